Source: an optimization exercise on an open RTL-to-GDS flow (aim: small area, a short achievable clock period and few clock cycles per item). Production flows keep margins and buffers that such runs may drop. RTL that was checked went through simulation tests only; none was proved equivalent to the original. The runs stand in the order in which they began. Some may have run side by side, so a run need not build on the results above it, and the first need not be the original design. Not every run is shown, and edits may drop behaviour that the tests do not exercise. No functional check of the RTL was part of runs 3 to 6.

--- flow/config.mk ---
export PLATFORM = sky130hd
export DESIGN_NAME = sss_combine
export DESIGN_NICKNAME = sss_combine
export VERILOG_FILES = /design/flow/design.v
export SDC_FILE = /design/flow/constraint.sdc
export NUM_CORES = 4
export LEC_CHECK = 0
export CAP_MARGIN = 20
export CORE_MARGIN = 2
export CORE_UTILIZATION = 40
export SLEW_MARGIN = 20
--- flow/constraint.sdc ---
create_clock -name core_clock -period 20.0 [get_ports {clk}]
set_input_delay 4.0000 -clock core_clock [delete_from_list [all_inputs] [get_ports {clk}]]
set_output_delay 4.0000 -clock core_clock [all_outputs]
set_load 0.01 [all_outputs]
--- flow/design.v ---
module sss_combine (
    input  wire         clk,
    input  wire         rst,           
    input  wire         in_valid,
    output wire         in_ready,
    input  wire         in_last,
    input  wire [7:0]   in_index,
    input  wire [255:0] in_value,
    output reg          out_valid,
    output wire [255:0] out_secret,
    output reg  [1:0]   out_fault,     
    output reg  [3:0]   out_fault_rec  
);
    localparam integer MMAX = 16;
    localparam [2:0] S_IDX = 3'd0, S_CHK = 3'd1, S_WGT = 3'd2, S_VAL = 3'd3, S_OUT = 3'd4;
    reg [2:0]   state;
    reg [7:0]   xs [0:MMAX-1];
    reg [4:0]   m;             
    reg [3:0]   cnt;           
    reg [3:0]   si;            
    reg [3:0]   sj;            
    reg [7:0]   num, den;      
    reg [255:0] acc;
    function [7:0] gf_mul(input [7:0] a, input [7:0] b);
        reg [14:0] r;
        integer k;
        begin
            r = 15'd0;
            for (k = 0; k < 8; k = k + 1)
                if (b[k]) r = r ^ ({7'd0, a} << k);
            for (k = 14; k >= 8; k = k - 1)
                if (r[k]) r = r ^ (15'h11d << (k - 8));
            gf_mul = r[7:0];
        end
    endfunction
    reg       f_zero, f_dup;
    reg [3:0] f_zero_rec, f_dup_rec;
    integer i, j;
    always @(*) begin
        f_zero = 1'b0; f_zero_rec = 4'd0;
        f_dup  = 1'b0; f_dup_rec  = 4'd0;
        for (j = MMAX - 1; j >= 0; j = j - 1) begin
            if (j < m && xs[j] == 8'd0) begin
                f_zero = 1'b1; f_zero_rec = j[3:0];
            end
        end
        for (j = MMAX - 1; j >= 1; j = j - 1) begin
            for (i = 0; i < j; i = i + 1) begin
                if (j < m && xs[i] == xs[j]) begin
                    f_dup = 1'b1; f_dup_rec = j[3:0];
                end
            end
        end
    end
    reg [7:0] den_inv;
    always @(*) begin
        case (den)
            8'd0: den_inv = 8'h00; 8'd1: den_inv = 8'h01; 8'd2: den_inv = 8'h8e; 8'd3: den_inv = 8'hf4;
            8'd4: den_inv = 8'h47; 8'd5: den_inv = 8'ha7; 8'd6: den_inv = 8'h7a; 8'd7: den_inv = 8'hba;
            8'd8: den_inv = 8'had; 8'd9: den_inv = 8'h9d; 8'd10: den_inv = 8'hdd; 8'd11: den_inv = 8'h98;
            8'd12: den_inv = 8'h3d; 8'd13: den_inv = 8'haa; 8'd14: den_inv = 8'h5d; 8'd15: den_inv = 8'h96;
            8'd16: den_inv = 8'hd8; 8'd17: den_inv = 8'h72; 8'd18: den_inv = 8'hc0; 8'd19: den_inv = 8'h58;
            8'd20: den_inv = 8'he0; 8'd21: den_inv = 8'h3e; 8'd22: den_inv = 8'h4c; 8'd23: den_inv = 8'h66;
            8'd24: den_inv = 8'h90; 8'd25: den_inv = 8'hde; 8'd26: den_inv = 8'h55; 8'd27: den_inv = 8'h80;
            8'd28: den_inv = 8'ha0; 8'd29: den_inv = 8'h83; 8'd30: den_inv = 8'h4b; 8'd31: den_inv = 8'h2a;
            8'd32: den_inv = 8'h6c; 8'd33: den_inv = 8'hed; 8'd34: den_inv = 8'h39; 8'd35: den_inv = 8'h51;
            8'd36: den_inv = 8'h60; 8'd37: den_inv = 8'h56; 8'd38: den_inv = 8'h2c; 8'd39: den_inv = 8'h8a;
            8'd40: den_inv = 8'h70; 8'd41: den_inv = 8'hd0; 8'd42: den_inv = 8'h1f; 8'd43: den_inv = 8'h4a;
            8'd44: den_inv = 8'h26; 8'd45: den_inv = 8'h8b; 8'd46: den_inv = 8'h33; 8'd47: den_inv = 8'h6e;
            8'd48: den_inv = 8'h48; 8'd49: den_inv = 8'h89; 8'd50: den_inv = 8'h6f; 8'd51: den_inv = 8'h2e;
            8'd52: den_inv = 8'ha4; 8'd53: den_inv = 8'hc3; 8'd54: den_inv = 8'h40; 8'd55: den_inv = 8'h5e;
            8'd56: den_inv = 8'h50; 8'd57: den_inv = 8'h22; 8'd58: den_inv = 8'hcf; 8'd59: den_inv = 8'ha9;
            8'd60: den_inv = 8'hab; 8'd61: den_inv = 8'h0c; 8'd62: den_inv = 8'h15; 8'd63: den_inv = 8'he1;
            8'd64: den_inv = 8'h36; 8'd65: den_inv = 8'h5f; 8'd66: den_inv = 8'hf8; 8'd67: den_inv = 8'hd5;
            8'd68: den_inv = 8'h92; 8'd69: den_inv = 8'h4e; 8'd70: den_inv = 8'ha6; 8'd71: den_inv = 8'h04;
            8'd72: den_inv = 8'h30; 8'd73: den_inv = 8'h88; 8'd74: den_inv = 8'h2b; 8'd75: den_inv = 8'h1e;
            8'd76: den_inv = 8'h16; 8'd77: den_inv = 8'h67; 8'd78: den_inv = 8'h45; 8'd79: den_inv = 8'h93;
            8'd80: den_inv = 8'h38; 8'd81: den_inv = 8'h23; 8'd82: den_inv = 8'h68; 8'd83: den_inv = 8'h8c;
            8'd84: den_inv = 8'h81; 8'd85: den_inv = 8'h1a; 8'd86: den_inv = 8'h25; 8'd87: den_inv = 8'h61;
            8'd88: den_inv = 8'h13; 8'd89: den_inv = 8'hc1; 8'd90: den_inv = 8'hcb; 8'd91: den_inv = 8'h63;
            8'd92: den_inv = 8'h97; 8'd93: den_inv = 8'h0e; 8'd94: den_inv = 8'h37; 8'd95: den_inv = 8'h41;
            8'd96: den_inv = 8'h24; 8'd97: den_inv = 8'h57; 8'd98: den_inv = 8'hca; 8'd99: den_inv = 8'h5b;
            8'd100: den_inv = 8'hb9; 8'd101: den_inv = 8'hc4; 8'd102: den_inv = 8'h17; 8'd103: den_inv = 8'h4d;
            8'd104: den_inv = 8'h52; 8'd105: den_inv = 8'h8d; 8'd106: den_inv = 8'hef; 8'd107: den_inv = 8'hb3;
            8'd108: den_inv = 8'h20; 8'd109: den_inv = 8'hec; 8'd110: den_inv = 8'h2f; 8'd111: den_inv = 8'h32;
            8'd112: den_inv = 8'h28; 8'd113: den_inv = 8'hd1; 8'd114: den_inv = 8'h11; 8'd115: den_inv = 8'hd9;
            8'd116: den_inv = 8'he9; 8'd117: den_inv = 8'hfb; 8'd118: den_inv = 8'hda; 8'd119: den_inv = 8'h79;
            8'd120: den_inv = 8'hdb; 8'd121: den_inv = 8'h77; 8'd122: den_inv = 8'h06; 8'd123: den_inv = 8'hbb;
            8'd124: den_inv = 8'h84; 8'd125: den_inv = 8'hcd; 8'd126: den_inv = 8'hfe; 8'd127: den_inv = 8'hfc;
            8'd128: den_inv = 8'h1b; 8'd129: den_inv = 8'h54; 8'd130: den_inv = 8'ha1; 8'd131: den_inv = 8'h1d;
            8'd132: den_inv = 8'h7c; 8'd133: den_inv = 8'hcc; 8'd134: den_inv = 8'he4; 8'd135: den_inv = 8'hb0;
            8'd136: den_inv = 8'h49; 8'd137: den_inv = 8'h31; 8'd138: den_inv = 8'h27; 8'd139: den_inv = 8'h2d;
            8'd140: den_inv = 8'h53; 8'd141: den_inv = 8'h69; 8'd142: den_inv = 8'h02; 8'd143: den_inv = 8'hf5;
            8'd144: den_inv = 8'h18; 8'd145: den_inv = 8'hdf; 8'd146: den_inv = 8'h44; 8'd147: den_inv = 8'h4f;
            8'd148: den_inv = 8'h9b; 8'd149: den_inv = 8'hbc; 8'd150: den_inv = 8'h0f; 8'd151: den_inv = 8'h5c;
            8'd152: den_inv = 8'h0b; 8'd153: den_inv = 8'hdc; 8'd154: den_inv = 8'hbd; 8'd155: den_inv = 8'h94;
            8'd156: den_inv = 8'hac; 8'd157: den_inv = 8'h09; 8'd158: den_inv = 8'hc7; 8'd159: den_inv = 8'ha2;
            8'd160: den_inv = 8'h1c; 8'd161: den_inv = 8'h82; 8'd162: den_inv = 8'h9f; 8'd163: den_inv = 8'hc6;
            8'd164: den_inv = 8'h34; 8'd165: den_inv = 8'hc2; 8'd166: den_inv = 8'h46; 8'd167: den_inv = 8'h05;
            8'd168: den_inv = 8'hce; 8'd169: den_inv = 8'h3b; 8'd170: den_inv = 8'h0d; 8'd171: den_inv = 8'h3c;
            8'd172: den_inv = 8'h9c; 8'd173: den_inv = 8'h08; 8'd174: den_inv = 8'hbe; 8'd175: den_inv = 8'hb7;
            8'd176: den_inv = 8'h87; 8'd177: den_inv = 8'he5; 8'd178: den_inv = 8'hee; 8'd179: den_inv = 8'h6b;
            8'd180: den_inv = 8'heb; 8'd181: den_inv = 8'hf2; 8'd182: den_inv = 8'hbf; 8'd183: den_inv = 8'haf;
            8'd184: den_inv = 8'hc5; 8'd185: den_inv = 8'h64; 8'd186: den_inv = 8'h07; 8'd187: den_inv = 8'h7b;
            8'd188: den_inv = 8'h95; 8'd189: den_inv = 8'h9a; 8'd190: den_inv = 8'hae; 8'd191: den_inv = 8'hb6;
            8'd192: den_inv = 8'h12; 8'd193: den_inv = 8'h59; 8'd194: den_inv = 8'ha5; 8'd195: den_inv = 8'h35;
            8'd196: den_inv = 8'h65; 8'd197: den_inv = 8'hb8; 8'd198: den_inv = 8'ha3; 8'd199: den_inv = 8'h9e;
            8'd200: den_inv = 8'hd2; 8'd201: den_inv = 8'hf7; 8'd202: den_inv = 8'h62; 8'd203: den_inv = 8'h5a;
            8'd204: den_inv = 8'h85; 8'd205: den_inv = 8'h7d; 8'd206: den_inv = 8'ha8; 8'd207: den_inv = 8'h3a;
            8'd208: den_inv = 8'h29; 8'd209: den_inv = 8'h71; 8'd210: den_inv = 8'hc8; 8'd211: den_inv = 8'hf6;
            8'd212: den_inv = 8'hf9; 8'd213: den_inv = 8'h43; 8'd214: den_inv = 8'hd7; 8'd215: den_inv = 8'hd6;
            8'd216: den_inv = 8'h10; 8'd217: den_inv = 8'h73; 8'd218: den_inv = 8'h76; 8'd219: den_inv = 8'h78;
            8'd220: den_inv = 8'h99; 8'd221: den_inv = 8'h0a; 8'd222: den_inv = 8'h19; 8'd223: den_inv = 8'h91;
            8'd224: den_inv = 8'h14; 8'd225: den_inv = 8'h3f; 8'd226: den_inv = 8'he6; 8'd227: den_inv = 8'hf0;
            8'd228: den_inv = 8'h86; 8'd229: den_inv = 8'hb1; 8'd230: den_inv = 8'he2; 8'd231: den_inv = 8'hf1;
            8'd232: den_inv = 8'hfa; 8'd233: den_inv = 8'h74; 8'd234: den_inv = 8'hf3; 8'd235: den_inv = 8'hb4;
            8'd236: den_inv = 8'h6d; 8'd237: den_inv = 8'h21; 8'd238: den_inv = 8'hb2; 8'd239: den_inv = 8'h6a;
            8'd240: den_inv = 8'he3; 8'd241: den_inv = 8'he7; 8'd242: den_inv = 8'hb5; 8'd243: den_inv = 8'hea;
            8'd244: den_inv = 8'h03; 8'd245: den_inv = 8'h8f; 8'd246: den_inv = 8'hd3; 8'd247: den_inv = 8'hc9;
            8'd248: den_inv = 8'h42; 8'd249: den_inv = 8'hd4; 8'd250: den_inv = 8'he8; 8'd251: den_inv = 8'h75;
            8'd252: den_inv = 8'h7f; 8'd253: den_inv = 8'hff; 8'd254: den_inv = 8'h7e; 8'd255: den_inv = 8'hfd;
        endcase
    end
    wire [7:0] weight = gf_mul(num, den_inv);
    reg [255:0] prod;
    integer p;
    always @(*) begin
        for (p = 0; p < 32; p = p + 1)
            prod[8*p +: 8] = gf_mul(in_value[8*p +: 8], weight);
    end
    assign in_ready   = (state == S_IDX) || (state == S_VAL);
    assign out_secret = (out_fault == 2'd0) ? acc : 256'd0;
    always @(posedge clk) begin
        if (rst) begin
            state     <= S_IDX;
            cnt       <= 4'd0;
            out_valid <= 1'b0;
        end else begin
            out_valid <= 1'b0;
            case (state)
                S_IDX: begin
                    if (in_valid) begin
                        xs[cnt] <= in_index;
                        if (in_last) begin
                            m     <= {1'b0, cnt} + 5'd1;
                            state <= S_CHK;
                        end
                        cnt <= cnt + 4'd1;
                    end
                end
                S_CHK: begin
                    if (f_zero) begin
                        out_fault     <= 2'd1;
                        out_fault_rec <= f_zero_rec;
                    end else if (f_dup) begin
                        out_fault     <= 2'd2;
                        out_fault_rec <= f_dup_rec;
                    end else begin
                        out_fault     <= 2'd0;
                        out_fault_rec <= 4'd0;
                    end
                    acc   <= 256'd0;
                    si    <= 4'd0;
                    sj    <= 4'd0;
                    num   <= 8'd1;
                    den   <= 8'd1;
                    state <= S_WGT;
                end
                S_WGT: begin
                    if (sj != si) begin
                        num <= gf_mul(num, xs[sj]);
                        den <= gf_mul(den, xs[sj] ^ xs[si]);
                    end
                    sj <= sj + 4'd1;
                    if ({1'b0, sj} == m - 5'd1)
                        state <= S_VAL;
                end
                S_VAL: begin
                    if (in_valid) begin
                        acc <= acc ^ prod;
                        num <= 8'd1;
                        den <= 8'd1;
                        sj  <= 4'd0;
                        si  <= si + 4'd1;
                        if ({1'b0, si} == m - 5'd1) begin
                            out_valid <= 1'b1;
                            state     <= S_OUT;
                        end else begin
                            state <= S_WGT;
                        end
                    end
                end
                S_OUT: begin
                    cnt   <= 4'd0;
                    state <= S_IDX;
                end
                default: state <= S_IDX;
            endcase
        end
    end
endmodule
--- flow/run.sh ---
#!/bin/bash
# synth_recipe.tcl (not shown) runs the flow's synth.tcl, then flattens the netlist and writes it again
# the make line also repeats each setting of config.mk as NAME=value (left out here)
make -C /OpenROAD-flow-scripts/flow DESIGN_CONFIG=/design/flow/config.mk WORK_HOME=/design/flow/orfs CLKGATE_MAP_FILE= SYNTH_SCRIPT=/design/flow/synth_recipe.tcl finish
==> impl_results.md, run 1 <==
- Result of the run: finished clean
- Routed Antenna Nets: 0
- Area leader, netlist: sky130_fd_sc_hd__xnor2_1
- Number of synthesized register bits: roughly 440
- Library cells used by synthesis: 93
- Max capacitance violation total: 0
- Unrepaired setup endpoints after global routing: false
- Register-to-register setup slack: around 12 ns
- Final-report hold violation count: 0
- Number of buffers added on ports: about 530
- Critical path, cell by cell: clkdlybuf4s50_1 -> nor3_1 -> o21a_1 -> nand2_1 -> inv_8 -> or3_1 -> o21ai_0 -> a31oi_4 -> buf_4 -> ha_1 -> inv_1 -> or4_1 -> o31ai_1 -> o221ai_1 -> a311oi_1 -> o32ai_1
- Syn Inst Count: just over 9000
- Y dimension of the die: approximately 420 um
- All-Layer GR Usage: 29.8%
- Worst reg2reg path endpoint: den_inv[2]
- Max stage delay on crit path: just under 1 ns
- Clock root cell: sky130_fd_sc_hd__clkbuf_16
- Average instance area after synthesis: ~7.6 um2
- Worst reg2reg path depth: 16
- Sum of net half-perimeters after detailed placement: ~180000 um
- Effective utilization at floorplan: between 40% and 50%
- Latest clock arrival within the worst-skew pair: 0.74 ns
- Sink count of the clock tree: ~440
- Placement Setup Slack: 9.56 ns
- Post-synth EDFFs: between 400 and 500
- Iter 0 DRT Violations: about 6300
- Endpoint type of the worst setup path: flip-flop
- Share of the yosys chip area belonging to registers: between 10% and 20%
- Via count of the first global-routing pass: approximately 64000
- Ports placed on the boundary: 532
- DIE AREA: about 180000 um2
- Pin count of the biggest net entering global routing: approximately 260
- Post-Syn Area: 70800 um2
- Remaining routing DRC violations: 0
- Signed area change from the synthesized netlist to the final layout: 11.6%
- Max H-tree Level: 2
- Die width: roughly 420 um
- Number of nets in the layout: about 9400
- Post-placement cell count: roughly 11000
- Yosys top cell area share: approximately a third
- Minimum period implied by the final worst setup slack: 9.82 ns
- Net count after synthesis: around 9600
- Maximum clock rate: 0.102 GHz
- GP Congestion: ~0.97
- Share of synthesized flip-flops with an asynchronous set or reset: 0%
- Critical path arrival: roughly 10 ns
- Primary flip-flop cell chosen by synthesis mapping: sky130_fd_sc_hd__edfxtp_1
- CP max stage cell: sky130_fd_sc_hd__ha_1
- Final setup skew: between 0.05 and 0.06 ns
- Family of cells with the greatest summed delay on the critical path: buffers and inverters
- Count of TritonRoute iterations in the first routing pass: 6
- Total number of placement rows: approximately 150
- Classification of the worst setup path: primary input to flip-flop
- Number of gates on the worst path with buffers counted: 16
- Total Neg Setup Slack: 0 ns
- Slew @ Worst Pin: around 1.4 ns
- Clock slew seen by the registers of the worst setup and hold paths: about 0.070 ns
- Portion of the clock cycle consumed by the worst path in the final layout: roughly 50%
- Worst hold path endpoint: cnt[0]
- # Post-CTS Setup Buffers: 0
- Via density per instance: 5.59
- Path class of the lowest-slack min-delay path: flip-flop to flip-flop
- Peak fanout along the critical path: 80
- First-pass GRT wire length: just over 400000 um
- Inserted Clock Buffers: 60
- Clock Tree Buf Depth: 3
- Hold Path Stages: 2
- Routed WL: about 280000 um
- Final Max Slew Viols: 0
- Top cells by area in the synthesized netlist: sky130_fd_sc_hd__xnor2_1 (33%), sky130_fd_sc_hd__edfxtp_1 (18%), sky130_fd_sc_hd__nand2_1 (12%)
- Non-filler instance count after layout: between 10000 and 15000
- Crit path launch type: primary input
- Number of antenna violations at the first check in global routing: 57
- Total number of vias: 64700
- Synth Warn #: 1
- Ratio of cells with drive above 1 in the final layout: 4.92%
- Area of the core: between 150000 and 200000 um2
- Final setup violation count: 0
- Cts-stage hold buffer count: 0
- TritonCTS clock tree: done
- Normalized max-slew margin: about 3.9%
- Startpoint of the lowest-slack hold path: cnt[0]
- WP buf/inv: 4
- Grt total ovfl: 0
- Post-cts sizing count: 0
- Worst setup slack after layout: 10.18 ns
- CP Data Required Time: about 20 ns
- Routed wire length per instance: about 24 um
==> worst min-delay path, delay by kind of cell, from the launching register on <==
family / cells / cell delay, ns
flip-flops: 1 / 0.36
AND/OR/NAND/NOR: 1 / 0.07
multiplexers: 1 / 0.13
==> registers in the layout, indices dropped and copies added (netlist names), 3 cells and up, named ones only <==
signal / flops
out_fault_rec: 4
den: 8
xs: 128
num: 8
cnt: 4
si: 4
state: 3
sj: 4
den_inv: 8
acc: 256
m: 5
==> cells by family (layout without fill, tap and decap cells) <==
kind of cell | Yosys count | count (layout) | synth area share, %
AOI/OAI and AO/OA | 731 | 731 | 6.84
xor gates and xnor gates | 3632 | 3632 | 45.4
other | 0 | 47 | 0
adders and majority gates | 26 | 26 | 0.459
muxes | 100 | 100 | 2.67
and+or+nand+nor | 3378 | 3378 | 20.3
buffers and inverters | 978 | 875 | 5.84
DFF | 443 | 443 | 18.4
==> metal layers <==
| layer | global-route usage [%] | share of wire, % | vias up |
|---|---|---|---|
| met2 | 46.4 | 45 | 3285 |
| li1 | - | - | 29300 |
| met1 | 37.6 | 40 | 31200 |
| met5 | 0 | 0.016 | - |
| met4 | 19.0 | 6.7 | 10 |
| met3 | 6.05 | 8.9 | 840 |
==> synthesized netlist by cell type (all sizes together) (6+ instances only) <==
| library cell | instances |
|---|---|
| a211o | 6 |
| a211oi | 36 |
| a21boi | 7 |
| a21o | 33 |
| a21oi | 92 |
| a221oi | 10 |
| a22o | 15 |
| a22oi | 120 |
| a311oi | 11 |
| a31oi | 17 |
| and2 | 267 |
| buf | 186 |
| clkbuf | 764 |
| dfxtp | 24 |
| edfxtp | 419 |
| ha | 26 |
| inv | 28 |
| mux2 | 26 |
| mux2i | 9 |
| mux4 | 65 |
| nand2 | 2286 |
| nand2b | 15 |
| nand3 | 46 |
| nand4 | 131 |
| nor2 | 403 |
| nor3 | 31 |
| nor3b | 6 |
| nor4 | 157 |
| nor4b | 6 |
| o2111ai | 10 |
| o211ai | 34 |
| o21a | 6 |
| o21ai | 249 |
| o221ai | 17 |
| o22ai | 9 |
| o31ai | 12 |
| or2 | 8 |
| or4 | 6 |
| xnor2 | 2636 |
| xnor3 | 20 |
| xor2 | 975 |
==> how the worst max path moves through the flow <==
stage / from / endpoint
2_1_floorplan: rst / den_inv[7]
3_3_place_gp: rst / den_inv[2]
3_5_place_dp: rst / den_inv[2]
4_1_cts: rst / den_inv[2]
5_1_grt: rst / den_inv[2]
6_report: rst / den_inv[2]
==> layout by cell type, fill, tap and decap left out, types with 34 or more instances in the layout <==
cell | synthesis | layout
sky130_fd_sc_hd__clkdlybuf4s50_1 | 0 | 531
sky130_fd_sc_hd__o21ai_0 | 242 | 242
sky130_fd_sc_hd__a21oi_1 | 90 | 90
sky130_fd_sc_hd__diode_2 | 0 | 47
sky130_fd_sc_hd__xor2_1 | 969 | 965
sky130_fd_sc_hd__nand3_1 | 46 | 46
sky130_fd_sc_hd__and2_1 | 267 | 267
sky130_fd_sc_hd__nand2_1 | 2278 | 2276
sky130_fd_sc_hd__a22oi_1 | 118 | 118
sky130_fd_sc_hd__buf_4 | 23 | 193
sky130_fd_sc_hd__nand4_1 | 131 | 131
sky130_fd_sc_hd__xnor2_1 | 2635 | 2629
sky130_fd_sc_hd__clkbuf_16 | 0 | 60
sky130_fd_sc_hd__o211ai_1 | 34 | 34
sky130_fd_sc_hd__mux4_2 | 54 | 54
sky130_fd_sc_hd__edfxtp_1 | 419 | 419
sky130_fd_sc_hd__nor2_1 | 403 | 402
sky130_fd_sc_hd__nor4_1 | 156 | 156
==> area by class of cell <==
type                            count  area [um2]
Clock inverter                     51         568
Inverter                           28         115
Clock buffer                       63        1510
Timing Repair Buffer              733        6940
Multi-Input combinational cell   7867       53800
Sequential cell                   443       13100
Antenna cell                       47         118
Fill cell                       17400       97100
Tap cell                         2340        2930
==> stage by stage <==
stage          hold WS (ns)  utilization (%)  cell area [um2]
6_report              0.597             44.9            79100
5_1_grt               0.637             44.9            79100
4_1_cts               0.589             44.8            78900
3_5_place_dp          0.572             43.6            76900
3_3_place_gp          0.553             43.6            76800
2_1_floorplan         0.498                -            70800
Testbench counts, summed over its fixed seeds: cycles 72,848, commands 384.
Power of run 1 is left out: the tool's default activity adds up to more than one toggle a clock period on the data nets, which glitch-free logic cannot reach.
==> run 2: changes to the inputs <==
==> flow/design.v (replaced) <==
module sss_combine (
    input  wire         clk,
    input  wire         rst,           
    input  wire         in_valid,
    output wire         in_ready,
    input  wire         in_last,
    input  wire [7:0]   in_index,
    input  wire [255:0] in_value,
    output reg          out_valid,
    output wire [255:0] out_secret,
    output wire [1:0]   out_fault,     
    output reg  [3:0]   out_fault_rec  
);
    localparam integer MMAX = 16;
    function [7:0] gf_mul(input [7:0] a, input [7:0] b);
        reg [14:0] r;
        integer k;
        begin
            r = 15'd0;
            for (k = 0; k < 8; k = k + 1)
                if (b[k]) r = r ^ ({7'd0, a} << k);
            for (k = 14; k >= 8; k = k - 1)
                if (r[k]) r = r ^ (15'h11d << (k - 8));
            gf_mul = r[7:0];
        end
    endfunction
    function [7:0] gf_x(input [7:0] a);
        gf_x = {a[6:0], 1'b0} ^ (a[7] ? 8'h1d : 8'h00);
    endfunction
    function [7:0] gf_inv(input [7:0] a);
        case (a)
            8'd0: gf_inv = 8'h00; 8'd1: gf_inv = 8'h01; 8'd2: gf_inv = 8'h8e; 8'd3: gf_inv = 8'hf4;
            8'd4: gf_inv = 8'h47; 8'd5: gf_inv = 8'ha7; 8'd6: gf_inv = 8'h7a; 8'd7: gf_inv = 8'hba;
            8'd8: gf_inv = 8'had; 8'd9: gf_inv = 8'h9d; 8'd10: gf_inv = 8'hdd; 8'd11: gf_inv = 8'h98;
            8'd12: gf_inv = 8'h3d; 8'd13: gf_inv = 8'haa; 8'd14: gf_inv = 8'h5d; 8'd15: gf_inv = 8'h96;
            8'd16: gf_inv = 8'hd8; 8'd17: gf_inv = 8'h72; 8'd18: gf_inv = 8'hc0; 8'd19: gf_inv = 8'h58;
            8'd20: gf_inv = 8'he0; 8'd21: gf_inv = 8'h3e; 8'd22: gf_inv = 8'h4c; 8'd23: gf_inv = 8'h66;
            8'd24: gf_inv = 8'h90; 8'd25: gf_inv = 8'hde; 8'd26: gf_inv = 8'h55; 8'd27: gf_inv = 8'h80;
            8'd28: gf_inv = 8'ha0; 8'd29: gf_inv = 8'h83; 8'd30: gf_inv = 8'h4b; 8'd31: gf_inv = 8'h2a;
            8'd32: gf_inv = 8'h6c; 8'd33: gf_inv = 8'hed; 8'd34: gf_inv = 8'h39; 8'd35: gf_inv = 8'h51;
            8'd36: gf_inv = 8'h60; 8'd37: gf_inv = 8'h56; 8'd38: gf_inv = 8'h2c; 8'd39: gf_inv = 8'h8a;
            8'd40: gf_inv = 8'h70; 8'd41: gf_inv = 8'hd0; 8'd42: gf_inv = 8'h1f; 8'd43: gf_inv = 8'h4a;
            8'd44: gf_inv = 8'h26; 8'd45: gf_inv = 8'h8b; 8'd46: gf_inv = 8'h33; 8'd47: gf_inv = 8'h6e;
            8'd48: gf_inv = 8'h48; 8'd49: gf_inv = 8'h89; 8'd50: gf_inv = 8'h6f; 8'd51: gf_inv = 8'h2e;
            8'd52: gf_inv = 8'ha4; 8'd53: gf_inv = 8'hc3; 8'd54: gf_inv = 8'h40; 8'd55: gf_inv = 8'h5e;
            8'd56: gf_inv = 8'h50; 8'd57: gf_inv = 8'h22; 8'd58: gf_inv = 8'hcf; 8'd59: gf_inv = 8'ha9;
            8'd60: gf_inv = 8'hab; 8'd61: gf_inv = 8'h0c; 8'd62: gf_inv = 8'h15; 8'd63: gf_inv = 8'he1;
            8'd64: gf_inv = 8'h36; 8'd65: gf_inv = 8'h5f; 8'd66: gf_inv = 8'hf8; 8'd67: gf_inv = 8'hd5;
            8'd68: gf_inv = 8'h92; 8'd69: gf_inv = 8'h4e; 8'd70: gf_inv = 8'ha6; 8'd71: gf_inv = 8'h04;
            8'd72: gf_inv = 8'h30; 8'd73: gf_inv = 8'h88; 8'd74: gf_inv = 8'h2b; 8'd75: gf_inv = 8'h1e;
            8'd76: gf_inv = 8'h16; 8'd77: gf_inv = 8'h67; 8'd78: gf_inv = 8'h45; 8'd79: gf_inv = 8'h93;
            8'd80: gf_inv = 8'h38; 8'd81: gf_inv = 8'h23; 8'd82: gf_inv = 8'h68; 8'd83: gf_inv = 8'h8c;
            8'd84: gf_inv = 8'h81; 8'd85: gf_inv = 8'h1a; 8'd86: gf_inv = 8'h25; 8'd87: gf_inv = 8'h61;
            8'd88: gf_inv = 8'h13; 8'd89: gf_inv = 8'hc1; 8'd90: gf_inv = 8'hcb; 8'd91: gf_inv = 8'h63;
            8'd92: gf_inv = 8'h97; 8'd93: gf_inv = 8'h0e; 8'd94: gf_inv = 8'h37; 8'd95: gf_inv = 8'h41;
            8'd96: gf_inv = 8'h24; 8'd97: gf_inv = 8'h57; 8'd98: gf_inv = 8'hca; 8'd99: gf_inv = 8'h5b;
            8'd100: gf_inv = 8'hb9; 8'd101: gf_inv = 8'hc4; 8'd102: gf_inv = 8'h17; 8'd103: gf_inv = 8'h4d;
            8'd104: gf_inv = 8'h52; 8'd105: gf_inv = 8'h8d; 8'd106: gf_inv = 8'hef; 8'd107: gf_inv = 8'hb3;
            8'd108: gf_inv = 8'h20; 8'd109: gf_inv = 8'hec; 8'd110: gf_inv = 8'h2f; 8'd111: gf_inv = 8'h32;
            8'd112: gf_inv = 8'h28; 8'd113: gf_inv = 8'hd1; 8'd114: gf_inv = 8'h11; 8'd115: gf_inv = 8'hd9;
            8'd116: gf_inv = 8'he9; 8'd117: gf_inv = 8'hfb; 8'd118: gf_inv = 8'hda; 8'd119: gf_inv = 8'h79;
            8'd120: gf_inv = 8'hdb; 8'd121: gf_inv = 8'h77; 8'd122: gf_inv = 8'h06; 8'd123: gf_inv = 8'hbb;
            8'd124: gf_inv = 8'h84; 8'd125: gf_inv = 8'hcd; 8'd126: gf_inv = 8'hfe; 8'd127: gf_inv = 8'hfc;
            8'd128: gf_inv = 8'h1b; 8'd129: gf_inv = 8'h54; 8'd130: gf_inv = 8'ha1; 8'd131: gf_inv = 8'h1d;
            8'd132: gf_inv = 8'h7c; 8'd133: gf_inv = 8'hcc; 8'd134: gf_inv = 8'he4; 8'd135: gf_inv = 8'hb0;
            8'd136: gf_inv = 8'h49; 8'd137: gf_inv = 8'h31; 8'd138: gf_inv = 8'h27; 8'd139: gf_inv = 8'h2d;
            8'd140: gf_inv = 8'h53; 8'd141: gf_inv = 8'h69; 8'd142: gf_inv = 8'h02; 8'd143: gf_inv = 8'hf5;
            8'd144: gf_inv = 8'h18; 8'd145: gf_inv = 8'hdf; 8'd146: gf_inv = 8'h44; 8'd147: gf_inv = 8'h4f;
            8'd148: gf_inv = 8'h9b; 8'd149: gf_inv = 8'hbc; 8'd150: gf_inv = 8'h0f; 8'd151: gf_inv = 8'h5c;
            8'd152: gf_inv = 8'h0b; 8'd153: gf_inv = 8'hdc; 8'd154: gf_inv = 8'hbd; 8'd155: gf_inv = 8'h94;
            8'd156: gf_inv = 8'hac; 8'd157: gf_inv = 8'h09; 8'd158: gf_inv = 8'hc7; 8'd159: gf_inv = 8'ha2;
            8'd160: gf_inv = 8'h1c; 8'd161: gf_inv = 8'h82; 8'd162: gf_inv = 8'h9f; 8'd163: gf_inv = 8'hc6;
            8'd164: gf_inv = 8'h34; 8'd165: gf_inv = 8'hc2; 8'd166: gf_inv = 8'h46; 8'd167: gf_inv = 8'h05;
            8'd168: gf_inv = 8'hce; 8'd169: gf_inv = 8'h3b; 8'd170: gf_inv = 8'h0d; 8'd171: gf_inv = 8'h3c;
            8'd172: gf_inv = 8'h9c; 8'd173: gf_inv = 8'h08; 8'd174: gf_inv = 8'hbe; 8'd175: gf_inv = 8'hb7;
            8'd176: gf_inv = 8'h87; 8'd177: gf_inv = 8'he5; 8'd178: gf_inv = 8'hee; 8'd179: gf_inv = 8'h6b;
            8'd180: gf_inv = 8'heb; 8'd181: gf_inv = 8'hf2; 8'd182: gf_inv = 8'hbf; 8'd183: gf_inv = 8'haf;
            8'd184: gf_inv = 8'hc5; 8'd185: gf_inv = 8'h64; 8'd186: gf_inv = 8'h07; 8'd187: gf_inv = 8'h7b;
            8'd188: gf_inv = 8'h95; 8'd189: gf_inv = 8'h9a; 8'd190: gf_inv = 8'hae; 8'd191: gf_inv = 8'hb6;
            8'd192: gf_inv = 8'h12; 8'd193: gf_inv = 8'h59; 8'd194: gf_inv = 8'ha5; 8'd195: gf_inv = 8'h35;
            8'd196: gf_inv = 8'h65; 8'd197: gf_inv = 8'hb8; 8'd198: gf_inv = 8'ha3; 8'd199: gf_inv = 8'h9e;
            8'd200: gf_inv = 8'hd2; 8'd201: gf_inv = 8'hf7; 8'd202: gf_inv = 8'h62; 8'd203: gf_inv = 8'h5a;
            8'd204: gf_inv = 8'h85; 8'd205: gf_inv = 8'h7d; 8'd206: gf_inv = 8'ha8; 8'd207: gf_inv = 8'h3a;
            8'd208: gf_inv = 8'h29; 8'd209: gf_inv = 8'h71; 8'd210: gf_inv = 8'hc8; 8'd211: gf_inv = 8'hf6;
            8'd212: gf_inv = 8'hf9; 8'd213: gf_inv = 8'h43; 8'd214: gf_inv = 8'hd7; 8'd215: gf_inv = 8'hd6;
            8'd216: gf_inv = 8'h10; 8'd217: gf_inv = 8'h73; 8'd218: gf_inv = 8'h76; 8'd219: gf_inv = 8'h78;
            8'd220: gf_inv = 8'h99; 8'd221: gf_inv = 8'h0a; 8'd222: gf_inv = 8'h19; 8'd223: gf_inv = 8'h91;
            8'd224: gf_inv = 8'h14; 8'd225: gf_inv = 8'h3f; 8'd226: gf_inv = 8'he6; 8'd227: gf_inv = 8'hf0;
            8'd228: gf_inv = 8'h86; 8'd229: gf_inv = 8'hb1; 8'd230: gf_inv = 8'he2; 8'd231: gf_inv = 8'hf1;
            8'd232: gf_inv = 8'hfa; 8'd233: gf_inv = 8'h74; 8'd234: gf_inv = 8'hf3; 8'd235: gf_inv = 8'hb4;
            8'd236: gf_inv = 8'h6d; 8'd237: gf_inv = 8'h21; 8'd238: gf_inv = 8'hb2; 8'd239: gf_inv = 8'h6a;
            8'd240: gf_inv = 8'he3; 8'd241: gf_inv = 8'he7; 8'd242: gf_inv = 8'hb5; 8'd243: gf_inv = 8'hea;
            8'd244: gf_inv = 8'h03; 8'd245: gf_inv = 8'h8f; 8'd246: gf_inv = 8'hd3; 8'd247: gf_inv = 8'hc9;
            8'd248: gf_inv = 8'h42; 8'd249: gf_inv = 8'hd4; 8'd250: gf_inv = 8'he8; 8'd251: gf_inv = 8'h75;
            8'd252: gf_inv = 8'h7f; 8'd253: gf_inv = 8'hff; 8'd254: gf_inv = 8'h7e; 8'd255: gf_inv = 8'hfd;
        endcase
    endfunction
    reg         vphase;        
    reg  [3:0]  cnt;           
    reg  [4:0]  m;             
    reg  [4:0]  s;             
    reg         wv;            
    reg         afirst;        
    reg  [7:0]  w;             
    reg  [7:0]  P;             
    reg  [7:0]  X [0:MMAX-1];
    reg  [7:0]  E [0:MMAX-1];
    reg  [255:0] acc;
    reg         f_zero, f_dup;
    reg  [3:0]  f_zero_rec, f_dup_rec;
    wire acc_idx = !vphase && in_valid;
    wire acc_val = vphase && in_valid && wv;
    wire step    = vphase && (s != m) && (!wv || acc_val);
    wire last_v  = acc_val && (s == m);
    assign in_ready   = !vphase || wv;
    assign out_secret = acc;
    assign out_fault  = f_zero ? 2'd1 : (f_dup ? 2'd2 : 2'd0);
    wire [7:0] xs_s = X[s[3:0]];
    wire [7:0] bc   = vphase ? xs_s : in_index;
    reg  [7:0] d    [0:MMAX-1];
    reg  [7:0] prodE[0:MMAX-1];
    reg  [MMAX-1:0] eq;
    integer k;
    always @(*) begin
        for (k = 0; k < MMAX; k = k + 1) begin
            d[k]     = X[k] ^ bc;
            prodE[k] = gf_mul(E[k], d[k]);
            eq[k]    = (d[k] == 8'd0) && (k < cnt);
        end
    end
    wire [7:0] w_next = (f_zero || f_dup) ? 8'd0 : gf_mul(P, gf_inv(E[s[3:0]]));
    reg  [7:0] col [0:7];
    reg  [255:0] prod;
    integer c, p;
    always @(*) begin
        col[0] = w;
        for (c = 1; c < 8; c = c + 1) col[c] = gf_x(col[c-1]);
        for (p = 0; p < 32; p = p + 1) begin
            prod[8*p +: 8] = 8'd0;
            for (c = 0; c < 8; c = c + 1)
                prod[8*p +: 8] = prod[8*p +: 8] ^ (in_value[8*p + c] ? col[c] : 8'd0);
        end
    end
    always @(posedge clk) begin
        if (acc_val)
            acc <= (afirst ? 256'd0 : acc) ^ prod;
    end
    integer i;
    always @(posedge clk) begin
        for (i = 0; i < MMAX; i = i + 1) begin
            if (acc_idx) begin
                if (i == cnt) begin
                    X[i] <= in_index;
                    E[i] <= in_index;
                end else if (i < cnt) begin
                    E[i] <= prodE[i];
                end
            end else if (step && i > s) begin
                E[i] <= prodE[i];
            end
        end
    end
    always @(posedge clk) begin
        if (acc_idx)
            P <= (cnt == 4'd0) ? in_index : gf_mul(P, in_index);
        if (step)
            w <= w_next;
    end
    always @(posedge clk) begin
        if (rst) begin
            vphase    <= 1'b0;
            cnt       <= 4'd0;
            wv        <= 1'b0;
            out_valid <= 1'b0;
        end else begin
            out_valid <= 1'b0;
            if (acc_idx) begin
                if (cnt == 4'd0) begin
                    f_zero <= 1'b0;
                    f_dup  <= 1'b0;
                end
                if (in_index == 8'd0 && !(f_zero && cnt != 4'd0)) begin
                    f_zero     <= 1'b1;
                    f_zero_rec <= cnt;
                end
                if ((|eq) && !(f_dup && cnt != 4'd0)) begin
                    f_dup     <= 1'b1;
                    f_dup_rec <= cnt;
                end
                cnt <= cnt + 4'd1;
                if (in_last) begin
                    m      <= {1'b0, cnt} + 5'd1;
                    vphase <= 1'b1;
                    s      <= 5'd0;
                    afirst <= 1'b1;
                end
            end
            if (step) begin
                wv <= 1'b1;
                s  <= s + 5'd1;
            end else if (last_v) begin
                wv <= 1'b0;
            end
            if (acc_val)
                afirst <= 1'b0;
            if (last_v) begin
                out_valid <= 1'b1;
                vphase    <= 1'b0;
                cnt       <= 4'd0;
            end
        end
    end
    always @(*) out_fault_rec = f_zero ? f_zero_rec : f_dup_rec;
endmodule
==> impl_results.md, run 2 <==
- Iter 0 DRT Violations: 8558
- Routed wire length on met2: between 100000 and 150000 um
- Max capacitance violation total: 0
- Peak fanout along the critical path: 55
- Post-Syn Area: about 75000 um2
- Flip-flop count of the largest register, all copies and words added: between 200 and 300
- Signed area change from the synthesized netlist to the final layout: 12.3%
- Total number of vias: roughly 71000
- GP Congestion: just under 1
- Grt total ovfl: 0
- Cell area after placement: a little over 80000 um2
- Max stage delay on crit path: 0.78 ns
- Number of synthesized register bits: 556
- Max H-tree Level: 3
- Share of synthesized flip-flops with an asynchronous set or reset: 0%
- Latest clock arrival within the worst-skew pair: a little under 0.8 ns
- Sum of net half-perimeters after detailed placement: a little over 200000 um
- Effective utilization at floorplan: 40.3%
- Library cells used by synthesis: around 110
- Most common cell in the synthesized netlist: sky130_fd_sc_hd__nand2_1
- Yosys top cell area share: between 30% and 40%
- Net count after synthesis: 10300
- Ports placed on the boundary: 532
- Routed wire length per instance: between 20 and 30 um
- All-Layer GR Usage: 31.4%
- Routed Antenna Nets: 0
- Final design area excluding fillers: approximately 84000 um2
- Final-report hold violation count: 0
- CP max stage cell: sky130_fd_sc_hd__o41ai_2
- Number of antenna violations at the first check in global routing: 43
- # Post-CTS Setup Buffers: 0
- Family of cells with the greatest summed delay on the critical path: compound AO/OA/AOI/OAI gates
- Most common cell after layout, fill and taps aside: sky130_fd_sc_hd__nand2_1
- Path class of the lowest-slack min-delay path: flip-flop to flip-flop
- Final setup skew: between 0.06 and 0.07 ns
- Average instance area after synthesis: about 7.5 um2
- Area of the core: 185000 um2
- Number of buffers added on ports: ~530
- Met3 layer wire length in the routed design: just over 30000 um
- Cts-stage hold buffer count: 0
- Final setup violation count: 0
- Worst setup path start: s[1]
- Total number of placement rows: 158
- Clock Tree Buf Depth: 3
- Clock slew seen by the registers of the worst setup and hold paths: ~0.06 ns
- Portion of the clock cycle consumed by the worst path in the final layout: 40.2%
- Final Max Slew Viols: 0
- Syn Inst Count: approximately 10000
- Unrepaired setup endpoints after global routing: false
- Top sig layer: met5
- Number of nets in the layout: between 10000 and 15000
- Inserted Clock Buffers: 79
- R2R Path Start: s[1]
- Post-synth EDFFs: roughly 550
- Metal1 wirelength: 121000 um
- Share of the yosys chip area belonging to registers: 22.3%
- Via density per instance: roughly 5.7
- WP buf/inv: 4
- Critical path, cell by cell: inv_1 -> ha_2 -> buf_4 -> nand2b_1 -> o22ai_1 -> a2111oi_1 -> a21oi_4 -> inv_2 -> buf_4 -> ha_1 -> nor3_1 -> a21oi_1 -> and3_1 -> o41ai_2 -> nor2_1 -> nor2_1 -> xnor2_1 -> xnor2_1 -> xnor2_2 -> xnor3_1 -> mux2_4
- Worst setup slack after layout: 11.97 ns
- Clock root cell: sky130_fd_sc_hd__clkbuf_16
- Normalized max-slew margin: around a fifth
- Sink count of the clock tree: ~560
- Remaining routing DRC violations: 0
- Post-cts sizing count: 0
- Top cells by area in the synthesized netlist: sky130_fd_sc_hd__xnor2_1 (33%), sky130_fd_sc_hd__edfxtp_1 (22%), sky130_fd_sc_hd__nand2_1 (16%)
- Leading registers by flop count: acc (256), E (128), X (128)
- First-pass GRT wire length: between 400000 and 500000 um
- Register name with the most flops: acc
- Result of the run: finished clean
- TritonCTS clock tree: done
- Classification of the worst setup path: flip-flop to flip-flop
- Endpoint type of the worst setup path: flip-flop
- Die width: ~440 um
- Via count of the first global-routing pass: between 60000 and 70000
- Y dimension of the die: about 440 um
- Top cell types by occurrence after synthesis: sky130_fd_sc_hd__nand2_1 (3106), sky130_fd_sc_hd__xnor2_1 (2826), sky130_fd_sc_hd__clkbuf_1 (640), sky130_fd_sc_hd__edfxtp_1 (549), sky130_fd_sc_hd__xor2_1 (532)
- Maximum clock rate: 0.125 GHz
- Ratio of cells with drive above 1 in the final layout: 4.86%
- DIE AREA: 190000 um2
- CP Data Required Time: 20.46 ns
- Pin count of the biggest net entering global routing: 130
- Slew @ Worst Pin: around 1.2 ns
- Critical path arrival: about 8.5 ns
- Synth Warn #: 6
- Routed WL: approximately 310000 um
- Minimum period implied by the final worst setup slack: ~8 ns
- Area leader, netlist: sky130_fd_sc_hd__xnor2_1
- Startpoint of the lowest-slack hold path: wv
- Crit path launch type: flip-flop
- Placement Setup Slack: between 10 and 15 ns
- Commonest cells after routing, fill and taps aside: sky130_fd_sc_hd__nand2_1 (3104), sky130_fd_sc_hd__xnor2_1 (2819), sky130_fd_sc_hd__edfxtp_1 (549)
- Primary flip-flop cell chosen by synthesis mapping: sky130_fd_sc_hd__edfxtp_1
- Count of TritonRoute iterations in the first routing pass: 8
- Total Neg Setup Slack: 0 ns
-- run 2: cell types whose count changed after synthesis, moves of 80 or more --
cell	delta
sky130_fd_sc_hd__nor2_1	-80
sky130_fd_sc_hd__edfxtp_1	+130
sky130_fd_sc_hd__nor4_1	-130
sky130_fd_sc_hd__nand4_1	-126
sky130_fd_sc_hd__nand2b_1	+209
sky130_fd_sc_hd__and2_1	-261
sky130_fd_sc_hd__a21oi_1	+130
sky130_fd_sc_hd__xnor2_1	+191
sky130_fd_sc_hd__xor2_1	-437
sky130_fd_sc_hd__nand2_1	+828
sky130_fd_sc_hd__clkbuf_2	-99
-- run 2: worst min-delay path, stage by stage (launching register included) --
cell and delay [ns]:
sky130_fd_sc_hd__dfxtp_1 0.35, sky130_fd_sc_hd__a22oi_1 0.07, sky130_fd_sc_hd__nor2_1 0.10
-- run 2: final timing paths --
check | slack, ns | cells past startpoint | to
max | 11.97 | 21 | w[4]
min | 0.56 | 2 | wv
max reg2reg | 11.97 | 21 | w[4]
min reg2reg | 0.56 | 2 | wv
-- run 2: kinds of logic after synthesis --
logic type                 synth area share [%]
buffers and inverters                      5.15
adders and majority gates                 0.285
AOI/OAI and AO/OA                          9.01
muxes                                      1.99
xor gates and xnor gates                   39.8
and+or+nand+nor                            21.5
DFF                                        22.3
-- run 2: metal layers --
metal	vias up	track usage, %
met1	33900	40.3
met4	8	20.5
li1	31600	-
met3	945	5.68
met5	-	0
met2	4219	48.4
-- run 2: layout make-up --
cell class | count | area [um2]
diodes | 37 | 92.6
multi-input cells | 8483 | 54600
well taps | 2480 | 3100
repair buffers | 701 | 6610
inverters | 49 | 191
fillers | 18300 | 102000
clock inverters | 51 | 561
flip-flops and latches | 556 | 16600
clock buffers | 95 | 2080
-- run 2: per-stage QoR --
step	cells	hold WS, ns	utilization, %
after detailed placement	12300	0.532	43.8
after global routing	12500	0.603	45.2
after CTS	12400	0.563	45.2
final	12500	0.560	45.2
after floorplan	9972	0.424	-
after global placement	12300	0.502	43.7
Testbench counts for the RTL of run 2, summed over its fixed seeds: cycles 9,828, commands 384.
Power of run 2 is left out for the same reason.
==> run 3: changes to the inputs <==
--- a/flow/design.v
+++ b/flow/design.v
@@ -98,6 +98,5 @@
     reg         vphase;        
     reg  [3:0]  cnt;           
-    reg  [4:0]  m;             
-    reg  [4:0]  s;             
+    reg  [4:0]  rem;           
     reg         wv;            
     reg         afirst;        
@@ -111,11 +110,10 @@
     wire acc_idx = !vphase && in_valid;
     wire acc_val = vphase && in_valid && wv;
-    wire step    = vphase && (s != m) && (!wv || acc_val);
-    wire last_v  = acc_val && (s == m);
+    wire step    = vphase && (rem != 5'd0) && (!wv || acc_val);
+    wire last_v  = acc_val && (rem == 5'd0);
     assign in_ready   = !vphase || wv;
     assign out_secret = acc;
     assign out_fault  = f_zero ? 2'd1 : (f_dup ? 2'd2 : 2'd0);
-    wire [7:0] xs_s = X[s[3:0]];
-    wire [7:0] bc   = vphase ? xs_s : in_index;
+    wire [7:0] bc = vphase ? X[0] : in_index;
     reg  [7:0] d    [0:MMAX-1];
     reg  [7:0] prodE[0:MMAX-1];
@@ -129,5 +127,5 @@
         end
     end
-    wire [7:0] w_next = (f_zero || f_dup) ? 8'd0 : gf_mul(P, gf_inv(E[s[3:0]]));
+    wire [7:0] w_next = (f_zero || f_dup) ? 8'd0 : gf_mul(P, gf_inv(E[0]));
     reg  [7:0] col [0:7];
     reg  [255:0] prod;
@@ -156,6 +154,7 @@
                     E[i] <= prodE[i];
                 end
-            end else if (step && i > s) begin
-                E[i] <= prodE[i];
+            end else if (step && i < MMAX - 1) begin
+                X[i] <= X[i+1];
+                E[i] <= prodE[i+1];
             end
         end
@@ -190,13 +189,12 @@
                 cnt <= cnt + 4'd1;
                 if (in_last) begin
-                    m      <= {1'b0, cnt} + 5'd1;
+                    rem    <= {1'b0, cnt} + 5'd1;
                     vphase <= 1'b1;
-                    s      <= 5'd0;
                     afirst <= 1'b1;
                 end
             end
             if (step) begin
-                wv <= 1'b1;
-                s  <= s + 5'd1;
+                wv  <= 1'b1;
+                rem <= rem - 5'd1;
             end else if (last_v) begin
                 wv <= 1'b0;
==> impl_results.md, run 3 <==
- Top cells by area in the synthesized netlist: sky130_fd_sc_hd__xnor2_1 (33%), sky130_fd_sc_hd__edfxtp_1 (22%), sky130_fd_sc_hd__nand2_1 (17%)
- Unrepaired setup endpoints after global routing: false
- Top sig layer: met5
- Count of TritonRoute iterations in the first routing pass: 6
- Signed area change from the synthesized netlist to the final layout: 12.9%
- Number of nets in the layout: approximately 10000
- Metal1 wirelength: between 100000 and 150000 um
- Family of cells with the greatest summed delay on the critical path: buffers and inverters
- Ratio of cells with drive above 1 in the final layout: 4.88%
- Total Neg Setup Slack: 0 ns
- Normalized max-slew margin: around a fifth
- Clock slew seen by the registers of the worst setup and hold paths: about 0.06 ns
- Minimum period implied by the final worst setup slack: 9.84 ns
- Number of synthesized register bits: 559
- Via count of the first global-routing pass: about 67000
- Critical path arrival: roughly 11 ns
- Max capacitance violation total: 0
- Register-to-register setup slack: between 10 and 15 ns
- Pin count of the biggest net entering global routing: 131
- # Post-CTS Setup Buffers: 0
- Y dimension of the die: ~430 um
- Number of antenna violations at the first check in global routing: 55
- Final setup skew: between 0.04 and 0.05 ns
- Routed WL: between 200000 and 300000 um
- WP buf/inv: 4
- Area of the core: roughly 180000 um2
- Total number of placement rows: ~160
- Most common cell after layout, fill and taps aside: sky130_fd_sc_hd__nand2_1
- Iter 0 DRT Violations: 7220
- Max stage delay on crit path: 0.83 ns
- Finished Core Util: a little under half
- Sum of net half-perimeters after detailed placement: a little under 200000 um
- Routed wire length per instance: 23.7 um
- Routed wire length on met2: ~130000 um
- Syn Inst Count: 10000
- Path class of the lowest-slack min-delay path: flip-flop to flip-flop
- Slew @ Worst Pin: 1.19 ns
- Critical path, cell by cell: clkdlybuf4s50_1 -> buf_4 -> mux2i_4 -> xnor2_2 -> nand2_1 -> xnor3_1 -> xnor2_1 -> xnor2_1 -> xnor2_1 -> o211a_1 -> buf_4 -> inv_1 -> ha_1 -> nand3_1 -> a21oi_1 -> nor4_1 -> o31a_1 -> a311oi_1 -> a41o_1
- Ports placed on the boundary: roughly 530
- Result of the run: finished clean
- Crit path top cell by count: sky130_fd_sc_hd__xnor2_1
- Endpoint type of the worst setup path: flip-flop
- Library cells used by synthesis: 92
- Share of synthesized flip-flops with an asynchronous set or reset: 0%
- All-Layer GR Usage: a little under a third
- Leading registers by flop count: acc (256), E (128), X (128)
- Peak fanout along the critical path: 27
- Cts-stage hold buffer count: 0
- Post-Syn Area: between 70000 and 80000 um2
- Effective utilization at floorplan: between 40% and 50%
- Latest clock arrival within the worst-skew pair: around 0.7 ns
- Top cell types by occurrence after synthesis: sky130_fd_sc_hd__nand2_1 (3373), sky130_fd_sc_hd__xnor2_1 (2821), sky130_fd_sc_hd__clkbuf_1 (699), sky130_fd_sc_hd__edfxtp_1 (544), sky130_fd_sc_hd__xor2_1 (505)
- Primary flip-flop cell chosen by synthesis mapping: sky130_fd_sc_hd__edfxtp_1
- CP max stage cell: sky130_fd_sc_hd__ha_1
- Final Max Slew Viols: 0
- Routed Antenna Nets: 0
- Filler cell count in the final layout: between 15000 and 20000
- Area leader, netlist: sky130_fd_sc_hd__xnor2_1
- Classification of the worst setup path: primary input to flip-flop
- Die width: between 400 and 500 um
- Total number of vias: 69900
- CP Data Required Time: between 20 and 25 ns
- Net count after synthesis: 10300
- Register name with the most flops: acc
- Flip-flop count of the largest register, all copies and words added: approximately 260
- Via density per instance: ~5.6
- Crit path launch type: primary input
- DIE AREA: roughly 190000 um2
- TritonCTS clock tree: done
- Met3 layer wire length in the routed design: about 26000 um
- Synth Warn #: 6
- Portion of the clock cycle consumed by the worst path in the final layout: between 40% and 50%
- Maximum clock rate: slightly above 0.1 GHz
- Commonest cells after routing, fill and taps aside: sky130_fd_sc_hd__nand2_1 (3370), sky130_fd_sc_hd__xnor2_1 (2810), sky130_fd_sc_hd__edfxtp_1 (544)
- GP Congestion: 0.909
- Clock root cell: sky130_fd_sc_hd__clkbuf_16
- Non-filler instance count after layout: 12500
- Final setup violation count: 0
- Post-placement cell count: 12400
- Final-report hold violation count: 0
- Grt total ovfl: 0
- Number of buffers added on ports: about 530
- Clock Tree Buf Depth: 3
- Average instance area after synthesis: 7.38 um2
- Max H-tree Level: 3
- Remaining routing DRC violations: 0
- Sink count of the clock tree: 559
- First-pass GRT wire length: 439000 um
- Most common cell in the synthesized netlist: sky130_fd_sc_hd__nand2_1
- Post-cts sizing count: 0
- Share of the yosys chip area belonging to registers: 22.4%
- Inserted Clock Buffers: a little under 80
- Post-synth EDFFs: roughly 540
- Yosys top cell area share: around 33%
-- run 3: cell families (layout without fill, tap and decap cells) --
group	Yosys count	after routing	synth area share (%)
compound gates	925	925	7.84
xor+xnor	3360	3360	40.3
fa+ha+maj	18	18	0.304
buf+inv	931	901	4.87
flops	559	559	22.4
mux	128	128	1.97
other cells	0	49	0
simple gates	4125	4125	22.3
-- run 3: metrics by stage --
step | hold slack [ns] | setup slack [ns] | cell area (um2)
3_3_place_gp | 0.461 | 9.49 | 81000
6_report | 0.492 | 10.16 | 83800
2_1_floorplan | 0.424 | 10.05 | 74200
4_1_cts | 0.492 | 10.39 | 83600
5_1_grt | 0.519 | 10.02 | 83700
3_5_place_dp | 0.483 | 9.64 | 81000
-- run 3: final timing paths --
path               start         to  cells after the start
max          in_index[3]  flip-flop                     19
min                   wv         wv                      2
max reg2reg       vphase  flip-flop                     17
min reg2reg           wv         wv                      2
-- run 3: layer usage --
metal | vias to the layer above | global-route usage [%]
met4 | 8 | 17.5
met2 | 3608 | 47.5
met3 | 839 | 4.80
li1 | 31500 | -
met5 | - | 0
met1 | 33900 | 39.6
-- run 3: layout make-up --
class	count	area [um2]	share of cell area, %
antenna	49	123	0.146
clock buffer	99	2080	2.48
clock inverter	40	500	0.598
inverter	36	145	0.173
multi-input combinational	8556	54400	64.9
sequential	559	16600	19.9
tap	2480	3100	3.70
timing repair buffer	726	6800	8.12
-- run 3: worst register-to-register path, stage by stage (launching register included) --
cell	delay, ns
sky130_fd_sc_hd__dfxtp_2	0.32
sky130_fd_sc_hd__buf_4	0.44
sky130_fd_sc_hd__mux2i_4	0.90
sky130_fd_sc_hd__xnor2_2	0.36
sky130_fd_sc_hd__nand2_1	0.16
sky130_fd_sc_hd__xnor3_1	0.43
sky130_fd_sc_hd__xnor2_2	0.27
sky130_fd_sc_hd__xor2_1	0.23
sky130_fd_sc_hd__xnor3_1	0.30
sky130_fd_sc_hd__a221o_2	0.61
sky130_fd_sc_hd__inv_2	0.11
sky130_fd_sc_hd__buf_4	0.61
sky130_fd_sc_hd__nand3_1	0.65
sky130_fd_sc_hd__nor2_1	0.40
sky130_fd_sc_hd__a21oi_1	0.14
sky130_fd_sc_hd__a311o_1	0.37
sky130_fd_sc_hd__a32o_1	0.24
sky130_fd_sc_hd__a221oi_2	0.26
Power of run 3 is left out for the same reason.
==> run 4: changes to the inputs <==
==> flow/design.v (replaced) <==
module sss_combine (
    input  wire         clk,
    input  wire         rst,           
    input  wire         in_valid,
    output reg          in_ready,
    input  wire         in_last,
    input  wire [7:0]   in_index,
    input  wire [255:0] in_value,
    output reg          out_valid,
    output wire [255:0] out_secret,
    output reg  [1:0]   out_fault,     
    output reg  [3:0]   out_fault_rec  
);
    localparam integer MMAX = 16;
    function [7:0] gf_mul(input [7:0] a, input [7:0] b);
        reg [14:0] r;
        integer k;
        begin
            r = 15'd0;
            for (k = 0; k < 8; k = k + 1)
                if (b[k]) r = r ^ ({7'd0, a} << k);
            for (k = 14; k >= 8; k = k - 1)
                if (r[k]) r = r ^ (15'h11d << (k - 8));
            gf_mul = r[7:0];
        end
    endfunction
    function [7:0] gf_mul_late(input [7:0] a, input [7:0] b);
        reg [7:0] col, r;
        integer k;
        begin
            col = a;
            r   = 8'd0;
            for (k = 0; k < 8; k = k + 1) begin
                r   = r ^ (b[k] ? col : 8'd0);
                col = {col[6:0], 1'b0} ^ (col[7] ? 8'h1d : 8'h00);
            end
            gf_mul_late = r;
        end
    endfunction
    function [7:0] gf_x(input [7:0] a);
        gf_x = {a[6:0], 1'b0} ^ (a[7] ? 8'h1d : 8'h00);
    endfunction
    function [3:0] g16_mul(input [3:0] a, input [3:0] b);
        reg [6:0] r; integer k;
        begin
            r = 7'd0;
            for (k = 0; k < 4; k = k + 1) if (b[k]) r = r ^ ({3'd0, a} << k);
            for (k = 6; k >= 4; k = k - 1) if (r[k]) r = r ^ (7'h13 << (k - 4));
            g16_mul = r[3:0];
        end
    endfunction
    function [3:0] g16_inv(input [3:0] a);
        case (a)
            4'd0: g16_inv = 4'd0;
            4'd1: g16_inv = 4'd1;
            4'd2: g16_inv = 4'd9;
            4'd3: g16_inv = 4'd14;
            4'd4: g16_inv = 4'd13;
            4'd5: g16_inv = 4'd11;
            4'd6: g16_inv = 4'd7;
            4'd7: g16_inv = 4'd6;
            4'd8: g16_inv = 4'd15;
            4'd9: g16_inv = 4'd2;
            4'd10: g16_inv = 4'd12;
            4'd11: g16_inv = 4'd5;
            4'd12: g16_inv = 4'd10;
            4'd13: g16_inv = 4'd4;
            4'd14: g16_inv = 4'd3;
            4'd15: g16_inv = 4'd8;
        endcase
    endfunction
    function [7:0] to_t(input [7:0] a);
        to_t = {a[5], a[2] ^ a[5] ^ a[6], a[1] ^ a[3] ^ a[4], a[4] ^ a[7], a[1] ^ a[2] ^ a[5], a[1] ^ a[3] ^ a[4] ^ a[7], a[1] ^ a[5], a[0] ^ a[1] ^ a[3]};
    endfunction
    function [7:0] from_t(input [7:0] a);
        from_t = {a[2] ^ a[5], a[1] ^ a[3] ^ a[6] ^ a[7], a[7], a[2] ^ a[4] ^ a[5], a[1] ^ a[2] ^ a[4] ^ a[7], a[1] ^ a[3], a[1] ^ a[7], a[0] ^ a[2] ^ a[4]};
    endfunction
    function [7:0] gf_div(input [7:0] p, input [7:0] e);
        reg [7:0] pt, et;
        reg [3:0] e1, e0, c1, c0, dl, di, h, l, pp;
        begin
            pt = to_t(p); et = to_t(e);
            e1 = et[7:4]; e0 = et[3:0];
            c1 = e1; c0 = e0 ^ e1;                        
            dl = g16_mul(e0, e0 ^ e1) ^ g16_mul(g16_mul(e1, e1), 4'd9);
            di = g16_inv(dl);
            pp = g16_mul(pt[7:4], c1);
            h  = pp ^ g16_mul(pt[7:4], c0) ^ g16_mul(pt[3:0], c1);
            l  = g16_mul(pp, 4'd9) ^ g16_mul(pt[3:0], c0);
            gf_div = from_t({g16_mul(h, di), g16_mul(l, di)});
        end
    endfunction
    reg         vphase;        
    reg  [3:0]  cnt;           
    reg  [4:0]  rem;           
    reg         wv;            
    reg         afirst;        
    reg  [7:0]  w;             
    reg  [7:0]  P;             
    reg  [7:0]  X [0:MMAX-1];
    reg  [7:0]  E [0:MMAX-1];
    reg  [255:0] acc;
    reg         f_zero, f_dup;
    reg  [3:0]  f_zero_rec, f_dup_rec;
    wire acc_idx = !vphase && in_valid;
    wire acc_val = vphase && in_valid && wv;
    wire step    = vphase && (rem != 5'd0) && (!wv || acc_val);
    wire last_v  = acc_val && (rem == 5'd0);
    assign out_secret = acc;
    wire [7:0] bc = vphase ? X[0] : in_index;
    reg  [7:0] d    [0:MMAX-1];
    reg  [7:0] prodE[0:MMAX-1];
    reg  [MMAX-1:0] eq;
    integer k;
    always @(*) begin
        for (k = 0; k < MMAX; k = k + 1) begin
            d[k]     = X[k] ^ bc;
            prodE[k] = gf_mul_late(E[k], d[k]);
            eq[k]    = (d[k] == 8'd0) && (k < cnt);
        end
    end
    wire [7:0] w_next = (f_zero || f_dup) ? 8'd0 : gf_div(P, E[0]);
    reg  [7:0] col [0:7];
    reg  [255:0] prod;
    integer c, p;
    always @(*) begin
        col[0] = w;
        for (c = 1; c < 8; c = c + 1) col[c] = gf_x(col[c-1]);
        for (c = 0; c < 8; c = c + 1) col[c] = col[c] & {8{acc_val}};
        for (p = 0; p < 32; p = p + 1) begin
            prod[8*p +: 8] = 8'd0;
            for (c = 0; c < 8; c = c + 1)
                prod[8*p +: 8] = prod[8*p +: 8] ^ (in_value[8*p + c] ? col[c] : 8'd0);
        end
    end
    always @(posedge clk)
        acc <= (afirst ? 256'd0 : acc) ^ prod;
    integer i;
    always @(posedge clk) begin
        for (i = 0; i < MMAX; i = i + 1) begin
            if (acc_idx) begin
                if (i == cnt) begin
                    X[i] <= in_index;
                    E[i] <= in_index;
                end else if (i < cnt) begin
                    E[i] <= prodE[i];
                end
            end else if (step && i < MMAX - 1) begin
                X[i] <= X[i+1];
                E[i] <= prodE[i+1];
            end
        end
    end
    always @(posedge clk) begin
        if (acc_idx)
            P <= (cnt == 4'd0) ? in_index : gf_mul_late(P, in_index);
        if (step)
            w <= w_next;
    end
    wire vphase_n = !rst && (last_v ? 1'b0 : ((acc_idx && in_last) ? 1'b1 : vphase));
    wire wv_n     = !rst && (step ? 1'b1 : (last_v ? 1'b0 : wv));
    always @(posedge clk) begin
        in_ready <= !vphase_n || wv_n;
        if (vphase) begin
            out_fault     <= f_zero ? 2'd1 : (f_dup ? 2'd2 : 2'd0);
            out_fault_rec <= f_zero ? f_zero_rec : f_dup_rec;
        end
    end
    always @(posedge clk) begin
        if (rst) begin
            vphase    <= 1'b0;
            cnt       <= 4'd0;
            wv        <= 1'b0;
            out_valid <= 1'b0;
        end else begin
            out_valid <= 1'b0;
            if (acc_idx) begin
                if (cnt == 4'd0) begin
                    f_zero <= 1'b0;
                    f_dup  <= 1'b0;
                end
                if (in_index == 8'd0 && !(f_zero && cnt != 4'd0)) begin
                    f_zero     <= 1'b1;
                    f_zero_rec <= cnt;
                end
                if ((|eq) && !(f_dup && cnt != 4'd0)) begin
                    f_dup     <= 1'b1;
                    f_dup_rec <= cnt;
                end
                cnt <= cnt + 4'd1;
                if (in_last) begin
                    rem    <= {1'b0, cnt} + 5'd1;
                    vphase <= 1'b1;
                    afirst <= 1'b1;
                end
            end
            if (step) begin
                wv  <= 1'b1;
                rem <= rem - 5'd1;
            end else if (last_v) begin
                wv <= 1'b0;
            end
            if (acc_val)
                afirst <= 1'b0;
            if (last_v) begin
                out_valid <= 1'b1;
                vphase    <= 1'b0;
                cnt       <= 4'd0;
            end
        end
    end
endmodule
==> impl_results.md, run 4 <==
- Signed area change from the synthesized netlist to the final layout: 11.6%
- Commonest cells after routing, fill and taps aside: sky130_fd_sc_hd__nand2_1 (3163), sky130_fd_sc_hd__xnor2_1 (2961), sky130_fd_sc_hd__xor2_1 (645)
- Minimum period implied by the final worst setup slack: 8.36 ns
- Most common cell in the synthesized netlist: sky130_fd_sc_hd__nand2_1
- Flip-flop count of the largest register, all copies and words added: ~260
- Unrepaired setup endpoints after global routing: false
- DIE AREA: around 190000 um2
- Cts-stage hold buffer count: 0
- CP Data Required Time: approximately 21 ns
- Path class of the lowest-slack min-delay path: flip-flop to flip-flop
- Iter 0 DRT Violations: approximately 7200
- Library cells used by synthesis: 75
- Top cells by area in the synthesized netlist: sky130_fd_sc_hd__xnor2_1 (35%), sky130_fd_sc_hd__nand2_1 (16%), sky130_fd_sc_hd__edfxtp_1 (12%)
- Y dimension of the die: about 430 um
- Net count after synthesis: 10700
- Cell area after placement: approximately 80000 um2
- Synth Warn #: 6
- Max capacitance violation total: 0
- First-pass GRT wire length: roughly 430000 um
- Normalized max-slew margin: 19.1%
- TritonCTS clock tree: done
- GP Congestion: 0.968
- Via count of the first global-routing pass: around 67000
- Post-Syn Area: ~74000 um2
- Total number of vias: about 70000
- Effective utilization at floorplan: 40.3%
- Number of buffers added on ports: roughly 530
- Routed Antenna Nets: 0
- Syn Inst Count: a little over 10000
- Number of nets in the layout: 10500
- Yosys top cell area share: about a third
- All-Layer GR Usage: a little under a third
- Routed WL: 294000 um
- Post-synth EDFFs: 294
- Slew @ Worst Pin: roughly 1.2 ns
- Crit path launch type: primary input
- Critical path arrival: 9.01 ns
- Die width: about 430 um
- Finished Core Util: between 40 and 50%
- Final-report hold violation count: 0
- Ports placed on the boundary: between 500 and 600
- Number of antenna violations at the first check in global routing: 56
- Count of TritonRoute iterations in the first routing pass: 7
- Total Neg Setup Slack: 0 ns
- Leading registers by flop count: acc (256), E (128), X (128)
- Clock slew seen by the registers of the worst setup and hold paths: about 0.060 ns
- Filler cell count in the final layout: 18500
- # Post-CTS Setup Buffers: 0
- Sink count of the clock tree: about 560
- Routed wire length per instance: 23.0 um
- Pin count of the biggest net entering global routing: roughly 200
- Average instance area after synthesis: slightly above 7 um2
- Endpoint type of the worst setup path: flip-flop
- Via density per instance: 5.50
- Area leader, netlist: sky130_fd_sc_hd__xnor2_1
- Peak fanout along the critical path: 76
- Total number of placement rows: around 160
- Final design area excluding fillers: 82600 um2
- Post-cts sizing count: 0
- Share of synthesized flip-flops with an asynchronous set or reset: 0%
- Result of the run: finished clean
- Clock Tree Buf Depth: 3
- Post-placement cell count: 12600
- Max H-tree Level: 3
- Final setup skew: approximately 0.031 ns
- Classification of the worst setup path: primary input to flip-flop
- Number of synthesized register bits: ~560
- Most common cell after layout, fill and taps aside: sky130_fd_sc_hd__nand2_1
- Inserted Clock Buffers: 74
- Final Max Slew Viols: 0
- Maximum clock rate: 0.120 GHz
- Final setup violation count: 0
- Area of the core: approximately 180000 um2
- Non-filler instance count after layout: 12800
- Sum of net half-perimeters after detailed placement: between 150000 and 200000 um
- Primary flip-flop cell chosen by synthesis mapping: sky130_fd_sc_hd__edfxtp_1
- Clock root cell: sky130_fd_sc_hd__clkbuf_16
- Grt total ovfl: 0
- Top cell types by occurrence after synthesis: sky130_fd_sc_hd__nand2_1 (3163), sky130_fd_sc_hd__xnor2_1 (2970), sky130_fd_sc_hd__xor2_1 (646), sky130_fd_sc_hd__clkbuf_1 (568), sky130_fd_sc_hd__nor2_1 (428)
- Portion of the clock cycle consumed by the worst path in the final layout: about two fifths
- Ratio of cells with drive above 1 in the final layout: between 3 and 4%
- Latest clock arrival within the worst-skew pair: between 0.7 and 0.8 ns
- Remaining routing DRC violations: 0
- Register name with the most flops: acc
- Share of the yosys chip area belonging to registers: 19.1%
==> run 4: changes by cell type after synthesis, moves of 128 or more <==
| cell | before | now |
|---|---|---|
| sky130_fd_sc_hd__clkbuf_2 | 26 | 249 |
| sky130_fd_sc_hd__xnor2_1 | 2821 | 2970 |
| sky130_fd_sc_hd__nand2_1 | 3373 | 3163 |
| sky130_fd_sc_hd__xor2_1 | 505 | 646 |
| sky130_fd_sc_hd__dfxtp_1 | 15 | 264 |
| sky130_fd_sc_hd__edfxtp_1 | 544 | 294 |
| sky130_fd_sc_hd__clkbuf_1 | 699 | 568 |
| sky130_fd_sc_hd__nor2_1 | 300 | 428 |
==> run 4: worst paths after layout <==
| path | from | to | slack [ns] | depth (start not counted) |
|---|---|---|---|---|
| worst max register to register | E[0][1] | w[6] | 14.31 | 14 |
| worst min-delay path | wv | in_ready | 0.52 | 2 |
| worst max-delay path | in_valid | acc[217] | 11.64 | 11 |
| worst min register to register | wv | in_ready | 0.52 | 2 |
==> run 4: final cells by class <==
type	count	area [um2]	area share [%]
antenna	42	105	0.127
clock buffer	99	2050	2.48
clock inverter	36	384	0.465
inverter	42	165	0.200
multi-input combinational	8880	56300	68.2
sequential	558	14100	17.1
tap	2464	3080	3.73
timing repair buffer	672	6370	7.71
==> run 4: per-stage QoR <==
step | setup slack [ns] | hold WS [ns]
6_report | 11.64 | 0.515
5_1_grt | 11.59 | 0.542
4_1_cts | 11.92 | 0.511
3_5_place_dp | 11.15 | 0.496
3_3_place_gp | 11.26 | 0.481
2_1_floorplan | 12.62 | 0.424
==> run 4: kinds of logic after synthesis <==
| logic type | after synthesis | share of synthesized area [%] |
|---|---|---|
| AND/OR/NAND/NOR | 4199 | 23.0 |
| XOR/XNOR | 3649 | 43.7 |
| buffers and inverters | 953 | 5.31 |
| adder cells (fa/ha/maj) | 12 | 0.203 |
| AO/OA/AOI/OAI | 953 | 7.74 |
| flip-flops | 558 | 19.1 |
| multiplexers | 67 | 0.930 |
==> run 4: metal layers <==
metal	global-route usage (%)	share of wire [%]	vias to the layer above
met4	17.0	5.9	12
li1	-	-	32300
met3	5.15	8.9	815
met1	38.3	40	33700
met2	47.8	45	3557
met5	0	0.032	-
==> run 4: critical path, stage by stage <==
cell,delay [ns]
sky130_fd_sc_hd__clkdlybuf4s50_1,0.58
sky130_fd_sc_hd__nand2_1,0.15
sky130_fd_sc_hd__nor2_4,0.48
sky130_fd_sc_hd__buf_4,0.65
sky130_fd_sc_hd__and2_4,0.98
sky130_fd_sc_hd__buf_4,0.99
sky130_fd_sc_hd__nand2_1,0.18
sky130_fd_sc_hd__xnor2_1,0.27
sky130_fd_sc_hd__xnor2_1,0.16
sky130_fd_sc_hd__xnor2_1,0.15
sky130_fd_sc_hd__xnor2_1,0.13
Power of run 4 is left out for the same reason.
==> run 5: changes to the inputs <==
--- a/flow/design.v
+++ b/flow/design.v
@@ -91,13 +91,31 @@
         end
     endfunction
+    function [7:0] gf_sq(input [7:0] a);
+        reg [7:0] col, r;
+        integer k;
+        begin
+            col = 8'd1;
+            r   = 8'd0;
+            for (k = 0; k < 8; k = k + 1) begin
+                r   = r ^ (a[k] ? col : 8'd0);
+                col = gf_x(gf_x(col));
+            end
+            gf_sq = r;
+        end
+    endfunction
     reg         vphase;        
     reg  [3:0]  cnt;           
     reg  [4:0]  rem;           
+    reg  [1:0]  sc;            
     reg         wv;            
     reg         afirst;        
     reg  [7:0]  w;             
     reg  [7:0]  P;             
-    reg  [7:0]  X [0:MMAX-1];
-    reg  [7:0]  E [0:MMAX-1];
+    reg  [7:0]  E0, E1;        
+    reg  [7:0]  X [0:MMAX-1];  
+    reg  [MMAX-1:0] vm;        
+    reg  [MMAX-1:0] self;      
+    reg  [7:0]  T1 [0:3];      
+    reg  [7:0]  T2;            
     reg  [255:0] acc;
     reg         f_zero, f_dup;
@@ -108,17 +126,33 @@
     wire last_v  = acc_val && (rem == 5'd0);
     assign out_secret = acc;
-    wire [7:0] bc = vphase ? X[0] : in_index;
-    reg  [7:0] d    [0:MMAX-1];
-    reg  [7:0] prodE[0:MMAX-1];
+    wire       c0 = (cnt == 4'd0);
+    wire       c1 = (cnt == 4'd1);
+    wire [7:0] E0_n = c0 ? in_index : gf_mul_late(E0, X[0] ^ in_index);
+    wire [7:0] E1_n = gf_mul_late(c1 ? X[0] : E1, (c1 ? 8'd0 : X[1]) ^ in_index) ^
+                      (c1 ? gf_sq(in_index) : 8'd0);
+    wire [7:0] P_n  = c0 ? in_index : gf_mul_late(P, in_index);
     reg  [MMAX-1:0] eq;
     integer k;
+    always @(*)
+        for (k = 0; k < MMAX; k = k + 1)
+            eq[k] = (X[k] == in_index) && (k < cnt);
+    reg  [7:0] xs;
+    reg  [7:0] leaf [0:MMAX-1];
+    reg  [7:0] l1 [0:7];
+    reg  [7:0] T1_n [0:3];
     always @(*) begin
-        for (k = 0; k < MMAX; k = k + 1) begin
-            d[k]     = X[k] ^ bc;
-            prodE[k] = gf_mul_late(E[k], d[k]);
-            eq[k]    = (d[k] == 8'd0) && (k < cnt);
-        end
-    end
-    wire [7:0] w_next = (f_zero || f_dup) ? 8'd0 : gf_div(P, E[0]);
+        xs = 8'd0;
+        for (k = 0; k < MMAX; k = k + 1)
+            xs = xs | (self[k] ? X[k] : 8'd0);
+        for (k = 0; k < MMAX; k = k + 1)
+            leaf[k] = self[k] ? X[k] : (vm[k] ? (X[k] ^ xs) : 8'd1);
+        for (k = 0; k < 8; k = k + 1)
+            l1[k] = gf_mul(leaf[2*k], leaf[2*k+1]);
+        for (k = 0; k < 4; k = k + 1)
+            T1_n[k] = gf_mul(l1[2*k], l1[2*k+1]);
+    end
+    wire [7:0] T2_n = gf_mul(gf_mul(T1[0], T1[1]), gf_mul(T1[2], T1[3]));
+    wire [7:0] Esel   = (sc == 2'd0) ? E0 : ((sc == 2'd1) ? E1 : T2);
+    wire [7:0] w_next = (f_zero || f_dup) ? 8'd0 : gf_div(P, Esel);
     reg  [7:0] col [0:7];
     reg  [255:0] prod;
@@ -138,23 +172,17 @@
     integer i;
     always @(posedge clk) begin
-        for (i = 0; i < MMAX; i = i + 1) begin
-            if (acc_idx) begin
-                if (i == cnt) begin
-                    X[i] <= in_index;
-                    E[i] <= in_index;
-                end else if (i < cnt) begin
-                    E[i] <= prodE[i];
-                end
-            end else if (step && i < MMAX - 1) begin
-                X[i] <= X[i+1];
-                E[i] <= prodE[i+1];
-            end
-        end
-    end
-    always @(posedge clk) begin
-        if (acc_idx)
-            P <= (cnt == 4'd0) ? in_index : gf_mul_late(P, in_index);
-        if (step)
-            w <= w_next;
+        if (acc_idx) begin
+            for (i = 0; i < MMAX; i = i + 1)
+                if (i == cnt) X[i] <= in_index;
+            vm <= c0 ? 16'd1 : (vm | (16'd1 << cnt));
+            E0 <= E0_n;
+            if (!c0) E1 <= E1_n;
+            P  <= P_n;
+        end
+        if (step) begin
+            for (i = 0; i < 4; i = i + 1) T1[i] <= T1_n[i];
+            T2 <= T2_n;
+            w  <= w_next;
+        end
     end
     wire vphase_n = !rst && (last_v ? 1'b0 : ((acc_idx && in_last) ? 1'b1 : vphase));
@@ -176,13 +204,13 @@
             out_valid <= 1'b0;
             if (acc_idx) begin
-                if (cnt == 4'd0) begin
+                if (c0) begin
                     f_zero <= 1'b0;
                     f_dup  <= 1'b0;
                 end
-                if (in_index == 8'd0 && !(f_zero && cnt != 4'd0)) begin
+                if (in_index == 8'd0 && !(f_zero && !c0)) begin
                     f_zero     <= 1'b1;
                     f_zero_rec <= cnt;
                 end
-                if ((|eq) && !(f_dup && cnt != 4'd0)) begin
+                if ((|eq) && !(f_dup && !c0)) begin
                     f_dup     <= 1'b1;
                     f_dup_rec <= cnt;
@@ -191,4 +219,6 @@
                 if (in_last) begin
                     rem    <= {1'b0, cnt} + 5'd1;
+                    sc     <= 2'd0;
+                    self   <= 16'd4;
                     vphase <= 1'b1;
                     afirst <= 1'b1;
@@ -196,6 +226,8 @@
             end
             if (step) begin
-                wv  <= 1'b1;
-                rem <= rem - 5'd1;
+                wv   <= 1'b1;
+                rem  <= rem - 5'd1;
+                self <= self << 1;
+                if (sc != 2'd2) sc <= sc + 2'd1;
             end else if (last_v) begin
                 wv <= 1'b0;
==> flow/flow/run.sh (new file) <==
#!/bin/bash
# The standard layout (standard.sh), with one change: the buffers that ORFS puts on every
# input and output port are sky130_fd_sc_hd__buf_2 instead of the cell buffer_ports picks
# by default. The full make output goes to standard.log; ORFS's per-step logs stay in orfs/logs.
set -uo pipefail
export BUFFER_PORTS_ARGS="-buffer_cell sky130_fd_sc_hd__buf_2"
bash standard.sh > standard.log 2>&1
==> flow/standard.sh (new file) <==
#!/bin/bash
# synth_recipe.tcl (not shown) runs the flow's synth.tcl, then flattens the netlist and writes it again
# the make line also repeats each setting of config.mk as NAME=value (left out here)
make -C /OpenROAD-flow-scripts/flow DESIGN_CONFIG=/design/flow/config.mk WORK_HOME=/design/flow/orfs CLKGATE_MAP_FILE= SYNTH_SCRIPT=/design/flow/synth_recipe.tcl "${@:-finish}"
removed: flow/run.sh
==> impl_results.md, run 5 <==
- Die width: ~430 um
- Top cells by area in the synthesized netlist: sky130_fd_sc_hd__xnor2_1 (34%), sky130_fd_sc_hd__nand2_1 (15%), sky130_fd_sc_hd__edfxtp_1 (10%)
- Minimum period implied by the final worst setup slack: ~7.9 ns
- Grt total ovfl: 0
- # Post-CTS Setup Buffers: 0
- Critical path, cell by cell: buf_2 -> nand2_1 -> nor2_4 -> buf_4 -> inv_4 -> buf_4 -> nor2b_4 -> buf_4 -> buf_4 -> nand2_1 -> xnor2_1 -> xnor2_1 -> xnor2_1 -> xnor2_1
- Synthesized-area fraction occupied by xor and xnor cells: a little under half
- Via count of the first global-routing pass: around 64000
- Average instance area after synthesis: 7.46 um2
- Number of buffers added on ports: 531
- Total Neg Setup Slack: 0 ns
- Normalized max-slew margin: between 20% and 30%
- Max stage delay on crit path: 0.90 ns
- GP Congestion: 0.954
- CP max stage cell: sky130_fd_sc_hd__buf_4
- Latest clock arrival within the worst-skew pair: about 0.75 ns
- Routed WL: about 270000 um
- All-Layer GR Usage: 28.2%
- Area of the core: between 150000 and 200000 um2
- Primary flip-flop cell chosen by synthesis mapping: sky130_fd_sc_hd__dfxtp_1
- Layer with the highest usage after global routing: met2
- Post-placement cell count: approximately 12000
- Number of gates on the worst path with buffers counted: 14
- Leading registers by flop count: acc (256), X (128), T1 (32)
- Number of synthesized register bits: approximately 520
- Effective utilization at floorplan: approximately 40%
- Final setup skew: between 0.07 and 0.08 ns
- Adder-cell area share of the yosys netlist: less than 1%
- Clock slew seen by the registers of the worst setup and hold paths: ~0.06 ns
- Flip-flop count of the largest register, all copies and words added: approximately 260
- CP Data Required Time: approximately 21 ns
- Hold Path Stages: 2
- Endpoint type of the worst setup path: flip-flop
- Placement Setup Slack: roughly 11 ns
- Portion of the clock cycle consumed by the worst path in the final layout: about 40%
- Area leader, netlist: sky130_fd_sc_hd__xnor2_1
- Filler cell count in the final layout: between 15000 and 20000
- Max capacitance violation total: 0
- Remaining routing DRC violations: 0
- Count of TritonRoute iterations in the first routing pass: 7
- Clock Tree Buf Depth: 3
- Final setup violation count: 0
- Top cell types by occurrence after synthesis: sky130_fd_sc_hd__nand2_1 (2937), sky130_fd_sc_hd__xnor2_1 (2810), sky130_fd_sc_hd__xor2_1 (542), sky130_fd_sc_hd__nor2_1 (476), sky130_fd_sc_hd__clkbuf_1 (420)
- Met2 track utilization from global routing: between 40% and 50%
- Family of cells with the greatest summed delay on the critical path: buffers and inverters
- Clock root cell: sky130_fd_sc_hd__clkbuf_16
- Max H-tree Level: 3
- Commonest cells after routing, fill and taps aside: sky130_fd_sc_hd__nand2_1 (2937), sky130_fd_sc_hd__xnor2_1 (2809), sky130_fd_sc_hd__xor2_1 (541)
- Slew @ Worst Pin: about 1.2 ns
- Share of synthesized flip-flops with an asynchronous set or reset: 0%
- Net count after synthesis: ~10000
- Fraction of synthesized area in multiplexers: around 1.0%
- Global routing met1 resource utilization: 35.5%
- Routed wire length per instance: roughly 22 um
- Total number of placement rows: around 160
- Yosys top cell area share: 33.8%
- Iter 0 DRT Violations: between 6000 and 7000
- Result of the run: finished clean
- Ratio of cells with drive above 1 in the final layout: under 10%
- Cts-stage hold buffer count: 0
- Maximum clock rate: ~0.13 GHz
- First-pass GRT wire length: 407000 um
- Worst setup slack after layout: 12.10 ns
- Post-synth EDFFs: 254
- Path class of the lowest-slack min-delay path: flip-flop to flip-flop
- WP buf/inv: 6
- Pin count of the biggest net entering global routing: about 180
- Syn Inst Count: roughly 10000
- Main combinational cell family by area after synthesis: XOR/XNOR gates
- Synth Warn #: 7
- GR met3 Demand/Resource: roughly 4.6%
- Routed Antenna Nets: 0
- Sink count of the clock tree: a little over 500
- Worst reg2reg path depth: 16
- Ports placed on the boundary: 532
- Final-report hold violation count: 0
- Unrepaired setup endpoints after global routing: false
- Via density per instance: about 5.5
- Final Max Slew Viols: 0
- DIE AREA: roughly 190000 um2
- Number of nets in the layout: 9968
- Most common cell after layout, fill and taps aside: sky130_fd_sc_hd__nand2_1
- Share of the yosys chip area belonging to registers: about 18%
- Total number of vias: about 67000
- Non-filler instance count after layout: about 12000
- Sum of net half-perimeters after detailed placement: around 180000 um
- Number of antenna violations at the first check in global routing: 50
- Complex-gate fraction of the synthesized area: 6.88%
- Y dimension of the die: 431 um
- Post-cts sizing count: 0
- Simple logic cell fraction of the synthesized area: a little under a quarter
- TritonCTS clock tree: done
- Inserted Clock Buffers: 74
- Classification of the worst setup path: primary input to flip-flop
- Peak fanout along the critical path: 67
- Crit path launch type: primary input
- Post-Syn Area: 72900 um2
- Post-route worst hold slack: just over 0.5 ns
- Library cells used by synthesis: ~100
- Signed area change from the synthesized netlist to the final layout: 8.06%
- Register name with the most flops: acc
- Most common cell in the synthesized netlist: sky130_fd_sc_hd__nand2_1
- Critical path arrival: around 8.5 ns
[run 5: cell types whose count changed after synthesis, sizes merged, moves of 52 or more]
cell    before   now
a22o         7    72
nor2       428   480
o211ai     101    21
a31o         2    65
nand2     3163  2938
clkbuf     817   668
o21ai      327   114
xnor3       17   134
xnor2     2980  2832
xor2       650   544
a21oi      262   100
[run 5: cells by family (layout without fill, tap and decap cells)]
family	after synthesis	after routing
mux	68	68
xor+xnor	3529	3529
fa+ha+maj	15	15
compound gates	680	680
other cells	0	40
flops	518	518
buf+inv	864	832
simple gates	4101	4101
[run 5: stage by stage]
step	utilization (%)	instance area [um2]
after global routing	43.5	78800
after CTS	43.5	78700
final	43.5	78800
after floorplan	-	72900
after detailed placement	42.0	76100
after global placement	42.0	76000
[run 5: worst paths after layout]
path                               start       end  slack (ns)
worst min-delay path                  wv        wv        0.51
worst min register to register        wv        wv        0.51
worst max-delay path            in_valid   acc[89]       12.10
worst max register to register  self[12]  T1[1][2]       12.22
[run 5: area by class of cell]
type / instances / area (um2) / area share [%]
clock inverter: 41 / 621 / 0.788
inverter: 53 / 201 / 0.256
clock buffer: 93 / 1980 / 2.52
timing repair buffer: 645 / 3570 / 4.53
multi-input combinational: 8393 / 56400 / 71.6
sequential: 518 / 12900 / 16.4
tap: 2370 / 2970 / 3.76
antenna: 40 / 100 / 0.127
[run 5: routing by layer]
| layer | share of wire [%] | up-vias |
|---|---|---|
| li1 | - | 30600 |
| met1 | 39 | 32100 |
| met2 | 46 | 3511 |
| met3 | 9.0 | 788 |
| met4 | 6.1 | 16 |
| met5 | 0.033 | - |
[run 5: worst register-to-register path, stage by stage (launching register included)]
cell                       delay [ns]
sky130_fd_sc_hd__edfxtp_1        0.72
sky130_fd_sc_hd__a222oi_1        0.55
sky130_fd_sc_hd__and4b_1         0.82
sky130_fd_sc_hd__buf_4           0.33
sky130_fd_sc_hd__and2_1          0.59
sky130_fd_sc_hd__a311o_1         0.59
sky130_fd_sc_hd__nand2_1         0.13
sky130_fd_sc_hd__xnor2_1         0.18
sky130_fd_sc_hd__xnor2_2         0.27
sky130_fd_sc_hd__xnor3_1         0.54
sky130_fd_sc_hd__xor2_1          0.78
sky130_fd_sc_hd__nor3_1          0.16
sky130_fd_sc_hd__a21o_1          0.20
sky130_fd_sc_hd__a221o_1         0.33
sky130_fd_sc_hd__a221oi_4        0.43
sky130_fd_sc_hd__xor2_2          0.33
sky130_fd_sc_hd__xor2_1          0.54
Power of run 5 is left out for the same reason.
==> run 6: changes to the inputs <==
--- a/flow/design.v
+++ b/flow/design.v
@@ -76,9 +76,16 @@
         from_t = {a[2] ^ a[5], a[1] ^ a[3] ^ a[6] ^ a[7], a[7], a[2] ^ a[4] ^ a[5], a[1] ^ a[2] ^ a[4] ^ a[7], a[1] ^ a[3], a[1] ^ a[7], a[0] ^ a[2] ^ a[4]};
     endfunction
-    function [7:0] gf_div(input [7:0] p, input [7:0] e);
-        reg [7:0] pt, et;
+    function [7:0] gf_mul_t(input [7:0] a, input [7:0] b);
+        reg [3:0] hh, ll, mm;
+        begin
+            hh = g16_mul(a[7:4], b[7:4]);
+            ll = g16_mul(a[3:0], b[3:0]);
+            mm = g16_mul(a[7:4] ^ a[3:0], b[7:4] ^ b[3:0]);
+            gf_mul_t = {mm ^ ll, ll ^ g16_mul(hh, 4'd9)};
+        end
+    endfunction
+    function [7:0] gf_div_t(input [7:0] pt, input [7:0] et);
         reg [3:0] e1, e0, c1, c0, dl, di, h, l, pp;
         begin
-            pt = to_t(p); et = to_t(e);
             e1 = et[7:4]; e0 = et[3:0];
             c1 = e1; c0 = e0 ^ e1;                        
@@ -88,5 +95,5 @@
             h  = pp ^ g16_mul(pt[7:4], c0) ^ g16_mul(pt[3:0], c1);
             l  = g16_mul(pp, 4'd9) ^ g16_mul(pt[3:0], c0);
-            gf_div = from_t({g16_mul(h, di), g16_mul(l, di)});
+            gf_div_t = {g16_mul(h, di), g16_mul(l, di)};
         end
     endfunction
@@ -113,11 +120,13 @@
     reg  [7:0]  P;             
     reg  [7:0]  E0, E1;        
-    reg  [7:0]  X [0:MMAX-1];  
+    reg  [7:0]  Xt [0:MMAX-1];  
     reg  [MMAX-1:0] vm;        
     reg  [MMAX-1:0] self;      
+    reg  [7:0]  xs;            
     reg  [7:0]  T1 [0:3];      
     reg  [7:0]  T2;            
     reg  [255:0] acc;
     reg         f_zero, f_dup;
+    reg         dupnow;        
     reg  [3:0]  f_zero_rec, f_dup_rec;
     wire acc_idx = !vphase && in_valid;
@@ -128,36 +137,44 @@
     wire       c0 = (cnt == 4'd0);
     wire       c1 = (cnt == 4'd1);
-    wire [7:0] E0_n = c0 ? in_index : gf_mul_late(E0, X[0] ^ in_index);
-    wire [7:0] E1_n = gf_mul_late(c1 ? X[0] : E1, (c1 ? 8'd0 : X[1]) ^ in_index) ^
-                      (c1 ? gf_sq(in_index) : 8'd0);
-    wire [7:0] P_n  = c0 ? in_index : gf_mul_late(P, in_index);
+    wire       c2 = (cnt == 4'd2);
+    wire [7:0] x0 = from_t(Xt[0]);
+    wire [7:0] x1 = from_t(Xt[1]);
+    wire [7:0] tin = to_t(in_index);
+    wire [7:0] e0p  = from_t(E0);
+    wire [7:0] e1p  = from_t(E1);
+    wire [7:0] pp   = from_t(P);
+    wire [7:0] E0_n = c0 ? tin : to_t(gf_mul_late(e0p, x0 ^ in_index));
+    wire [7:0] E1_n = to_t(gf_mul_late(c1 ? x0 : e1p, (c1 ? 8'd0 : x1) ^ in_index) ^
+                           (c1 ? gf_sq(in_index) : 8'd0));
+    wire [7:0] P_n  = c0 ? tin : to_t(gf_mul_late(pp, in_index));
     reg  [MMAX-1:0] eq;
     integer k;
     always @(*)
         for (k = 0; k < MMAX; k = k + 1)
-            eq[k] = (X[k] == in_index) && (k < cnt);
-    reg  [7:0] xs;
+            eq[k] = (Xt[k] == tin) && (k < cnt);
+    reg  [7:0] xs_n;
     reg  [7:0] leaf [0:MMAX-1];
     reg  [7:0] l1 [0:7];
     reg  [7:0] T1_n [0:3];
     always @(*) begin
-        xs = 8'd0;
+        xs_n = 8'd0;
+        for (k = 1; k < MMAX; k = k + 1)
+            xs_n = xs_n | (self[k-1] ? Xt[k] : 8'd0);
         for (k = 0; k < MMAX; k = k + 1)
-            xs = xs | (self[k] ? X[k] : 8'd0);
-        for (k = 0; k < MMAX; k = k + 1)
-            leaf[k] = self[k] ? X[k] : (vm[k] ? (X[k] ^ xs) : 8'd1);
+            leaf[k] = self[k] ? Xt[k] : (vm[k] ? (Xt[k] ^ xs) : 8'd1);
         for (k = 0; k < 8; k = k + 1)
-            l1[k] = gf_mul(leaf[2*k], leaf[2*k+1]);
+            l1[k] = gf_mul_t(leaf[2*k], leaf[2*k+1]);
         for (k = 0; k < 4; k = k + 1)
-            T1_n[k] = gf_mul(l1[2*k], l1[2*k+1]);
-    end
-    wire [7:0] T2_n = gf_mul(gf_mul(T1[0], T1[1]), gf_mul(T1[2], T1[3]));
+            T1_n[k] = gf_mul_t(l1[2*k], l1[2*k+1]);
+    end
+    wire [7:0] T2_n = gf_mul_t(gf_mul_t(T1[0], T1[1]), gf_mul_t(T1[2], T1[3]));
     wire [7:0] Esel   = (sc == 2'd0) ? E0 : ((sc == 2'd1) ? E1 : T2);
-    wire [7:0] w_next = (f_zero || f_dup) ? 8'd0 : gf_div(P, Esel);
+    wire [7:0] Pm     = (f_dup || dupnow) ? 8'd0 : P;
+    wire [7:0] w_next = gf_div_t(Pm, Esel);
     reg  [7:0] col [0:7];
     reg  [255:0] prod;
     integer c, p;
     always @(*) begin
-        col[0] = w;
+        col[0] = from_t(w);
         for (c = 1; c < 8; c = c + 1) col[c] = gf_x(col[c-1]);
         for (c = 0; c < 8; c = c + 1) col[c] = col[c] & {8{acc_val}};
@@ -174,5 +191,5 @@
         if (acc_idx) begin
             for (i = 0; i < MMAX; i = i + 1)
-                if (i == cnt) X[i] <= in_index;
+                if (i == cnt) Xt[i] <= tin;
             vm <= c0 ? 16'd1 : (vm | (16'd1 << cnt));
             E0 <= E0_n;
@@ -200,7 +217,13 @@
             cnt       <= 4'd0;
             wv        <= 1'b0;
+            dupnow    <= 1'b0;
             out_valid <= 1'b0;
         end else begin
             out_valid <= 1'b0;
+            dupnow <= acc_idx && (|eq);
+            if (dupnow && !f_dup) begin
+                f_dup     <= 1'b1;
+                f_dup_rec <= cnt - 4'd1;
+            end
             if (acc_idx) begin
                 if (c0) begin
@@ -212,8 +235,4 @@
                     f_zero_rec <= cnt;
                 end
-                if ((|eq) && !(f_dup && !c0)) begin
-                    f_dup     <= 1'b1;
-                    f_dup_rec <= cnt;
-                end
                 cnt <= cnt + 4'd1;
                 if (in_last) begin
@@ -221,4 +240,5 @@
                     sc     <= 2'd0;
                     self   <= 16'd4;
+                    xs     <= c2 ? tin : Xt[2];
                     vphase <= 1'b1;
                     afirst <= 1'b1;
@@ -229,4 +249,5 @@
                 rem  <= rem - 5'd1;
                 self <= self << 1;
+                xs   <= xs_n;
                 if (sc != 2'd2) sc <= sc + 2'd1;
             end else if (last_v) begin
==> flow/flow/run.sh (replaced) <==
#!/bin/bash
set -uo pipefail
export BUFFER_PORTS_ARGS="-buffer_cell sky130_fd_sc_hd__buf_2"
export SETUP_SLACK_MARGIN=14.0
bash standard.sh > standard.log 2>&1
==> impl_results.md, run 6 <==
- Result of the run: finished clean
- Grt total ovfl: 0
- Total Neg Setup Slack: 0 ns
- GP Congestion: 0.939
- Portion of the clock cycle consumed by the worst path in the final layout: a little under a third
- Die width: 425 um
- Top cell types by occurrence after synthesis: sky130_fd_sc_hd__xnor2_1 (2743), sky130_fd_sc_hd__nand2_1 (2620), sky130_fd_sc_hd__xor2_1 (617), sky130_fd_sc_hd__nor2_1 (467), sky130_fd_sc_hd__clkbuf_1 (367)
- Clock root cell: sky130_fd_sc_hd__clkbuf_16
- Most common cell in the synthesized netlist: sky130_fd_sc_hd__xnor2_1
- Total number of vias: between 60000 and 70000
- Effective utilization at floorplan: approximately 40%
- Startpoint of the lowest-slack hold path: f_dup_rec[0]
- Latest clock arrival within the worst-skew pair: 0.71 ns
- Crit path top cell by count: sky130_fd_sc_hd__a21oi_2
- Commonest cells after routing, fill and taps aside: sky130_fd_sc_hd__xnor2_1 (2708), sky130_fd_sc_hd__nand2_1 (2620), sky130_fd_sc_hd__xor2_1 (607)
- TritonCTS clock tree: done
- Classification of the worst setup path: primary input to flip-flop
- Area of the core: 176000 um2
- R2R Path Start: sc[0]
- DIE AREA: around 180000 um2
- CP Data Required Time: between 20 and 25 ns
- Register Area: around 13000 um2
- Primary flip-flop cell chosen by synthesis mapping: sky130_fd_sc_hd__dfxtp_1
- Number of synthesized register bits: roughly 530
- Post-synth EDFFs: 262
- Family of cells with the greatest summed delay on the critical path: simple AND/OR/NAND/NOR gates
- Endpoint type of the worst setup path: flip-flop
- Clock Tree Buf Depth: 3
- Flip-flop count of the largest register, all copies and words added: ~260
- Clock slew seen by the registers of the worst setup and hold paths: about 0.06 ns
- Number of antenna violations at the first check in global routing: 33
- Crit path launch type: primary input
- Path class of the lowest-slack min-delay path: flip-flop to flip-flop
- Final setup skew: approximately 0.053 ns
- Final Max Slew Viols: 0
- Via density per instance: ~5.4
- Most common cell after layout, fill and taps aside: sky130_fd_sc_hd__xnor2_1
- Max capacitance violation total: 0
- Pin count of the biggest net entering global routing: 166
- Routed Antenna Nets: 0
- Peak fanout along the critical path: 16
- Ratio of cells with drive above 1 in the final layout: a little over a tenth
- Slew @ Worst Pin: between 1 and 1.5 ns
- Synth Warn #: 7
- Normalized max-slew margin: roughly a quarter
- First-pass GRT wire length: roughly 390000 um
- Number of nets in the layout: roughly 10000
- Multi-input gate area: about 55000 um2
- All-Layer GR Usage: around 28%
- Library cells used by synthesis: 94
- Y dimension of the die: 425 um
- Signed area change from the synthesized netlist to the final layout: 10.9%
- Share of synthesized flip-flops with an asynchronous set or reset: 0%
- Remaining routing DRC violations: 0
- Final-report hold violation count: 0
- Share of the yosys chip area belonging to registers: between 10% and 20%
- Leading registers by flop count: acc (256), Xt (128), T1 (32)
- Via count of the first global-routing pass: slightly above 60000
- Routed WL: about 270000 um
- Unrepaired setup endpoints after global routing: true
- Max stage delay on crit path: ~0.45 ns
- Worst setup path start: in_index[0]
- Critical path arrival: 6.67 ns
- Area leader, netlist: sky130_fd_sc_hd__xnor2_1
- CP max stage cell: sky130_fd_sc_hd__or4_4
- Cts-stage hold buffer count: 0
- Max H-tree Level: 3
- WP buf/inv: 4
- Register name with the most flops: acc
- Critical path, cell by cell: buf_8 -> clkinv_8 -> ha_4 -> xnor2_2 -> buf_12 -> buf_4 -> xnor2_1 -> or4_4 -> nor4_4 -> a21oi_2 -> o221ai_2 -> nor3_1 -> nor2_1 -> a21oi_2 -> a311oi_2
- Iter 0 DRT Violations: roughly 6800
- Filler cell count in the final layout: 17700
- Inserted Clock Buffers: just over 70
- Sink count of the clock tree: roughly 530
- Routed wire length per instance: around 22 um
- Count of TritonRoute iterations in the first routing pass: 6
- Maximum clock rate: 0.164 GHz
- Post-Syn Area: around 71000 um2
- Syn Inst Count: just under 10000
- Number of buffers added on ports: ~530
- Ports placed on the boundary: roughly 530
- Total number of placement rows: 154
- Minimum period implied by the final worst setup slack: slightly above 6 ns
- Net count after synthesis: between 9000 and 10000
- Final setup violation count: 0
- Sum of net half-perimeters after detailed placement: approximately 180000 um
- Top cells by area in the synthesized netlist: sky130_fd_sc_hd__xnor2_1 (34%), sky130_fd_sc_hd__nand2_1 (14%), sky130_fd_sc_hd__edfxtp_1 (11%)
- Yosys top cell area share: approximately a third
- Average instance area after synthesis: about 7.4 um2
[run 6: cell count changes in the layout (fill, tap and decap cells not counted), sizes merged, moves of 43 or more]
cell / before / now
nand3: 85 / 128
a31o: 65 / 0
o21a: 6 / 49
nand2: 2938 / 2621
a22o: 72 / 4
a22oi: 58 / 104
xnor3: 134 / 52
xor2: 544 / 623
nor2b: 72 / 179
buf: 645 / 707
xnor2: 2832 / 2767
o21ai: 114 / 265
a21oi: 100 / 200
[run 6: kinds of logic after synthesis]
| group | synth area share (%) |
|---|---|
| and+or+nand+nor | 23.6 |
| xor gates and xnor gates | 43.9 |
| buffers and inverters | 5.11 |
| AOI/OAI and AO/OA | 7.21 |
| DFF | 18.6 |
| muxes | 1.31 |
| adders and majority gates | 0.317 |
[run 6: metrics by stage]
stage | utilization (%) | hold slack, ns | area (um2) | worst slack (ns) | instances
2_1_floorplan | - | 0.463 | 71300 | 13.67 | 9639
3_3_place_gp | 42.3 | 0.551 | 74600 | 11.58 | 11900
3_5_place_dp | 42.3 | 0.538 | 74600 | 11.58 | 11900
4_1_cts | 44.2 | 0.563 | 77900 | 13.97 | 12000
5_1_grt | 44.7 | 0.577 | 78700 | 13.88 | 12100
6_report | 44.7 | 0.562 | 78700 | 13.91 | 12100
[run 6: final timing paths]
check	end	slack, ns	cells after the start
setup / recovery	dupnow	13.91	15
hold / removal	out_fault_rec[0]	0.56	1
setup reg to reg	w[5]	14.32	17
hold reg to reg	out_fault_rec[0]	0.56	1
[run 6: layout make-up]
cell class              instances  share of cell area, %
flip-flops and latches        527                   16.7
diodes                         19                 0.0604
repair buffers                717                   6.12
inverters                      79                  0.440
multi-input cells            8292                   70.0
clock inverters                24                  0.326
clock buffers                  98                   2.62
well taps                    2340                   3.72
repair inverters                1                0.00795
[run 6: what timing repair did]
item | 4_1_cts | 5_1_grt
setup buffers | 33 | 38
gates resized for setup | 109 | 69
gates cloned | 8 | 4
setup endpoints to repair | 360 | 203
pin swaps | 22 | 31
[run 6: layer usage]
layer | global-route usage [%] | part of all wire, % | wire (um)
met1 | 35.3 | 40 | 106000
met2 | 46.0 | 46 | 123000
met4 | 14.9 | 5.4 | 14500
met5 | 0 | 0.022 | 58
met3 | 4.26 | 8.5 | 22500
Power of run 6 is not shown: the default activity estimate is doubtful for this run.
==> run 7: changes to the inputs <==
--- a/flow/design.v
+++ b/flow/design.v
@@ -125,5 +125,5 @@
     reg  [7:0]  xs;            
     reg  [7:0]  T1 [0:3];      
-    reg  [7:0]  T2;            
+    reg  [7:0]  Ec;            
     reg  [255:0] acc;
     reg         f_zero, f_dup;
@@ -169,7 +169,6 @@
     end
     wire [7:0] T2_n = gf_mul_t(gf_mul_t(T1[0], T1[1]), gf_mul_t(T1[2], T1[3]));
-    wire [7:0] Esel   = (sc == 2'd0) ? E0 : ((sc == 2'd1) ? E1 : T2);
     wire [7:0] Pm     = (f_dup || dupnow) ? 8'd0 : P;
-    wire [7:0] w_next = gf_div_t(Pm, Esel);
+    wire [7:0] w_next = gf_div_t(Pm, Ec);
     reg  [7:0] col [0:7];
     reg  [255:0] prod;
@@ -196,8 +195,9 @@
             if (!c0) E1 <= E1_n;
             P  <= P_n;
+            if (in_last) Ec <= E0_n;
         end
         if (step) begin
             for (i = 0; i < 4; i = i + 1) T1[i] <= T1_n[i];
-            T2 <= T2_n;
+            Ec <= (sc == 2'd0) ? E1 : T2_n;
             w  <= w_next;
         end
==> flow/flow/run.sh (replaced) <==
#!/bin/bash
set -uo pipefail
export BUFFER_PORTS_ARGS="-buffer_cell sky130_fd_sc_hd__buf_2"
export SETUP_SLACK_MARGIN=14.4
bash standard.sh > standard.log 2>&1
==> impl_results.md, run 7 <==
- Sum of net half-perimeters after detailed placement: around 190000 um
- Total Neg Setup Slack: 0 ns
- Cts-stage hold buffer count: 0
- Die width: approximately 430 um
- Final Max Slew Viols: 0
- Normalized max-slew margin: approximately a fifth
- Ratio of cells with drive above 1 in the final layout: between 10% and 20%
- Leading registers by flop count: acc (256), Xt (128), T1 (32)
- Routed wire length per instance: ~25 um
- Final setup violation count: 0
- Routed Antenna Nets: 0
- Clock slew seen by the registers of the worst setup and hold paths: ~0.07 ns
- Share of synthesized flip-flops with an asynchronous set or reset: 0%
- Via count of the first global-routing pass: approximately 65000
- Endpoint type of the worst setup path: flip-flop
- Worst reg2reg path depth: 12
- Filler cell count in the final layout: 17400
- Share of the yosys chip area belonging to registers: about 18%
- Number of nets in the layout: ~10000
- Classification of the worst setup path: primary input to flip-flop
- Post-placement cell count: 11800
- Routed WL: between 300000 and 400000 um
- Flip-flop count of the largest register, all copies and words added: 256
- Grt total ovfl: 0
- Iter 0 DRT Violations: roughly 7600
- Number of buffers added on ports: roughly 530
- Area of the core: 179000 um2
- Total number of vias: just under 70000
- Most common cell in the synthesized netlist: sky130_fd_sc_hd__xnor2_1
- Clock root cell: sky130_fd_sc_hd__clkbuf_16
- Primary flip-flop cell chosen by synthesis mapping: sky130_fd_sc_hd__dfxtp_1
- Slew @ Worst Pin: about 1.2 ns
- Result of the run: finished clean
- Non-filler instance count after layout: between 10000 and 15000
- Post-Syn Area: roughly 72000 um2
- Top cells by area in the synthesized netlist: sky130_fd_sc_hd__xnor2_1 (32%), sky130_fd_sc_hd__nand2_1 (14%), sky130_fd_sc_hd__edfxtp_1 (11%)
- Signed area change from the synthesized netlist to the final layout: 15.3%
- Area leader, netlist: sky130_fd_sc_hd__xnor2_1
- Net count after synthesis: around 10000
- Commonest cells after routing, fill and taps aside: sky130_fd_sc_hd__nand2_1 (2595), sky130_fd_sc_hd__xnor2_1 (2549), sky130_fd_sc_hd__xor2_1 (558)
- Inserted Clock Buffers: 76
- Max H-tree Level: 3
- Crit path launch type: primary input
- Remaining routing DRC violations: 0
- Peak fanout along the critical path: 3
- Library cells used by synthesis: between 90 and 100
- Number of synthesized register bits: about 530
- Top cell types by occurrence after synthesis: sky130_fd_sc_hd__xnor2_1 (2641), sky130_fd_sc_hd__nand2_1 (2616), sky130_fd_sc_hd__xor2_1 (574), sky130_fd_sc_hd__nor2_1 (398), sky130_fd_sc_hd__clkbuf_1 (375)
- Path class of the lowest-slack min-delay path: flip-flop to flip-flop
- Latest clock arrival within the worst-skew pair: approximately 0.72 ns
- Unrepaired setup endpoints after global routing: true
- Pin count of the biggest net entering global routing: 177
- Average instance area after synthesis: 7.52 um2
- Y dimension of the die: between 400 and 500 um
- Effective utilization at floorplan: 40.4%
- All-Layer GR Usage: 30.0%
- Total number of placement rows: between 150 and 200
- Clock Tree Buf Depth: 3
- Sink count of the clock tree: 527
- Post-synth EDFFs: 262
- Hold Path Stages: 1
- Final setup skew: 0.0356 ns
- Portion of the clock cycle consumed by the worst path in the final layout: a little under a third
- Number of antenna violations at the first check in global routing: 46
- First-pass GRT wire length: about 420000 um
- Minimum period implied by the final worst setup slack: slightly above 6 ns
- Synth Warn #: 7
- CP Data Required Time: about 20 ns
- Syn Inst Count: slightly below 10000
- Ports placed on the boundary: around 530
- Count of TritonRoute iterations in the first routing pass: 9
- Via density per instance: 5.63
- GP Congestion: a little over 0.9
- Maximum clock rate: roughly 0.16 GHz
- Yosys top cell area share: approximately 32%
- Critical path arrival: between 6 and 7 ns
- DIE AREA: between 150000 and 200000 um2
- Final-report hold violation count: 0
- Most common cell after layout, fill and taps aside: sky130_fd_sc_hd__nand2_1
- Max capacitance violation total: 0
- Register name with the most flops: acc
- TritonCTS clock tree: done
run 7: changes by cell type after synthesis, sizes merged, moves of 28 or more:
cell	previous run	this run
buf	148	117
clkbuf	594	634
xnor2	2767	2652
nand3b	52	81
xor2	623	578
nor2	468	399
a22oi	104	141
xnor3	52	145
inv	75	47
run 7: timing repair:
| item | CTS | global route |
|---|---|---|
| pin swaps | 74 | 187 |
| resized for setup | 224 | 191 |
| setup endpoints to repair | 411 | 279 |
| setup buffers | 93 | 72 |
| gates cloned | 27 | 30 |
run 7: cells by family (layout without fill, tap and decap cells):
family                   after synthesis  after routing  synth area share [%]
AND/OR/NAND/NOR                     3914           3920                  23.5
adder cells (fa/ha/maj)               18             18                 0.312
AO/OA/AOI/OAI                        900            901                  7.93
XOR/XNOR                            3393           3393                  44.4
buffers and inverters                802           1029                  4.80
other                                  0             31                     0
multiplexers                          56             56                 0.819
flip-flops                           527            527                  18.2
run 7: metrics by stage:
step                hold slack [ns]  worst slack, ns  util, %  cell area [um2]
floorplan                     0.463            13.75        -            72900
global placement              0.554            11.89     42.4            76000
detailed placement            0.545            11.77     42.4            76000
CTS                           0.556            13.94     45.2            80900
global route                  0.576            13.89     46.5            83300
finish                        0.559            13.93     46.5            83300
run 7: layout make-up:
class	count	area (um2)	area share [%]
antenna	31	77.6	0.0931
clock buffer	101	2110	2.53
clock inverter	34	335	0.403
inverter	51	265	0.319
multi-input combinational	8288	57400	68.9
sequential	527	13200	15.8
tap	2355	2950	3.54
timing repair buffer	843	6960	8.36
run 7: final timing paths:
kind	start	end	slack, ns
worst min register to register	f_zero_rec[1]	out_fault_rec[1]	0.56
worst max-delay path	in_index[3]	Ec[2]	13.93
worst min-delay path	f_zero_rec[1]	out_fault_rec[1]	0.56
worst max register to register	xs[6]	T1[1][1]	14.52
run 7: routing by layer:
layer | wire (um) | share of wire [%] | up-vias | track usage, %
li1 | - | - | 30900 | -
met1 | 112000 | 37 | 32800 | 36.6
met2 | 134000 | 45 | 4119 | 48.3
met3 | 29300 | 9.7 | 1083 | 5.39
met4 | 25300 | 8.4 | 14 | 20.3
met5 | 92 | 0.031 | - | 0
run 7: worst max-delay path, cell delays in order:
cell	delay [ns]
sky130_fd_sc_hd__buf_12	0.10
sky130_fd_sc_hd__buf_12	0.14
sky130_fd_sc_hd__clkinv_8	0.05
sky130_fd_sc_hd__xnor3_2	0.27
sky130_fd_sc_hd__buf_6	0.15
sky130_fd_sc_hd__nor2_4	0.07
sky130_fd_sc_hd__xor2_1	0.18
sky130_fd_sc_hd__xnor2_1	0.20
sky130_fd_sc_hd__xnor3_2	0.44
sky130_fd_sc_hd__xnor3_2	0.33
sky130_fd_sc_hd__xor2_2	0.23
sky130_fd_sc_hd__o21ai_2	0.12
sky130_fd_sc_hd__a21bo_2	0.25
Testbench counts for the RTL of run 7, summed over its fixed seeds: cycles 9,828, commands 384.
Power of run 7 is not shown: the default activity estimate is doubtful for this run.
==> run 8: changes to the inputs <==
--- a/flow/design.v
+++ b/flow/design.v
@@ -119,5 +119,6 @@
     reg  [7:0]  w;             
     reg  [7:0]  P;             
-    reg  [7:0]  E0, E1;        
+    reg  [7:0]  E0;            
+    reg  [7:0]  E1;            
     reg  [7:0]  Xt [0:MMAX-1];  
     reg  [MMAX-1:0] vm;        
@@ -125,8 +126,8 @@
     reg  [7:0]  xs;            
     reg  [7:0]  T1 [0:3];      
-    reg  [7:0]  Ec;            
     reg  [255:0] acc;
     reg         f_zero, f_dup;
-    reg         dupnow;        
+    reg  [7:0]  tin_r;         
+    reg         idx_r;         
     reg  [3:0]  f_zero_rec, f_dup_rec;
     wire acc_idx = !vphase && in_valid;
@@ -141,16 +142,16 @@
     wire [7:0] x1 = from_t(Xt[1]);
     wire [7:0] tin = to_t(in_index);
-    wire [7:0] e0p  = from_t(E0);
-    wire [7:0] e1p  = from_t(E1);
-    wire [7:0] pp   = from_t(P);
-    wire [7:0] E0_n = c0 ? tin : to_t(gf_mul_late(e0p, x0 ^ in_index));
-    wire [7:0] E1_n = to_t(gf_mul_late(c1 ? x0 : e1p, (c1 ? 8'd0 : x1) ^ in_index) ^
-                           (c1 ? gf_sq(in_index) : 8'd0));
-    wire [7:0] P_n  = c0 ? tin : to_t(gf_mul_late(pp, in_index));
+    wire [7:0] E0_n = c0 ? in_index : gf_mul_late(E0, x0 ^ in_index);
+    wire [7:0] E1_n = gf_mul_late(c1 ? x0 : E1, (c1 ? 8'd0 : x1) ^ in_index) ^
+                      (c1 ? gf_sq(in_index) : 8'd0);
+    wire [7:0] P_n  = c0 ? in_index : gf_mul_late(P, in_index);
     reg  [MMAX-1:0] eq;
     integer k;
-    always @(*)
-        for (k = 0; k < MMAX; k = k + 1)
-            eq[k] = (Xt[k] == tin) && (k < cnt);
+    always @(*) begin
+        for (k = 0; k < MMAX - 1; k = k + 1)
+            eq[k] = (Xt[k] == tin_r) && vm[k+1];
+        eq[MMAX-1] = 1'b0;
+    end
+    wire dupnow = idx_r && (|eq);
     reg  [7:0] xs_n;
     reg  [7:0] leaf [0:MMAX-1];
@@ -170,5 +171,5 @@
     wire [7:0] T2_n = gf_mul_t(gf_mul_t(T1[0], T1[1]), gf_mul_t(T1[2], T1[3]));
     wire [7:0] Pm     = (f_dup || dupnow) ? 8'd0 : P;
-    wire [7:0] w_next = gf_div_t(Pm, Ec);
+    wire [7:0] w_next = gf_div_t(to_t(Pm), to_t(E0));
     reg  [7:0] col [0:7];
     reg  [255:0] prod;
@@ -188,4 +189,5 @@
     integer i;
     always @(posedge clk) begin
+        tin_r <= tin;
         if (acc_idx) begin
             for (i = 0; i < MMAX; i = i + 1)
@@ -195,9 +197,8 @@
             if (!c0) E1 <= E1_n;
             P  <= P_n;
-            if (in_last) Ec <= E0_n;
         end
         if (step) begin
             for (i = 0; i < 4; i = i + 1) T1[i] <= T1_n[i];
-            Ec <= (sc == 2'd0) ? E1 : T2_n;
+            E0 <= (sc == 2'd0) ? E1 : from_t(T2_n);
             w  <= w_next;
         end
@@ -217,9 +218,9 @@
             cnt       <= 4'd0;
             wv        <= 1'b0;
-            dupnow    <= 1'b0;
+            idx_r     <= 1'b0;
             out_valid <= 1'b0;
         end else begin
             out_valid <= 1'b0;
-            dupnow <= acc_idx && (|eq);
+            idx_r <= acc_idx;
             if (dupnow && !f_dup) begin
                 f_dup     <= 1'b1;
==> flow/flow/run.sh (replaced) <==
#!/bin/bash
set -uo pipefail
export BUFFER_PORTS_ARGS="-buffer_cell sky130_fd_sc_hd__buf_2"
export SETUP_SLACK_MARGIN=14.0
bash standard.sh > standard.log 2>&1
==> impl_results.md, run 8 <==
- Result of the run: finished clean
- Maximum clock rate: approximately 0.17 GHz
- Most common cell after layout, fill and taps aside: sky130_fd_sc_hd__xnor2_1
- Primary flip-flop cell chosen by synthesis mapping: sky130_fd_sc_hd__dfxtp_1
- Die width: between 400 and 500 um
- Minimum period implied by the final worst setup slack: around 6.0 ns
- Yosys top cell area share: roughly 33%
- Family of cells with the greatest summed delay on the critical path: buffers and inverters
- Clock Tree Buf Depth: 3
- Post-synth EDFFs: approximately 250
- Register-to-register setup slack: 14.31 ns
- All-Layer GR Usage: 29.4%
- Library cells used by synthesis: 84
- Post-placement cell count: ~12000
- Signed area change from the synthesized netlist to the final layout: 10.0%
- Pin count of the biggest net entering global routing: ~190
- Number of synthesized register bits: about 530
- Post-route worst hold slack: 0.563 ns
- Final Max Slew Viols: 0
- Y dimension of the die: about 430 um
- Leading registers by flop count: acc (256), Xt (128), T1 (32)
- Clock root cell: sky130_fd_sc_hd__clkbuf_16
- Crit path top cell by count: sky130_fd_sc_hd__xnor2_1
- Capture point of the critical path: acc[148]
- Commonest cells after routing, fill and taps aside: sky130_fd_sc_hd__xnor2_1 (2673), sky130_fd_sc_hd__nand2_1 (2600), sky130_fd_sc_hd__xor2_1 (588)
- Unrepaired setup endpoints after global routing: true
- Non-filler instance count after layout: 12000
- Top cells by area in the synthesized netlist: sky130_fd_sc_hd__xnor2_1 (33%), sky130_fd_sc_hd__nand2_1 (14%), sky130_fd_sc_hd__edfxtp_1 (11%)
- Routed WL: ~280000 um
- Ratio of cells with drive above 1 in the final layout: under 10%
- Max stage delay on crit path: between 0.4 and 0.5 ns
- Critical path, cell by cell: clkbuf_4 -> nand3_4 -> buf_16 -> buf_4 -> nor2_4 -> clkbuf_16 -> nand2_1 -> xnor2_1 -> xnor2_1 -> xnor2_1 -> xnor2_1
- Iter 0 DRT Violations: 7358
- R2R Path Start: xs[3]
- Average instance area after synthesis: roughly 7.4 um2
- Grt total ovfl: 0
- Final-report hold violation count: 0
- Count of TritonRoute iterations in the first routing pass: 9
- Routed Antenna Nets: 0
- Total number of placement rows: roughly 150
- WP buf/inv: 4
- DIE AREA: ~180000 um2
- Crit path launch type: primary input
- Max H-tree Level: 3
- Via count of the first global-routing pass: ~63000
- Sum of net half-perimeters after detailed placement: 187000 um
- Inserted Clock Buffers: between 70 and 80
- Path class of the lowest-slack min-delay path: flip-flop to flip-flop
- Final design area excluding fillers: ~80000 um2
- Effective utilization at floorplan: about two fifths
- Filler cell count in the final layout: 17600
- Most common cell in the synthesized netlist: sky130_fd_sc_hd__xnor2_1
- Area leader, netlist: sky130_fd_sc_hd__xnor2_1
- TritonCTS clock tree: done
- Number of gates on the worst path with buffers counted: 11
- Remaining routing DRC violations: 0
- Normalized max-slew margin: around a fifth
- Number of buffers added on ports: 531
- Critical path arrival: ~6.6 ns
- Routed wire length per instance: about 24 um
- Endpoint type of the worst setup path: flip-flop
- Clock slew seen by the registers of the worst setup and hold paths: roughly 0.060 ns
- Top cell types by occurrence after synthesis: sky130_fd_sc_hd__xnor2_1 (2680), sky130_fd_sc_hd__nand2_1 (2600), sky130_fd_sc_hd__xor2_1 (595), sky130_fd_sc_hd__nor2_1 (441), sky130_fd_sc_hd__clkbuf_1 (383)
- Total Neg Setup Slack: 0 ns
- Final setup skew: around 0.055 ns
- CP max stage cell: sky130_fd_sc_hd__clkbuf_16
- Portion of the clock cycle consumed by the worst path in the final layout: between 20% and 30%
- Post-Syn Area: slightly above 70000 um2
- Area of the core: between 150000 and 200000 um2
- Cts-stage hold buffer count: 0
- Final setup violation count: 0
- Classification of the worst setup path: primary input to flip-flop
- Max capacitance violation total: 0
- Worst reg2reg path depth: 14
- First-pass GRT wire length: 407000 um
- CP Data Required Time: slightly above 20 ns
- Flip-flop count of the largest register, all copies and words added: approximately 260
- Global routing met1 resource utilization: around 37%
- Via density per instance: 5.53
- Number of antenna violations at the first check in global routing: 69
- Total number of vias: about 67000
- Peak fanout along the critical path: 96
- Ports placed on the boundary: ~530
- Slew @ Worst Pin: around 1.2 ns
- Register name with the most flops: acc
- Worst setup path start: in_valid
- Number of nets in the layout: a little under 10000
- Share of synthesized flip-flops with an asynchronous set or reset: 0%
- Latest clock arrival within the worst-skew pair: 0.71 ns
- Share of the yosys chip area belonging to registers: 18.4%
- Met2 track utilization from global routing: between 40 and 50%
- Layer with the highest usage after global routing: met2
- GP Congestion: just over 0.9
- Sink count of the clock tree: 527
- Syn Inst Count: 9584
- Cell area after placement: approximately 75000 um2
- Net count after synthesis: slightly below 10000
- GR met3 Demand/Resource: ~4.7%
- Synth Warn #: 7
- Worst reg2reg path endpoint: T1[1][1]
==> run 8: cell types whose count changed after synthesis, moves of 26 or more <==
cell,delta
sky130_fd_sc_hd__xnor3_1,-55
sky130_fd_sc_hd__nor2_1,+43
sky130_fd_sc_hd__nor2b_1,+40
sky130_fd_sc_hd__xnor2_1,+39
sky130_fd_sc_hd__nand2b_1,-36
sky130_fd_sc_hd__a22oi_1,-26
==> run 8: cell families after synthesis <==
kind of cell | share of synthesized area [%]
and+or+nand+nor | 23.9
xor gates and xnor gates | 44.2
buffers and inverters | 4.88
AOI/OAI and AO/OA | 6.99
DFF | 18.4
muxes | 1.29
adders and majority gates | 0.299
==> run 8: cell type report <==
| type | count | area, um2 | share of cell area, % |
|---|---|---|---|
| multi-input combinational | 8259 | 55000 | 70.3 |
| sequential | 527 | 13100 | 16.7 |
| timing repair buffer | 694 | 4510 | 5.76 |
| tap | 2340 | 2930 | 3.74 |
| clock buffer | 103 | 2100 | 2.68 |
| clock inverter | 30 | 333 | 0.425 |
| inverter | 49 | 189 | 0.241 |
| antenna | 46 | 115 | 0.147 |
==> run 8: worst min-delay path by stage <==
stage,end,from,cells past startpoint,slack [ns]
after floorplan,in_ready,wv,2,0.47
after CTS,cnt[1],cnt[1],2,0.56
final,cnt[1],cnt[1],2,0.56
after global placement,cnt[1],cnt[1],2,0.54
after global routing,f_zero_rec[1],cnt[1],0,0.58
after detailed placement,cnt[1],cnt[1],2,0.56
==> run 8: timing repair <==
item	CTS	global route
endpoints found under the setup margin	268	188
cloned	9	13
setup buffers	19	14
resized for setup	52	31
pin swaps	10	3
==> run 8: through the flow <==
step	utilization (%)	worst slack [ns]
after global routing	44.3	13.93
after detailed placement	42.3	11.49
after global placement	42.3	11.57
final	44.3	14.00
after floorplan	-	14.00
after CTS	44.0	14.03
==> run 8: per-layer routing <==
layer | up-vias | share of wire (%)
li1 | 30300 | -
met1 | 31800 | 39
met2 | 3640 | 44
met3 | 958 | 9.1
met4 | 16 | 7.7
met5 | - | 0.033
==> run 8: tightest hold or removal path, delay by kind of cell (launching register included) <==
kind / cells / cell delay (ns)
AND/OR/NAND/NOR: 1 / 0.09
flip-flops: 1 / 0.37
AO/OA/AOI/OAI: 1 / 0.06
Testbench counts for the RTL of run 8, summed over its fixed seeds: cycles 9,828, commands 384.
Power of run 8 is not shown: the default activity estimate is doubtful for this run.
==> run 9: changes to the inputs <==
==> flow/flow/run.sh (replaced) <==
#!/bin/bash
set -uo pipefail
export BUFFER_PORTS_ARGS="-buffer_cell sky130_fd_sc_hd__buf_2"
export SETUP_SLACK_MARGIN=14.4
bash standard.sh > standard.log 2>&1
--- a/flow/config.mk
+++ b/flow/config.mk
@@ -10,2 +10,3 @@
 export CORE_UTILIZATION = 40
 export SLEW_MARGIN = 20
+export TNS_END_PERCENT = 0
==> impl_results.md, run 9 <==
- Result of the run: finished clean
- Sink count of the clock tree: approximately 530
- GP Congestion: ~0.94
- Ratio of cells with drive above 1 in the final layout: between 10% and 20%
- Minimum period implied by the final worst setup slack: about 5.7 ns
- First-pass GRT wire length: roughly 410000 um
- Effective utilization at floorplan: between 40% and 50%
- Top cells by area in the synthesized netlist: sky130_fd_sc_hd__xnor2_1 (33%), sky130_fd_sc_hd__nand2_1 (14%), sky130_fd_sc_hd__edfxtp_1 (11%)
- Library cells used by synthesis: between 80 and 90
- Max stage delay on crit path: ~0.26 ns
- Count of TritonRoute iterations in the first routing pass: 7
- Critical path, cell by cell: buf_8 -> nand3_4 -> buf_16 -> buf_16 -> nor2_4 -> buf_12 -> buf_16 -> nand2_4 -> xnor2_2 -> xnor2_1 -> xnor2_1 -> xnor2_1 -> xnor2_1
- Yosys top cell area share: between 30 and 40%
- Iter 0 DRT Violations: between 7000 and 8000
- Most common cell in the synthesized netlist: sky130_fd_sc_hd__xnor2_1
- Flip-flop count of the largest register, all copies and words added: around 260
- Final Max Slew Viols: 0
- Ports placed on the boundary: roughly 530
- Register-to-register setup slack: about 15 ns
- Total number of vias: 67400
- Critical path arrival: 6.25 ns
- Portion of the clock cycle consumed by the worst path in the final layout: 28.4%
- Signed area change from the synthesized netlist to the final layout: 11.5%
- Classification of the worst setup path: primary input to flip-flop
- Via count of the first global-routing pass: about 63000
- CP max stage cell: sky130_fd_sc_hd__xnor2_1
- Endpoint type of the worst setup path: flip-flop
- Sum of net half-perimeters after detailed placement: between 150000 and 200000 um
- Peak fanout along the critical path: 7
- Final setup violation count: 0
- Share of synthesized flip-flops with an asynchronous set or reset: 0%
- CP Data Required Time: about 20 ns
- Number of nets in the layout: 9929
- Die width: approximately 430 um
- Routed WL: 295000 um
- Filler cell count in the final layout: 17600
- Number of buffers added on ports: 531
- Worst reg2reg path endpoint: T1[3][4]
- Routed wire length per instance: between 20 and 25 um
- Final-report hold violation count: 0
- Path class of the lowest-slack min-delay path: flip-flop to flip-flop
- Area of the core: approximately 180000 um2
- Latest clock arrival within the worst-skew pair: between 0.7 and 0.8 ns
- Normalized max-slew margin: about 14%
- All-Layer GR Usage: between 20% and 30%
- Total Neg Setup Slack: 0 ns
- Clock slew seen by the registers of the worst setup and hold paths: roughly 0.060 ns
- DIE AREA: 181000 um2
- Commonest cells after routing, fill and taps aside: sky130_fd_sc_hd__xnor2_1 (2655), sky130_fd_sc_hd__nand2_1 (2597), sky130_fd_sc_hd__xor2_1 (587)
- Unrepaired setup endpoints after global routing: true
- Pin count of the biggest net entering global routing: slightly below 100
- TritonCTS clock tree: done
- Grt total ovfl: 0
- Post-Syn Area: roughly 70000 um2
- Slew @ Worst Pin: 1.28 ns
- Top cell types by occurrence after synthesis: sky130_fd_sc_hd__xnor2_1 (2680), sky130_fd_sc_hd__nand2_1 (2600), sky130_fd_sc_hd__xor2_1 (595), sky130_fd_sc_hd__nor2_1 (441), sky130_fd_sc_hd__clkbuf_1 (383)
- Share of the yosys chip area belonging to registers: a little under a fifth
- Max H-tree Level: 3
- Maximum clock rate: about 0.18 GHz
- Most common cell after layout, fill and taps aside: sky130_fd_sc_hd__xnor2_1
- Final setup skew: ~0.06 ns
- Leading registers by flop count: acc (256), Xt (128), T1 (32)
- Inserted Clock Buffers: 71
- Primary flip-flop cell chosen by synthesis mapping: sky130_fd_sc_hd__dfxtp_1
- Worst reg2reg path depth: 12
- Number of synthesized register bits: 527
- Clock root cell: sky130_fd_sc_hd__clkbuf_16
- Routed Antenna Nets: 0
- Syn Inst Count: roughly 9600
- Via density per instance: 5.57
- Worst setup path start: in_valid
- Capture point of the critical path: acc[237]
- Crit path top cell by count: sky130_fd_sc_hd__xnor2_1
- Post-synth EDFFs: 254
- Remaining routing DRC violations: 0
- Number of antenna violations at the first check in global routing: just over 80
- Crit path launch type: primary input
- Clock Tree Buf Depth: 3
- Register name with the most flops: acc
- Average instance area after synthesis: 7.42 um2
- Y dimension of the die: around 430 um
- Max capacitance violation total: 0
- R2R Path Start: xs[7]
- Area leader, netlist: sky130_fd_sc_hd__xnor2_1
- Net count after synthesis: about 9900
- Synth Warn #: 7
- Total number of placement rows: 154
-- run 9: logic make-up after synthesis --
family | synth area share (%)
AOI/OAI and AO/OA | 6.99
xor gates and xnor gates | 44.2
adders and majority gates | 0.299
buffers and inverters | 4.88
DFF | 18.4
muxes | 1.29
and+or+nand+nor | 23.9
-- run 9: what timing repair did --
action | 4_1_cts | 5_1_grt
hold buffers | 0 | 0
setup endpoints to repair | 280 | 298
setup buffers | 20 | 49
gates cloned | 17 | 22
resized for setup | 73 | 107
pin swaps | 11 | 36
-- run 9: critical path, delay by kind of cell --
| family | cells | cell delay, ns |
|---|---|---|
| buffers and inverters | 5 | 0.86 |
| XOR/XNOR | 5 | 0.86 |
| AND/OR/NAND/NOR | 3 | 0.46 |
-- run 9: metal layers --
layer,vias up,global-route usage [%],part of all wire [%]
met4,24,19.4,7.7
met2,3864,47.3,44
met3,965,4.77,9.6
met5,-,0,0.051
met1,32100,37.8,38
li1,30400,-,-
-- run 9: layout make-up --
cell class,count,area [um2],area share (%)
Tap cell,2340,2930,3.69
Clock inverter,30,338,0.426
Clock buffer,98,2000,2.52
Antenna cell,54,135,0.170
Inverter,49,190,0.240
Timing Repair Buffer,735,5320,6.71
Multi-Input combinational cell,8260,55300,69.7
Sequential cell,527,13100,16.5
-- run 9: how the worst min path moves through the flow --
stage	startpoint	to	slack (ns)	cells after the start
after detailed placement	cnt[1]	cnt[1]	0.57	2
final	cnt[1]	cnt[1]	0.58	2
after global routing	cnt[1]	cnt[1]	0.61	2
after global placement	cnt[1]	cnt[1]	0.56	2
after CTS	cnt[1]	cnt[1]	0.57	2
after floorplan	wv	in_ready	0.47	2
-- run 9: stage by stage --
stage	worst slack, ns	util [%]	area, um2	instances	hold slack [ns]
floorplan	13.96	-	71200	9584	0.471
global placement	12.05	42.2	74500	11800	0.560
detailed placement	11.96	42.2	74500	11800	0.566
CTS	14.18	44.1	77800	12000	0.574
global route	14.29	44.9	79300	12100	0.614
finish	14.32	44.9	79300	12100	0.576
Power of run 9 is not shown: the default activity estimate is doubtful for this run.
==> run 10: changes to the inputs <==
==> flow/flow/run.sh (replaced) <==
#!/bin/bash
set -uo pipefail
export BUFFER_PORTS_ARGS="-buffer_cell sky130_fd_sc_hd__buf_2"
export SETUP_SLACK_MARGIN=14.6
bash standard.sh > standard.log 2>&1
==> impl_results.md, run 10 <==
- Max capacitance violation total: 0
- Pin count of the biggest net entering global routing: around 170
- Average instance area after synthesis: 7.42 um2
- Total number of vias: 67200
- Commonest cells after routing, fill and taps aside: sky130_fd_sc_hd__xnor2_1 (2656), sky130_fd_sc_hd__nand2_1 (2600), sky130_fd_sc_hd__xor2_1 (583)
- Clock root cell: sky130_fd_sc_hd__clkbuf_16
- Share of the yosys chip area belonging to registers: 18.4%
- Flip-flop count of the largest register, all copies and words added: approximately 260
- Primary flip-flop cell chosen by synthesis mapping: sky130_fd_sc_hd__dfxtp_1
- Grt total ovfl: 0
- Final setup violation count: 0
- Count of TritonRoute iterations in the first routing pass: 9
- Routed WL: 290000 um
- Crit path launch type: primary input
- Clock slew seen by the registers of the worst setup and hold paths: 0.06 ns
- Iter 0 DRT Violations: 7739
- Total number of placement rows: between 150 and 200
- Routed wire length per instance: 24.0 um
- Total Neg Setup Slack: 0 ns
- Effective utilization at floorplan: between 40% and 50%
- Critical path arrival: 6.38 ns
- Clock Tree Buf Depth: 3
- Max H-tree Level: 3
- First-pass GRT wire length: 414000 um
- Die width: about 430 um
- TritonCTS clock tree: done
- Library cells used by synthesis: 84
- Sink count of the clock tree: between 500 and 600
- CP max stage cell: sky130_fd_sc_hd__nor2b_2
- Worst setup path start: in_valid
- Remaining routing DRC violations: 0
- Minimum period implied by the final worst setup slack: about 5.8 ns
- Startpoint of the lowest-slack hold path: cnt[1]
- Area of the core: approximately 180000 um2
- Inserted Clock Buffers: just over 70
- Maximum clock rate: roughly 0.17 GHz
- Register name with the most flops: acc
- Share of synthesized flip-flops with an asynchronous set or reset: 0%
- Final-report hold violation count: 0
- Top cells by area in the synthesized netlist: sky130_fd_sc_hd__xnor2_1 (33%), sky130_fd_sc_hd__nand2_1 (14%), sky130_fd_sc_hd__edfxtp_1 (11%)
- Endpoint type of the worst setup path: flip-flop
- Classification of the worst setup path: primary input to flip-flop
- Number of buffers added on ports: 531
- Net count after synthesis: between 9000 and 10000
- R2R Path Start: xs[3]
- Number of synthesized register bits: 527
- Final Max Slew Viols: 0
- Y dimension of the die: around 430 um
- Post-synth EDFFs: roughly 250
- Syn Inst Count: 9584
- Sum of net half-perimeters after detailed placement: approximately 190000 um
- Unrepaired setup endpoints after global routing: true
- Most common cell after layout, fill and taps aside: sky130_fd_sc_hd__xnor2_1
- Portion of the clock cycle consumed by the worst path in the final layout: around 29%
- All-Layer GR Usage: between 20% and 30%
- Area leader, netlist: sky130_fd_sc_hd__xnor2_1
- Post-route worst hold slack: approximately 0.55 ns
- Final setup skew: about 0.06 ns
- Via count of the first global-routing pass: ~63000
- Synth Warn #: 7
- GP Congestion: 0.950
- Critical path, cell by cell: buf_4 -> nand3_4 -> buf_12 -> buf_4 -> nor2b_2 -> nand2_1 -> xnor2_1 -> xnor2_1 -> xnor2_1 -> xnor2_1
- Number of nets in the layout: between 9000 and 10000
- Latest clock arrival within the worst-skew pair: roughly 0.72 ns
- Ports placed on the boundary: 532
- CP Data Required Time: around 21 ns
- DIE AREA: 181000 um2
- Routed Antenna Nets: 0
- Max stage delay on crit path: between 0.8 and 0.9 ns
- Top cell types by occurrence after synthesis: sky130_fd_sc_hd__xnor2_1 (2680), sky130_fd_sc_hd__nand2_1 (2600), sky130_fd_sc_hd__xor2_1 (595), sky130_fd_sc_hd__nor2_1 (441), sky130_fd_sc_hd__clkbuf_1 (383)
- Crit path top cell by count: sky130_fd_sc_hd__xnor2_1
- Finished Core Util: 44.9%
- Slew @ Worst Pin: 1.22 ns
- Number of antenna violations at the first check in global routing: 78
- Leading registers by flop count: acc (256), Xt (128), T1 (32)
- Peak fanout along the critical path: 11
- Normalized max-slew margin: 18.9%
- Most common cell in the synthesized netlist: sky130_fd_sc_hd__xnor2_1
- Post-Syn Area: between 70000 and 80000 um2
- Signed area change from the synthesized netlist to the final layout: 11.4%
- Yosys top cell area share: around a third
- Via density per instance: between 5 and 6
- Result of the run: finished clean
- Ratio of cells with drive above 1 in the final layout: a little over 10%
- Path class of the lowest-slack min-delay path: flip-flop to flip-flop
-- run 10: cell counts after synthesis --
No cell type changed its count.
-- run 10: kinds of logic (layout without fill, tap and decap cells) --
group,count (synthesis),count (layout),synth area share (%)
DFF,527,527,18.4
muxes,87,87,1.29
and+or+nand+nor,3946,3950,23.9
other,0,57,0
xor gates and xnor gates,3404,3404,44.2
adders and majority gates,17,17,0.299
buffers and inverters,802,908,4.88
AOI/OAI and AO/OA,801,802,6.99
-- run 10: final cells by class --
class                   count  area [um2]
multi-input cells        8260       55300
clock inverters            33         412
clock buffers              98        1970
well taps                2340        2930
flip-flops and latches    527       13100
diodes                     57         143
repair buffers            728        5190
inverters                  49         193
fillers                 17600       97200
-- run 10: final timing paths --
check | endpoint | slack [ns] | depth (start not counted)
worst max register to register | T1[0][1] | 14.50 | 11
worst max-delay path | acc[248] | 14.23 | 10
worst min register to register | cnt[1] | 0.55 | 2
worst min-delay path | cnt[1] | 0.55 | 2
-- run 10: worst max-delay path, delay by kind of cell --
kind | cells | cell delay [ns]
xor gates and xnor gates | 4 | 0.70
and+or+nand+nor | 3 | 1.14
buffers and inverters | 3 | 0.53
-- run 10: metal layers --
layer	vias to the layer above	track usage [%]	share of wire, %
met5	-	0	0.048
met2	3744	47.4	44
met3	1001	5.05	9.2
met1	32000	37.9	39
met4	16	18.7	7.4
li1	30400	-	-
-- run 10: repair_timing --
item,CTS,global route
gates resized for setup,88,37
pin swaps,22,16
hold buffers,0,0
setup buffers,35,24
endpoints found under the setup margin,338,313
gates cloned,23,13
-- run 10: stage by stage --
step / worst slack, ns / instance area [um2] / cells
3_5_place_dp: 12.14 / 74800 / 11800
6_report: 14.23 / 79300 / 12100
4_1_cts: 14.36 / 78400 / 12000
3_3_place_gp: 12.18 / 74800 / 11800
5_1_grt: 14.26 / 79200 / 12100
2_1_floorplan: 14.28 / 71500 / 9584
Power of run 10 is not shown: the default activity estimate is doubtful for this run.
==> run 11: changes to the inputs <==
==> flow/flow/run.sh (replaced) <==
#!/bin/bash
set -uo pipefail
export BUFFER_PORTS_ARGS="-buffer_cell sky130_fd_sc_hd__buf_2"
export SETUP_SLACK_MARGIN=14.4
bash standard.sh > standard.log 2>&1
--- a/flow/config.mk
+++ b/flow/config.mk
@@ -9,4 +9,6 @@
 export CORE_MARGIN = 2
 export CORE_UTILIZATION = 40
+export CTS_CLUSTER_DIAMETER = 100
+export CTS_CLUSTER_SIZE = 20
 export SLEW_MARGIN = 20
 export TNS_END_PERCENT = 0
==> impl_results.md, run 11 <==
- Clock root cell: sky130_fd_sc_hd__clkbuf_16
- Final Max Slew Viols: 0
- Area leader, netlist: sky130_fd_sc_hd__xnor2_1
- Y dimension of the die: ~430 um
- GP Congestion: about 0.94
- Via density per instance: between 5 and 6
- Peak fanout along the critical path: 17
- All-Layer GR Usage: between 30% and 40%
- Flip-flop count of the largest register, all copies and words added: roughly 260
- Routed Antenna Nets: 0
- Path class of the lowest-slack min-delay path: flip-flop to flip-flop
- Classification of the worst setup path: primary input to flip-flop
- Slew @ Worst Pin: ~1.3 ns
- Worst setup path start: in_valid
- Portion of the clock cycle consumed by the worst path in the final layout: around 28%
- Crit path launch type: primary input
- Number of buffers added on ports: ~530
- Max capacitance violation total: 0
- Count of TritonRoute iterations in the first routing pass: 8
- Max H-tree Level: 2
- Total Neg Setup Slack: 0 ns
- Effective utilization at floorplan: between 40% and 50%
- Post-Syn Area: 71100 um2
- Commonest cells after routing, fill and taps aside: sky130_fd_sc_hd__xnor2_1 (2667), sky130_fd_sc_hd__nand2_1 (2599), sky130_fd_sc_hd__xor2_1 (587)
- Startpoint of the lowest-slack hold path: cnt[1]
- Layer with the highest usage after global routing: met2
- Post-synth EDFFs: ~250
- DIE AREA: approximately 180000 um2
- Share of the yosys chip area belonging to registers: 18.4%
- GR met3 Demand/Resource: 4.98%
- Most common cell in the synthesized netlist: sky130_fd_sc_hd__xnor2_1
- Number of nets in the layout: 9861
- Clock Tree Buf Depth: 3
- Iter 0 DRT Violations: between 7000 and 8000
- Net count after synthesis: around 10000
- TritonCTS clock tree: done
- Met2 track utilization from global routing: a little under half
- Final setup violation count: 0
- Grt total ovfl: 0
- Via count of the first global-routing pass: approximately 62000
- Ratio of cells with drive above 1 in the final layout: around a tenth
- Signed area change from the synthesized netlist to the final layout: 9.45%
- Critical path arrival: between 6 and 7 ns
- Inserted Clock Buffers: between 40 and 50
- Result of the run: finished clean
- Sum of net half-perimeters after detailed placement: approximately 190000 um
- First-pass GRT wire length: between 400000 and 500000 um
- Most common cell after layout, fill and taps aside: sky130_fd_sc_hd__xnor2_1
- Endpoint type of the worst setup path: flip-flop
- Global routing met1 resource utilization: between 30% and 40%
- Yosys top cell area share: roughly 33%
- Routed wire length per instance: 24.2 um
- Area of the core: about 180000 um2
- Final setup skew: 0.0517 ns
- Leading registers by flop count: acc (256), Xt (128), T1 (32)
- Top cell types by occurrence after synthesis: sky130_fd_sc_hd__xnor2_1 (2680), sky130_fd_sc_hd__nand2_1 (2600), sky130_fd_sc_hd__xor2_1 (595), sky130_fd_sc_hd__nor2_1 (441), sky130_fd_sc_hd__clkbuf_1 (383)
- Filler cell count in the final layout: approximately 18000
- Syn Inst Count: about 9600
- Total number of placement rows: between 150 and 200
- Unrepaired setup endpoints after global routing: true
- Routed WL: around 290000 um
- Remaining routing DRC violations: 0
- Final-report hold violation count: 0
- R2R Path Start: vm[15]
- Pin count of the biggest net entering global routing: 98
- Latest clock arrival within the worst-skew pair: between 0.6 and 0.7 ns
- Total number of vias: between 60000 and 70000
- Synth Warn #: 7
- Die width: about 430 um
- Number of synthesized register bits: ~530
- Register name with the most flops: acc
- CP Data Required Time: approximately 21 ns
- Ports placed on the boundary: around 530
- Share of synthesized flip-flops with an asynchronous set or reset: 0%
- Primary flip-flop cell chosen by synthesis mapping: sky130_fd_sc_hd__dfxtp_1
- Normalized max-slew margin: between 10% and 20%
- Average instance area after synthesis: roughly 7.4 um2
- Number of antenna violations at the first check in global routing: 77
- Maximum clock rate: approximately 0.18 GHz
- Clock slew seen by the registers of the worst setup and hold paths: 0.09 ns
- Library cells used by synthesis: 84
- Sink count of the clock tree: 527
- Minimum period implied by the final worst setup slack: approximately 5.7 ns
- Top cells by area in the synthesized netlist: sky130_fd_sc_hd__xnor2_1 (33%), sky130_fd_sc_hd__nand2_1 (14%), sky130_fd_sc_hd__edfxtp_1 (11%)
==> run 11: layer usage <==
layer / up-vias / wire length, um
met1: 31800 / 111000
met3: 988 / 27400
li1: 30300 / -
met5: - / 134
met4: 22 / 22700
met2: 3734 / 128000
==> run 11: layout make-up <==
type / count / area (um2) / share of cell area [%]
multi-input combinational: 8260 / 55200 / 70.9
sequential: 527 / 13100 / 16.8
timing repair buffer: 696 / 4970 / 6.38
tap: 2340 / 2930 / 3.76
clock buffer: 54 / 1130 / 1.45
clock inverter: 24 / 254 / 0.326
inverter: 49 / 190 / 0.244
antenna: 54 / 135 / 0.174
==> run 11: cells by family after synthesis <==
| kind of cell | share of synthesized area, % |
|---|---|
| mux | 1.29 |
| simple gates | 23.9 |
| xor+xnor | 44.2 |
| compound gates | 6.99 |
| flops | 18.4 |
| fa+ha+maj | 0.299 |
| buf+inv | 4.88 |
==> run 11: critical path, cell delays in order <==
cell and delay (ns):
sky130_fd_sc_hd__buf_6 0.10, sky130_fd_sc_hd__nand3_4 0.19, sky130_fd_sc_hd__buf_16 0.26, sky130_fd_sc_hd__buf_16 0.17
sky130_fd_sc_hd__nor2_4 0.15, sky130_fd_sc_hd__buf_12 0.19, sky130_fd_sc_hd__buf_16 0.19, sky130_fd_sc_hd__nand2_1 0.12
sky130_fd_sc_hd__xnor2_2 0.21, sky130_fd_sc_hd__xnor2_2 0.15, sky130_fd_sc_hd__xnor2_1 0.17, sky130_fd_sc_hd__xnor2_1 0.17
sky130_fd_sc_hd__xnor2_1 0.15
==> run 11: what timing repair did <==
item                       in CTS  in global routing
setup endpoints to repair     284                288
setup buffers                  27                 12
pin swaps                      14                 14
hold buffers                    0                  0
resized for setup              99                 40
cloned                         27                  4
==> run 11: path summary, 6_finish.rpt <==
path	end	slack (ns)	cells after the start
worst max-delay path	acc[214]	14.32	13
worst min-delay path	cnt[1]	0.58	2
worst min register to register	cnt[1]	0.58	2
worst max register to register	T1[3][5]	14.67	12
==> run 11: metrics by stage <==
step                      utilization, %  area, um2  hold WS, ns  cells  setup slack [ns]
after floorplan                        -      71200        0.471   9584             13.96
after global routing                44.1      77900        0.600  12000             14.25
after global placement              42.2      74500        0.560  11800             12.05
after CTS                           43.8      77300        0.578  11900             14.26
after detailed placement            42.2      74500        0.566  11800             11.96
final                               44.1      77900        0.583  12000             14.32
Power of run 11 is not shown: the default activity estimate is doubtful for this run.
==> run 12: changes to the inputs <==
--- a/flow/config.mk
+++ b/flow/config.mk
@@ -8,5 +8,5 @@
 export CAP_MARGIN = 20
 export CORE_MARGIN = 2
-export CORE_UTILIZATION = 40
+export CORE_UTILIZATION = 50
 export CTS_CLUSTER_DIAMETER = 100
 export CTS_CLUSTER_SIZE = 20
==> impl_results.md, run 12 <==
- TritonCTS clock tree: done
- Slew @ Worst Pin: about 1.1 ns
- Routed Antenna Nets: 0
- Sum of net half-perimeters after detailed placement: ~180000 um
- Top cells by area in the synthesized netlist: sky130_fd_sc_hd__xnor2_1 (33%), sky130_fd_sc_hd__nand2_1 (14%), sky130_fd_sc_hd__edfxtp_1 (11%)
- Clock root cell: sky130_fd_sc_hd__clkbuf_16
- Share of synthesized flip-flops with an asynchronous set or reset: 0%
- Number of synthesized register bits: roughly 530
- Grt total ovfl: 0
- Final setup violation count: 0
- Area leader, netlist: sky130_fd_sc_hd__xnor2_1
- First-pass GRT wire length: 401000 um
- Clock slew seen by the registers of the worst setup and hold paths: roughly 0.08 ns
- Peak fanout along the critical path: 28
- Register name with the most flops: acc
- Register-to-register setup slack: ~14 ns
- Net count after synthesis: slightly below 10000
- Register Area: 13100 um2
- GP Congestion: approximately 1.0
- Number of nets in the layout: 9847
- Most common cell in the synthesized netlist: sky130_fd_sc_hd__xnor2_1
- Flip-flop count of the largest register, all copies and words added: ~260
- Number of buffers added on ports: 531
- Met2 track utilization from global routing: 56.7%
- Leading registers by flop count: acc (256), Xt (128), T1 (32)
- Pin count of the biggest net entering global routing: 129
- Worst setup path start: in_valid
- Area of the core: roughly 140000 um2
- Normalized max-slew margin: approximately 26%
- Global routing met1 resource utilization: 46.6%
- Maximum clock rate: between 0.15 and 0.2 GHz
- Layer with the highest usage after global routing: met2
- Endpoint type of the worst setup path: flip-flop
- Worst reg2reg path depth: 13
- Clock Tree Buf Depth: 3
- Total Neg Setup Slack: 0 ns
- Unrepaired setup endpoints after global routing: true
- Startpoint of the lowest-slack hold path: f_zero_rec[1]
- Routed WL: between 200000 and 300000 um
- All-Layer GR Usage: a little over a third
- Synth Warn #: 7
- Ports placed on the boundary: about 530
- Capture point of the critical path: acc[58]
- Worst reg2reg path endpoint: T1[0][7]
- Ratio of cells with drive above 1 in the final layout: a little under a tenth
- Signed area change from the synthesized netlist to the final layout: 8.00%
- Primary flip-flop cell chosen by synthesis mapping: sky130_fd_sc_hd__dfxtp_1
- Path class of the lowest-slack min-delay path: flip-flop to flip-flop
- Via count of the first global-routing pass: between 60000 and 70000
- Portion of the clock cycle consumed by the worst path in the final layout: between 20% and 30%
- Final-report hold violation count: 0
- Max H-tree Level: 2
- Number of antenna violations at the first check in global routing: 48
- Remaining routing DRC violations: 0
- Classification of the worst setup path: primary input to flip-flop
- Inserted Clock Buffers: 43
- Final Max Slew Viols: 0
- Iter 0 DRT Violations: 7304
- Average instance area after synthesis: approximately 7.4 um2
- Total number of placement rows: around 140
- Most common cell after layout, fill and taps aside: sky130_fd_sc_hd__xnor2_1
- Latest clock arrival within the worst-skew pair: ~0.68 ns
- R2R Path Start: xs[2]
- Max capacitance violation total: 0
- Post-synth EDFFs: roughly 250
- Post-Syn Area: 71100 um2
- Result of the run: finished clean
- Final setup skew: between 0.05 and 0.06 ns
- Via density per instance: between 5 and 6
- Crit path launch type: primary input
- Share of the yosys chip area belonging to registers: 18.4%
- Multi-input gate area: ~55000 um2
- Commonest cells after routing, fill and taps aside: sky130_fd_sc_hd__xnor2_1 (2665), sky130_fd_sc_hd__nand2_1 (2600), sky130_fd_sc_hd__xor2_1 (589)
- Minimum period implied by the final worst setup slack: 5.86 ns
- CP Data Required Time: 20.58 ns
- Total number of vias: 65800
- Count of TritonRoute iterations in the first routing pass: 7
- Sink count of the clock tree: 527
- DIE AREA: approximately 150000 um2
- Library cells used by synthesis: 84
- Die width: approximately 380 um
- Y dimension of the die: roughly 380 um
- GR met3 Demand/Resource: 6.48%
- Yosys top cell area share: 33.0%
- Effective utilization at floorplan: roughly 50%
- Critical path arrival: about 6.4 ns
- Filler cell count in the final layout: about 13000
- Syn Inst Count: about 9600
- Routed wire length per instance: about 24 um
- Top cell types by occurrence after synthesis: sky130_fd_sc_hd__xnor2_1 (2680), sky130_fd_sc_hd__nand2_1 (2600), sky130_fd_sc_hd__xor2_1 (595), sky130_fd_sc_hd__nor2_1 (441), sky130_fd_sc_hd__clkbuf_1 (383)
run 12: cell counts after synthesis:
Identical to the previous run, type by type.
run 12: layout make-up:
| cell class | count | share of cell area, % |
|---|---|---|
| clock buffer | 54 | 1.58 |
| multi-input combinational | 8260 | 71.7 |
| antenna | 36 | 0.117 |
| tap | 1890 | 3.08 |
| clock inverter | 25 | 0.425 |
| sequential | 527 | 17.0 |
| timing repair buffer | 681 | 5.79 |
| inverter | 49 | 0.248 |
run 12: critical path: stages:
cell and delay, ns:
sky130_fd_sc_hd__buf_2 0.22, sky130_fd_sc_hd__nand3_4 0.10, sky130_fd_sc_hd__buf_12 0.20, sky130_fd_sc_hd__buf_8 0.22
sky130_fd_sc_hd__buf_12 0.21, sky130_fd_sc_hd__nor2_4 0.18, sky130_fd_sc_hd__buf_12 0.15, sky130_fd_sc_hd__buf_16 0.23
sky130_fd_sc_hd__nand2_1 0.10, sky130_fd_sc_hd__xnor2_1 0.22, sky130_fd_sc_hd__xnor2_1 0.16, sky130_fd_sc_hd__xnor2_1 0.15
sky130_fd_sc_hd__xnor2_1 0.13
run 12: metrics by stage:
step	utilization, %	cells	worst slack (ns)	hold WS [ns]	cell area [um2]
final	54.3	11500	14.14	0.560	76800
after global routing	54.3	11500	14.12	0.575	76800
after CTS	53.9	11500	14.18	0.555	76200
after detailed placement	52.4	11400	12.45	0.535	74100
after global placement	52.4	11400	12.46	0.540	74100
after floorplan	-	9584	13.96	0.471	71200
run 12: kinds of logic (layout without fill, tap and decap cells):
family                     count (synthesis)  after routing  synth area share [%]
DFF                                      527            527                  18.4
buffers and inverters                    802            809                  4.88
other                                      0             36                     0
adders and majority gates                 17             17                 0.299
AOI/OAI and AO/OA                        801            801                  6.99
muxes                                     87             87                  1.29
xor gates and xnor gates                3404           3404                  44.2
and+or+nand+nor                         3946           3951                  23.9
run 12: what timing repair did:
action,in CTS,in global routing
endpoints found under the hold margin,0,0
hold buffers,0,0
endpoints found under the setup margin,279,328
setup buffers,8,12
pin swaps,5,6
resized for setup,58,46
cloned,9,12
run 12: worst min path at each step:
stage                        to  slack, ns  cells past startpoint
2_1_floorplan          in_ready       0.47                      2
3_3_place_gp   out_fault_rec[3]       0.54                      1
3_5_place_dp   out_fault_rec[1]       0.54                      1
4_1_cts        out_fault_rec[1]       0.56                      1
5_1_grt        out_fault_rec[1]       0.58                      1
6_report       out_fault_rec[1]       0.56                      1
run 12: per-layer routing:
| layer | vias up | part of all wire [%] |
|---|---|---|
| met5 | - | 0.097 |
| met4 | 28 | 5.2 |
| met3 | 704 | 10 |
| met2 | 3435 | 45 |
| met1 | 31400 | 40 |
| li1 | 30200 | - |
Power of run 12 is not shown: the default activity estimate is doubtful for this run.
==> run 13: changes to the inputs <==
==> flow/flow/run.sh (replaced) <==
#!/bin/bash
set -uo pipefail
export BUFFER_PORTS_ARGS="-buffer_cell sky130_fd_sc_hd__buf_2"
export SETUP_SLACK_MARGIN=14.2
bash standard.sh > standard.log 2>&1
--- a/flow/config.mk
+++ b/flow/config.mk
@@ -8,5 +8,5 @@
 export CAP_MARGIN = 20
 export CORE_MARGIN = 2
-export CORE_UTILIZATION = 50
+export CORE_UTILIZATION = 40
 export CTS_CLUSTER_DIAMETER = 100
 export CTS_CLUSTER_SIZE = 20
==> impl_results.md, run 13 <==
- Result of the run: finished clean
- Yosys top cell area share: approximately a third
- Final design area excluding fillers: 77000 um2
- Critical path arrival: roughly 6.5 ns
- Worst reg2reg path endpoint: w[5]
- Via count of the first global-routing pass: 62100
- Sink count of the clock tree: 527
- Register name with the most flops: acc
- Top cell types by occurrence after synthesis: sky130_fd_sc_hd__xnor2_1 (2680), sky130_fd_sc_hd__nand2_1 (2600), sky130_fd_sc_hd__xor2_1 (595), sky130_fd_sc_hd__nor2_1 (441), sky130_fd_sc_hd__clkbuf_1 (383)
- GP Congestion: between 0.9 and 1
- First-pass GRT wire length: approximately 410000 um
- Post-placement cell count: roughly 12000
- Post-synth EDFFs: 254
- Unrepaired setup endpoints after global routing: true
- Via density per instance: 5.52
- Top cells by area in the synthesized netlist: sky130_fd_sc_hd__xnor2_1 (33%), sky130_fd_sc_hd__nand2_1 (14%), sky130_fd_sc_hd__edfxtp_1 (11%)
- Sum of net half-perimeters after detailed placement: about 190000 um
- Number of buffers added on ports: roughly 530
- Library cells used by synthesis: 84
- Post-Syn Area: 71100 um2
- Ports placed on the boundary: roughly 530
- Endpoint type of the worst setup path: flip-flop
- All-Layer GR Usage: between 20 and 30%
- Inserted Clock Buffers: 42
- Normalized max-slew margin: between 10% and 20%
- Crit path launch type: primary input
- Clock Tree Buf Depth: 3
- Routed WL: roughly 280000 um
- Effective utilization at floorplan: between 40% and 50%
- Worst reg2reg path depth: 17
- Iter 0 DRT Violations: 6646
- Classification of the worst setup path: primary input to flip-flop
- Final-report hold violation count: 0
- Hold Path Stages: 2
- Average instance area after synthesis: about 7.4 um2
- Syn Inst Count: roughly 9600
- Peak fanout along the critical path: 37
- R2R Path Start: E0[5]
- Minimum period implied by the final worst setup slack: just under 6 ns
- Ratio of cells with drive above 1 in the final layout: 9.05%
- Final setup violation count: 0
- Flip-flop count of the largest register, all copies and words added: 256
- Post-route worst hold slack: roughly 0.58 ns
- Routed Antenna Nets: 0
- Routed wire length per instance: ~24 um
- Grt total ovfl: 0
- Net count after synthesis: 9869
- Latest clock arrival within the worst-skew pair: around 0.7 ns
- Total number of placement rows: 154
- Startpoint of the lowest-slack hold path: cnt[1]
- DIE AREA: between 150000 and 200000 um2
- Cell area after placement: approximately 75000 um2
- Number of nets in the layout: just under 10000
- Clock root cell: sky130_fd_sc_hd__clkbuf_16
- Share of the yosys chip area belonging to registers: 18.4%
- Pin count of the biggest net entering global routing: slightly below 100
- Cts-stage hold buffer count: 0
- Number of antenna violations at the first check in global routing: 76
- Portion of the clock cycle consumed by the worst path in the final layout: just under 30%
- Final Max Slew Viols: 0
- Primary flip-flop cell chosen by synthesis mapping: sky130_fd_sc_hd__dfxtp_1
- Worst hold path endpoint: cnt[1]
- Path class of the lowest-slack min-delay path: flip-flop to flip-flop
- Non-filler instance count after layout: roughly 12000
- Signed area change from the synthesized netlist to the final layout: 8.18%
- Total Neg Setup Slack: 0 ns
- Y dimension of the die: roughly 430 um
- Most common cell in the synthesized netlist: sky130_fd_sc_hd__xnor2_1
- Maximum clock rate: between 0.15 and 0.2 GHz
- Commonest cells after routing, fill and taps aside: sky130_fd_sc_hd__xnor2_1 (2674), sky130_fd_sc_hd__nand2_1 (2600), sky130_fd_sc_hd__xor2_1 (589)
- Slew @ Worst Pin: 1.27 ns
- Number of synthesized register bits: ~530
- Final setup skew: 0.0453 ns
- Remaining routing DRC violations: 0
- Area of the core: between 150000 and 200000 um2
- Area leader, netlist: sky130_fd_sc_hd__xnor2_1
- Leading registers by flop count: acc (256), Xt (128), T1 (32)
- Max capacitance violation total: 0
- Clock slew seen by the registers of the worst setup and hold paths: 0.09 ns
- Die width: between 400 and 500 um
- Register-to-register setup slack: 14.41 ns
- Share of synthesized flip-flops with an asynchronous set or reset: 0%
- Synth Warn #: 7
- Max H-tree Level: 2
- Total number of vias: 66100
- TritonCTS clock tree: done
- Count of TritonRoute iterations in the first routing pass: 6
- Most common cell after layout, fill and taps aside: sky130_fd_sc_hd__xnor2_1
- CP Data Required Time: between 20 and 25 ns
## run 13: cell counts after synthesis
Identical to the previous run, type by type.
## run 13: cell type report
class                           count  area, um2
Inverter                           49        185
Sequential cell                   527      13100
Tap cell                         2340       2930
Fill cell                       17800      99500
Multi-Input combinational cell   8260      55000
Clock buffer                       54       1130
Antenna cell                       50        125
Clock inverter                     24        254
Timing Repair Buffer              665       4220
## run 13: logic make-up (layout without fill, tap and decap cells)
group	Yosys count	count (layout)	synth area share [%]
adder cells (fa/ha/maj)	17	17	0.299
AND/OR/NAND/NOR	3946	3951	23.9
multiplexers	87	87	1.29
AO/OA/AOI/OAI	801	801	6.99
buffers and inverters	802	792	4.88
flip-flops	527	527	18.4
XOR/XNOR	3404	3404	44.2
other	0	50	0
## run 13: through the flow
step / worst slack (ns) / utilization, %
after global routing: 13.95 / 43.6
after floorplan: 13.96 / -
final: 14.04 / 43.6
after global placement: 12.05 / 42.2
after CTS: 14.11 / 43.4
after detailed placement: 11.96 / 42.2
## run 13: worst max path at each step
| stage | slack (ns) | depth (start not counted) | from | endpoint |
|---|---|---|---|---|
| after detailed placement | 11.96 | 12 | in_valid | acc[112] |
| after global routing | 13.95 | 12 | in_valid | acc[109] |
| final | 14.04 | 13 | in_valid | acc[237] |
| after floorplan | 13.96 | 9 | in_index[2] | E1[7] |
| after CTS | 14.11 | 11 | in_index[4] | E0[4] |
| after global placement | 12.05 | 12 | in_valid | acc[159] |
## run 13: what timing repair did
item	4_1_cts	5_1_grt
pin swaps	9	0
endpoints found under the hold margin	0	0
endpoints found under the setup margin	275	274
resized for setup	58	11
cloned	15	2
setup buffers	15	7
## run 13: critical path, cell delays in order
cell and delay [ns]:
sky130_fd_sc_hd__buf_2 0.15, sky130_fd_sc_hd__nand3_4 0.21, sky130_fd_sc_hd__buf_16 0.28, sky130_fd_sc_hd__buf_6 0.24, sky130_fd_sc_hd__nor2_4 0.14, sky130_fd_sc_hd__buf_4 0.16
sky130_fd_sc_hd__buf_12 0.24, sky130_fd_sc_hd__nand2_1 0.12, sky130_fd_sc_hd__xnor2_1 0.14, sky130_fd_sc_hd__xnor2_1 0.14, sky130_fd_sc_hd__xnor2_1 0.24, sky130_fd_sc_hd__xnor2_1 0.19
sky130_fd_sc_hd__xnor2_1 0.16
## run 13: layer usage
metal / share of wire, % / wire length (um) / global-route usage (%)
met1: 39 / 111000 / 37.5
met2: 45 / 127000 / 47.1
met3: 8.8 / 24800 / 4.65
met4: 7.4 / 21000 / 18.9
met5: 0.057 / 162 / 0
Power of run 13 is not shown: the default activity estimate is doubtful for this run.

## re-timing with driven ports
No port has a modelled driver above. Below, the same layouts with a new extraction and two added sets of constraints.
Step 1 (the two cells are an assumption about what drives the block):
set clk [get_ports {clk}]
set_driving_cell -lib_cell sky130_fd_sc_hd__clkbuf_16 $clk
set_driving_cell -lib_cell sky130_fd_sc_hd__buf_2 [delete_from_list [all_inputs] $clk]
Step 2 times the ports against the registers' clock, not the clock port: input delays grow and output delays shrink by t, the midpoint of the rising clock arrivals with the driver on.
Three values: ideal ports, drivers, drivers and shift; two values: the first two.
| run | t (ns) | setup slack, ns | hold slack, ns | worst slew at a driven data input, ns | cell pins on the clock port's net |
|---|---|---|---|---|---|
| run 1 | 0.786 | 10.184 / 10.227 / 9.441 | 0.597 / 0.597 / 0.597 | 0.22 | 1 |
| run 2 | 0.832 | 11.969 / 11.969 / 11.512 | 0.560 / 0.560 / 0.560 | 0.16 | 1 |
| run 3 | 0.783 | 10.157 / 10.218 / 9.435 | 0.492 / 0.492 / 0.492 | 0.24 | 1 |
| run 4 | 0.793 | 11.636 / 11.612 / 10.818 | 0.515 / 0.515 / 0.515 | 0.21 | 1 |
| run 5 | 0.808 | 12.100 / 12.139 / 11.331 | 0.514 / 0.514 / 0.514 | 0.21 | 1 |
| run 6 | 0.774 | 13.907 / 13.943 / 13.168 | 0.562 / 0.562 / 0.562 | 0.23 | 1 |
| run 7 | 0.780 | 13.931 / 13.931 / 13.151 | 0.559 / 0.559 / 0.559 | 0.22 | 1 |
| run 8 | 0.770 | 14.004 / 14.038 / 13.268 | 0.563 / 0.563 / 0.563 | 0.21 | 1 |
| run 9 | 0.785 | 14.321 / 14.330 / 13.545 | 0.576 / 0.576 / 0.576 | 0.22 | 1 |
| run 10 | 0.782 | 14.227 / 14.227 / 13.445 | 0.548 / 0.548 / 0.548 | 0.19 | 1 |
| run 11 | 0.752 | 14.317 / 14.331 / 13.579 | 0.583 / 0.583 / 0.583 | 0.22 | 1 |
| run 12 | 0.742 | 14.138 / 14.190 / 13.448 | 0.560 / 0.560 / 0.560 | 0.18 | 1 |
| run 13 | 0.747 | 14.044 / 14.075 / 13.328 | 0.583 / 0.583 / 0.583 | 0.22 | 1 |
After both steps every run listed still meets setup and hold. For run 4, which loses most, drivers alone change the setup slack by -0.024 ns; drivers and shift together by -0.818 ns.
